This is an optimization exercise on Yosys and OpenROAD, whose aim is small area, a short achievable clock period and few clock cycles, not a production implementation.
Where RTL was checked, it was by simulation tests only, not by an equivalence proof against the original.
Order is by start time. A run may have started before the one above it ended, and the first run may already hold edits.
Some runs may be left out. An edit can pass the tests and still lose a function that they never use.
Only the layout flow was run in runs 3 to 7, 10, 16 and 19; the RTL was not checked for function there.
Power is estimated from default activity; no workload was simulated.

--- design/flow/config.mk ---
export PLATFORM = sky130hd
export DESIGN_NAME = bbt_feistel
export DESIGN_NICKNAME = bbt_feistel
export VERILOG_FILES = /design/flow/design.v
export SDC_FILE = /design/flow/constraint.sdc
export NUM_CORES = 4
export LEC_CHECK = 0
export CAP_MARGIN = 20
export CORE_MARGIN = 2
export CORE_UTILIZATION = 40
export SLEW_MARGIN = 20
--- design/flow/constraint.sdc ---
create_clock -name core_clock -period 8.0 [get_ports {clk}]
set_input_delay 1.6000 -clock core_clock [delete_from_list [all_inputs] [get_ports {clk}]]
set_output_delay 1.6000 -clock core_clock [all_outputs]
set_load 0.01 [all_outputs]
--- design/flow/run.sh ---
#!/bin/bash
# synth_recipe.tcl (not shown) runs the flow's synth.tcl, then flattens the netlist and writes it again
# the make line also repeats each setting of config.mk as NAME=value (left out here)
make -C /OpenROAD-flow-scripts/flow DESIGN_CONFIG=/design/flow/config.mk WORK_HOME=/design/flow/orfs CLKGATE_MAP_FILE= SYNTH_SCRIPT=/design/flow/synth_recipe.tcl finish
--- design/flow/design.v ---
module bbt_feistel (
    input  wire         clk,
    input  wire         rst,
    input  wire         cmd_valid,
    output wire         cmd_ready,
    input  wire [2:0]   cmd_op,
    input  wire [31:0]  cmd_arg,
    input  wire [31:0]  cmd_a,
    input  wire [31:0]  cmd_b,
    input  wire [127:0] cmd_fkey,
    output reg          done,
    output reg          err,
    output reg  [31:0]  out_a,
    output reg  [31:0]  out_b,
    output reg          emit,
    output reg  [12:0]  kr_raddr,
    input  wire [31:0]  kr_rdata,
    output reg          kr_we,
    output reg  [12:0]  kr_waddr,
    output reg  [31:0]  kr_wdata
);
    localparam OP_KEY_COPY   = 3'd0;
    localparam OP_KEY_XOR    = 3'd1;
    localparam OP_DESCRAMBLE = 3'd2;
    localparam OP_BLOCK_ENC  = 3'd3;
    localparam OP_BLOCK_DEC  = 3'd4;
    localparam OP_SFUNC      = 3'd5;
    localparam OP_STREAM_BEG = 3'd6;
    localparam OP_STREAM_PR  = 3'd7;
    localparam S_IDLE  = 4'd0;
    localparam S_XRD   = 4'd1;     
    localparam S_XWR   = 4'd2;     
    localparam S_RKEY  = 4'd3;     
    localparam S_RS    = 4'd4;     
    localparam S_FIN   = 4'd5;     
    localparam S_DWA   = 4'd6;     
    localparam S_DWB   = 4'd7;     
    localparam S_DEND  = 4'd8;     
    localparam [12:0] K2_BASE = 13'h1000;
    reg [3:0]   state;
    reg [2:0]   op;
    reg         copied;           
    reg         ready;            
    reg [10:0]  k1len;
    reg [12:0]  k2len;
    reg         active;           
    reg [28:0]  pairs_left;
    reg [1:0]   pidx;             
    reg [1:0]   sub;              
    reg [12:0]  i;                
    reg         in_k2;            
    reg [127:0] fk;
    reg         fwd;              
    reg [4:0]   r;                
    reg [1:0]   tsel;             
    reg         fsel;             
    reg [31:0]  L, Rw, t;
    reg [31:0]  s0, s1, s2;
    assign cmd_ready = (state == S_IDLE);
    wire [4:0]  rkey   = fwd ? r : (5'd17 - r);
    wire [4:0]  wkey   = fwd ? (fsel ? 5'd16 : 5'd17) : (fsel ? 5'd1 : 5'd0);
    reg  [12:0] taddr;
    always @(*) begin
        case (tsel)
        2'd0:    taddr = K2_BASE + 13'h300 + {5'd0, t[7:0]};
        2'd1:    taddr = K2_BASE + 13'h200 + {5'd0, t[15:8]};
        2'd2:    taddr = K2_BASE + 13'h100 + {5'd0, t[23:16]};
        default: taddr = K2_BASE + 13'h000 + {5'd0, t[31:24]};
        endcase
    end
    wire [31:0] s_val  = s0 + (s1 ^ s2) + kr_rdata;    
    wire [31:0] fk_word = fk[32*i[1:0] +: 32];
    wire        len_ok = !cmd_arg[0] && cmd_arg[15:0] >= 16'd18 && cmd_arg[15:0] <= 16'd1024 &&
                         !cmd_arg[16] && cmd_arg[31:16] >= 16'd1024 && cmd_arg[31:16] <= 16'd4096;
    task start_block(input f, input [31:0] a, input [31:0] b);
        begin
            fwd   <= f;
            L     <= a;
            Rw    <= b;
            r     <= 5'd0;
            sub   <= 2'd0;
            state <= S_RKEY;
        end
    endtask
    always @(posedge clk) begin
        if (rst) begin
            state    <= S_IDLE;
            op       <= 3'd0;
            copied   <= 1'b0;
            ready    <= 1'b0;
            k1len    <= 11'd0;
            k2len    <= 13'd0;
            active   <= 1'b0;
            pairs_left <= 29'd0;
            pidx     <= 2'd0;
            done     <= 1'b0;
            err      <= 1'b0;
            out_a    <= 32'd0;
            out_b    <= 32'd0;
            emit     <= 1'b0;
            kr_raddr <= 13'd0;
            kr_we    <= 1'b0;
            kr_waddr <= 13'd0;
            kr_wdata <= 32'd0;
        end else begin
            done  <= 1'b0;
            kr_we <= 1'b0;
            case (state)
            S_IDLE: begin
                if (cmd_valid) begin
                    op  <= cmd_op;
                    err <= 1'b0;
                    case (cmd_op)
                    OP_KEY_COPY: begin
                        done <= 1'b1;
                        if (!len_ok) begin
                            err <= 1'b1;
                        end else begin
                            k1len      <= cmd_arg[10:0];
                            k2len      <= cmd_arg[28:16];
                            copied     <= 1'b1;
                            ready      <= 1'b0;
                            active     <= 1'b0;
                            pairs_left <= 29'd0;
                            emit       <= 1'b0;
                        end
                    end
                    OP_KEY_XOR: begin
                        if (!copied) begin
                            done <= 1'b1;
                            err  <= 1'b1;
                        end else begin
                            fk         <= cmd_fkey;
                            i          <= 13'd0;
                            sub        <= 2'd0;
                            ready      <= 1'b0;
                            active     <= 1'b0;
                            pairs_left <= 29'd0;
                            emit       <= 1'b0;
                            state      <= S_XRD;
                        end
                    end
                    OP_DESCRAMBLE: begin
                        if (!copied) begin
                            done <= 1'b1;
                            err  <= 1'b1;
                        end else begin
                            active     <= 1'b0;
                            pairs_left <= 29'd0;
                            emit       <= 1'b0;
                            i          <= 13'd0;
                            in_k2      <= 1'b0;
                            start_block(1'b1, 32'd0, 32'd0);
                        end
                    end
                    OP_BLOCK_ENC, OP_BLOCK_DEC: begin
                        if (!copied) begin
                            done <= 1'b1;
                            err  <= 1'b1;
                        end else begin
                            start_block(cmd_op == OP_BLOCK_ENC, cmd_a, cmd_b);
                        end
                    end
                    OP_SFUNC: begin
                        if (!copied) begin
                            done <= 1'b1;
                            err  <= 1'b1;
                        end else begin
                            t     <= cmd_arg;
                            tsel  <= 2'd0;
                            sub   <= 2'd0;
                            state <= S_RS;
                        end
                    end
                    OP_STREAM_BEG: begin
                        done <= 1'b1;
                        if (!ready || cmd_arg[2:0] != 3'd0) begin
                            err <= 1'b1;
                        end else begin
                            pairs_left <= cmd_arg[31:3];
                            pidx       <= 2'd0;
                            active     <= (cmd_arg[31:3] != 29'd0);
                            emit       <= 1'b0;
                        end
                    end
                    default: begin  
                        if (!active) begin
                            done <= 1'b1;
                            err  <= 1'b1;
                        end else begin
                            start_block(1'b0, cmd_a, cmd_b);
                        end
                    end
                    endcase
                end
            end
            S_XRD: begin
                if (sub == 2'd0) begin
                    kr_raddr <= i;
                    sub      <= 2'd1;
                end else if (sub == 2'd1) begin
                    sub <= 2'd2;
                end else begin
                    kr_we    <= 1'b1;
                    kr_waddr <= i;
                    kr_wdata <= kr_rdata ^ fk_word;
                    sub      <= 2'd0;
                    state    <= S_XWR;
                end
            end
            S_XWR: begin
                if (i == {2'd0, k1len} - 13'd1) begin
                    done  <= 1'b1;
                    state <= S_IDLE;
                end else begin
                    i     <= i + 13'd1;
                    state <= S_XRD;
                end
            end
            S_RKEY: begin
                if (sub == 2'd0) begin
                    kr_raddr <= {8'd0, rkey};
                    sub      <= 2'd1;
                end else if (sub == 2'd1) begin
                    sub <= 2'd2;
                end else begin
                    t     <= L ^ kr_rdata;
                    tsel  <= 2'd0;
                    sub   <= 2'd0;
                    state <= S_RS;
                end
            end
            S_RS: begin
                if (sub == 2'd0) begin
                    kr_raddr <= taddr;
                    sub      <= 2'd1;
                end else if (sub == 2'd1) begin
                    sub <= 2'd2;
                end else begin
                    sub  <= 2'd0;
                    tsel <= tsel + 2'd1;
                    case (tsel)
                    2'd0: s0 <= kr_rdata;
                    2'd1: s1 <= kr_rdata;
                    2'd2: s2 <= kr_rdata;
                    default: begin
                        if (op == OP_SFUNC) begin
                            out_a <= s_val;
                            done  <= 1'b1;
                            state <= S_IDLE;
                        end else begin
                            L  <= Rw ^ s_val;
                            Rw <= t;
                            r  <= r + 5'd1;
                            if (r == 5'd15) begin
                                fsel  <= 1'b0;
                                state <= S_FIN;
                            end else begin
                                state <= S_RKEY;
                            end
                        end
                    end
                    endcase
                end
            end
            S_FIN: begin
                if (sub == 2'd0) begin
                    kr_raddr <= {8'd0, wkey};
                    sub      <= 2'd1;
                end else if (sub == 2'd1) begin
                    sub <= 2'd2;
                end else begin
                    sub <= 2'd0;
                    if (!fsel) begin
                        Rw   <= Rw ^ kr_rdata;
                        fsel <= 1'b1;
                    end else begin
                        L <= L ^ kr_rdata;
                        case (op)
                        OP_DESCRAMBLE: state <= S_DWA;
                        OP_STREAM_PR: begin
                            out_a      <= Rw;
                            out_b      <= L ^ kr_rdata;
                            emit       <= pidx[1];
                            pidx       <= pidx[1] ? pidx : pidx + 2'd1;
                            pairs_left <= pairs_left - 29'd1;
                            active     <= (pairs_left != 29'd1);
                            done       <= 1'b1;
                            state      <= S_IDLE;
                        end
                        default: begin
                            out_a <= Rw;
                            out_b <= L ^ kr_rdata;
                            done  <= 1'b1;
                            state <= S_IDLE;
                        end
                        endcase
                    end
                end
            end
            S_DWA: begin
                kr_we    <= 1'b1;
                kr_waddr <= (in_k2 ? K2_BASE : 13'd0) + i;
                kr_wdata <= Rw;
                state    <= S_DWB;
            end
            S_DWB: begin
                kr_we    <= 1'b1;
                kr_waddr <= (in_k2 ? K2_BASE : 13'd0) + i + 13'd1;
                kr_wdata <= L;
                if (!in_k2 && i + 13'd2 == {2'd0, k1len}) begin
                    in_k2 <= 1'b1;
                    i     <= 13'd0;
                    start_block(1'b1, Rw, L);
                end else if (in_k2 && i + 13'd2 == k2len) begin
                    state <= S_DEND;
                end else begin
                    i <= i + 13'd2;
                    start_block(1'b1, Rw, L);
                end
            end
            S_DEND: begin
                out_a <= Rw;
                out_b <= L;
                ready <= 1'b1;
                done  <= 1'b1;
                state <= S_IDLE;
            end
            default: state <= S_IDLE;
            endcase
        end
    end
endmodule
==> impl_metrics.py, run 1 <==
metrics = {
    "grt": {
        "grt_use_total_pct": 27.4,
        "grt_start_max_net_pins": 129,
        "antenna_found_initial": 4,
        "overflow": 0,
        "grt_pass1_wl_microns": 151000,
        "grt_pass1_vias": 23000,
    },
    "synthesis": {
        "synth_top_area_share_pct": 36.6,
        "synth_area_leader_cell": "edfxtp_1",
        "synth_area_leaders": "edfxtp_1 37%, dfxtp_1 14%, xor2_1 5.0%",
        "ys_types": 85,
        "synth_ff_type": "edfxtp_1",
        "async_flop_share_pct": 0,
        "syn_inst": 2767,
        "synth-edff-count": 345,
        "yosys_warnings": 1,
        "syn_area_sq_um": 28300,
        "ys_ff_latch": 536,
        "ys_seq_area_share_pct": 50.1,
        "synth_area_per_cell_sq_um": 10.2,
    },
    "pwr": {
        "p_int_uw": 5860,
        "ir_drop_v": 0.000200,
        "p_comb_share_pct": 25.8,
        "power.total_uw": 8790,
        "p_seq_share_pct": 40.5,
        "swShare_pct": 33.4,
        "p_clk_share_pct": 33.7,
        "p_leak_uw": 0.0122,
        "p_per_area_nw_per_um2": 250,
        "p_sw_uw": 2940,
    },
    "setup_path": {
        "cp-start-kind": "input pin",
        "cp_slowest_cell": "fa_1",
        "path_cells": "clkdlybuf4s50_1, fa_1, ha_1, inv_1, fa_1, nor2b_1, o2111ai_1, a21oi_1, nor3_1, o211ai_1, a21oi_1, xnor2_1, nor3_1, a211oi_1",
        "arrival_ns": 5.77,
        "cp-startpoint": "kr_rdata[1]",
        "critPathBufInv": 2,
        "end_kind": "register",
        "crit_fanout": 8,
        "required_ns": 8.47,
        "critPathKind": "in2reg",
        "max_stage_delay_ns": 0.62,
        "cp_top_family": "compound AO/OA/AOI/OAI gates",
        "r2r-start": "i[2]",
    },
    "drt": {
        "via_per_inst": 5.86,
        "topRoutingLayerUsed": "met5",
        "drt-met1-wl_microns": 41800,
        "dr_wl_met2_microns": 47100,
        "drtIter0Drc": 2913,
        "wire_per_inst_microns": 25.4,
        "postRouteWirelength_microns": 103000,
        "vias": 23800,
        "drtAntennaViolNets": 0,
        "route.detailed.drc": 0,
        "drt-pass1-iter-count": 8,
        "dr_wl_met3_microns": 10300,
    },
    "timing": {
        "clock_skew_ns": 0.0212,
        "worst_pin_slew_ns": 1.07,
        "max-slew-margin-rel_pct": 28.8,
        "hold_violations": 0,
        "clock.fmax_mhz": 189,
        "fin_setup_tns_ns": 0,
        "period_needed_ns": 5.30,
        "setup_viol": 0,
        "maxSlewViolCount": 0,
        "rsz0062_at_grt": "false",
        "finalCritPeriodShare_pct": 66.3,
    },
    "clock_tree": {
        "htreeDepth": 2,
        "cts_tree": "done",
        "cts_setup_buffers": 0,
        "clockRootBuffer": "clkbuf_16",
        "clkTransAtPathRegs_ns": 0.06,
        "cts.sinks": 536,
        "post_cts_resized": 0,
        "clockBufferDepth": 3,
        "cts_made_buffers": 59,
        "clock_latency_ns": 0.66,
        "hold_buffers": 0,
    },
    "status": {
        "status": "complete, no violations",
    },
    "floorplan": {
        "rows": 97,
        "start_util_pct": 40.4,
        "die_w_microns": 270,
        "die_h_microns": 270,
        "fp.coreArea_sq_um": 70000,
        "dieArea_sq_um": 72900,
        "ios": 389,
    },
    "cells_and_area": {
        "area_growth_pct": 24.0,
        "layout_commonest_cell": "clkdlybuf4s50_1",
        "layout_common_cells": "387 x clkdlybuf4s50_1, 356 x nand2_1, 345 x edfxtp_1",
        "layout-drive-gt1-share_pct": 7.09,
        "fin_cells": 4056,
        "fin_area_sq_um": 35100,
        "layout.nets": 3401,
    },
    "placed_design": {
        "gp_congestion": 0.940,
        "place.port_buffers": 388,
        "hpwl_microns": 72100,
        "place_area_sq_um": 33000,
        "dp_cells": 3943,
    },
    "worst_hold_path": {
        "hp-class": "reg2reg",
        "min-delay-start": "out_a[2]",
    },
    "run": {
        "max_cap_viol_count": 0,
    },
}
-- worst register-to-register path, delay by kind of cell (launching register included) --
kind	cells	cell delay, ns
simple gates	6	1.46
flops	1	0.63
buf+inv	1	0.58
fa+ha+maj	1	0.54
xor+xnor	2	0.45
compound gates	1	0.23
-- synth_stat cells, types with 12 or more instances --
cell      count
nand2_1     359
edfxtp_1    345
nor2_1      300
a21oi_1     224
dfxtp_1     191
xor2_1      160
clkbuf_1    151
a211oi_1    133
o21ai_0     102
xnor2_1     100
nor3_1       67
a222oi_1     49
ha_1         43
nor2b_1      39
inv_1        37
nand3_1      33
fa_1         32
mux4_2       32
mux2i_1      28
o21ai_1      24
a21o_1       19
buf_1        18
a311oi_1     17
nor4_1       16
and2_1       14
and3_1       14
buf_2        14
a31oi_1      13
a32o_1       12
or3_1        12
-- kinds of logic after synthesis --
group	Yosys count	synth area share, %
fa+ha+maj	75	4.16
compound gates	685	16.1
buf+inv	228	3.20
simple gates	915	14.3
xor+xnor	267	8.59
flops	536	50.1
mux	61	3.58
-- sequential cells by signal, indices dropped and copies added (netlist names), 4 cells and up --
signal / cells
fk: 128
L: 32
Rw: 32
kr_wdata: 32
out_a: 32
out_b: 32
s0: 32
s1: 32
s2: 32
t: 32
pairs_left: 29
i: 13
k2len: 13
kr_raddr: 13
kr_waddr: 13
k1len: 11
r: 5
state: 4
-- worst paths after layout --
check	endpoint	slack, ns	depth (start not counted)
worst max-delay path	L[25]	2.70	14
worst min-delay path	out_a[2]	0.47	2
worst max register to register	Rw[9]	3.73	11
worst min register to register	out_a[2]	0.47	2
-- power groups by stage --
stage          clock network (uW)  logic [uW]  registers, uW
5_1_grt                      3110        2440           3590
2_1_floorplan                   0        1410           3480
3_3_place_gp                    0        2200           3600
3_5_place_dp                    0        2230           3610
6_report                     2960        2270           3560
4_1_cts                      3010        2240           3550
-- layer usage --
metal	global-route usage (%)	up-vias
met3	6.15	219
met4	9.56	4
met1	36.9	11600
met5	0	-
met2	43.4	1265
li1	-	10700
-- final cells by class --
class                   instances  area [sq um]
well taps                     940          1180
diodes                          1          2.50
flip-flops and latches        536         14200
clock inverters                37           459
multi-input cells            2003         13300
fillers                      6338         34900
inverters                      38           144
clock buffers                  75          1650
repair buffers                426          4180
-- per-stage QoR --
step                      util (%)  hold WS [ns]  setup slack (ns)
after floorplan                  -         0.450             0.494
after global placement        47.1         0.446              2.20
after detailed placement      47.1         0.457              2.22
after CTS                     50.1         0.468              2.89
after global routing          50.1         0.492              2.61
final                         50.1         0.466              2.70
Testbench counts, summed over its fixed seeds: cycles 1,265,488.
==> run 2: changes to the inputs <==
==> design/flow/design.v (replaced) <==
module bbt_feistel (
    input  wire         clk,
    input  wire         rst,
    input  wire         cmd_valid,
    output wire         cmd_ready,
    input  wire [2:0]   cmd_op,
    input  wire [31:0]  cmd_arg,
    input  wire [31:0]  cmd_a,
    input  wire [31:0]  cmd_b,
    input  wire [127:0] cmd_fkey,
    output reg          done,
    output reg          err,
    output wire [31:0]  out_a,
    output wire [31:0]  out_b,
    output reg          emit,
    output reg  [12:0]  kr_raddr,
    input  wire [31:0]  kr_rdata,
    output wire         kr_we,
    output wire [12:0]  kr_waddr,
    output wire [31:0]  kr_wdata
);
    localparam OP_KEY_COPY   = 3'd0;
    localparam OP_KEY_XOR    = 3'd1;
    localparam OP_DESCRAMBLE = 3'd2;
    localparam OP_BLOCK_ENC  = 3'd3;
    localparam OP_BLOCK_DEC  = 3'd4;
    localparam OP_SFUNC      = 3'd5;
    localparam OP_STREAM_BEG = 3'd6;
    localparam OP_STREAM_PR  = 3'd7;
    localparam S_IDLE = 3'd0;    
    localparam S_CHK  = 3'd1;    
    localparam S_PRO1 = 3'd2;    
    localparam S_PRO2 = 3'd3;    
    localparam S_RND  = 3'd4;    
    localparam S_FIN  = 3'd5;    
    localparam S_XOR  = 3'd6;    
    reg [2:0]   st;
    reg [2:0]   op;
    reg         copied, ready, active;
    reg [9:0]   k1h;             
    reg [10:0]  k2h;             
    reg [28:0]  pairs_left;
    reg [1:0]   pidx;
    reg [2:0]   cyc;             
    reg [3:0]   r;               
    reg [11:0]  cnt;             
    reg         in_k2;
    reg [31:0]  rd, x, y, acc;
    reg [127:0] fk;
    assign cmd_ready = (st == S_IDLE);
    assign out_a = x;
    assign out_b = y;
    wire fwd  = (op == OP_DESCRAMBLE) || (op == OP_BLOCK_ENC);
    wire desc = (op == OP_DESCRAMBLE);
    wire sf   = (op == OP_SFUNC);
    wire [31:0] sum  = acc + rd;
    wire [31:0] xnew = y ^ sum;
    wire [31:0] xpro = x ^ rd;
    function [12:0] tab(input [1:0] t, input [7:0] v);
        tab = {1'b1, 2'b00, t, v};
    endfunction
    function [12:0] key(input f, input [4:0] n);
        key = {8'd0, f ? n : 5'd17 - n};
    endfunction
    wire        len_ok = !acc[0] && acc[15:0] >= 16'd18 && acc[15:0] <= 16'd1024 &&
                         !acc[16] && acc[31:16] >= 16'd1024 && acc[31:16] <= 16'd4096;
    reg         chain;           
    wire        xor_we = (st == S_XOR) && (cnt >= 12'd4);
    wire        dsc_we = desc && ((st == S_FIN) || (st == S_PRO1 && chain));
    wire [11:0] cnt3 = cnt - 12'd4;
    assign kr_we    = xor_we || dsc_we;
    assign kr_wdata = x;
    assign kr_waddr = (st == S_XOR) ? {3'd0, cnt3[9:0]} :
                      {in_k2, cnt[11:1], (st == S_FIN)};
    wire xor_last   = (cnt3[10:0] == {k1h, 1'b1});
    always @(posedge clk) begin
        rd <= kr_rdata;
        if (rst) begin
            st     <= S_IDLE;
            copied <= 1'b0;
            ready  <= 1'b0;
            active <= 1'b0;
            done   <= 1'b0;
            err    <= 1'b0;
        end else begin
            done <= 1'b0;
            fk   <= {fk[31:0], fk[127:32]};
            case (st)
            S_IDLE: begin
                x   <= cmd_a;
                y   <= cmd_b;
                acc <= cmd_arg;
                fk  <= cmd_fkey;
                op  <= cmd_op;
                kr_raddr <= key(cmd_op == OP_DESCRAMBLE || cmd_op == OP_BLOCK_ENC, 5'd0);
                if (cmd_valid) st <= S_CHK;
            end
            S_CHK: begin
                err   <= 1'b0;
                r     <= 4'd0;
                cyc   <= 3'd0;
                cnt   <= 12'd0;
                in_k2 <= 1'b0;
                chain <= 1'b0;
                kr_raddr <= key(fwd, 5'd1);
                case (op)
                OP_KEY_COPY: begin
                    done <= 1'b1;
                    st   <= S_IDLE;
                    if (!len_ok) begin
                        err <= 1'b1;
                    end else begin
                        k1h    <= acc[10:1] - 10'd1;
                        k2h    <= acc[27:17] - 11'd1;
                        copied <= 1'b1;
                        ready  <= 1'b0;
                        active <= 1'b0;
                    end
                end
                OP_STREAM_BEG: begin
                    done <= 1'b1;
                    st   <= S_IDLE;
                    if (!ready || acc[2:0] != 3'd0) begin
                        err <= 1'b1;
                    end else begin
                        pairs_left <= acc[31:3];
                        pidx       <= 2'd0;
                        active     <= (acc[31:3] != 29'd0);
                    end
                end
                default: begin
                    if (op == OP_STREAM_PR ? !active : !copied) begin
                        done <= 1'b1;
                        err  <= 1'b1;
                        st   <= S_IDLE;
                    end else begin
                        case (op)
                        OP_KEY_XOR: begin
                            ready  <= 1'b0;
                            active <= 1'b0;
                            kr_raddr <= 13'd0;
                            cnt    <= 12'd1;
                            st     <= S_XOR;
                        end
                        OP_DESCRAMBLE: begin
                            active <= 1'b0;
                            x      <= 32'd0;
                            y      <= 32'd0;
                            st     <= S_PRO1;
                        end
                        OP_SFUNC: begin
                            x        <= acc;
                            kr_raddr <= tab(2'd2, acc[15:8]);
                            st       <= S_RND;
                        end
                        default: st <= S_PRO1;
                        endcase
                    end
                end
                endcase
            end
            S_PRO1: begin
                st <= S_PRO2;
            end
            S_PRO2: begin
                x        <= (chain && !in_k2 && cnt == 12'd0) ? 32'd0 : xpro;
                kr_raddr <= tab(2'd2, (chain && !in_k2 && cnt == 12'd0) ? 8'd0 : xpro[15:8]);
                if (chain) begin
                    if (!in_k2 && cnt[11:1] == {1'b0, k1h}) begin
                        in_k2 <= 1'b1;
                        cnt   <= 12'd0;
                    end else begin
                        cnt <= cnt + 12'd2;
                    end
                end
                st <= S_RND;
            end
            S_RND: begin
                cyc <= (cyc == 3'd5) ? 3'd0 : cyc + 3'd1;
                case (cyc)
                3'd0: begin
                    y        <= sf ? 32'd0 : y ^ rd;
                    kr_raddr <= tab(2'd1, x[23:16]);
                end
                3'd1: kr_raddr <= tab(2'd3, x[7:0]);
                3'd2: begin
                    acc      <= rd;
                    kr_raddr <= tab(2'd0, x[31:24]);
                end
                3'd3: begin
                    acc      <= acc ^ rd;
                    kr_raddr <= key(fwd, {1'b0, r} + 5'd2);
                end
                3'd4: acc <= sum;
                default: begin
                    x   <= xnew;
                    y   <= x;
                    acc <= 32'd0;
                    r   <= r + 4'd1;
                    kr_raddr <= tab(2'd2, xnew[15:8]);
                    if (sf) begin
                        done <= 1'b1;
                        st   <= S_IDLE;
                    end else if (r == 4'd15) begin
                        kr_raddr <= key(fwd, 5'd0);
                        st       <= S_FIN;
                    end
                end
                endcase
            end
            S_FIN: begin
                x <= xnew;       
                y <= x;
                kr_raddr <= key(fwd, 5'd1);
                r   <= 4'd0;
                cyc <= 3'd0;
                if (desc) begin
                    chain <= 1'b1;
                    st    <= S_PRO1;
                end else begin
                    done <= 1'b1;
                    st   <= S_IDLE;
                    if (op == OP_STREAM_PR) begin
                        emit       <= pidx[1];
                        pidx       <= pidx[1] ? pidx : pidx + 2'd1;
                        pairs_left <= pairs_left - 29'd1;
                        active     <= (pairs_left != 29'd1);
                    end
                end
            end
            S_XOR: begin
                x        <= rd ^ fk[63:32];
                kr_raddr <= {3'd0, cnt[9:0]};
                cnt      <= cnt + 12'd1;
                if (xor_last) begin
                    done <= 1'b1;
                    st   <= S_IDLE;
                end
            end
            default: st <= S_IDLE;
            endcase
            if (st == S_PRO1 && chain && in_k2 && cnt[11:1] == k2h) begin
                ready <= 1'b1;
                done  <= 1'b1;
                st    <= S_IDLE;
            end
        end
    end
endmodule
==> impl_metrics.py, run 2 <==
metrics = {
    "setup_path": {
        "critPathKind": "reg2out",
        "path_cells": "inv_1, ha_1, or3b_4, nor3_4, a41oi_1, nand2_1, o21ai_0, clkdlybuf4s50_1",
        "end_kind": "output port",
        "cp-start-kind": "register",
        "arrival_ns": 3.36,
        "max_stage_delay_ns": 0.62,
        "required_ns": 6.40,
        "cp_slowest_cell": "edfxtp_1",
        "crit_fanout": 10,
    },
    "clock_tree": {
        "post_cts_resized": 0,
        "cts_tree": "done",
        "hold_buffers": 0,
        "cts_made_buffers": 42,
        "clkTransAtPathRegs_ns": 0.06,
        "htreeDepth": 2,
        "clockRootBuffer": "clkbuf_16",
        "clockBufferDepth": 3,
        "clock_latency_ns": 0.59,
        "cts_setup_buffers": 0,
        "cts.sinks": 352,
    },
    "timing": {
        "setup_slack_ns": 3.04,
        "max-slew-margin-rel_pct": 26.7,
        "hold_violations": 0,
        "hold_ws_ns": 0.512,
        "maxSlewViolCount": 0,
        "clock.fmax_mhz": 202,
        "fin_setup_tns_ns": 0,
        "rsz0062_at_grt": "false",
        "finalCritPeriodShare_pct": 62.0,
        "setup_viol": 0,
        "period_needed_ns": 4.96,
        "worst_pin_slew_ns": 1.10,
        "clock_skew_ns": 0.0294,
    },
    "synthesis": {
        "synth_area_leaders": "edfxtp_1 45%, mux2_2 6.9%, xnor2_1 5.6%",
        "yosys_warnings": 1,
        "ys_seq_area_share_pct": 48.7,
        "synth_top_area_share_pct": 44.9,
        "synth-edff-count": 312,
        "synth_ff_type": "edfxtp_1",
        "yosysMostFrequentCell": "edfxtp_1",
        "async_flop_share_pct": 0,
        "synth_area_per_cell_sq_um": 11.0,
        "syn_area_sq_um": 20900,
        "synth_commonest_cells": "312 x edfxtp_1, 166 x nand2_1, 134 x xnor2_1",
        "ys_types": 89,
        "synth_area_leader_cell": "edfxtp_1",
        "syn_inst": 1892,
        "ys_ff_latch": 352,
    },
    "drt": {
        "drtAntennaViolNets": 0,
        "drt-pass1-iter-count": 6,
        "route.detailed.drc": 0,
        "drtIter0Drc": 1754,
        "via_per_inst": 5.89,
        "vias": 17200,
        "postRouteWirelength_microns": 78100,
        "wire_per_inst_microns": 26.8,
    },
    "cells_and_area": {
        "layout-drive-gt1-share_pct": 11.9,
        "top_register": "fk",
        "fill_cells": 4644,
        "fin_area_sq_um": 26600,
        "largest_reg_flops": 128,
        "layout_commonest_cell": "clkdlybuf4s50_1",
        "layout_common_cells": "386 x clkdlybuf4s50_1, 312 x edfxtp_1, 166 x nand2_1",
        "layout.nets": 2518,
        "area_growth_pct": 27.7,
    },
    "grt": {
        "grt_start_max_net_pins": 71,
        "grt_use_total_pct": 28.4,
        "grt_pass1_wl_microns": 113000,
        "overflow": 0,
        "antenna_found_initial": 12,
        "grt_pass1_vias": 17200,
    },
    "placed_design": {
        "hpwl_microns": 58000,
        "place_area_sq_um": 25200,
        "gp_congestion": 0.942,
        "place.port_buffers": 386,
        "dpl_worst_slack_ns": 3.62,
    },
    "worst_hold_path": {
        "hp-class": "reg2reg",
    },
    "floorplan": {
        "die_h_microns": 232,
        "ios": 389,
        "fp.coreArea_sq_um": 51400,
        "dieArea_sq_um": 54000,
        "die_w_microns": 232,
        "rows": 83,
        "start_util_pct": 40.6,
    },
    "pwr": {
        "ir_drop_v": 0.000161,
        "p_per_area_nw_per_um2": 248,
        "p_leak_uw": 0.00950,
        "power.total_uw": 6610,
    },
    "run": {
        "max_cap_viol_count": 0,
    },
    "status": {
        "status": "complete, no violations",
    },
}
run 2: cell count changes in the layout (fill, tap and decap cells not counted), moves of 33 or more:
cell      previous run  this run
nand2_1            356       166
nor2_1             298       116
a21oi_1            223        66
dfxtp_1            190        40
mux2_2               1       128
a211oi_1           133        14
xor2_1             160        92
xnor2_1            100       134
a22oi_1              6        39
edfxtp_1           345       312
run 2: power breakdown:
group,switching [uW],internal [uW]
registers,331,2340
logic,966,937
clock network,809,1230
total,2110,4500
run 2: layout make-up:
class	instances	area (sq um)	area share, %
Antenna cell	3	7.51	0.0282
Clock buffer	57	1210	4.55
Clock inverter	19	236	0.887
Inverter	35	136	0.512
Multi-Input combinational cell	1355	9940	37.3
Sequential cell	352	10200	38.2
Tap cell	680	851	3.19
Timing Repair Buffer	417	4100	15.4
run 2: worst max-delay path, delay by kind of cell, from the launching register on:
| kind | cells | cell delay [ns] |
|---|---|---|
| and+or+nand+nor | 3 | 0.83 |
| buffers and inverters | 2 | 0.76 |
| DFF | 1 | 0.62 |
| AOI/OAI and AO/OA | 2 | 0.31 |
| adders and majority gates | 1 | 0.28 |
run 2: worst paths after layout:
| path | startpoint | to | slack (ns) | depth (start not counted) |
|---|---|---|---|---|
| max | cnt[3] | kr_we | 3.04 | 8 |
| min | pidx[1] | emit | 0.51 | 0 |
| max reg2reg | st[1] | y[11] | 4.20 | 7 |
| min reg2reg | pidx[1] | emit | 0.51 | 0 |
run 2: cells by family after synthesis:
logic type | Yosys count | synth area share, %
other | 1 | 0.0180
buffers and inverters | 186 | 4.03
adders and majority gates | 53 | 3.21
and+or+nand+nor | 459 | 10.8
AOI/OAI and AO/OA | 471 | 15.6
xor gates and xnor gates | 234 | 10.4
muxes | 136 | 7.29
DFF | 352 | 48.7
run 2: metrics by stage:
stage / std cells / util (%)
after global placement: 2839 / 49.0
final: 2918 / 51.8
after global routing: 2915 / 51.8
after CTS: 2915 / 51.8
after floorplan: 1893 / -
after detailed placement: 2839 / 49.0
run 2: per-layer routing:
layer | global-route usage (%) | wire, microns | share of wire, %
met1 | 37.5 | 32500 | 42
met2 | 43.9 | 35000 | 45
met3 | 8.14 | 7400 | 9.5
met4 | 11.5 | 3120 | 4.0
met5 | 0 | 119 | 0.15
Testbench counts for the RTL of run 2, summed over its fixed seeds: cycles 507,219.
==> run 3: changes to the inputs <==
==> design/flow/design.v (replaced) <==
module bbt_feistel (
    input  wire         clk,
    input  wire         rst,
    input  wire         cmd_valid,
    output wire         cmd_ready,
    input  wire [2:0]   cmd_op,
    input  wire [31:0]  cmd_arg,
    input  wire [31:0]  cmd_a,
    input  wire [31:0]  cmd_b,
    input  wire [127:0] cmd_fkey,
    output reg          done,
    output reg          err,
    output wire [31:0]  out_a,
    output wire [31:0]  out_b,
    output reg          emit,
    output reg  [12:0]  kr_raddr,
    input  wire [31:0]  kr_rdata,
    output wire         kr_we,
    output wire [12:0]  kr_waddr,
    output wire [31:0]  kr_wdata
);
    localparam OP_KEY_COPY   = 3'd0;
    localparam OP_KEY_XOR    = 3'd1;
    localparam OP_DESCRAMBLE = 3'd2;
    localparam OP_BLOCK_ENC  = 3'd3;
    localparam OP_BLOCK_DEC  = 3'd4;
    localparam OP_SFUNC      = 3'd5;
    localparam OP_STREAM_BEG = 3'd6;
    localparam OP_STREAM_PR  = 3'd7;
    localparam S_IDLE = 3'd0;    
    localparam S_CHK  = 3'd1;    
    localparam S_PRO1 = 3'd2;    
    localparam S_PRO2 = 3'd3;    
    localparam S_RND  = 3'd4;    
    localparam S_FIN  = 3'd5;    
    localparam S_XOR  = 3'd6;    
    reg [2:0]   st;
    reg [2:0]   op;
    reg         copied, ready, active;
    reg [9:0]   k1h;             
    reg [10:0]  k2h;             
    reg [28:0]  pairs_left;
    reg [1:0]   pidx;
    reg [2:0]   cyc;             
    reg [3:0]   r;               
    reg [11:0]  cnt;             
    reg         in_k2;           
    reg         chain;           
    reg [31:0]  rd, x, y, acc;
    reg [127:0] fk;
    wire s_idle = (st == S_IDLE);
    wire s_chk  = (st == S_CHK);
    wire s_pro1 = (st == S_PRO1);
    wire s_pro2 = (st == S_PRO2);
    wire s_rnd  = (st == S_RND);
    wire s_fin  = (st == S_FIN);
    wire s_xor  = (st == S_XOR);
    assign cmd_ready = s_idle;
    assign out_a = x;
    assign out_b = y;
    wire fwd  = (op == OP_DESCRAMBLE) || (op == OP_BLOCK_ENC);
    wire desc = (op == OP_DESCRAMBLE);
    wire sf   = (op == OP_SFUNC);
    wire [31:0] sum  = acc + rd;
    wire [31:0] xnew = y ^ sum;
    wire [31:0] xpro = x ^ rd;
    function [12:0] tab(input [1:0] t, input [7:0] v);
        tab = {1'b1, 2'b00, t, v};
    endfunction
    function [12:0] key(input f, input [4:0] n);
        key = {8'd0, f ? n : 5'd17 - n};
    endfunction
    wire len_ok = !acc[0] && acc[15:0] >= 16'd18 && acc[15:0] <= 16'd1024 &&
                  !acc[16] && acc[31:16] >= 16'd1024 && acc[31:16] <= 16'd4096;
    wire cmd_bad = (op == OP_KEY_COPY)   ? !len_ok :
                   (op == OP_STREAM_BEG) ? (!ready || acc[2:0] != 3'd0) :
                   (op == OP_STREAM_PR)  ? !active : !copied;
    wire one_cycle = (op == OP_KEY_COPY) || (op == OP_STREAM_BEG) || cmd_bad;
    wire first_k1  = chain && !in_k2 && (cnt == 12'd0);    
    wire k1_end    = !in_k2 && (cnt[11:1] == {1'b0, k1h});
    wire desc_end  = s_pro1 && chain && in_k2 && (cnt[11:1] == k2h);
    wire rnd_end   = s_rnd && (cyc == 3'd5);
    wire [11:0] cnt4   = cnt - 12'd4;
    wire        xor_we = s_xor && (cnt >= 12'd4);
    wire        xor_last = (cnt4[10:0] == {k1h, 1'b1});
    assign kr_we    = xor_we || (desc && (s_fin || (s_pro1 && chain)));
    assign kr_wdata = x;
    assign kr_waddr = s_xor ? {3'd0, cnt4[9:0]} : {in_k2, cnt[11:1], s_fin};
    always @(posedge clk) begin
        if (rst) begin
            st     <= S_IDLE;
            copied <= 1'b0;
            ready  <= 1'b0;
            active <= 1'b0;
            done   <= 1'b0;
        end else begin
            done <= 1'b0;
            case (st)
            S_IDLE: if (cmd_valid) st <= S_CHK;
            S_CHK: begin
                if (one_cycle) begin
                    done <= 1'b1;
                    st   <= S_IDLE;
                end else if (op == OP_KEY_XOR) begin
                    st <= S_XOR;
                end else if (sf) begin
                    st <= S_RND;
                end else begin
                    st <= S_PRO1;
                end
                if (!cmd_bad) begin
                    case (op)
                    OP_KEY_COPY: begin
                        copied <= 1'b1;
                        ready  <= 1'b0;
                        active <= 1'b0;
                    end
                    OP_KEY_XOR: begin
                        ready  <= 1'b0;
                        active <= 1'b0;
                    end
                    OP_DESCRAMBLE: active <= 1'b0;
                    OP_STREAM_BEG: active <= (acc[31:3] != 29'd0);
                    default: ;
                    endcase
                end
            end
            S_PRO1: begin
                if (desc_end) begin
                    ready <= 1'b1;
                    done  <= 1'b1;
                    st    <= S_IDLE;
                end else begin
                    st <= S_PRO2;
                end
            end
            S_PRO2: st <= S_RND;
            S_RND: begin
                if (cyc == 3'd5) begin
                    if (sf) begin
                        done <= 1'b1;
                        st   <= S_IDLE;
                    end else if (r == 4'd15) begin
                        st <= S_FIN;
                    end
                end
            end
            S_FIN: begin
                if (desc) begin
                    st <= S_PRO1;
                end else begin
                    done <= 1'b1;
                    st   <= S_IDLE;
                    if (op == OP_STREAM_PR) active <= (pairs_left != 29'd1);
                end
            end
            S_XOR: begin
                if (xor_last) begin
                    done <= 1'b1;
                    st   <= S_IDLE;
                end
            end
            default: st <= S_IDLE;
            endcase
        end
    end
    always @(posedge clk) begin
        rd <= kr_rdata;
        fk <= s_idle ? cmd_fkey : {fk[31:0], fk[127:32]};
        if (s_idle) op <= cmd_op;
        if (s_idle)
            x <= cmd_a;
        else if (s_chk && desc)
            x <= 32'd0;
        else if (s_chk && sf)
            x <= acc;
        else if (s_pro2)
            x <= first_k1 ? 32'd0 : xpro;        
        else if (rnd_end || s_fin)
            x <= xnew;
        else if (s_xor)
            x <= rd ^ fk[63:32];
        if (s_idle)
            y <= cmd_b;
        else if (s_chk && desc)
            y <= 32'd0;
        else if (s_rnd && cyc == 3'd0)
            y <= sf ? 32'd0 : y ^ rd;
        else if (rnd_end || s_fin)
            y <= x;
        if (s_idle)
            acc <= cmd_arg;
        else if (s_chk || rnd_end)
            acc <= 32'd0;
        else if (s_rnd && (cyc == 3'd2 || cyc == 3'd3))
            acc <= acc ^ rd;
        else if (s_rnd && cyc == 3'd4)
            acc <= sum;
        if (s_idle)
            kr_raddr <= key(cmd_op == OP_DESCRAMBLE || cmd_op == OP_BLOCK_ENC, 5'd0);
        else if (s_chk)
            kr_raddr <= (op == OP_KEY_XOR) ? 13'd0 :
                        sf ? tab(2'd2, acc[15:8]) : key(fwd, 5'd1);
        else if (s_pro2)
            kr_raddr <= tab(2'd2, first_k1 ? 8'd0 : xpro[15:8]);
        else if (s_rnd) begin
            case (cyc)
            3'd0: kr_raddr <= tab(2'd1, x[23:16]);
            3'd1: kr_raddr <= tab(2'd3, x[7:0]);
            3'd2: kr_raddr <= tab(2'd0, x[31:24]);
            3'd3: kr_raddr <= key(fwd, {1'b0, r} + 5'd2);
            3'd5: kr_raddr <= (r == 4'd15) ? key(fwd, 5'd0) : tab(2'd2, xnew[15:8]);
            default: ;
            endcase
        end else if (s_fin)
            kr_raddr <= key(fwd, 5'd1);
        else if (s_xor)
            kr_raddr <= {3'd0, cnt[9:0]};
        if (s_chk || s_fin) begin
            cyc <= 3'd0;
            r   <= 4'd0;
        end else if (s_rnd) begin
            cyc <= (cyc == 3'd5) ? 3'd0 : cyc + 3'd1;
            if (cyc == 3'd5) r <= r + 4'd1;
        end
        if (s_chk) begin
            cnt   <= (op == OP_KEY_XOR) ? 12'd1 : 12'd0;
            in_k2 <= 1'b0;
            chain <= 1'b0;
        end else if (s_xor) begin
            cnt <= cnt + 12'd1;
        end else if (s_fin) begin
            chain <= 1'b1;
        end else if (s_pro2 && chain) begin
            if (k1_end) begin
                in_k2 <= 1'b1;
                cnt   <= 12'd0;
            end else begin
                cnt <= cnt + 12'd2;
            end
        end
        if (s_chk) begin
            err <= cmd_bad;
            if (op == OP_KEY_COPY && !cmd_bad) begin
                k1h <= acc[10:1] - 10'd1;
                k2h <= acc[27:17] - 11'd1;
            end
            if (op == OP_STREAM_BEG && !cmd_bad) begin
                pairs_left <= acc[31:3];
                pidx       <= 2'd0;
            end
        end
        if (s_fin && op == OP_STREAM_PR) begin
            emit       <= pidx[1];
            pidx       <= pidx[1] ? pidx : pidx + 2'd1;
            pairs_left <= pairs_left - 29'd1;
        end
    end
endmodule
==> impl_metrics.py, run 3 <==
metrics = {
    "clock_tree": {
        "clockBufferDepth": 3,
        "clockRootBuffer": "clkbuf_16",
        "cts_tree": "done",
        "clkTransAtPathRegs_ns": 0.06,
        "cts.sinks": 352,
        "cts_setup_buffers": 0,
        "htreeDepth": 2,
        "cts_made_buffers": 40,
        "post_cts_resized": 0,
        "hold_buffers": 0,
        "clock_latency_ns": 0.58,
    },
    "timing": {
        "clock_skew_ns": 0.0229,
        "setup_viol": 0,
        "hold_violations": 0,
        "maxSlewViolCount": 0,
        "clock.fmax_mhz": 194,
        "max-slew-margin-rel_pct": 32.8,
        "finalCritPeriodShare_pct": 64.3,
        "rsz0062_at_grt": "false",
        "fin_setup_tns_ns": 0,
        "hold_ws_ns": 0.418,
        "period_needed_ns": 5.14,
        "worst_pin_slew_ns": 1.00,
    },
    "pwr": {
        "p_sw_uw": 2270,
        "ir_drop_v": 0.000136,
        "p_comb_share_pct": 30.3,
        "p_leak_uw": 0.00992,
        "p_clk_share_pct": 28.4,
        "p_per_area_nw_per_um2": 257,
        "power.total_uw": 6470,
        "p_seq_share_pct": 41.3,
        "swShare_pct": 35.1,
        "p_int_uw": 4200,
    },
    "drt": {
        "route.detailed.drc": 0,
        "vias": 18100,
        "wire_per_inst_microns": 23.7,
        "drtAntennaViolNets": 0,
        "postRouteWirelength_microns": 77500,
        "drt-pass1-iter-count": 5,
        "drtIter0Drc": 1725,
        "via_per_inst": 5.56,
    },
    "setup_path": {
        "cp-start-kind": "register",
        "crit_fanout": 23,
        "critPathBufInv": 1,
        "end_kind": "output port",
        "cp_slowest_cell": "dfxtp_1",
        "path_cells": "nor2b_1, and2_1, nand2_1, nor3_1, xor2_1, clkdlybuf4s50_1",
        "required_ns": 6.40,
        "max_stage_delay_ns": 0.86,
        "arrival_ns": 3.54,
        "cp_top_family": "simple AND/OR/NAND/NOR gates",
        "critPathKind": "reg2out",
    },
    "synthesis": {
        "synth-edff-count": 170,
        "synth_top_area_share_pct": 25.7,
        "syn_inst": 2290,
        "synth_ff_type": "dfxtp_1",
        "async_flop_share_pct": 0,
        "synth_area_leader_cell": "edfxtp_1",
        "yosys_warnings": 1,
        "synth_commonest_cells": "573 x nand2_1, 182 x dfxtp_1, 170 x edfxtp_1",
        "ys_ff_latch": 352,
        "synth_area_per_cell_sq_um": 8.68,
        "yosysMostFrequentCell": "nand2_1",
        "ys_seq_area_share_pct": 44.0,
        "syn_area_sq_um": 19900,
        "synth_area_leaders": "edfxtp_1 26%, dfxtp_1 18%, nand2_1 11%",
        "ys_types": 88,
    },
    "floorplan": {
        "start_util_pct": 40.6,
        "ios": 389,
        "die_w_microns": 227,
        "fp.coreArea_sq_um": 49000,
        "dieArea_sq_um": 51500,
        "rows": 81,
        "die_h_microns": 227,
    },
    "worst_hold_path": {
        "hp-class": "reg2reg",
    },
    "cells_and_area": {
        "top_register": "fk",
        "layout-drive-gt1-share_pct": 5.07,
        "ff_latch_area_sq_um": 8750,
        "fin_cells": 3266,
        "layout.nets": 2882,
        "layout_common_cells": "573 x nand2_1, 386 x clkdlybuf4s50_1, 182 x dfxtp_1",
        "diodes": 0,
        "layout_commonest_cell": "nand2_1",
        "largest_reg_flops": 128,
        "multi_input_area_sq_um": 10200,
        "area_growth_pct": 26.9,
        "fill_cells": 4617,
    },
    "placed_design": {
        "hpwl_microns": 58900,
        "gp_congestion": 0.934,
        "dp_cells": 3193,
        "place.port_buffers": 386,
    },
    "grt": {
        "grt_pass1_wl_microns": 112000,
        "overflow": 0,
        "grt_pass1_vias": 17600,
        "grt_start_max_net_pins": 96,
        "grt_use_total_pct": 29.5,
        "antenna_found_initial": 6,
    },
    "run": {
        "max_cap_viol_count": 0,
    },
    "status": {
        "status": "complete, no violations",
    },
}
==> run 3: worst register-to-register path, cell delays in order (launching register included) <==
cell     delay [ns]
dfxtp_1        0.86
or3_4          0.76
inv_6          0.38
a21oi_2        0.26
buf_4          0.43
nor2b_2        0.62
buf_4          0.42
nand2_1        0.09
buf_4          0.30
==> run 3: per-stage QoR <==
stage / cell area [sq um] / setup WS (ns) / utilization [%]
finish: 25200 / 2.86 / 51.6
global route: 25200 / 2.64 / 51.6
CTS: 25200 / 2.87 / 51.6
detailed placement: 23900 / 3.49 / 48.9
global placement: 23900 / 3.52 / 48.9
floorplan: 19900 / 4.44 / -
==> run 3: final timing paths <==
kind / slack, ns / depth (start not counted) / startpoint / end
setup / recovery: 2.86 / 6 / st[1] / kr_waddr[6]
hold / removal: 0.42 / 2 / fk[126] / fk[94]
setup reg to reg: 3.56 / 8 / st[1] / y[24]
hold reg to reg: 0.42 / 2 / fk[126] / fk[94]
==> run 3: final cells by class <==
type	instances	share of cell area [%]
repair buffers	409	16.0
inverters	39	0.600
flip-flops and latches	352	34.7
clock buffers	56	4.62
clock inverters	17	0.521
multi-input cells	1729	40.3
well taps	664	3.29
==> run 3: cells by family after synthesis <==
family,Yosys count,synth area share (%)
other,1,0.0189
DFF,352,44.0
muxes,4,0.208
xor gates and xnor gates,266,11.7
buffers and inverters,210,4.94
AOI/OAI and AO/OA,467,15.2
and+or+nand+nor,941,20.7
adders and majority gates,49,3.12
==> run 3: power by group through the flow <==
stage	Combinational, uW	Sequential [uW]	Clock (uW)
4_1_cts	1950	2660	1870
3_5_place_dp	1940	2700	0
5_1_grt	2140	2690	1930
2_1_floorplan	1220	2500	0
3_3_place_gp	1920	2690	0
6_report	1960	2670	1840
==> run 3: per-layer routing <==
metal / track usage [%] / share of wire (%) / wire length, microns
met1: 39.4 / 42 / 32600
met2: 46.6 / 45 / 35200
met3: 6.75 / 8.8 / 6800
met4: 10.9 / 3.7 / 2860
met5: 0 / 0.085 / 66
==> run 4: changes to the inputs <==
==> design/flow/design.v (replaced) <==
module bbt_feistel (
    input  wire         clk,
    input  wire         rst,
    input  wire         cmd_valid,
    output wire         cmd_ready,
    input  wire [2:0]   cmd_op,
    input  wire [31:0]  cmd_arg,
    input  wire [31:0]  cmd_a,
    input  wire [31:0]  cmd_b,
    input  wire [127:0] cmd_fkey,
    output reg          done,
    output reg          err,
    output wire [31:0]  out_a,
    output wire [31:0]  out_b,
    output reg          emit,
    output reg  [12:0]  kr_raddr,
    input  wire [31:0]  kr_rdata,
    output reg          kr_we,
    output wire [12:0]  kr_waddr,
    output reg  [31:0]  kr_wdata
);
    localparam OP_KEY_COPY   = 3'd0;
    localparam OP_KEY_XOR    = 3'd1;
    localparam OP_DESCRAMBLE = 3'd2;
    localparam OP_BLOCK_ENC  = 3'd3;
    localparam OP_BLOCK_DEC  = 3'd4;
    localparam OP_SFUNC      = 3'd5;
    localparam OP_STREAM_BEG = 3'd6;
    localparam OP_STREAM_PR  = 3'd7;
    reg         s_wait;          
    reg         s_acc;           
    reg         s_chk;           
    reg         s_rnd;           
    reg         s_fin;           
    reg         s_pro1;          
    reg         s_xor;           
    reg [2:0]   op;
    reg         copied, ready, active;
    reg [9:0]   k1h;             
    reg [10:0]  k2h;             
    reg [28:0]  pairs_left;
    reg [1:0]   pidx;
    reg [2:0]   cyc;             
    reg [3:0]   r;               
    reg [11:0]  cnt;             
    reg         in_k2;           
    reg [31:0]  x, y, acc, w;
    assign cmd_ready = s_acc;
    assign out_a = y;
    assign out_b = x;
    wire fwd  = (op == OP_DESCRAMBLE) || (op == OP_BLOCK_ENC);
    wire desc = (op == OP_DESCRAMBLE);
    wire sf   = (op == OP_SFUNC);
    wire kx   = (op == OP_KEY_XOR);
    wire [31:0] sum  = acc + kr_rdata;
    wire [31:0] xnew = y ^ sum;
    wire [31:0] yrd  = y ^ kr_rdata;
    function [12:0] tab(input [1:0] t, input [7:0] v);
        tab = {1'b1, 2'b00, t, v};
    endfunction
    function [12:0] key(input f, input [4:0] n);
        key = {8'd0, f ? n : 5'd17 - n};
    endfunction
    wire len_ok = !x[0] && x[15:0] >= 16'd18 && x[15:0] <= 16'd1024 &&
                  !x[16] && x[31:16] >= 16'd1024 && x[31:16] <= 16'd4096;
    wire cmd_bad = (op == OP_KEY_COPY)   ? !len_ok :
                   (op == OP_STREAM_BEG) ? (!ready || x[2:0] != 3'd0) :
                   (op == OP_STREAM_PR)  ? !active : !copied;
    wire chk_end = cmd_bad || (op == OP_KEY_COPY) || (op == OP_STREAM_BEG);
    wire first_k1  = !in_k2 && (cnt == 12'd0);      
    wire k1_end    = !in_k2 && (cnt[11:1] == {1'b0, k1h});
    wire desc_end  = in_k2 && (cnt[11:1] == k2h);
    wire c4        = s_rnd && (cyc == 3'd4);
    wire rnd_last  = c4 && (sf || r == 4'd15);
    wire swap      = c4 || s_chk || (s_pro1 && !desc_end);
    wire [11:0] cnt1     = cnt + 12'd1;
    wire        xor_last = (cnt[10:0] == {k1h, 1'b1});
    assign kr_waddr = {in_k2, cnt[11:1], cnt[0] | s_fin};
    always @(posedge clk) begin
        if (rst) begin
            s_wait <= 1'b1;
            s_acc  <= 1'b0;
            s_chk  <= 1'b0;
            s_rnd  <= 1'b0;
            s_fin  <= 1'b0;
            s_pro1 <= 1'b0;
            s_xor  <= 1'b0;
            copied <= 1'b0;
            ready  <= 1'b0;
            active <= 1'b0;
            done   <= 1'b0;
            kr_we  <= 1'b0;
        end else begin
            done  <= 1'b0;
            kr_we <= 1'b0;
            if (s_wait && cmd_valid) begin
                s_wait <= 1'b0;
                s_acc  <= 1'b1;
            end
            if (s_acc) begin
                s_acc <= 1'b0;
                if (sf && copied) begin
                    s_rnd <= 1'b1;
                end else if (kx && copied) begin
                    ready  <= 1'b0;
                    active <= 1'b0;
                    s_xor  <= 1'b1;
                end else begin
                    s_chk <= 1'b1;
                end
            end
            if (s_chk) begin
                s_chk <= 1'b0;
                if (chk_end) begin
                    done   <= 1'b1;
                    s_wait <= 1'b1;
                end else begin
                    s_rnd <= 1'b1;
                end
                if (!cmd_bad) begin
                    case (op)
                    OP_KEY_COPY: begin
                        copied <= 1'b1;
                        ready  <= 1'b0;
                        active <= 1'b0;
                    end
                    OP_DESCRAMBLE: active <= 1'b0;
                    OP_STREAM_BEG: active <= (x[31:3] != 29'd0);
                    default: ;
                    endcase
                end
            end
            if (rnd_last) begin
                s_rnd <= 1'b0;
                s_fin <= 1'b1;
                kr_we <= desc;
            end
            if (s_fin) begin
                s_fin <= 1'b0;
                if (desc) begin
                    s_pro1 <= 1'b1;
                    kr_we  <= 1'b1;
                end else begin
                    done   <= 1'b1;
                    s_wait <= 1'b1;
                    if (op == OP_STREAM_PR) active <= (pairs_left != 29'd1);
                end
            end
            if (s_pro1) begin
                s_pro1 <= 1'b0;
                if (desc_end) begin
                    ready  <= 1'b1;
                    done   <= 1'b1;
                    s_wait <= 1'b1;
                end else begin
                    s_rnd <= 1'b1;
                end
            end
            if (s_xor) begin
                if (xor_last) begin
                    done   <= 1'b1;
                    s_xor  <= 1'b0;
                    s_wait <= 1'b1;
                end else begin
                    kr_we <= !cnt1[11];
                end
            end
        end
    end
    always @(posedge clk) begin
        w <= s_acc ? cmd_fkey[95:64] : y;
        if (s_wait) op <= cmd_op;
        if (s_acc)
            x <= kx ? cmd_fkey[31:0] :
                 (sf || op == OP_KEY_COPY || op == OP_STREAM_BEG) ? cmd_arg :
                 desc ? 32'd0 : cmd_b;
        else if (swap)
            x <= (s_pro1 && first_k1) ? 32'd0 : xnew;    
        else if (s_xor)
            x <= acc;
        if (s_acc)
            y <= kx ? cmd_fkey[127:96] : (sf || desc) ? 32'd0 : cmd_a;
        else if (s_rnd && cyc == 3'd0)
            y <= sf ? 32'd0 : yrd;
        else if (s_fin)
            y <= sf ? x : yrd;
        else if (swap || s_xor)
            y <= x;
        if (s_acc)
            acc <= kx ? cmd_fkey[63:32] : 32'd0;
        else if (c4)
            acc <= 32'd0;
        else if (s_rnd && (cyc == 3'd1 || cyc == 3'd2))
            acc <= acc ^ kr_rdata;
        else if (s_rnd && cyc == 3'd3)
            acc <= sum;
        else if (s_xor)
            acc <= w;
        if (c4)
            kr_wdata <= xnew;
        else if (s_fin || s_xor)
            kr_wdata <= yrd;
        if (s_wait)
            kr_raddr <= key(cmd_op == OP_DESCRAMBLE || cmd_op == OP_BLOCK_ENC, 5'd0);
        else if (s_acc)
            kr_raddr <= kx ? 13'd0 : sf ? tab(2'd2, cmd_arg[15:8]) : key(fwd, 5'd1);
        else if (swap && !(c4 && r == 4'd15))
            kr_raddr <= tab(2'd2, (s_pro1 && first_k1) ? 8'd0 : xnew[15:8]);
        else if (c4)
            kr_raddr <= key(fwd, 5'd0);
        else if (s_rnd) begin
            case (cyc)
            3'd0: kr_raddr <= tab(2'd1, x[23:16]);
            3'd1: kr_raddr <= tab(2'd3, x[7:0]);
            3'd2: kr_raddr <= tab(2'd0, x[31:24]);
            default: kr_raddr <= key(fwd, {1'b0, r} + 5'd2);
            endcase
        end else if (s_fin)
            kr_raddr <= key(fwd, 5'd1);
        else if (s_xor)
            kr_raddr <= {3'd0, cnt[9:0] + 10'd3};
        if (!s_rnd) begin
            cyc <= 3'd0;
            r   <= 4'd0;
        end else begin
            cyc <= (cyc == 3'd4) ? 3'd0 : cyc + 3'd1;
            if (cyc == 3'd4) r <= r + 4'd1;
        end
        if (s_acc) begin
            cnt   <= kx ? 12'hffe : 12'd0;
            in_k2 <= 1'b0;
        end else if (s_xor) begin
            cnt <= cnt1;
        end else if (s_pro1) begin
            if (k1_end) begin
                in_k2 <= 1'b1;
                cnt   <= 12'd0;
            end else begin
                cnt <= cnt + 12'd2;
            end
        end
        if (s_acc)
            err <= 1'b0;
        if (s_chk) begin
            err <= cmd_bad;
            if (op == OP_KEY_COPY && !cmd_bad) begin
                k1h <= x[10:1] - 10'd1;
                k2h <= x[27:17] - 11'd1;
            end
            if (op == OP_STREAM_BEG && !cmd_bad) begin
                pairs_left <= x[31:3];
                pidx       <= 2'd0;
            end
        end
        if (s_fin && op == OP_STREAM_PR) begin
            emit       <= pidx[1];
            pidx       <= pidx[1] ? pidx : pidx + 2'd1;
            pairs_left <= pairs_left - 29'd1;
        end
    end
endmodule
==> design/flow/flow/run.sh (new file) <==
#!/bin/bash
# Standard ORFS layout, with the port buffers made of the smallest buffer
# cell instead of the one buffer_ports picks by default.
set -euo pipefail
export BUFFER_PORTS_ARGS="-buffer_cell sky130_fd_sc_hd__buf_1"
bash standard.sh > standard.log 2>&1
==> design/flow/standard.sh (new file) <==
#!/bin/bash
# synth_recipe.tcl (not shown) runs the flow's synth.tcl, then flattens the netlist and writes it again
# the make line also repeats each setting of config.mk as NAME=value (left out here)
make -C /OpenROAD-flow-scripts/flow DESIGN_CONFIG=/design/flow/config.mk WORK_HOME=/design/flow/orfs CLKGATE_MAP_FILE= SYNTH_SCRIPT=/design/flow/synth_recipe.tcl "${@:-finish}"
removed: design/flow/run.sh
==> impl_metrics.py, run 4 <==
metrics = {
    "floorplan": {
        "ios": 389,
        "start_util_pct": 40.3,
        "die_w_microns": 209,
        "fp.coreArea_sq_um": 41700,
        "rows": 75,
        "die_h_microns": 209,
        "dieArea_sq_um": 43700,
    },
    "synthesis": {
        "yosys.area_share.simple_pct": 13.9,
        "synth_area_leaders": "edfxtp_1 36%, dfxtp_1 6.9%, xnor2_1 5.9%",
        "ys_seq_area_share_pct": 43.0,
        "ys_types": 77,
        "yosysMostFrequentCell": "edfxtp_1",
        "synthAdderAreaFrac_pct": 3.84,
        "yosys_warnings": 1,
        "synth_compound_area_share_pct": 20.3,
        "synth_commonest_cells": "202 x edfxtp_1, 177 x nand2_1, 143 x o21ai_0",
        "synth_top_area_share_pct": 36.1,
        "synth_area_per_cell_sq_um": 9.60,
        "ys_ff_latch": 260,
        "synth_ff_type": "edfxtp_1",
        "synth_area_leader_cell": "edfxtp_1",
        "syn_area_sq_um": 16800,
        "synth_comb_area_leader": "compound AO/OA/AOI/OAI gates",
        "synth-edff-count": 202,
        "syn_inst": 1750,
        "muxShareOfSynthArea_pct": 3.75,
        "yosys.area_share.xor_xnor_pct": 10.8,
        "async_flop_share_pct": 0,
    },
    "setup_path": {
        "cp-start-kind": "input pin",
        "critPathKind": "in2reg",
        "cp_top_family": "compound AO/OA/AOI/OAI gates",
        "max_stage_delay_ns": 0.51,
        "arrival_ns": 4.77,
        "required_ns": 8.33,
        "cp_slowest_cell": "a21oi_1",
        "end_kind": "register",
        "critPathBufInv": 1,
        "crit_fanout": 7,
        "path_cells": "buf_1, ha_1, o211ai_1, o21ai_1, o221ai_1, a21oi_1, a31oi_1, o41ai_1, xor2_1, mux2i_1, xnor2_1",
    },
    "cells_and_area": {
        "layout.nets": 2382,
        "area_growth_pct": 17.4,
        "fin_util_pct": 47.3,
        "fin_cells": 2635,
        "layout_common_cells": "386 x buf_1, 202 x edfxtp_1, 176 x nand2_1",
        "fin_area_sq_um": 19700,
        "layout_commonest_cell": "buf_1",
        "layout-drive-gt1-share_pct": 6.98,
    },
    "grt": {
        "antenna_found_initial": 5,
        "grt_use_total_pct": 30.0,
        "overflow": 0,
        "grt_pass1_wl_microns": 98600,
        "grt_start_max_net_pins": 73,
        "grt_pass1_vias": 15400,
    },
    "clock_tree": {
        "cts_tree": "done",
        "clockBufferDepth": 3,
        "clockRootBuffer": "clkbuf_16",
        "clkTransAtPathRegs_ns": 0.06,
        "post_cts_resized": 0,
        "clock_latency_ns": 0.60,
        "hold_buffers": 0,
        "cts_made_buffers": 30,
        "cts.sinks": 260,
        "htreeDepth": 1,
        "cts_setup_buffers": 0,
    },
    "drt": {
        "route.detailed.drc": 0,
        "wire_per_inst_microns": 25.6,
        "drtIter0Drc": 1893,
        "vias": 16000,
        "postRouteWirelength_microns": 67500,
        "drtAntennaViolNets": 0,
        "via_per_inst": 6.08,
        "drt-pass1-iter-count": 8,
    },
    "timing": {
        "clock.fmax_mhz": 225,
        "fin_setup_tns_ns": 0,
        "setup_viol": 0,
        "clock_skew_ns": 0.0291,
        "maxSlewViolCount": 0,
        "period_needed_ns": 4.44,
        "finalCritPeriodShare_pct": 55.5,
        "rsz0062_at_grt": "false",
        "worst_pin_slew_ns": 1.12,
        "max-slew-margin-rel_pct": 24.8,
        "hold_violations": 0,
    },
    "placed_design": {
        "place.port_buffers": 386,
        "dp_cells": 2576,
        "hpwl_microns": 49100,
        "place_area_sq_um": 18700,
        "gp_congestion": 0.946,
    },
    "pwr": {
        "power.total_uw": 3790,
        "ir_drop_v": 0.000120,
        "p_leak_uw": 0.00686,
        "p_per_area_nw_per_um2": 192,
    },
    "run": {
        "max_cap_viol_count": 0,
    },
    "status": {
        "status": "complete, no violations",
    },
    "worst_hold_path": {
        "hp-class": "reg2reg",
    },
}
[run 4: changes by cell type in the layout (fill, tap and decap cells not counted), sizes merged, moves of 35 or more]
| cell | delta |
|---|---|
| o221ai | +35 |
| dfxtp | -124 |
| clkdlybuf4s50 | -386 |
| buf | +401 |
| xnor2 | -52 |
| a22oi | +81 |
| nand2 | -399 |
[run 4: power breakdown]
part           leakage [uW]  switching (uW)  internal (uW)
sequential          0.00234            88.3           1540
clock              0.000505             607            860
combinational       0.00402             422            272
[run 4: area by class of cell]
| class | instances | area (sq um) |
|---|---|---|
| fillers | 4055 | 21900 |
| multi-input cells | 1323 | 8930 |
| flip-flops and latches | 260 | 7230 |
| repair buffers | 424 | 1730 |
| clock buffers | 36 | 783 |
| well taps | 539 | 674 |
| clock inverters | 20 | 243 |
| inverters | 30 | 113 |
| diodes | 3 | 7.51 |
[run 4: final timing paths]
kind / from / end / slack, ns / cells past startpoint
max reg2reg: x[8] / pairs_left[21] / 4.17 / 7
min reg2reg: kr_raddr[8] / kr_raddr[8] / 0.45 / 2
min: kr_raddr[8] / kr_raddr[8] / 0.45 / 2
max: kr_rdata[2] / kr_wdata[29] / 3.56 / 11
[run 4: routing by layer]
| layer | routed length [microns] | vias up | global-route usage (%) |
|---|---|---|---|
| li1 | - | 7195 | - |
| met4 | 2610 | 4 | 11.8 |
| met2 | 30200 | 897 | 46.9 |
| met1 | 28200 | 7763 | 41.1 |
| met3 | 6410 | 149 | 5.67 |
| met5 | 24 | - | 0 |
[run 4: cells by family after synthesis]
group / Yosys count
AOI/OAI and AO/OA: 506
and+or+nand+nor: 499
DFF: 260
xor gates and xnor gates: 206
buffers and inverters: 168
muxes: 59
adders and majority gates: 51
other: 1
[run 4: per-stage QoR]
stage | setup slack [ns] | hold slack (ns)
6_report | 3.56 | 0.454
5_1_grt | 3.35 | 0.492
4_1_cts | 3.66 | 0.459
3_5_place_dp | 3.07 | 0.451
3_3_place_gp | 3.11 | 0.447
2_1_floorplan | 3.21 | 0.433
[run 4: tightest hold or removal path: cells and delay by family (launching register included)]
kind,cells,cell delay (ns)
flops,1,0.31
simple gates,1,0.05
compound gates,1,0.05
==> run 5: changes to the inputs <==
==> design/flow/run.sh (new file) <==
#!/bin/bash
# synth_recipe.tcl (not shown) runs the flow's synth.tcl, then flattens the netlist and writes it again
# the make line also repeats each setting of config.mk as NAME=value (left out here)
make -C /OpenROAD-flow-scripts/flow DESIGN_CONFIG=/design/flow/config.mk WORK_HOME=/design/flow/orfs CLKGATE_MAP_FILE= SYNTH_SCRIPT=/design/flow/synth_recipe.tcl finish
removed: design/flow/flow/run.sh
removed: design/flow/standard.sh
==> impl_metrics.py, run 5 <==
metrics = {
    "clock_tree": {
        "cts_setup_buffers": 0,
        "htreeDepth": 1,
        "clock_latency_ns": 0.59,
        "cts_made_buffers": 30,
        "hold_buffers": 0,
        "clockBufferDepth": 3,
        "cts.sinks": 260,
        "clkTransAtPathRegs_ns": 0.07,
        "cts_tree": "done",
        "post_cts_resized": 0,
        "clockRootBuffer": "clkbuf_16",
    },
    "placed_design": {
        "hpwl_microns": 50800,
        "gp_congestion": 0.926,
        "dpl_worst_slack_ns": 2.74,
        "place.port_buffers": 386,
        "place_area_sq_um": 21100,
    },
    "setup_path": {
        "end_kind": "register",
        "r2r-start": "cnt[2]",
        "crit_fanout": 6,
        "worstReg2RegEnd": "y[30]",
        "cp-start-kind": "input pin",
        "ff2ff_path_depth": 8,
        "arrival_ns": 5.08,
        "required_ns": 8.33,
        "reg2reg_slack_ns": 4.07,
        "critPathKind": "in2reg",
    },
    "timing": {
        "rsz0062_at_grt": "false",
        "clock_skew_ns": 0.0132,
        "setup_slack_ns": 3.25,
        "setup_viol": 0,
        "max-slew-margin-rel_pct": 30.8,
        "period_needed_ns": 4.75,
        "maxSlewViolCount": 0,
        "fin_setup_tns_ns": 0,
        "worst_pin_slew_ns": 1.03,
        "hold_violations": 0,
        "hold_ws_ns": 0.463,
        "finalCritPeriodShare_pct": 59.4,
        "clock.fmax_mhz": 211,
    },
    "synthesis": {
        "ys_types": 77,
        "synth_ff_type": "edfxtp_1",
        "synth_top_area_share_pct": 36.1,
        "ys_seq_area_share_pct": 43.0,
        "synth_area_per_cell_sq_um": 9.60,
        "ys_ff_latch": 260,
        "synth_commonest_cells": "202 x edfxtp_1, 177 x nand2_1, 143 x o21ai_0",
        "yosys_warnings": 1,
        "synth_area_leaders": "edfxtp_1 36%, dfxtp_1 6.9%, xnor2_1 5.9%",
        "yosysMostFrequentCell": "edfxtp_1",
        "synth-edff-count": 202,
        "syn_area_sq_um": 16800,
        "syn_inst": 1750,
        "synth_area_leader_cell": "edfxtp_1",
        "async_flop_share_pct": 0,
    },
    "drt": {
        "wire_per_inst_microns": 26.7,
        "via_per_inst": 6.02,
        "postRouteWirelength_microns": 70300,
        "route.detailed.drc": 0,
        "drt-pass1-iter-count": 6,
        "drtAntennaViolNets": 0,
        "vias": 15900,
        "drtIter0Drc": 1535,
    },
    "floorplan": {
        "die_h_microns": 209,
        "rows": 75,
        "start_util_pct": 40.3,
        "dieArea_sq_um": 43700,
        "ios": 389,
        "fp.coreArea_sq_um": 41700,
        "die_w_microns": 209,
    },
    "grt": {
        "overflow": 0,
        "grt_pass1_vias": 15800,
        "antenna_found_initial": 7,
        "grt_pass1_wl_microns": 103000,
        "grt_use_total_pct": 31.5,
        "grt_start_max_net_pins": 71,
    },
    "pwr": {
        "ir_drop_v": 0.000135,
        "p_leak_uw": 0.00791,
        "p_per_area_nw_per_um2": 178,
    },
    "status": {
        "status": "complete, no violations",
    },
    "cells_and_area": {
        "layout.nets": 2378,
        "fin_area_sq_um": 22100,
        "layout_common_cells": "386 x clkdlybuf4s50_1, 202 x edfxtp_1, 176 x nand2_1",
        "layout_commonest_cell": "clkdlybuf4s50_1",
        "layout-drive-gt1-share_pct": 6.80,
        "area_growth_pct": 31.8,
    },
    "worst_hold_path": {
        "min_path_cells": 2,
        "min-delay-start": "kr_raddr[8]",
        "min_to": "kr_raddr[8]",
        "hp-class": "reg2reg",
    },
    "run": {
        "max_cap_viol_count": 0,
    },
}
[run 5: worst max path at each step]
stage | startpoint | to | slack [ns] | cells after the start
global route | kr_rdata[4] | kr_wdata[29] | 3.12 | 11
global placement | kr_rdata[0] | kr_wdata[24] | 2.83 | 12
CTS | kr_rdata[4] | kr_wdata[29] | 3.33 | 11
floorplan | x[21] | pairs_left[0] | 3.21 | 8
detailed placement | kr_rdata[4] | kr_wdata[29] | 2.74 | 11
finish | kr_rdata[4] | kr_wdata[29] | 3.25 | 11
[run 5: per-layer routing]
metal | routed length (microns) | track usage [%] | part of all wire (%) | vias up
li1 | - | - | - | 7179
met1 | 29900 | 43.1 | 43 | 7723
met2 | 31800 | 49.9 | 45 | 804
met3 | 5910 | 5.40 | 8.4 | 146
met4 | 2620 | 11.7 | 3.7 | 2
met5 | 16 | 0 | 0.023 | -
[run 5: logic make-up (layout without fill, tap and decap cells)]
family / Yosys count / after routing / share of synthesized area, %
fa+ha+maj: 51 / 51 / 3.84
xor+xnor: 206 / 206 / 10.8
buf+inv: 168 / 506 / 4.30
mux: 59 / 59 / 3.75
compound gates: 506 / 506 / 20.3
flops: 260 / 260 / 43.0
other cells: 1 / 8 / 0.0223
simple gates: 499 / 499 / 13.9
[run 5: worst max-delay path, stage by stage]
cell             delay (ns)
clkdlybuf4s50_1        0.49
ha_1                   0.46
o211ai_1               0.13
o21ai_1                0.33
o221ai_1               0.28
a21oi_1                0.41
a31oi_1                0.21
o41ai_1                0.51
xor2_1                 0.34
mux2i_1                0.15
xnor2_1                0.16
[run 5: final cells by class]
cell class	instances	area [sq um]
fill	3843	19500
multi-input combinational	1323	8930
sequential	260	7230
timing repair buffer	420	4120
clock buffer	44	906
tap	539	674
clock inverter	12	164
inverter	30	113
antenna	6	15.0
[run 5: report_power, final]
group / internal (uW) / switching [uW]
sequential: 1540 / 96.9
combinational: 388 / 414
clock: 909 / 597
[run 5: stage by stage]
step	total power, uW	std cells	utilization [%]
2_1_floorplan	2050	1751	-
3_3_place_gp	2440	2572	50.6
3_5_place_dp	2450	2572	50.6
4_1_cts	3950	2628	53.1
5_1_grt	4060	2634	53.2
6_report	3940	2634	53.2
==> run 6: changes to the inputs <==
==> design/flow/flow/run.sh (new file) <==
#!/bin/bash
# Standard ORFS layout, with the port buffers made of the smallest buffer
# cell instead of the one buffer_ports picks by default.
set -euo pipefail
export BUFFER_PORTS_ARGS="-buffer_cell sky130_fd_sc_hd__buf_1"
bash standard.sh > standard.log 2>&1
==> design/flow/standard.sh (new file) <==
#!/bin/bash
# synth_recipe.tcl (not shown) runs the flow's synth.tcl, then flattens the netlist and writes it again
# the make line also repeats each setting of config.mk as NAME=value (left out here)
make -C /OpenROAD-flow-scripts/flow DESIGN_CONFIG=/design/flow/config.mk WORK_HOME=/design/flow/orfs CLKGATE_MAP_FILE= SYNTH_SCRIPT=/design/flow/synth_recipe.tcl "${@:-finish}"
--- a/design/flow/config.mk
+++ b/design/flow/config.mk
@@ -10,2 +10,3 @@
 export CORE_UTILIZATION = 40
+export SETUP_SLACK_MARGIN = 4
 export SLEW_MARGIN = 20
removed: design/flow/run.sh
==> impl_metrics.py, run 6 <==
metrics = {
    "synthesis": {
        "synth_commonest_cells": "202 x edfxtp_1, 177 x nand2_1, 143 x o21ai_0",
        "yosysMostFrequentCell": "edfxtp_1",
        "synth-edff-count": 202,
        "synth_area_per_cell_sq_um": 9.60,
        "synth_area_leaders": "edfxtp_1 36%, dfxtp_1 6.9%, xnor2_1 5.9%",
        "syn_inst": 1750,
        "syn_area_sq_um": 16800,
        "ys_seq_area_share_pct": 43.0,
        "ys_types": 77,
        "synth_area_leader_cell": "edfxtp_1",
        "ys_ff_latch": 260,
        "synth_top_area_share_pct": 36.1,
        "synth_ff_type": "edfxtp_1",
        "yosys_warnings": 1,
        "async_flop_share_pct": 0,
    },
    "timing": {
        "finalCritPeriodShare_pct": 49.2,
        "maxSlewViolCount": 0,
        "clock_skew_ns": 0.0226,
        "rsz0062_at_grt": "true",
        "clock.fmax_mhz": 254,
        "worst_pin_slew_ns": 1.10,
        "hold_violations": 0,
        "max-slew-margin-rel_pct": 26.4,
        "setup_viol": 0,
        "fin_setup_tns_ns": 0,
        "setup_slack_ns": 4.06,
        "period_needed_ns": 3.94,
    },
    "setup_path": {
        "cp-start-kind": "input pin",
        "end_kind": "register",
        "arrival_ns": 4.22,
        "required_ns": 8.28,
        "crit_fanout": 5,
        "reg2reg_slack_ns": 4.30,
        "critPathKind": "in2reg",
    },
    "drt": {
        "wire_per_inst_microns": 26.1,
        "route.detailed.drc": 0,
        "via_per_inst": 6.06,
        "drt-pass1-iter-count": 8,
        "vias": 16000,
        "postRouteWirelength_microns": 68700,
        "drtIter0Drc": 1741,
        "drtAntennaViolNets": 0,
    },
    "cells_and_area": {
        "ff_latch_area_sq_um": 7230,
        "multi_input_area_sq_um": 9090,
        "layout.nets": 2384,
        "area_growth_pct": 18.7,
        "layout_commonest_cell": "buf_1",
        "layout-drive-gt1-share_pct": 8.16,
        "fill_cells": 4083,
        "layout_common_cells": "386 x buf_1, 202 x edfxtp_1, 176 x nand2_1",
    },
    "grt": {
        "grt-busiest-layer": "met2",
        "grt_pass1_vias": 15600,
        "antenna_found_initial": 2,
        "overflow": 0,
        "grt_use_met1_pct": 42.1,
        "grt_use_total_pct": 30.9,
        "grt_start_max_net_pins": 73,
        "met3_usage_pct": 5.32,
        "use_met2_pct": 48.5,
        "grt_pass1_wl_microns": 101000,
    },
    "floorplan": {
        "die_w_microns": 209,
        "start_util_pct": 40.3,
        "die_h_microns": 209,
        "ios": 389,
        "dieArea_sq_um": 43700,
        "fp.coreArea_sq_um": 41700,
        "rows": 75,
    },
    "clock_tree": {
        "clkTransAtPathRegs_ns": 0.06,
        "clockBufferDepth": 3,
        "cts.sinks": 260,
        "hold_buffers": 0,
        "clockRootBuffer": "clkbuf_16",
        "cts_tree": "done",
        "cts_made_buffers": 34,
        "htreeDepth": 2,
        "clock_latency_ns": 0.55,
    },
    "pwr": {
        "p_leak_uw": 0.00691,
        "p_per_area_nw_per_um2": 194,
        "ir_drop_v": 0.000106,
    },
    "placed_design": {
        "hpwl_microns": 49300,
        "dpl_worst_slack_ns": 3.22,
        "place.port_buffers": 386,
        "gp_congestion": 0.968,
    },
    "status": {
        "status": "complete, no violations",
    },
    "worst_hold_path": {
        "hp-class": "reg2reg",
    },
    "run": {
        "max_cap_viol_count": 0,
    },
}
[run 6: cell types whose count changed in the layout (fill, tap and decap cells not counted), moves of 4 or more]
cell / before / now
clkdlybuf4s50_1: 386 / 0
diode_2: 6 / 2
buf_1: 0 / 386
clkinvlp_4: 1 / 5
[run 6: what timing repair did]
item	CTS	global route
setup buffers	1	1
gates resized for setup	8	15
setup endpoints to repair	24	22
pin swaps	2	3
[run 6: routing by layer]
layer,share of wire (%),wire length (microns),up-vias
met3,9.1,6230,166
met1,42,28600,7727
met5,0,0,-
li1,-,-,7177
met4,3.9,2680,0
met2,45,31200,900
[run 6: through the flow]
step	area, sq um	utilization, %	total power, uW	hold slack [ns]	instances
final	19900	47.8	3870	0.458	2637
after CTS	19800	47.6	3870	0.456	2634
after global routing	19900	47.8	4000	0.478	2637
after global placement	18700	44.8	2330	0.447	2572
after detailed placement	18700	44.8	2330	0.445	2572
after floorplan	16800	-	2050	0.433	1751
[run 6: area by class of cell]
type / instances / share of cell area [%]
Inverter: 30 / 0.565
Timing Repair Buffer: 422 / 8.62
Tap cell: 539 / 3.38
Multi-Input combinational cell: 1323 / 45.6
Clock inverter: 15 / 0.703
Clock buffer: 46 / 4.85
Sequential cell: 260 / 36.3
Antenna cell: 2 / 0.0251
[run 6: final timing paths]
path,from,end,cells after the start
max,kr_rdata[0],kr_wdata[26],13
min,kr_raddr[8],kr_raddr[8],2
max reg2reg,cnt[2],y[2],8
min reg2reg,kr_raddr[8],kr_raddr[8],2
[run 6: power by group]
group,switching (uW),internal (uW),total [uW]
combinational,427,277,703
sequential,93.9,1540,1630
clock,619,915,1530
[run 6: logic make-up (layout without fill, tap and decap cells)]
kind of cell	Yosys count	in the layout	synth area share (%)
adder cells (fa/ha/maj)	51	51	3.84
other	1	4	0.0223
XOR/XNOR	206	206	10.8
multiplexers	59	59	3.75
AO/OA/AOI/OAI	506	506	20.3
buffers and inverters	168	513	4.30
AND/OR/NAND/NOR	499	499	13.9
flip-flops	260	260	43.0
[run 6: worst max-delay path: stages]
cell      delay [ns]
buf_1           0.16
ha_2            0.26
fa_2            0.29
a211oi_2        0.10
o21ai_2         0.20
nand4_1         0.12
buf_4           0.18
a211oi_1        0.39
o21ai_2         0.17
nand2_1         0.11
xor2_1          0.31
mux2i_1         0.16
xnor2_1         0.15
==> run 7: changes to the inputs <==
--- a/design/flow/config.mk
+++ b/design/flow/config.mk
@@ -10,3 +10,3 @@
 export CORE_UTILIZATION = 40
-export SETUP_SLACK_MARGIN = 4
+export SETUP_SLACK_MARGIN = 5
 export SLEW_MARGIN = 20
==> impl_metrics.py, run 7 <==
metrics = {
    "placed_design": {
        "gp_congestion": 0.982,
        "hpwl_microns": 49100,
        "place.port_buffers": 386,
    },
    "grt": {
        "grt_use_met1_pct": 42.5,
        "grt_pass1_vias": 16100,
        "met3_usage_pct": 5.86,
        "overflow": 0,
        "grt_pass1_wl_microns": 104000,
        "grt-busiest-layer": "met2",
        "grt_start_max_net_pins": 63,
        "use_met2_pct": 51.4,
        "antenna_found_initial": 2,
        "grt_use_total_pct": 31.9,
    },
    "setup_path": {
        "required_ns": 8.32,
        "reg2reg_slack_ns": 4.76,
        "worstReg2RegEnd": "x[23]",
        "critPathKind": "in2reg",
        "r2r-start": "cnt[1]",
        "cp-start-kind": "input pin",
        "crit_fanout": 5,
        "arrival_ns": 4.03,
        "cp-startpoint": "kr_rdata[0]",
        "end_kind": "register",
        "ff2ff_path_depth": 7,
    },
    "drt": {
        "drt-pass1-iter-count": 7,
        "drtAntennaViolNets": 0,
        "via_per_inst": 6.12,
        "route.detailed.drc": 0,
        "drtIter0Drc": 1767,
        "wire_per_inst_microns": 26.5,
        "vias": 16900,
        "postRouteWirelength_microns": 73000,
    },
    "cells_and_area": {
        "area_growth_pct": 33.1,
        "layout-drive-gt1-share_pct": 20.8,
        "layout.nets": 2504,
        "layout_common_cells": "366 x buf_1, 202 x edfxtp_1, 169 x nand2_1",
        "layout_commonest_cell": "buf_1",
        "fin_util_pct": 53.6,
        "fill_cells": 3840,
    },
    "status": {
        "status": "complete, no violations",
    },
    "synthesis": {
        "synth_area_leader_cell": "edfxtp_1",
        "syn_inst": 1750,
        "yosysMostFrequentCell": "edfxtp_1",
        "synth_area_per_cell_sq_um": 9.60,
        "ys_ff_latch": 260,
        "syn_area_sq_um": 16800,
        "yosys_warnings": 1,
        "async_flop_share_pct": 0,
        "synth_top_area_share_pct": 36.1,
        "ys_seq_area_share_pct": 43.0,
        "synth-edff-count": 202,
        "synth_ff_type": "edfxtp_1",
        "synth_commonest_cells": "202 x edfxtp_1, 177 x nand2_1, 143 x o21ai_0",
        "synth_area_leaders": "edfxtp_1 36%, dfxtp_1 6.9%, xnor2_1 5.9%",
        "ys_types": 77,
    },
    "pwr": {
        "ir_drop_v": 0.000178,
        "p_leak_uw": 0.00789,
        "p_per_area_nw_per_um2": 185,
    },
    "worst_hold_path": {
        "min_to": "kr_raddr[8]",
        "min_path_cells": 2,
        "min-delay-start": "kr_raddr[8]",
        "hp-class": "reg2reg",
    },
    "floorplan": {
        "fp.coreArea_sq_um": 41700,
        "die_h_microns": 209,
        "dieArea_sq_um": 43700,
        "rows": 75,
        "start_util_pct": 40.3,
        "ios": 389,
        "die_w_microns": 209,
    },
    "timing": {
        "finalCritPeriodShare_pct": 46.3,
        "period_needed_ns": 3.71,
        "rsz0062_at_grt": "true",
        "setup_viol": 0,
        "clock_skew_ns": 0.0114,
        "clock.fmax_mhz": 270,
        "hold_violations": 0,
        "maxSlewViolCount": 0,
        "worst_pin_slew_ns": 0.991,
        "max-slew-margin-rel_pct": 33.4,
        "fin_setup_tns_ns": 0,
    },
    "clock_tree": {
        "clock_latency_ns": 0.60,
        "clockBufferDepth": 3,
        "cts_made_buffers": 31,
        "clockRootBuffer": "clkbuf_16",
        "hold_buffers": 0,
        "cts.sinks": 260,
        "htreeDepth": 1,
        "cts_tree": "done",
        "clkTransAtPathRegs_ns": 0.06,
    },
    "run": {
        "max_cap_viol_count": 0,
    },
}
-- run 7: cell families (layout without fill, tap and decap cells) --
group | Yosys count | count (layout) | share of synthesized area (%)
and+or+nand+nor | 499 | 499 | 13.9
AOI/OAI and AO/OA | 506 | 507 | 20.3
muxes | 59 | 59 | 3.75
DFF | 260 | 260 | 43.0
xor gates and xnor gates | 206 | 206 | 10.8
other | 1 | 4 | 0.0223
adders and majority gates | 51 | 51 | 3.84
buffers and inverters | 168 | 632 | 4.30
-- run 7: stage by stage --
stage / instance area (sq um) / instances / total power, uW / hold slack [ns] / worst slack (ns)
final: 22400 / 2757 / 4140 / 0.459 / 4.29
after global routing: 22400 / 2756 / 4260 / 0.487 / 4.21
after CTS: 21700 / 2724 / 4040 / 0.459 / 4.32
after detailed placement: 18900 / 2570 / 2350 / 0.451 / 3.38
after global placement: 18900 / 2570 / 2340 / 0.449 / 3.41
after floorplan: 17100 / 1751 / 2080 / 0.433 / 4.08
-- run 7: metal layers --
metal / vias up / wire length, microns
met4: 2 / 2900
met1: 8246 / 29100
li1: 7410 / -
met2: 1034 / 33700
met5: - / 11
met3: 180 / 7250
-- run 7: layout make-up --
type / instances / area, sq um / share of cell area (%)
timing repair buffer: 544 / 2890 / 12.9
antenna: 2 / 5.00 / 0.0224
inverter: 30 / 114 / 0.509
tap: 539 / 674 / 3.02
clock buffer: 36 / 815 / 3.64
multi-input combinational: 1324 / 10300 / 46.3
clock inverter: 22 / 278 / 1.24
sequential: 260 / 7230 / 32.4
-- run 7: how the worst max path moves through the flow --
| stage | end | slack (ns) | cells past startpoint |
|---|---|---|---|
| 6_report | x[31] | 4.29 | 13 |
| 4_1_cts | kr_wdata[18] | 4.32 | 12 |
| 3_5_place_dp | kr_wdata[24] | 3.38 | 12 |
| 3_3_place_gp | kr_wdata[24] | 3.41 | 12 |
| 5_1_grt | x[28] | 4.21 | 15 |
| 2_1_floorplan | kr_wdata[24] | 4.08 | 11 |
-- run 7: repair_timing --
| action | 4_1_cts | 5_1_grt |
|---|---|---|
| pin swaps | 107 | 77 |
| setup buffers | 95 | 31 |
| cloned | 1 | 0 |
| hold endpoints to repair | 0 | 0 |
| setup endpoints to repair | 251 | 157 |
| resized for setup | 195 | 98 |
-- run 7: critical path, cell delays in order --
cell and delay, ns:
buf_8 0.10, ha_4 0.16, buf_4 0.13, buf_6 0.12, a211oi_4 0.27, o21ai_2 0.12
o221ai_4 0.25, nand3_2 0.16, a31o_4 0.29, a21o_1 0.21, a311oi_4 0.36, xor2_1 0.18
o21ai_1 0.06
-- run 7: power by group --
part	internal [uW]	leakage, uW	switching [uW]	total [uW]
Sequential	1540	0.00234	74.3	1610
Combinational	433	0.00502	552	985
Clock	923	0.000536	620	1540
Total	2890	0.00789	1250	4140
==> run 8: changes to the inputs <==
--- a/design/flow/design.v
+++ b/design/flow/design.v
@@ -36,2 +36,4 @@
     reg         s_xor;           
+    reg         s_pre;           
+    reg         s_wr;            
     reg [2:0]   op;
@@ -40,3 +42,2 @@
     reg [10:0]  k2h;             
-    reg [28:0]  pairs_left;
     reg [1:0]   pidx;
@@ -54,2 +55,5 @@
     wire kx   = (op == OP_KEY_XOR);
+    wire spr  = (op == OP_STREAM_PR);
+    wire sbeg = (op == OP_STREAM_BEG);
+    localparam [12:0] CNT = 13'h0400;
     wire [31:0] sum  = acc + kr_rdata;
@@ -74,3 +78,3 @@
     wire rnd_last  = c4 && (sf || r == 4'd15);
-    wire swap      = c4 || s_chk || (s_pro1 && !desc_end);
+    wire swap      = c4 || (s_chk && !spr) || s_pre || (s_pro1 && !desc_end);
     wire [11:0] cnt1     = cnt + 12'd1;
@@ -87,2 +91,4 @@
             s_xor  <= 1'b0;
+            s_pre  <= 1'b0;
+            s_wr   <= 1'b0;
             copied <= 1'b0;
@@ -113,5 +119,12 @@
                 s_chk <= 1'b0;
-                if (chk_end) begin
-                    done   <= 1'b1;
-                    s_wait <= 1'b1;
+                if (sbeg && !cmd_bad) begin
+                    kr_we <= 1'b1;
+                    s_wr  <= 1'b1;
+                end else if (chk_end) begin
+                    done   <= 1'b1;
+                    s_wait <= 1'b1;
+                end else if (spr) begin
+                    kr_we  <= 1'b1;
+                    active <= (kr_rdata[31:3] != 29'd1);
+                    s_pre  <= 1'b1;
                 end else begin
@@ -145,4 +158,12 @@
                     s_wait <= 1'b1;
-                    if (op == OP_STREAM_PR) active <= (pairs_left != 29'd1);
-                end
+                end
+            end
+            if (s_pre) begin
+                s_pre <= 1'b0;
+                s_rnd <= 1'b1;
+            end
+            if (s_wr) begin
+                s_wr   <= 1'b0;
+                done   <= 1'b1;
+                s_wait <= 1'b1;
             end
@@ -188,6 +209,6 @@
             y <= x;
-        if (s_acc)
-            acc <= kx ? cmd_fkey[63:32] : 32'd0;
-        else if (c4)
-            acc <= 32'd0;
+        if (s_acc && kx)
+            acc <= cmd_fkey[63:32];
+        else if (s_acc && spr)
+            acc <= 32'hfffffff8;         
         else if (s_rnd && (cyc == 3'd1 || cyc == 3'd2))
@@ -198,10 +219,14 @@
             acc <= w;
-        if (c4)
-            kr_wdata <= xnew;
-        else if (s_fin || s_xor)
-            kr_wdata <= yrd;
+        else
+            acc <= 32'd0;
+        kr_wdata <= (s_fin || s_xor) ? yrd :
+                    (s_chk && spr)   ? sum :
+                    (s_chk && sbeg)  ? x : xnew;
         if (s_wait)
-            kr_raddr <= key(cmd_op == OP_DESCRAMBLE || cmd_op == OP_BLOCK_ENC, 5'd0);
+            kr_raddr <= (cmd_op == OP_STREAM_PR) ? CNT :
+                        key(cmd_op == OP_DESCRAMBLE || cmd_op == OP_BLOCK_ENC, 5'd0);
         else if (s_acc)
-            kr_raddr <= kx ? 13'd0 : sf ? tab(2'd2, cmd_arg[15:8]) : key(fwd, 5'd1);
+            kr_raddr <= kx ? 13'd0 : sf ? tab(2'd2, cmd_arg[15:8]) : key(fwd, spr ? 5'd0 : 5'd1);
+        else if (s_chk && spr)
+            kr_raddr <= key(1'b0, 5'd1);
         else if (swap && !(c4 && r == 4'd15))
@@ -229,3 +254,3 @@
         if (s_acc) begin
-            cnt   <= kx ? 12'hffe : 12'd0;
+            cnt   <= kx ? 12'hffe : (spr || sbeg) ? CNT[11:0] : 12'd0;
             in_k2 <= 1'b0;
@@ -249,6 +274,4 @@
             end
-            if (op == OP_STREAM_BEG && !cmd_bad) begin
-                pairs_left <= x[31:3];
-                pidx       <= 2'd0;
-            end
+            if (sbeg && !cmd_bad)
+                pidx <= 2'd0;
         end
@@ -257,3 +280,2 @@
             pidx       <= pidx[1] ? pidx : pidx + 2'd1;
-            pairs_left <= pairs_left - 29'd1;
         end
--- a/design/flow/config.mk
+++ b/design/flow/config.mk
@@ -10,3 +10,3 @@
 export CORE_UTILIZATION = 40
-export SETUP_SLACK_MARGIN = 5
+export SETUP_SLACK_MARGIN = 4
 export SLEW_MARGIN = 20
==> impl_metrics.py, run 8 <==
metrics = {
    "timing": {
        "fin_setup_tns_ns": 0,
        "hold_violations": 0,
        "rsz0062_at_grt": "true",
        "worst_pin_slew_ns": 1.01,
        "maxSlewViolCount": 0,
        "period_needed_ns": 3.92,
        "clock.fmax_mhz": 255,
        "finalCritPeriodShare_pct": 49.0,
        "setup_viol": 0,
        "max-slew-margin-rel_pct": 32.6,
        "clock_skew_ns": 0.0179,
    },
    "synthesis": {
        "ys_ff_latch": 234,
        "syn_area_sq_um": 16900,
        "yosysMostFrequentCell": "a21oi_1",
        "yosys_warnings": 1,
        "synth_area_per_cell_sq_um": 8.37,
        "ys_seq_area_share_pct": 34.5,
        "synth-edff-count": 116,
        "yosys.area_share.xor_xnor_pct": 7.90,
        "syn_inst": 2025,
        "muxShareOfSynthArea_pct": 4.18,
        "synth_top_area_share_pct": 20.6,
        "synth_commonest_cells": "197 x a21oi_1, 193 x nor2_1, 173 x nand2_1",
        "synth_comb_area_leader": "compound AO/OA/AOI/OAI gates",
        "synth_compound_area_share_pct": 27.6,
        "synth_area_leaders": "edfxtp_1 21%, dfxtp_1 14%, a21oi_1 5.8%",
        "synth_area_leader_cell": "edfxtp_1",
        "synth_ff_type": "dfxtp_1",
        "ys_types": 90,
        "async_flop_share_pct": 0,
        "yosys.area_share.simple_pct": 16.7,
        "synthAdderAreaFrac_pct": 3.96,
    },
    "drt": {
        "drtAntennaViolNets": 0,
        "drtIter0Drc": 2163,
        "via_per_inst": 6.38,
        "postRouteWirelength_microns": 77300,
        "route.detailed.drc": 0,
        "wire_per_inst_microns": 27.0,
        "vias": 18300,
        "drt-pass1-iter-count": 7,
    },
    "setup_path": {
        "critPathKind": "in2reg",
        "end_kind": "register",
        "required_ns": 8.40,
        "r2r-start": "op[0]",
        "reg2reg_slack_ns": 4.23,
        "ff2ff_path_depth": 7,
        "cp-start-kind": "input pin",
        "arrival_ns": 4.33,
        "cp-startpoint": "kr_rdata[8]",
        "crit_fanout": 7,
        "worstReg2RegEnd": "y[24]",
    },
    "floorplan": {
        "die_w_microns": 210,
        "ios": 389,
        "start_util_pct": 40.5,
        "fp.coreArea_sq_um": 41900,
        "dieArea_sq_um": 44000,
        "die_h_microns": 210,
        "rows": 75,
    },
    "placed_design": {
        "place.port_buffers": 387,
        "hpwl_microns": 56400,
        "place_area_sq_um": 18600,
        "gp_congestion": 0.985,
    },
    "clock_tree": {
        "cts_tree": "done",
        "cts.sinks": 234,
        "clockBufferDepth": 3,
        "clkTransAtPathRegs_ns": 0.06,
        "clockRootBuffer": "clkbuf_16",
        "clock_latency_ns": 0.58,
        "cts_made_buffers": 28,
        "htreeDepth": 1,
        "hold_buffers": 0,
    },
    "pwr": {
        "p_leak_uw": 0.00710,
        "ir_drop_v": 0.000131,
        "p_per_area_nw_per_um2": 177,
    },
    "cells_and_area": {
        "layout_commonest_cell": "buf_1",
        "fin_area_sq_um": 19700,
        "layout_common_cells": "387 x buf_1, 194 x a21oi_1, 190 x nor2_1",
        "layout-drive-gt1-share_pct": 8.18,
        "layout.nets": 2613,
        "area_growth_pct": 16.2,
    },
    "worst_hold_path": {
        "min_path_cells": 1,
        "min_to": "s_pre",
        "hp-class": "reg2reg",
        "min-delay-start": "s_pre",
    },
    "grt": {
        "grt_use_total_pct": 33.8,
        "grt_pass1_wl_microns": 111000,
        "grt_start_max_net_pins": 83,
        "overflow": 0,
        "grt_pass1_vias": 17000,
        "antenna_found_initial": 3,
    },
    "run": {
        "max_cap_viol_count": 0,
    },
    "status": {
        "status": "complete, no violations",
    },
}
[run 8: repair_timing]
action / in CTS / in global routing
setup buffers: 4 / 3
pin swaps: 2 / 5
endpoints found under the setup margin: 19 / 29
resized for setup: 2 / 8
cloned: 1 / 0
[run 8: worst max-delay path by stage]
stage | end | depth (start not counted)
floorplan | x[28] | 10
global placement | x[26] | 11
detailed placement | kr_raddr[6] | 11
CTS | x[28] | 11
global route | x[29] | 10
finish | kr_raddr[7] | 11
[run 8: where the power goes]
part | switching (uW) | total (uW) | internal [uW]
clock | 548 | 1310 | 766
sequential | 116 | 1470 | 1350
combinational | 446 | 708 | 262
[run 8: cell type report]
cell class	instances	area (sq um)
well taps	539	674
flip-flops and latches	234	5850
inverters	34	128
repair buffers	422	1730
clock buffers	45	898
multi-input cells	1582	10400
diodes	1	2.50
fillers	4189	22200
clock inverters	7	40.0
[run 8: stage by stage]
| step | power (uW) | utilization, % | hold slack, ns | cells | setup WS, ns |
|---|---|---|---|---|---|
| final | 3490 | 47.0 | 0.428 | 2864 | 4.08 |
| after global routing | 3600 | 47.0 | 0.450 | 2864 | 3.96 |
| after CTS | 3470 | 46.8 | 0.428 | 2860 | 4.02 |
| after detailed placement | 2180 | 44.5 | 0.419 | 2803 | 3.37 |
| after global placement | 2170 | 44.5 | 0.417 | 2803 | 3.37 |
| after floorplan | 1870 | - | 0.398 | 2025 | 3.84 |
[run 8: routing by layer]
metal | share of wire (%) | GRT usage (%)
met5 | 0.032 | 0
met1 | 41 | 46.5
met4 | 4.2 | 13.3
met2 | 45 | 53.1
met3 | 9.8 | 5.36
[run 8: cells by family after synthesis]
logic type / Yosys count
flip-flops: 234
multiplexers: 64
AND/OR/NAND/NOR: 604
other: 1
XOR/XNOR: 148
adder cells (fa/ha/maj): 54
AO/OA/AOI/OAI: 710
buffers and inverters: 210
[run 8: worst max-delay path, stage by stage]
cell and delay [ns]:
buf_1 0.17, ha_1 0.47, nand4_1 0.17, nor2_1 0.28, a211oi_4 0.14, buf_4 0.16
o21a_1 0.20, a211oi_4 0.36, xnor2_1 0.22, o311a_1 0.35, a211oi_2 0.20
Testbench counts for the RTL of run 8, summed over its fixed seeds: cycles 421,286.
==> run 9: changes to the inputs <==
--- a/design/flow/design.v
+++ b/design/flow/design.v
@@ -36,4 +36,2 @@
     reg         s_xor;           
-    reg         s_pre;           
-    reg         s_wr;            
     reg [2:0]   op;
@@ -42,2 +40,3 @@
     reg [10:0]  k2h;             
+    reg [28:0]  pairs_left;
     reg [1:0]   pidx;
@@ -55,5 +54,2 @@
     wire kx   = (op == OP_KEY_XOR);
-    wire spr  = (op == OP_STREAM_PR);
-    wire sbeg = (op == OP_STREAM_BEG);
-    localparam [12:0] CNT = 13'h0400;
     wire [31:0] sum  = acc + kr_rdata;
@@ -78,3 +74,3 @@
     wire rnd_last  = c4 && (sf || r == 4'd15);
-    wire swap      = c4 || (s_chk && !spr) || s_pre || (s_pro1 && !desc_end);
+    wire swap      = c4 || s_chk || (s_pro1 && !desc_end);
     wire [11:0] cnt1     = cnt + 12'd1;
@@ -91,4 +87,2 @@
             s_xor  <= 1'b0;
-            s_pre  <= 1'b0;
-            s_wr   <= 1'b0;
             copied <= 1'b0;
@@ -119,12 +113,5 @@
                 s_chk <= 1'b0;
-                if (sbeg && !cmd_bad) begin
-                    kr_we <= 1'b1;
-                    s_wr  <= 1'b1;
-                end else if (chk_end) begin
-                    done   <= 1'b1;
-                    s_wait <= 1'b1;
-                end else if (spr) begin
-                    kr_we  <= 1'b1;
-                    active <= (kr_rdata[31:3] != 29'd1);
-                    s_pre  <= 1'b1;
+                if (chk_end) begin
+                    done   <= 1'b1;
+                    s_wait <= 1'b1;
                 end else begin
@@ -158,12 +145,4 @@
                     s_wait <= 1'b1;
-                end
-            end
-            if (s_pre) begin
-                s_pre <= 1'b0;
-                s_rnd <= 1'b1;
-            end
-            if (s_wr) begin
-                s_wr   <= 1'b0;
-                done   <= 1'b1;
-                s_wait <= 1'b1;
+                    if (op == OP_STREAM_PR) active <= (pairs_left != 29'd1);
+                end
             end
@@ -211,4 +190,2 @@
             acc <= cmd_fkey[63:32];
-        else if (s_acc && spr)
-            acc <= 32'hfffffff8;         
         else if (s_rnd && (cyc == 3'd1 || cyc == 3'd2))
@@ -221,12 +198,7 @@
             acc <= 32'd0;
-        kr_wdata <= (s_fin || s_xor) ? yrd :
-                    (s_chk && spr)   ? sum :
-                    (s_chk && sbeg)  ? x : xnew;
+        kr_wdata <= (s_fin || s_xor) ? yrd : xnew;
         if (s_wait)
-            kr_raddr <= (cmd_op == OP_STREAM_PR) ? CNT :
-                        key(cmd_op == OP_DESCRAMBLE || cmd_op == OP_BLOCK_ENC, 5'd0);
+            kr_raddr <= key(cmd_op == OP_DESCRAMBLE || cmd_op == OP_BLOCK_ENC, 5'd0);
         else if (s_acc)
-            kr_raddr <= kx ? 13'd0 : sf ? tab(2'd2, cmd_arg[15:8]) : key(fwd, spr ? 5'd0 : 5'd1);
-        else if (s_chk && spr)
-            kr_raddr <= key(1'b0, 5'd1);
+            kr_raddr <= kx ? 13'd0 : sf ? tab(2'd2, cmd_arg[15:8]) : key(fwd, 5'd1);
         else if (swap && !(c4 && r == 4'd15))
@@ -254,3 +226,3 @@
         if (s_acc) begin
-            cnt   <= kx ? 12'hffe : (spr || sbeg) ? CNT[11:0] : 12'd0;
+            cnt   <= kx ? 12'hffe : 12'd0;
             in_k2 <= 1'b0;
@@ -274,4 +246,6 @@
             end
-            if (sbeg && !cmd_bad)
-                pidx <= 2'd0;
+            if (op == OP_STREAM_BEG && !cmd_bad) begin
+                pairs_left <= x[31:3];
+                pidx       <= 2'd0;
+            end
         end
@@ -280,2 +254,3 @@
             pidx       <= pidx[1] ? pidx : pidx + 2'd1;
+            pairs_left <= pairs_left - 29'd1;
         end
==> impl_metrics.py, run 9 <==
metrics = {
    "status": {
        "status": "complete, no violations",
    },
    "synthesis": {
        "async_flop_share_pct": 0,
        "syn_inst": 1807,
        "yosys.area_share.simple_pct": 15.8,
        "synth_area_leaders": "edfxtp_1 26%, dfxtp_1 15%, xnor2_1 6.5%",
        "ys_types": 76,
        "synth-edff-count": 138,
        "ys_seq_area_share_pct": 40.7,
        "ys_ff_latch": 260,
        "yosys.area_share.xor_xnor_pct": 11.2,
        "yosys_warnings": 1,
        "synth_compound_area_share_pct": 20.0,
        "synth_ff_type": "edfxtp_1",
        "syn_area_sq_um": 16200,
        "yosysMostFrequentCell": "nand2_1",
        "synthAdderAreaFrac_pct": 3.99,
        "muxShareOfSynthArea_pct": 4.07,
        "synth_area_leader_cell": "edfxtp_1",
        "synth_commonest_cells": "193 x nand2_1, 148 x a21oi_1, 138 x edfxtp_1",
        "synth_top_area_share_pct": 25.6,
        "synth_area_per_cell_sq_um": 8.96,
        "synth_comb_area_leader": "compound AO/OA/AOI/OAI gates",
    },
    "setup_path": {
        "max_stage_delay_ns": 0.36,
        "end_kind": "register",
        "critPathBufInv": 1,
        "cp_top_family": "compound AO/OA/AOI/OAI gates",
        "path_cells": "buf_1, ha_1, a21o_1, and4_1, o21bai_1, nand2_1, xor2_1, xor2_1, a21oi_1, o21ai_0, nor2b_1",
        "arrival_ns": 4.24,
        "critPathKind": "in2reg",
        "required_ns": 8.29,
        "cpMostUsedCell": "xor2_1",
        "crit_fanout": 4,
        "cp_slowest_cell": "o21bai_1",
        "cp-start-kind": "input pin",
    },
    "cells_and_area": {
        "fin_cells": 2679,
        "layout-drive-gt1-share_pct": 7.44,
        "layout.nets": 2440,
        "area_growth_pct": 18.5,
        "layout_commonest_cell": "buf_1",
        "layout_common_cells": "386 x buf_1, 190 x nand2_1, 146 x a21oi_1",
    },
    "grt": {
        "grt_use_total_pct": 31.2,
        "overflow": 0,
        "grt_pass1_wl_microns": 97600,
        "grt_start_max_net_pins": 59,
        "grt_pass1_vias": 15400,
        "antenna_found_initial": 5,
    },
    "placed_design": {
        "dp_cells": 2613,
        "place.port_buffers": 386,
        "gp_congestion": 0.959,
        "hpwl_microns": 49900,
    },
    "timing": {
        "clock_skew_ns": 0.0209,
        "clock.fmax_mhz": 253,
        "setup_viol": 0,
        "hold_violations": 0,
        "rsz0062_at_grt": "true",
        "period_needed_ns": 3.95,
        "fin_setup_tns_ns": 0,
        "max-slew-margin-rel_pct": 22.7,
        "finalCritPeriodShare_pct": 49.4,
        "maxSlewViolCount": 0,
        "worst_pin_slew_ns": 1.16,
    },
    "clock_tree": {
        "cts_made_buffers": 31,
        "clock_latency_ns": 0.58,
        "hold_buffers": 0,
        "clockBufferDepth": 3,
        "clkTransAtPathRegs_ns": 0.06,
        "cts.sinks": 260,
        "cts_tree": "done",
        "htreeDepth": 1,
        "clockRootBuffer": "clkbuf_16",
    },
    "pwr": {
        "ir_drop_v": 0.000147,
        "p_per_area_nw_per_um2": 184,
        "p_leak_uw": 0.00705,
    },
    "drt": {
        "drtIter0Drc": 1704,
        "wire_per_inst_microns": 25.2,
        "drtAntennaViolNets": 0,
        "postRouteWirelength_microns": 67400,
        "route.detailed.drc": 0,
        "vias": 16100,
        "via_per_inst": 5.99,
        "drt-pass1-iter-count": 8,
    },
    "worst_hold_path": {
        "hp-class": "reg2reg",
    },
    "floorplan": {
        "die_h_microns": 205,
        "die_w_microns": 205,
        "dieArea_sq_um": 42100,
        "rows": 73,
        "start_util_pct": 40.7,
        "fp.coreArea_sq_um": 39800,
        "ios": 389,
    },
    "run": {
        "max_cap_viol_count": 0,
    },
}
## run 9: changes by cell type after synthesis, moves of 21 or more
cell,change
xnor2_1,+55
mux2_2,-23
o221ai_1,-35
a21oi_1,-49
mux2i_1,+21
o21ai_0,-36
edfxtp_1,+22
a221oi_1,+38
nor2_1,-65
## run 9: cell type report
class / count / area, sq um
inverters: 35 / 131
fillers: 3942 / 20600
repair buffers: 422 / 1740
flip-flops and latches: 260 / 6590
multi-input cells: 1377 / 9090
diodes: 3 / 7.51
clock buffers: 44 / 886
well taps: 525 / 657
clock inverters: 13 / 93.8
## run 9: per-stage QoR
step	power, uW	util, %	cell area [sq um]	hold WS [ns]	setup slack [ns]
2_1_floorplan	1900	-	16200	0.433	4.04
3_3_place_gp	2160	45.3	18000	0.450	3.00
3_5_place_dp	2170	45.3	18100	0.449	3.00
4_1_cts	3540	48.0	19100	0.458	3.99
5_1_grt	3650	48.2	19200	0.495	3.95
6_report	3530	48.2	19200	0.459	4.05
## run 9: cells by family after synthesis
| group | Yosys count |
|---|---|
| mux | 62 |
| xor+xnor | 205 |
| flops | 260 |
| compound gates | 515 |
| simple gates | 542 |
| other cells | 1 |
| fa+ha+maj | 51 |
| buf+inv | 171 |
## run 9: path summary, 6_finish.rpt
| check | slack [ns] | cells after the start | endpoint | start |
|---|---|---|---|---|
| worst max-delay path | 4.05 | 11 | kr_raddr[1] | kr_rdata[1] |
| worst min-delay path | 0.46 | 2 | kr_raddr[9] | kr_raddr[9] |
| worst max register to register | 4.15 | 10 | pairs_left[9] | x[20] |
| worst min register to register | 0.46 | 2 | kr_raddr[9] | kr_raddr[9] |
## run 9: worst min-delay path: stages, from the launching register on
cell and delay [ns]:
dfxtp_1 0.31, nand2_1 0.05, a21oi_1 0.05
## run 9: repair_timing
| item | in CTS | in global routing |
|---|---|---|
| gates resized for setup | 9 | 8 |
| endpoints found under the setup margin | 34 | 37 |
| pin swaps | 3 | 4 |
| setup buffers | 2 | 3 |
## run 9: layer usage
| layer | vias to the layer above | GRT usage [%] | part of all wire [%] |
|---|---|---|---|
| li1 | 7220 | - | - |
| met1 | 7828 | 42.3 | 42 |
| met2 | 876 | 51.0 | 46 |
| met3 | 123 | 4.86 | 9.1 |
| met4 | 4 | 10.2 | 3.4 |
| met5 | - | 0 | 0.034 |
## run 9: power breakdown
part | switching [uW] | internal, uW | leakage, uW
clock | 584 | 797 | 0.000475
combinational | 340 | 210 | 0.00427
sequential | 105 | 1500 | 0.00230
Testbench counts for the RTL of run 9, summed over its fixed seeds: cycles 420,510.
==> run 10: changes to the inputs <==
--- a/design/flow/design.v
+++ b/design/flow/design.v
@@ -35,2 +35,5 @@
     reg         s_pro1;          
+    reg         s_pro2;          
+    reg         s_rst;           
+    reg         s_sf2;           
     reg         s_xor;           
@@ -54,5 +57,14 @@
     wire kx   = (op == OP_KEY_XOR);
-    wire [31:0] sum  = acc + kr_rdata;
-    wire [31:0] xnew = y ^ sum;
-    wire [31:0] yrd  = y ^ kr_rdata;
+    wire first_k1  = !in_k2 && (cnt == 12'd0);      
+    wire k1_end    = !in_k2 && (cnt[11:1] == {1'b0, k1h});
+    wire desc_end  = in_k2 && (cnt[11:1] == k2h);
+    wire        c0   = s_rnd && (cyc == 3'd0);
+    wire        c4   = s_rnd && (cyc == 3'd4);
+    wire        swap = c4 || s_chk || (s_pro2 && !desc_end && !first_k1);
+    wire        fold = (c0 && !sf) || s_fin;
+    wire [31:0] wrd  = w ^ kr_rdata;
+    wire [8:0]  slo  = {1'b0, acc[7:0]} + {1'b0, wrd[7:0]};
+    wire [7:0]  xlo  = y[7:0] ^ slo[7:0];
+    wire [31:0] aw   = acc + w;
+    wire [23:0] xhi  = y[31:8] ^ aw[31:8];
     function [12:0] tab(input [1:0] t, input [7:0] v);
@@ -69,11 +81,6 @@
     wire chk_end = cmd_bad || (op == OP_KEY_COPY) || (op == OP_STREAM_BEG);
-    wire first_k1  = !in_k2 && (cnt == 12'd0);      
-    wire k1_end    = !in_k2 && (cnt[11:1] == {1'b0, k1h});
-    wire desc_end  = in_k2 && (cnt[11:1] == k2h);
-    wire c4        = s_rnd && (cyc == 3'd4);
     wire rnd_last  = c4 && (sf || r == 4'd15);
-    wire swap      = c4 || s_chk || (s_pro1 && !desc_end);
     wire [11:0] cnt1     = cnt + 12'd1;
     wire        xor_last = (cnt[10:0] == {k1h, 1'b1});
-    assign kr_waddr = {in_k2, cnt[11:1], cnt[0] | s_fin};
+    assign kr_waddr = {in_k2, cnt[11:1], cnt[0] | s_pro1};
     always @(posedge clk) begin
@@ -86,2 +93,5 @@
             s_pro1 <= 1'b0;
+            s_pro2 <= 1'b0;
+            s_rst  <= 1'b0;
+            s_sf2  <= 1'b0;
             s_xor  <= 1'b0;
@@ -111,2 +121,6 @@
             end
+            if (s_rst) begin
+                s_rst <= 1'b0;
+                s_chk <= 1'b1;
+            end
             if (s_chk) begin
@@ -135,3 +149,2 @@
                 s_fin <= 1'b1;
-                kr_we <= desc;
             end
@@ -142,2 +155,4 @@
                     kr_we  <= 1'b1;
+                end else if (sf) begin
+                    s_sf2 <= 1'b1;
                 end else begin
@@ -148,4 +163,14 @@
             end
+            if (s_sf2) begin
+                s_sf2  <= 1'b0;
+                done   <= 1'b1;
+                s_wait <= 1'b1;
+            end
             if (s_pro1) begin
                 s_pro1 <= 1'b0;
+                s_pro2 <= 1'b1;
+                kr_we  <= 1'b1;
+            end
+            if (s_pro2) begin
+                s_pro2 <= 1'b0;
                 if (desc_end) begin
@@ -154,2 +179,4 @@
                     s_wait <= 1'b1;
+                end else if (first_k1) begin
+                    s_rst <= 1'b1;
                 end else begin
@@ -170,47 +197,70 @@
     always @(posedge clk) begin
-        w <= s_acc ? cmd_fkey[95:64] : y;
         if (s_wait) op <= cmd_op;
         if (s_acc)
-            x <= kx ? cmd_fkey[31:0] :
+            x <= kx ? cmd_fkey[63:32] :
                  (sf || op == OP_KEY_COPY || op == OP_STREAM_BEG) ? cmd_arg :
                  desc ? 32'd0 : cmd_b;
-        else if (swap)
-            x <= (s_pro1 && first_k1) ? 32'd0 : xnew;    
         else if (s_xor)
             x <= acc;
-        if (s_acc)
-            y <= kx ? cmd_fkey[127:96] : (sf || desc) ? 32'd0 : cmd_a;
-        else if (s_rnd && cyc == 3'd0)
-            y <= sf ? 32'd0 : yrd;
-        else if (s_fin)
-            y <= sf ? x : yrd;
-        else if (swap || s_xor)
+        else begin
+            if (swap) x[7:0]  <= xlo;
+            if (fold) x[31:8] <= xhi;
+        end
+        if (s_acc) begin
+            y[31:8] <= kx ? cmd_fkey[31:8] : sf ? cmd_arg[31:8] : desc ? 24'd0 : cmd_a[31:8];
+            y[7:0]  <= kx ? cmd_fkey[7:0] : (sf || desc) ? 8'd0 : cmd_a[7:0];
+        end else if (c0 && sf)
+            y <= 32'd0;
+        else if (s_xor || s_sf2)
             y <= x;
+        else begin
+            if (swap) y[7:0]  <= x[7:0];
+            if (fold) begin
+                y[31:8] <= x[31:8] ^ kr_rdata[31:8];
+                y[7:0]  <= y[7:0] ^ kr_rdata[7:0];
+            end
+        end
         if (s_acc && kx)
-            acc <= cmd_fkey[63:32];
-        else if (s_rnd && (cyc == 3'd1 || cyc == 3'd2))
-            acc <= acc ^ kr_rdata;
+            acc <= cmd_fkey[95:64];
+        else if ((s_rnd && cyc == 3'd2) || s_xor)
+            acc <= w;                            
         else if (s_rnd && cyc == 3'd3)
-            acc <= sum;
-        else if (s_xor)
-            acc <= w;
+            acc <= aw;                           
+        else if (swap)
+            acc <= {acc[31:8], 8'hff};           
         else
             acc <= 32'd0;
-        kr_wdata <= (s_fin || s_xor) ? yrd : xnew;
+        if (s_acc && kx)
+            w <= cmd_fkey[127:96];
+        else if (s_rnd && (cyc == 3'd1 || cyc == 3'd2 || cyc == 3'd3))
+            w <= kr_rdata;                       
+        else if (swap)
+            w <= {wrd[31:8], 7'd0, slo[8]};      
+        else if (s_xor)
+            w <= y;
+        else
+            w <= 32'd0;
+        if (s_fin)
+            kr_wdata <= {xhi, x[7:0]};
+        else if (s_pro1)
+            kr_wdata <= y;
+        else
+            kr_wdata <= wrd;
         if (s_wait)
             kr_raddr <= key(cmd_op == OP_DESCRAMBLE || cmd_op == OP_BLOCK_ENC, 5'd0);
-        else if (s_acc)
-            kr_raddr <= kx ? 13'd0 : sf ? tab(2'd2, cmd_arg[15:8]) : key(fwd, 5'd1);
-        else if (swap && !(c4 && r == 4'd15))
-            kr_raddr <= tab(2'd2, (s_pro1 && first_k1) ? 8'd0 : xnew[15:8]);
-        else if (c4)
-            kr_raddr <= key(fwd, 5'd0);
+        else if (s_acc || s_rst)
+            kr_raddr <= (s_acc && kx) ? 13'd0 : (s_acc && sf) ? tab(2'd3, cmd_arg[7:0]) :
+                        key(fwd, 5'd1);
+        else if (swap)
+            kr_raddr <= tab(2'd3, xlo);                      
         else if (s_rnd) begin
             case (cyc)
-            3'd0: kr_raddr <= tab(2'd1, x[23:16]);
-            3'd1: kr_raddr <= tab(2'd3, x[7:0]);
-            3'd2: kr_raddr <= tab(2'd0, x[31:24]);
+            3'd0: kr_raddr <= tab(2'd0, sf ? x[31:24] : xhi[23:16]);    
+            3'd1: kr_raddr <= tab(2'd2, x[15:8]);            
+            3'd2: kr_raddr <= tab(2'd1, x[23:16]);           
             default: kr_raddr <= key(fwd, {1'b0, r} + 5'd2);
             endcase
-        end else if (s_fin)
+        end else if (s_fin || s_pro2)
+            kr_raddr <= key(fwd, 5'd0);
+        else if (s_pro1)
             kr_raddr <= key(fwd, 5'd1);
@@ -230,3 +280,3 @@
             cnt <= cnt1;
-        end else if (s_pro1) begin
+        end else if (s_pro2) begin
             if (k1_end) begin
--- a/design/flow/config.mk
+++ b/design/flow/config.mk
@@ -10,3 +10,3 @@
 export CORE_UTILIZATION = 40
-export SETUP_SLACK_MARGIN = 4
+export SETUP_SLACK_MARGIN = 5
 export SLEW_MARGIN = 20
==> impl_metrics.py, run 10 <==
metrics = {
    "placed_design": {
        "dp_cells": 3123,
        "place.port_buffers": 386,
        "hpwl_microns": 62000,
        "gp_congestion": 0.981,
    },
    "synthesis": {
        "synth_ff_type": "edfxtp_1",
        "synth_area_per_cell_sq_um": 8.55,
        "async_flop_share_pct": 0,
        "synth_commonest_cells": "244 x nor2_1, 200 x o21ai_0, 171 x nand2_1",
        "synth_top_area_share_pct": 25.2,
        "syn_area_sq_um": 19300,
        "synth-edff-count": 162,
        "ys_types": 86,
        "syn_inst": 2256,
        "synth_area_leader_cell": "edfxtp_1",
        "ys_seq_area_share_pct": 35.7,
        "yosysMostFrequentCell": "nor2_1",
        "ys_ff_latch": 263,
        "yosys_warnings": 1,
        "synth_area_leaders": "edfxtp_1 25%, dfxtp_1 10%, xnor2_1 5.9%",
    },
    "grt": {
        "grt_use_met1_pct": 46.3,
        "use_met2_pct": 51.9,
        "grt_pass1_vias": 19400,
        "grt-busiest-layer": "met2",
        "overflow": 0,
        "grt_start_max_net_pins": 75,
        "met3_usage_pct": 5.13,
        "antenna_found_initial": 2,
        "grt_pass1_wl_microns": 125000,
        "grt_use_total_pct": 33.2,
    },
    "floorplan": {
        "dieArea_sq_um": 50000,
        "die_w_microns": 224,
        "ios": 389,
        "rows": 80,
        "start_util_pct": 40.5,
        "die_h_microns": 224,
        "fp.coreArea_sq_um": 47600,
    },
    "timing": {
        "finalCritPeriodShare_pct": 41.0,
        "setup_viol": 0,
        "max-slew-margin-rel_pct": 29.5,
        "rsz0062_at_grt": "true",
        "period_needed_ns": 3.28,
        "clock.fmax_mhz": 305,
        "clock_skew_ns": 0.0143,
        "hold_violations": 0,
        "worst_pin_slew_ns": 1.06,
        "maxSlewViolCount": 0,
        "fin_setup_tns_ns": 0,
        "hold_ws_ns": 0.479,
    },
    "cells_and_area": {
        "layout_commonest_cell": "buf_1",
        "fin_util_pct": 51.4,
        "fin_cells": 3313,
        "ff_latch_area_sq_um": 6930,
        "layout_common_cells": "377 x buf_1, 235 x nor2_1, 184 x o21ai_0",
        "layout.nets": 2994,
        "layout-drive-gt1-share_pct": 15.4,
        "area_growth_pct": 27.0,
        "fill_cells": 4564,
        "diodes": 0,
        "multi_input_area_sq_um": 12400,
    },
    "setup_path": {
        "crit_fanout": 2,
        "cp-start-kind": "input pin",
        "required_ns": 8.51,
        "arrival_ns": 3.80,
        "r2r-start": "acc[17]",
        "ff2ff_path_depth": 11,
        "cp-startpoint": "kr_rdata[0]",
        "end_kind": "register",
        "critPathKind": "in2reg",
    },
    "clock_tree": {
        "clock_latency_ns": 0.60,
        "hold_buffers": 0,
        "clockRootBuffer": "clkbuf_16",
        "clockBufferDepth": 3,
        "cts.sinks": 263,
        "clkTransAtPathRegs_ns": 0.07,
        "cts_made_buffers": 31,
        "cts_tree": "done",
        "htreeDepth": 1,
    },
    "pwr": {
        "ir_drop_v": 0.000142,
        "p_per_area_nw_per_um2": 159,
        "p_leak_uw": 0.00914,
    },
    "drt": {
        "wire_per_inst_microns": 26.6,
        "postRouteWirelength_microns": 88000,
        "drtIter0Drc": 2385,
        "vias": 20800,
        "drtAntennaViolNets": 0,
        "via_per_inst": 6.27,
        "drt-pass1-iter-count": 6,
        "route.detailed.drc": 0,
    },
    "worst_hold_path": {
        "min-delay-start": "s_chk",
        "hp-class": "reg2reg",
        "min_path_cells": 1,
    },
    "status": {
        "status": "complete, no violations",
    },
    "run": {
        "max_cap_viol_count": 0,
    },
}
## run 10: changes by cell type in the layout (fill, tap and decap cells not counted), moves of 24 or more
cell	delta
nand3b_1	+28
buf_6	+25
a211oi_1	+25
buf_4	+103
nor2_1	+110
inv_1	+37
a32o_1	+25
edfxtp_1	+24
dfxtp_1	-42
o221ai_1	+25
mux2_2	-30
o21ai_0	+58
a22oi_1	-56
## run 10: cell families (layout without fill, tap and decap cells)
| group | count (synthesis) | count (layout) | share of synthesized area [%] |
|---|---|---|---|
| AO/OA/AOI/OAI | 703 | 703 | 24.0 |
| flip-flops | 263 | 263 | 35.7 |
| adder cells (fa/ha/maj) | 80 | 80 | 5.00 |
| XOR/XNOR | 222 | 222 | 10.4 |
| buffers and inverters | 258 | 698 | 5.43 |
| AND/OR/NAND/NOR | 671 | 672 | 16.5 |
| multiplexers | 58 | 58 | 3.02 |
| other | 1 | 2 | 0.0194 |
## run 10: timing repair
action | 4_1_cts | 5_1_grt
cloned | 3 | 3
setup buffers | 84 | 42
resized for setup | 144 | 114
setup endpoints to repair | 278 | 195
endpoints found under the hold margin | 0 | 0
pin swaps | 27 | 69
## run 10: cell type report
class / count / area share [%]
inverters: 76 / 1.18
well taps: 615 / 3.14
flip-flops and latches: 263 / 28.3
repair inverters: 3 / 0.0920
clock inverters: 12 / 0.276
multi-input cells: 1737 / 50.7
repair buffers: 561 / 12.5
clock buffers: 46 / 3.78
## run 10: worst max-delay path: stages
cell      delay, ns
buf_8          0.11
xor2_2         0.14
ha_2           0.20
fa_2           0.35
a21o_1         0.18
a21oi_2        0.17
o21bai_2       0.09
a21oi_2        0.21
xnor2_2        0.15
o21ai_1        0.10
o21ba_4        0.26
a211oi_2       0.03
a211oi_1       0.20
## run 10: final timing paths
| path | slack, ns | endpoint |
|---|---|---|
| worst max register to register | 4.90 | x[27] |
| worst max-delay path | 4.72 | kr_raddr[6] |
| worst min-delay path | 0.48 | s_chk |
| worst min register to register | 0.48 | s_chk |
## run 10: through the flow
stage                     setup slack, ns  power (uW)  instance area, sq um
final                                4.72        3890                 24500
after global routing                 4.63        3980                 24500
after CTS                            4.76        3810                 23500
after detailed placement             3.94        2330                 21200
after global placement               3.92        2330                 21200
after floorplan                      4.42        2020                 19300
## run 10: power by group
group	leakage, uW	switching (uW)	internal [uW]
combinational	0.00624	526	339
clock	0.000496	628	800
sequential	0.00240	74.8	1520
total	0.00914	1230	2660
## run 10: layer usage
metal,wire length (microns),vias to the layer above
met5,7,-
met4,4190,2
met3,8590,251
met2,39000,1266
met1,36200,10100
li1,-,9127
==> run 11: changes to the inputs <==
==> design/flow/design.v: back to that of run 9 <==
--- a/design/flow/config.mk
+++ b/design/flow/config.mk
@@ -7,6 +7,8 @@
 export LEC_CHECK = 0
-export CAP_MARGIN = 20
+export CAP_MARGIN = 5
 export CORE_MARGIN = 2
-export CORE_UTILIZATION = 40
-export SETUP_SLACK_MARGIN = 5
-export SLEW_MARGIN = 20
+export CORE_UTILIZATION = 70
+export CTS_BUF_LIST = sky130_fd_sc_hd__clkbuf_4 sky130_fd_sc_hd__clkbuf_8
+export PLACE_DENSITY = 0.8
+export SETUP_SLACK_MARGIN = 4
+export SLEW_MARGIN = 5
==> impl_metrics.py, run 11 <==
metrics = {
    "floorplan": {
        "die_w_microns": 156,
        "start_util_pct": 71.3,
        "rows": 55,
        "die_h_microns": 156,
        "ios": 389,
        "fp.coreArea_sq_um": 22700,
        "dieArea_sq_um": 24400,
    },
    "synthesis": {
        "ys_seq_area_share_pct": 40.7,
        "async_flop_share_pct": 0,
        "ys_ff_latch": 260,
        "synth_area_leader_cell": "edfxtp_1",
        "yosys_warnings": 1,
        "synth-edff-count": 138,
        "yosysMostFrequentCell": "nand2_1",
        "synth_top_area_share_pct": 25.6,
        "synth_commonest_cells": "193 x nand2_1, 148 x a21oi_1, 138 x edfxtp_1",
        "syn_inst": 1807,
        "synth_area_leaders": "edfxtp_1 26%, dfxtp_1 15%, xnor2_1 6.5%",
        "ys_types": 76,
        "syn_area_sq_um": 16200,
        "synth_area_per_cell_sq_um": 8.96,
        "synth_ff_type": "edfxtp_1",
    },
    "grt": {
        "grt_pass1_vias": 16400,
        "grt_use_total_pct": 48.4,
        "antenna_found_initial": 2,
        "grt_start_max_net_pins": 94,
        "grt_pass1_wl_microns": 90300,
        "overflow": 0,
    },
    "drt": {
        "via_per_inst": 7.03,
        "wire_per_inst_microns": 25.1,
        "route.detailed.drc": 0,
        "drtIter0Drc": 2676,
        "drt-met1-wl_microns": 20700,
        "postRouteWirelength_microns": 61700,
        "topRoutingLayerUsed": "met5",
        "drtAntennaViolNets": 0,
        "vias": 17200,
        "drt-pass1-iter-count": 9,
        "dr_wl_met2_microns": 27100,
        "dr_wl_met3_microns": 9480,
    },
    "setup_path": {
        "cpMostUsedCell": "o21ai_0",
        "cp-start-kind": "input pin",
        "required_ns": 8.27,
        "crit_fanout": 4,
        "critPathKind": "in2reg",
        "arrival_ns": 4.26,
        "cp_slowest_cell": "fa_2",
        "path_cells": "buf_1, ha_1, fa_2, a21oi_2, o21ai_1, o211ai_1, nand4_1, a31oi_4, o21ai_0, xor2_1, xnor2_1, o21ai_0",
        "end_kind": "register",
        "max_stage_delay_ns": 0.40,
    },
    "cells_and_area": {
        "layout.nets": 2446,
        "fill_cells": 1379,
        "layout_common_cells": "386 x buf_1, 193 x nand2_1, 144 x a21oi_1",
        "multi_input_area_sq_um": 9030,
        "ff_latch_area_sq_um": 6590,
        "area_growth_pct": 15.7,
        "layout-drive-gt1-share_pct": 8.30,
        "layout_commonest_cell": "buf_1",
        "fin_area_sq_um": 18800,
    },
    "timing": {
        "clock_skew_ns": 0.0248,
        "fin_setup_tns_ns": 0,
        "finalCritPeriodShare_pct": 49.9,
        "clock.fmax_mhz": 250,
        "worst_pin_slew_ns": 1.20,
        "hold_violations": 0,
        "period_needed_ns": 3.99,
        "rsz0062_at_grt": "true",
        "setup_viol": 0,
        "maxSlewViolCount": 0,
        "max-slew-margin-rel_pct": 20.3,
    },
    "clock_tree": {
        "clock_latency_ns": 0.57,
        "clockBufferDepth": 3,
        "cts.sinks": 260,
        "htreeDepth": 2,
        "cts_tree": "done",
        "hold_buffers": 0,
        "clockRootBuffer": "clkbuf_8",
        "clkTransAtPathRegs_ns": 0.06,
        "cts_made_buffers": 44,
    },
    "pwr": {
        "p_seq_share_pct": 46.0,
        "p_per_area_nw_per_um2": 186,
        "p_comb_share_pct": 15.6,
        "p_clk_share_pct": 38.4,
        "p_int_uw": 2460,
        "p_leak_uw": 0.00704,
        "swShare_pct": 29.5,
        "ir_drop_v": 0.000141,
        "p_sw_uw": 1030,
    },
    "placed_design": {
        "gp_congestion": 1.00,
        "hpwl_microns": 42900,
        "place_area_sq_um": 17700,
        "place.port_buffers": 386,
    },
    "run": {
        "max_cap_viol_count": 0,
    },
    "status": {
        "status": "complete, no violations",
    },
    "worst_hold_path": {
        "hp-class": "reg2reg",
    },
}
[run 11: cell types whose count changed after synthesis, moves of 28 or more]
cell / delta
a211oi_1: -31
a22oi_1: +56
inv_1: -39
mux2_2: +30
nand3b_1: -28
nor2_1: -116
o21ai_0: -72
[run 11: timing repair]
action / CTS / global route
setup endpoints to repair: 14 / 32
gates resized for setup: 6 / 6
setup buffers: 1 / 2
endpoints found under the hold margin: 0 / 0
pin swaps: 1 / 5
[run 11: cells by family after synthesis]
logic type / Yosys count / synth area share, %
AO/OA/AOI/OAI: 515 / 20.0
XOR/XNOR: 205 / 11.2
adder cells (fa/ha/maj): 51 / 3.99
buffers and inverters: 171 / 4.30
flip-flops: 260 / 40.7
multiplexers: 62 / 4.07
other: 1 / 0.0231
AND/OR/NAND/NOR: 542 / 15.8
[run 11: final timing paths]
path                from           to  slack (ns)  depth (start not counted)
max          kr_rdata[0]        x[30]        4.01                         12
max reg2reg       cnt[2]  kr_raddr[1]        4.18                          8
min          kr_raddr[9]  kr_raddr[9]        0.45                          2
min reg2reg  kr_raddr[9]  kr_raddr[9]        0.45                          2
[run 11: final cells by class]
type	instances	share of cell area [%]
Antenna cell	1	0.0133
Clock buffer	66	4.38
Clock inverter	16	0.834
Inverter	35	0.701
Multi-Input combinational cell	1377	48.1
Sequential cell	260	35.1
Tap cell	285	1.90
Timing Repair Buffer	415	8.89
[run 11: worst max-delay path, delay by kind of cell]
family	cells	cell delay, ns
buffers and inverters	1	0.11
XOR/XNOR	2	0.45
AO/OA/AOI/OAI	6	1.21
AND/OR/NAND/NOR	1	0.25
adder cells (fa/ha/maj)	2	0.63
[run 11: per-layer routing]
metal / track usage [%] / up-vias
met3: 14.6 / 416
met2: 74.3 / 1734
met4: 30.6 / 2
li1: - / 7235
met1: 59.9 / 7860
met5: 0 / -
[run 11: metrics by stage]
| step | hold WS (ns) | util [%] | std cells | power [uW] | setup slack, ns |
|---|---|---|---|---|---|
| global placement | 0.444 | 77.9 | 2369 | 2120 | 3.27 |
| global route | 0.483 | 82.6 | 2454 | 3570 | 3.94 |
| detailed placement | 0.446 | 77.9 | 2369 | 2140 | 3.19 |
| CTS | 0.454 | 82.4 | 2452 | 3440 | 3.97 |
| floorplan | 0.433 | - | 1808 | 1900 | 4.04 |
| finish | 0.452 | 82.6 | 2455 | 3490 | 4.01 |
[run 11: power by group through the flow]
stage	combinational [uW]	clock, uW	sequential (uW)
after floorplan	307	0	1600
after global placement	502	0	1620
after detailed placement	517	0	1620
after CTS	526	1320	1600
after global routing	579	1380	1610
final	545	1340	1610
Testbench counts for the RTL of run 11, summed over its fixed seeds: cycles 420,510.
==> run 12: changes to the inputs <==
==> design/flow/config.mk (replaced) <==
export PLATFORM = sky130hd
export DESIGN_NAME = bbt_feistel
export DESIGN_NICKNAME = bbt_feistel
export VERILOG_FILES = /design/flow/design.v
export SDC_FILE = /design/flow/constraint.sdc
export NUM_CORES = 4
export LEC_CHECK = 0
export CAP_MARGIN = 20
export CORE_MARGIN = 2
export CORE_UTILIZATION = 60
export CTS_BUF_LIST = sky130_fd_sc_hd__clkbuf_8
export PLACE_DENSITY = 0.7
export SETUP_SLACK_MARGIN = 4
export SLEW_MARGIN = 20
==> impl_metrics.py, run 12 <==
metrics = {
    "status": {
        "status": "complete, no violations",
    },
    "synthesis": {
        "syn_inst": 1807,
        "ys_seq_area_share_pct": 40.7,
        "synth_area_leaders": "edfxtp_1 26%, dfxtp_1 15%, xnor2_1 6.5%",
        "syn_area_sq_um": 16200,
        "yosys_warnings": 1,
        "synth_area_leader_cell": "edfxtp_1",
        "synth-edff-count": 138,
        "synth_commonest_cells": "193 x nand2_1, 148 x a21oi_1, 138 x edfxtp_1",
        "ys_ff_latch": 260,
        "synth_area_per_cell_sq_um": 8.96,
        "async_flop_share_pct": 0,
        "synth_top_area_share_pct": 25.6,
        "synth_ff_type": "edfxtp_1",
        "ys_types": 76,
        "yosysMostFrequentCell": "nand2_1",
    },
    "timing": {
        "fin_setup_tns_ns": 0,
        "maxSlewViolCount": 0,
        "clock_skew_ns": 0.0234,
        "clock.fmax_mhz": 257,
        "period_needed_ns": 3.90,
        "max-slew-margin-rel_pct": 24.6,
        "hold_violations": 0,
        "worst_pin_slew_ns": 1.13,
        "rsz0062_at_grt": "false",
        "setup_viol": 0,
        "finalCritPeriodShare_pct": 48.7,
    },
    "setup_path": {
        "cp-start-kind": "input pin",
        "critPathBufInv": 1,
        "path_cells": "buf_1, ha_2, fa_2, a21oi_2, o21ai_2, o211ai_1, nand4_1, a31oi_4, o21ai_1, xor2_1, xnor2_1, o21ai_0",
        "arrival_ns": 4.16,
        "cp_top_family": "compound AO/OA/AOI/OAI gates",
        "required_ns": 8.26,
        "critPathKind": "in2reg",
        "end_kind": "register",
        "max_stage_delay_ns": 0.39,
        "cp_slowest_cell": "fa_2",
        "crit_fanout": 3,
    },
    "clock_tree": {
        "cts_made_buffers": 45,
        "clock_latency_ns": 0.57,
        "cts_tree": "done",
        "clockRootBuffer": "clkbuf_8",
        "hold_buffers": 0,
        "clockBufferDepth": 3,
        "clkTransAtPathRegs_ns": 0.06,
        "cts.sinks": 260,
        "htreeDepth": 2,
    },
    "drt": {
        "drtAntennaViolNets": 0,
        "drtIter0Drc": 1987,
        "vias": 16300,
        "wire_per_inst_microns": 24.0,
        "postRouteWirelength_microns": 60600,
        "route.detailed.drc": 0,
        "drt-pass1-iter-count": 6,
        "via_per_inst": 6.46,
    },
    "floorplan": {
        "start_util_pct": 60.6,
        "fp.coreArea_sq_um": 26700,
        "rows": 60,
        "die_w_microns": 168,
        "dieArea_sq_um": 28300,
        "ios": 389,
        "die_h_microns": 168,
    },
    "grt": {
        "antenna_found_initial": 1,
        "overflow": 0,
        "grt_pass1_wl_microns": 88700,
        "grt_use_total_pct": 41.2,
        "grt_pass1_vias": 15100,
        "grt_start_max_net_pins": 59,
    },
    "cells_and_area": {
        "layout.nets": 2454,
        "layout_common_cells": "386 x buf_1, 192 x nand2_1, 145 x a21oi_1",
        "layout-drive-gt1-share_pct": 8.13,
        "layout_commonest_cell": "buf_1",
        "fin_cells": 2520,
        "fin_util_pct": 70.4,
        "area_growth_pct": 16.2,
    },
    "pwr": {
        "p_leak_uw": 0.00706,
        "ir_drop_v": 0.000143,
        "p_per_area_nw_per_um2": 179,
        "power.total_uw": 3370,
    },
    "run": {
        "max_cap_viol_count": 0,
    },
    "placed_design": {
        "hpwl_microns": 43400,
        "place.port_buffers": 386,
        "gp_congestion": 0.981,
        "dp_cells": 2430,
    },
    "worst_hold_path": {
        "hp-class": "reg2reg",
    },
}
run 12: cell counts after synthesis:
Identical to the previous run, type by type.
run 12: where the power goes:
part | internal [uW] | switching [uW] | total (uW)
logic | 209 | 335 | 544
registers | 1500 | 102 | 1600
clock network | 650 | 579 | 1230
total | 2360 | 1020 | 3370
run 12: kinds of logic after synthesis:
family / count (synthesis) / synth area share, %
and+or+nand+nor: 542 / 15.8
DFF: 260 / 40.7
AOI/OAI and AO/OA: 515 / 20.0
xor gates and xnor gates: 205 / 11.2
muxes: 62 / 4.07
adders and majority gates: 51 / 3.99
other: 1 / 0.0231
buffers and inverters: 171 / 4.30
run 12: area by class of cell:
cell class / count / area (sq um)
Inverter: 35 / 131
Sequential cell: 260 / 6590
Clock buffer: 51 / 702
Tap cell: 341 / 427
Antenna cell: 1 / 2.50
Multi-Input combinational cell: 1377 / 9060
Clock inverter: 33 / 190
Timing Repair Buffer: 422 / 1720
Fill cell: 2167 / 7900
run 12: repair_timing:
item	in CTS	in global routing
setup buffers	1	4
endpoints found under the setup margin	17	30
resized for setup	4	17
pin swaps	1	7
run 12: path summary, 6_finish.rpt:
| kind | startpoint | to | slack (ns) | depth (start not counted) |
|---|---|---|---|---|
| worst max-delay path | kr_rdata[0] | x[30] | 4.10 | 12 |
| worst min-delay path | kr_raddr[9] | kr_raddr[9] | 0.47 | 2 |
| worst max register to register | x[7] | pairs_left[18] | 4.20 | 9 |
| worst min register to register | kr_raddr[9] | kr_raddr[9] | 0.47 | 2 |
run 12: per-layer routing:
metal  GRT usage (%)  routed length (microns)  up-vias
met5               0                        0        -
met4            16.8                     2610        0
met3            7.76                     7270      177
met2            64.8                    27200     1120
met1            56.1                    23500     7716
li1                -                        -     7263
run 12: worst min-delay path, cell delays in order, from the launching register on:
cell,delay [ns]
dfxtp_1,0.31
nand2_1,0.05
a21oi_1,0.05
run 12: metrics by stage:
stage / worst slack, ns / hold WS, ns / instance area (sq um)
after floorplan: 4.04 / 0.433 / 16200
after global placement: 3.20 / 0.441 / 17800
after detailed placement: 3.18 / 0.452 / 17800
after CTS: 3.98 / 0.460 / 18700
after global routing: 4.02 / 0.486 / 18800
final: 4.10 / 0.468 / 18800
==> run 13: changes to the inputs <==
==> design/flow/design.v: back to that of run 8 <==
==> design/flow/flow/run.sh (replaced) <==
#!/bin/bash
# Standard ORFS layout (standard.sh) with two changes:
#  - the port buffers are the smallest buffer cell instead of the one
#    buffer_ports picks by default;
#  - synthesis maps the logic with an area-recovering ABC script (yosys's
#    usual liberty script with a 3 ns delay target) instead of ORFS's speed
#    script. Everything else in synthesis (registers, names, flattening) is
#    the standard one: only abc_speed.script differs in the scripts copy.
set -euo pipefail
rm -rf scripts
cp -r "$FLOW_HOME/scripts" scripts
cat > scripts/abc_speed.script <<'ABC'
strash
&get -n
&fraig -x
&put
scorr
dc2
dretime
strash
&get -n
&dch -f
&nf {D}
&put
buffer -c
topo
stime -c
upsize -c
dnsize -c
ABC
export SCRIPTS_DIR="$PWD/scripts"
export BUFFER_PORTS_ARGS="-buffer_cell sky130_fd_sc_hd__buf_1"
bash standard.sh > standard.log 2>&1
--- a/design/flow/config.mk
+++ b/design/flow/config.mk
@@ -7,7 +7,6 @@
 export LEC_CHECK = 0
+export ABC_CLOCK_PERIOD_IN_PS = 3000
 export CAP_MARGIN = 20
 export CORE_MARGIN = 2
-export CORE_UTILIZATION = 60
-export CTS_BUF_LIST = sky130_fd_sc_hd__clkbuf_8
-export PLACE_DENSITY = 0.7
+export CORE_UTILIZATION = 40
 export SETUP_SLACK_MARGIN = 4
==> impl_metrics.py, run 13 <==
metrics = {
    "timing": {
        "clock.fmax_mhz": 195,
        "rsz0062_at_grt": "true",
        "setup_slack_ns": 2.86,
        "hold_violations": 0,
        "max-slew-margin-rel_pct": 21.1,
        "worst_pin_slew_ns": 1.18,
        "fin_setup_tns_ns": 0,
        "clock_skew_ns": 0.0183,
        "finalCritPeriodShare_pct": 64.2,
        "maxSlewViolCount": 0,
        "period_needed_ns": 5.14,
        "setup_viol": 0,
    },
    "grt": {
        "overflow": 0,
        "antenna_found_initial": 1,
        "grt_pass1_vias": 15000,
        "grt_start_max_net_pins": 59,
        "grt_use_total_pct": 33.1,
        "grt_pass1_wl_microns": 95400,
    },
    "setup_path": {
        "max_stage_delay_ns": 0.36,
        "cpMostUsedCell": "a21oi_2",
        "end_kind": "register",
        "cp-start-kind": "input pin",
        "critPathKind": "in2reg",
        "required_ns": 8.29,
        "crit_fanout": 3,
        "arrival_ns": 5.43,
        "cp_slowest_cell": "fa_2",
    },
    "clock_tree": {
        "clockBufferDepth": 3,
        "htreeDepth": 1,
        "clkTransAtPathRegs_ns": 0.06,
        "hold_buffers": 0,
        "cts.sinks": 234,
        "cts_made_buffers": 28,
        "cts_tree": "done",
        "clock_latency_ns": 0.56,
        "clockRootBuffer": "clkbuf_16",
    },
    "cells_and_area": {
        "layout.nets": 2365,
        "layout_common_cells": "384 x buf_1, 185 x nor2_1, 130 x o21ai_0",
        "fin_util_pct": 52.3,
        "layout-drive-gt1-share_pct": 16.5,
        "diodes": 0,
        "layout_commonest_cell": "buf_1",
        "fin_cells": 2543,
        "area_growth_pct": 29.5,
    },
    "synthesis": {
        "ys_seq_area_share_pct": 39.8,
        "synth-edff-count": 116,
        "synthAdderAreaFrac_pct": 4.23,
        "yosysMostFrequentCell": "nor2_1",
        "syn_area_sq_um": 14700,
        "synth_area_leader_cell": "edfxtp_1",
        "synth_comb_area_leader": "compound AO/OA/AOI/OAI gates",
        "synth_commonest_cells": "198 x nor2_1, 150 x o21ai_0, 129 x a21oi_1",
        "syn_inst": 1658,
        "muxShareOfSynthArea_pct": 2.46,
        "synth_ff_type": "dfxtp_1",
        "yosys.area_share.xor_xnor_pct": 8.39,
        "ys_types": 67,
        "yosys.area_share.simple_pct": 12.9,
        "yosys_warnings": 1,
        "synth_compound_area_share_pct": 27.4,
        "async_flop_share_pct": 0,
        "synth_top_area_share_pct": 23.7,
        "synth_area_per_cell_sq_um": 8.85,
        "synth_area_leaders": "edfxtp_1 24%, dfxtp_1 16%, o21ai_0 5.1%",
        "ys_ff_latch": 234,
    },
    "floorplan": {
        "start_util_pct": 40.4,
        "die_w_microns": 196,
        "die_h_microns": 196,
        "ios": 389,
        "fp.coreArea_sq_um": 36300,
        "rows": 70,
        "dieArea_sq_um": 38200,
    },
    "placed_design": {
        "gp_congestion": 0.978,
        "dpl_worst_slack_ns": 1.86,
        "hpwl_microns": 45700,
        "place.port_buffers": 387,
        "dp_cells": 2407,
    },
    "pwr": {
        "p_leak_uw": 0.00712,
        "p_per_area_nw_per_um2": 187,
        "p_clk_share_pct": 37.6,
        "ir_drop_v": 0.000164,
        "p_comb_share_pct": 20.9,
        "swShare_pct": 30.6,
        "power.total_uw": 3560,
        "p_sw_uw": 1090,
        "p_int_uw": 2470,
        "p_seq_share_pct": 41.4,
    },
    "drt": {
        "postRouteWirelength_microns": 66600,
        "wire_per_inst_microns": 26.2,
        "route.detailed.drc": 0,
        "drtIter0Drc": 2162,
        "drtAntennaViolNets": 0,
        "via_per_inst": 6.31,
        "drt-pass1-iter-count": 6,
        "vias": 16100,
    },
    "worst_hold_path": {
        "hp-class": "reg2reg",
    },
    "run": {
        "max_cap_viol_count": 0,
    },
    "status": {
        "status": "complete, no violations",
    },
}
-- run 13: cell count changes in the layout (fill, tap and decap cells not counted), sizes merged, moves of 29 or more --
cell / change
a32oi: +34
buf: +78
mux2i: -31
nand2: -87
nand3: -30
nor2: +69
o221ai: +29
xnor2: -68
-- run 13: final timing paths --
path / start / to / slack, ns / depth (start not counted)
min: s_wr / s_wr / 0.43 / 1
max: kr_rdata[0] / x[28] / 2.86 / 25
min reg2reg: s_wr / s_wr / 0.43 / 1
max reg2reg: acc[1] / x[31] / 3.65 / 23
-- run 13: per-stage QoR --
step                      cell area, sq um  hold slack [ns]
after floorplan                      14800            0.390
after global placement               16600            0.406
after detailed placement             16600            0.410
after CTS                            18400            0.423
after global routing                 19000            0.448
final                                19000            0.434
-- run 13: kinds of logic (layout without fill, tap and decap cells) --
logic type / count (synthesis) / count (layout)
buffers and inverters: 173 / 590
AOI/OAI and AO/OA: 602 / 602
adders and majority gates: 49 / 49
muxes: 32 / 32
other: 1 / 1
and+or+nand+nor: 429 / 429
DFF: 234 / 234
xor gates and xnor gates: 138 / 138
-- run 13: power groups by stage --
stage	clock network, uW	logic [uW]	registers [uW]
4_1_cts	1340	680	1470
2_1_floorplan	0	353	1470
6_report	1340	744	1470
3_5_place_dp	0	609	1490
3_3_place_gp	0	601	1490
5_1_grt	1390	791	1480
-- run 13: per-layer routing --
metal / routed length, microns / up-vias / GRT usage, %
met5: 12 / - / 0
met4: 3170 / 2 / 13.7
met3: 7360 / 204 / 5.49
met2: 29800 / 1189 / 52.6
met1: 26300 / 7696 / 44.9
li1: - / 6961 / -
-- run 13: final cells by class --
type	count	area, sq um
fill	3373	17300
multi-input combinational	1251	9010
sequential	234	5850
timing repair buffer	501	2470
clock buffer	35	800
tap	468	586
clock inverter	16	159
inverter	38	143
-- run 13: critical path, delay by kind of cell --
kind,cells,cell delay [ns]
AO/OA/AOI/OAI,20,2.85
XOR/XNOR,2,0.35
buffers and inverters,1,0.10
adder cells (fa/ha/maj),2,0.52
-- run 13: what timing repair did --
action,CTS,global route
endpoints found under the setup margin,104,84
cloned,0,0
resized for setup,84,73
pin swaps,72,90
setup buffers,56,29
Testbench counts for the RTL of run 13, summed over its fixed seeds: cycles 421,286.
==> run 14: changes to the inputs <==
==> design/flow/flow/run.sh (replaced) <==
#!/bin/bash
# Standard ORFS layout, with the port buffers made of the smallest buffer
# cell instead of the one buffer_ports picks by default.
set -euo pipefail
export BUFFER_PORTS_ARGS="-buffer_cell sky130_fd_sc_hd__buf_1"
bash standard.sh > standard.log 2>&1
--- a/design/flow/config.mk
+++ b/design/flow/config.mk
@@ -7,6 +7,9 @@
 export LEC_CHECK = 0
-export ABC_CLOCK_PERIOD_IN_PS = 3000
 export CAP_MARGIN = 20
 export CORE_MARGIN = 2
-export CORE_UTILIZATION = 40
+export CORE_UTILIZATION = 60
+export CTS_BUF_LIST = sky130_fd_sc_hd__clkbuf_8
+export CTS_CLUSTER_DIAMETER = 80
+export CTS_CLUSTER_SIZE = 14
+export PLACE_DENSITY = 0.7
 export SETUP_SLACK_MARGIN = 4
==> impl_metrics.py, run 14 <==
metrics = {
    "status": {
        "status": "complete, no violations",
    },
    "synthesis": {
        "ys_types": 90,
        "synth_area_per_cell_sq_um": 8.37,
        "synth_commonest_cells": "197 x a21oi_1, 193 x nor2_1, 173 x nand2_1",
        "synth_area_leaders": "edfxtp_1 21%, dfxtp_1 14%, a21oi_1 5.8%",
        "synth_top_area_share_pct": 20.6,
        "synth_ff_type": "dfxtp_1",
        "yosysMostFrequentCell": "a21oi_1",
        "syn_area_sq_um": 16900,
        "synth-edff-count": 116,
        "ys_ff_latch": 234,
        "synth_area_leader_cell": "edfxtp_1",
        "syn_inst": 2025,
        "ys_seq_area_share_pct": 34.5,
        "async_flop_share_pct": 0,
        "yosys_warnings": 1,
    },
    "timing": {
        "worst_pin_slew_ns": 1.30,
        "finalCritPeriodShare_pct": 49.6,
        "hold_ws_ns": 0.434,
        "maxSlewViolCount": 0,
        "setup_viol": 0,
        "max-slew-margin-rel_pct": 12.6,
        "rsz0062_at_grt": "true",
        "fin_setup_tns_ns": 0,
        "clock_skew_ns": 0.0318,
        "period_needed_ns": 3.97,
        "hold_violations": 0,
        "setup_slack_ns": 4.03,
        "clock.fmax_mhz": 252,
    },
    "drt": {
        "via_per_inst": 6.96,
        "postRouteWirelength_microns": 71200,
        "drtIter0Drc": 3040,
        "vias": 18700,
        "drtAntennaViolNets": 0,
        "route.detailed.drc": 0,
        "wire_per_inst_microns": 26.5,
        "drt-pass1-iter-count": 10,
    },
    "pwr": {
        "p_per_area_nw_per_um2": 154,
        "ir_drop_v": 0.000159,
        "power.total_uw": 2900,
        "p_leak_uw": 0.00682,
    },
    "cells_and_area": {
        "fin_area_sq_um": 18800,
        "layout_common_cells": "387 x buf_1, 195 x a21oi_1, 190 x nor2_1",
        "layout.nets": 2599,
        "area_growth_pct": 11.2,
        "layout_commonest_cell": "buf_1",
        "layout-drive-gt1-share_pct": 6.95,
    },
    "clock_tree": {
        "cts.sinks": 234,
        "clockBufferDepth": 3,
        "clockRootBuffer": "clkbuf_8",
        "cts_tree": "done",
        "cts_made_buffers": 21,
        "htreeDepth": 1,
        "clkTransAtPathRegs_ns": 0.10,
        "hold_buffers": 0,
        "clock_latency_ns": 0.59,
    },
    "grt": {
        "grt_start_max_net_pins": 87,
        "grt_use_total_pct": 46.5,
        "antenna_found_initial": 3,
        "grt_pass1_wl_microns": 103000,
        "grt_pass1_vias": 17000,
        "overflow": 0,
    },
    "floorplan": {
        "rows": 61,
        "dieArea_sq_um": 29600,
        "die_w_microns": 172,
        "ios": 389,
        "fp.coreArea_sq_um": 27800,
        "die_h_microns": 172,
        "start_util_pct": 61.0,
    },
    "placed_design": {
        "hpwl_microns": 51200,
        "dpl_worst_slack_ns": 3.45,
        "gp_congestion": 1.05,
        "place_area_sq_um": 18400,
        "place.port_buffers": 387,
    },
    "setup_path": {
        "critPathKind": "reg2reg",
        "required_ns": 8.36,
        "path_cells": "nor2b_1, nand2_1, a22oi_2, buf_4, a22oi_1, o21ai_0",
        "arrival_ns": 4.33,
        "critPathBufInv": 1,
        "max_stage_delay_ns": 1.08,
        "end_kind": "register",
        "cp-start-kind": "register",
        "cp_slowest_cell": "a22oi_2",
        "cp_top_family": "compound AO/OA/AOI/OAI gates",
        "crit_fanout": 19,
    },
    "run": {
        "max_cap_viol_count": 0,
    },
    "worst_hold_path": {
        "hp-class": "reg2reg",
    },
}
## run 14: per-layer routing
| layer | up-vias | global-route usage (%) | share of wire, % |
|---|---|---|---|
| met4 | 2 | 25.0 | 6.3 |
| met5 | - | 0 | 0.025 |
| met1 | 8630 | 61.4 | 36 |
| met2 | 1624 | 68.6 | 42 |
| li1 | 8049 | - | - |
| met3 | 348 | 13.7 | 15 |
## run 14: final timing paths
path,startpoint,to,slack (ns),depth (start not counted)
setup / recovery,op[0],y[21],4.03,6
hold / removal,s_pre,s_pre,0.43,1
setup reg to reg,op[0],y[21],4.03,6
hold reg to reg,s_pre,s_pre,0.43,1
## run 14: timing repair
| action | 4_1_cts | 5_1_grt |
|---|---|---|
| gates resized for setup | 0 | 4 |
| endpoints found under the hold margin | 0 | 0 |
| endpoints found under the setup margin | 0 | 12 |
| setup buffers | 0 | 1 |
## run 14: cell families (layout without fill, tap and decap cells)
| group | after synthesis | after routing | synth area share [%] |
|---|---|---|---|
| compound gates | 710 | 710 | 27.6 |
| other cells | 1 | 3 | 0.0221 |
| buf+inv | 210 | 486 | 5.13 |
| flops | 234 | 234 | 34.5 |
| mux | 64 | 64 | 4.18 |
| xor+xnor | 148 | 148 | 7.90 |
| fa+ha+maj | 54 | 54 | 3.96 |
| simple gates | 604 | 604 | 16.7 |
## run 14: cell type report
cell class / count / area [sq um]
Tap cell: 378 / 473
Clock inverter: 15 / 91.3
Clock buffer: 21 / 289
Inverter: 34 / 128
Antenna cell: 2 / 5.00
Multi-Input combinational cell: 1581 / 10300
Fill cell: 2434 / 8940
Sequential cell: 234 / 5850
Timing Repair Buffer: 416 / 1670
## run 14: stage by stage
step,utilization (%),cells
floorplan,-,2025
global placement,66.2,2641
detailed placement,66.2,2641
CTS,67.6,2677
global route,67.8,2679
finish,67.8,2681
## run 14: power breakdown
group          leakage (uW)  total [uW]  internal [uW]  switching [uW]
Sequential          0.00208        1470           1350             115
Combinational       0.00450         703            261             443
Clock              0.000236         728            280             448
Total               0.00682        2900           1890            1010
==> run 15: changes to the inputs <==
==> design/flow/design.v: back to that of run 9 <==
==> impl_metrics.py, run 15 <==
metrics = {
    "status": {
        "status": "complete, no violations",
    },
    "placed_design": {
        "place_area_sq_um": 17800,
        "gp_congestion": 0.981,
        "place.port_buffers": 386,
        "hpwl_microns": 43400,
    },
    "clock_tree": {
        "clockBufferDepth": 3,
        "cts_made_buffers": 22,
        "cts.sinks": 260,
        "clkTransAtPathRegs_ns": 0.10,
        "htreeDepth": 1,
        "clock_latency_ns": 0.60,
        "cts_tree": "done",
        "clockRootBuffer": "clkbuf_8",
        "hold_buffers": 0,
    },
    "timing": {
        "finalCritPeriodShare_pct": 48.3,
        "worst_pin_slew_ns": 1.12,
        "maxSlewViolCount": 0,
        "setup_viol": 0,
        "hold_violations": 0,
        "rsz0062_at_grt": "true",
        "fin_setup_tns_ns": 0,
        "clock.fmax_mhz": 259,
        "period_needed_ns": 3.86,
        "clock_skew_ns": 0.0453,
        "max-slew-margin-rel_pct": 25.1,
    },
    "synthesis": {
        "synth_area_leader_cell": "edfxtp_1",
        "ys_ff_latch": 260,
        "syn_inst": 1807,
        "synth-edff-count": 138,
        "async_flop_share_pct": 0,
        "yosys_warnings": 1,
        "ys_types": 76,
        "synth_commonest_cells": "193 x nand2_1, 148 x a21oi_1, 138 x edfxtp_1",
        "synth_area_per_cell_sq_um": 8.96,
        "yosysMostFrequentCell": "nand2_1",
        "synth_ff_type": "edfxtp_1",
        "ys_seq_area_share_pct": 40.7,
        "syn_area_sq_um": 16200,
        "synth_area_leaders": "edfxtp_1 26%, dfxtp_1 15%, xnor2_1 6.5%",
        "synth_top_area_share_pct": 25.6,
    },
    "floorplan": {
        "die_h_microns": 168,
        "rows": 60,
        "die_w_microns": 168,
        "dieArea_sq_um": 28300,
        "fp.coreArea_sq_um": 26700,
        "ios": 389,
        "start_util_pct": 60.6,
    },
    "grt": {
        "grt_pass1_wl_microns": 87700,
        "grt_pass1_vias": 14800,
        "grt_use_total_pct": 40.6,
        "overflow": 0,
        "grt_start_max_net_pins": 59,
        "antenna_found_initial": 4,
    },
    "drt": {
        "postRouteWirelength_microns": 60200,
        "drt-pass1-iter-count": 6,
        "via_per_inst": 6.48,
        "drtAntennaViolNets": 0,
        "vias": 16100,
        "drtIter0Drc": 2235,
        "wire_per_inst_microns": 24.3,
        "route.detailed.drc": 0,
    },
    "cells_and_area": {
        "layout.nets": 2430,
        "layout-drive-gt1-share_pct": 6.43,
        "fin_area_sq_um": 18300,
        "layout_commonest_cell": "buf_1",
        "layout_common_cells": "386 x buf_1, 192 x nand2_1, 145 x a21oi_1",
        "fill_cells": 2221,
        "fin_util_pct": 68.6,
        "area_growth_pct": 13.1,
        "ff_latch_area_sq_um": 6590,
        "multi_input_area_sq_um": 9060,
    },
    "setup_path": {
        "critPathKind": "in2reg",
        "arrival_ns": 4.17,
        "required_ns": 8.31,
        "end_kind": "register",
        "cp-start-kind": "input pin",
        "crit_fanout": 4,
    },
    "run": {
        "max_cap_viol_count": 0,
    },
    "pwr": {
        "ir_drop_v": 0.000161,
        "p_leak_uw": 0.00680,
        "p_per_area_nw_per_um2": 159,
    },
    "worst_hold_path": {
        "hp-class": "reg2reg",
    },
}
[run 15: cell types whose count changed after synthesis, moves of 21 or more]
cell      before  now
mux2i_1       10   31
mux2_2        54   31
xnor2_1       65  120
a21oi_1      197  148
nor2_1       193  128
o221ai_1      37    2
a221oi_1      15   53
edfxtp_1     116  138
o21ai_0      164  128
[run 15: final timing paths]
kind	from	to	slack, ns	cells after the start
setup / recovery	kr_rdata[0]	x[30]	4.14	12
hold / removal	kr_raddr[9]	kr_raddr[9]	0.46	2
setup reg to reg	x[7]	pairs_left[18]	4.16	9
hold reg to reg	kr_raddr[9]	kr_raddr[9]	0.46	2
[run 15: area by class of cell]
class / count / share of cell area (%)
timing repair buffer: 421 / 9.34
clock inverter: 16 / 0.471
inverter: 35 / 0.717
clock buffer: 23 / 1.73
tap: 341 / 2.33
multi-input combinational: 1377 / 49.4
antenna: 3 / 0.0410
sequential: 260 / 36.0
[run 15: report_power, final]
group	switching, uW	internal (uW)	total (uW)
combinational	336	209	545
clock	475	300	774
sequential	101	1500	1600
total	911	2000	2920
[run 15: what timing repair did]
action                     4_1_cts  5_1_grt
setup buffers                    1        3
pin swaps                        1        6
gates resized for setup          4       13
setup endpoints to repair       12       60
[run 15: critical path: stages]
cell and delay, ns:
buf_1 0.11, ha_1 0.23, fa_2 0.39, a21oi_2 0.20
o21ai_2 0.11, o211ai_1 0.33, nand4_1 0.24, a31oi_4 0.28
o21ai_0 0.14, xor2_1 0.29, xnor2_1 0.15, o21ai_0 0.10
[run 15: through the flow]
step                total power [uW]  instances  hold slack, ns  worst slack [ns]
floorplan                       1900       1808           0.433              4.04
global placement                2140       2430           0.441              3.20
detailed placement              2150       2430           0.452              3.18
CTS                             2900       2470           0.465              4.02
global route                    3010       2475           0.492              3.95
finish                          2920       2476           0.464              4.14
[run 15: layer usage]
| metal | part of all wire, % | wire, microns | up-vias | global-route usage (%) |
|---|---|---|---|---|
| met5 | 0.022 | 13 | - | 0 |
| met4 | 4.5 | 2690 | 2 | 16.4 |
| met3 | 11 | 6840 | 176 | 6.39 |
| met2 | 45 | 26800 | 1093 | 63.7 |
| met1 | 40 | 23800 | 7596 | 56.5 |
| li1 | - | - | 7187 | - |
[run 15: logic make-up after synthesis]
logic type,synth area share (%)
XOR/XNOR,11.2
buffers and inverters,4.30
multiplexers,4.07
other,0.0231
flip-flops,40.7
AND/OR/NAND/NOR,15.8
AO/OA/AOI/OAI,20.0
adder cells (fa/ha/maj),3.99
Testbench counts for the RTL of run 15, summed over its fixed seeds: cycles 420,510.
==> run 16: changes to the inputs <==
--- a/design/flow/design.v
+++ b/design/flow/design.v
@@ -63,11 +63,11 @@
     endfunction
-    wire len_ok = !x[0] && x[15:0] >= 16'd18 && x[15:0] <= 16'd1024 &&
-                  !x[16] && x[31:16] >= 16'd1024 && x[31:16] <= 16'd4096;
-    wire cmd_bad = (op == OP_KEY_COPY)   ? !len_ok :
-                   (op == OP_STREAM_BEG) ? (!ready || x[2:0] != 3'd0) :
+    reg  a_lenok, a_al8, a_nz;
+    wire len_ok = !cmd_arg[0] && cmd_arg[15:0] >= 16'd18 && cmd_arg[15:0] <= 16'd1024 &&
+                  !cmd_arg[16] && cmd_arg[31:16] >= 16'd1024 && cmd_arg[31:16] <= 16'd4096;
+    wire cmd_bad = (op == OP_KEY_COPY)   ? !a_lenok :
+                   (op == OP_STREAM_BEG) ? (!ready || !a_al8) :
                    (op == OP_STREAM_PR)  ? !active : !copied;
     wire chk_end = cmd_bad || (op == OP_KEY_COPY) || (op == OP_STREAM_BEG);
-    wire first_k1  = !in_k2 && (cnt == 12'd0);      
-    wire k1_end    = !in_k2 && (cnt[11:1] == {1'b0, k1h});
-    wire desc_end  = in_k2 && (cnt[11:1] == k2h);
+    reg  first_k1;                                   
+    reg  k1_end, desc_end, xl;
     wire c4        = s_rnd && (cyc == 3'd4);
@@ -76,3 +76,3 @@
     wire [11:0] cnt1     = cnt + 12'd1;
-    wire        xor_last = (cnt[10:0] == {k1h, 1'b1});
+    wire        xor_last = xl;
     assign kr_waddr = {in_k2, cnt[11:1], cnt[0] | s_fin};
@@ -127,3 +127,3 @@
                     OP_DESCRAMBLE: active <= 1'b0;
-                    OP_STREAM_BEG: active <= (x[31:3] != 29'd0);
+                    OP_STREAM_BEG: active <= a_nz;
                     default: ;
@@ -172,2 +172,11 @@
         if (s_wait) op <= cmd_op;
+        if (s_acc) begin
+            a_lenok <= len_ok;
+            a_al8   <= (cmd_arg[2:0] == 3'd0);
+            a_nz    <= (cmd_arg[31:3] != 29'd0);
+        end
+        first_k1 <= !in_k2 && (cnt == 12'd0);
+        k1_end   <= !in_k2 && (cnt[11:1] == {1'b0, k1h});
+        desc_end <= in_k2 && (cnt[11:1] == k2h);
+        xl       <= s_xor && (cnt[10:0] == {k1h, 1'b0});
         if (s_acc)
--- a/design/flow/config.mk
+++ b/design/flow/config.mk
@@ -14,3 +14,3 @@
 export PLACE_DENSITY = 0.7
-export SETUP_SLACK_MARGIN = 4
+export SETUP_SLACK_MARGIN = 4.4
 export SLEW_MARGIN = 20
==> impl_metrics.py, run 16 <==
metrics = {
    "status": {
        "status": "complete, no violations",
    },
    "placed_design": {
        "dpl_worst_slack_ns": 3.50,
        "place_area_sq_um": 18400,
        "hpwl_microns": 45500,
        "place.port_buffers": 386,
        "gp_congestion": 1.00,
    },
    "cells_and_area": {
        "fin_util_pct": 71.2,
        "layout.nets": 2449,
        "ff_latch_area_sq_um": 6760,
        "layout_commonest_cell": "buf_1",
        "fill_cells": 2196,
        "multi_input_area_sq_um": 9670,
        "layout-drive-gt1-share_pct": 9.70,
        "fin_area_sq_um": 19200,
        "area_growth_pct": 16.0,
        "layout_common_cells": "377 x buf_1, 169 x nand2_1, 141 x edfxtp_1",
        "diodes": 0,
    },
    "timing": {
        "rsz0062_at_grt": "true",
        "period_needed_ns": 3.63,
        "hold_violations": 0,
        "maxSlewViolCount": 0,
        "clock_skew_ns": 0.0343,
        "max-slew-margin-rel_pct": 36.0,
        "fin_setup_tns_ns": 0,
        "clock.fmax_mhz": 276,
        "finalCritPeriodShare_pct": 45.4,
        "setup_slack_ns": 4.37,
        "worst_pin_slew_ns": 0.960,
        "setup_viol": 0,
    },
    "drt": {
        "vias": 16500,
        "drt-pass1-iter-count": 7,
        "wire_per_inst_microns": 25.5,
        "drtAntennaViolNets": 0,
        "via_per_inst": 6.62,
        "drtIter0Drc": 2042,
        "postRouteWirelength_microns": 63700,
        "route.detailed.drc": 0,
    },
    "floorplan": {
        "die_h_microns": 170,
        "rows": 60,
        "die_w_microns": 170,
        "start_util_pct": 61.4,
        "ios": 389,
        "fp.coreArea_sq_um": 27000,
        "dieArea_sq_um": 29000,
    },
    "synthesis": {
        "synth_ff_type": "edfxtp_1",
        "syn_area_sq_um": 16600,
        "synth_area_leaders": "edfxtp_1 26%, dfxtp_1 15%, xnor2_1 6.2%",
        "ys_types": 83,
        "synth_area_per_cell_sq_um": 9.13,
        "ys_seq_area_share_pct": 40.7,
        "synth_area_leader_cell": "edfxtp_1",
        "ys_ff_latch": 267,
        "yosys_warnings": 1,
        "syn_inst": 1816,
        "synth_top_area_share_pct": 25.5,
        "synth-edff-count": 141,
        "synth_commonest_cells": "173 x nand2_1, 141 x edfxtp_1, 139 x nor2_1",
        "async_flop_share_pct": 0,
        "yosysMostFrequentCell": "nand2_1",
    },
    "setup_path": {
        "cp-start-kind": "input pin",
        "critPathKind": "in2reg",
        "crit_fanout": 5,
        "end_kind": "register",
        "arrival_ns": 4.10,
        "required_ns": 8.47,
    },
    "clock_tree": {
        "cts_tree": "done",
        "clkTransAtPathRegs_ns": 0.11,
        "clock_latency_ns": 0.59,
        "clockBufferDepth": 3,
        "cts_made_buffers": 23,
        "clockRootBuffer": "clkbuf_8",
        "cts.sinks": 267,
        "htreeDepth": 1,
    },
    "grt": {
        "grt_use_total_pct": 42.4,
        "grt_start_max_net_pins": 56,
        "antenna_found_initial": 1,
        "grt_pass1_wl_microns": 92300,
        "grt_pass1_vias": 15400,
        "overflow": 0,
    },
    "pwr": {
        "ir_drop_v": 0.000143,
        "p_per_area_nw_per_um2": 156,
        "power.total_uw": 2990,
        "p_leak_uw": 0.00704,
    },
    "worst_hold_path": {
        "hp-class": "reg2reg",
    },
    "run": {
        "max_cap_viol_count": 0,
    },
}
==> run 16: through the flow <==
| step | hold WS, ns | cells |
|---|---|---|
| CTS | 0.481 | 2476 |
| global route | 0.515 | 2495 |
| global placement | 0.448 | 2430 |
| floorplan | 0.433 | 1817 |
| detailed placement | 0.468 | 2430 |
| finish | 0.483 | 2495 |
==> run 16: power by group <==
part	switching, uW	internal [uW]
Combinational	343	232
Sequential	109	1530
Clock	504	272
==> run 16: metal layers <==
metal	wire length, microns	vias to the layer above	track usage, %
li1	-	7293	-
met1	24100	7790	56.0
met2	28500	1174	66.6
met3	7180	247	8.05
met4	3930	2	21.4
met5	12	-	0
==> run 16: cells by family (layout without fill, tap and decap cells) <==
kind of cell	Yosys count	after routing	share of synthesized area [%]
adder cells (fa/ha/maj)	48	48	3.67
other	1	2	0.0226
multiplexers	57	57	3.65
AND/OR/NAND/NOR	548	548	15.6
buffers and inverters	176	513	4.41
flip-flops	267	267	40.7
AO/OA/AOI/OAI	521	521	21.0
XOR/XNOR	198	198	10.9
==> run 16: area by class of cell <==
class / count / share of cell area, %
flip-flops and latches: 267 / 35.1
clock buffers: 23 / 1.65
multi-input cells: 1374 / 50.3
repair buffers: 433 / 9.55
clock inverters: 17 / 0.397
inverters: 40 / 0.794
well taps: 341 / 2.22
==> run 16: final timing paths <==
check / slack, ns / startpoint / depth (start not counted) / to
max: 4.37 / kr_rdata[0] / 13 / kr_raddr[2]
min: 0.48 / kr_raddr[9] / 2 / kr_raddr[9]
max reg2reg: 4.51 / s_acc / 7 / ready
min reg2reg: 0.48 / kr_raddr[9] / 2 / kr_raddr[9]
==> run 16: worst max-delay path, cell delays in order <==
cell,delay (ns)
buf_8,0.08
ha_4,0.15
inv_4,0.04
fa_2,0.41
nor2b_4,0.17
o2111ai_4,0.16
nand2_1,0.14
a31oi_1,0.17
o21bai_1,0.24
a211oi_2,0.11
nor3_2,0.36
nor4b_1,0.29
o31a_1,0.18
==> run 16: what timing repair did <==
| action | CTS | global route |
|---|---|---|
| setup buffers | 6 | 19 |
| resized for setup | 18 | 42 |
| hold buffers | 0 | 0 |
| setup endpoints to repair | 27 | 34 |
| pin swaps | 14 | 42 |
==> run 17: changes to the inputs <==
--- a/design/flow/design.v
+++ b/design/flow/design.v
@@ -63,11 +63,11 @@
     endfunction
-    reg  a_lenok, a_al8, a_nz;
-    wire len_ok = !cmd_arg[0] && cmd_arg[15:0] >= 16'd18 && cmd_arg[15:0] <= 16'd1024 &&
-                  !cmd_arg[16] && cmd_arg[31:16] >= 16'd1024 && cmd_arg[31:16] <= 16'd4096;
-    wire cmd_bad = (op == OP_KEY_COPY)   ? !a_lenok :
-                   (op == OP_STREAM_BEG) ? (!ready || !a_al8) :
+    wire len_ok = !x[0] && x[15:0] >= 16'd18 && x[15:0] <= 16'd1024 &&
+                  !x[16] && x[31:16] >= 16'd1024 && x[31:16] <= 16'd4096;
+    wire cmd_bad = (op == OP_KEY_COPY)   ? !len_ok :
+                   (op == OP_STREAM_BEG) ? (!ready || x[2:0] != 3'd0) :
                    (op == OP_STREAM_PR)  ? !active : !copied;
     wire chk_end = cmd_bad || (op == OP_KEY_COPY) || (op == OP_STREAM_BEG);
-    reg  first_k1;                                   
-    reg  k1_end, desc_end, xl;
+    wire first_k1  = !in_k2 && (cnt == 12'd0);      
+    wire k1_end    = !in_k2 && (cnt[11:1] == {1'b0, k1h});
+    wire desc_end  = in_k2 && (cnt[11:1] == k2h);
     wire c4        = s_rnd && (cyc == 3'd4);
@@ -76,3 +76,3 @@
     wire [11:0] cnt1     = cnt + 12'd1;
-    wire        xor_last = xl;
+    wire        xor_last = (cnt[10:0] == {k1h, 1'b1});
     assign kr_waddr = {in_k2, cnt[11:1], cnt[0] | s_fin};
@@ -127,3 +127,3 @@
                     OP_DESCRAMBLE: active <= 1'b0;
-                    OP_STREAM_BEG: active <= a_nz;
+                    OP_STREAM_BEG: active <= (x[31:3] != 29'd0);
                     default: ;
@@ -172,11 +172,2 @@
         if (s_wait) op <= cmd_op;
-        if (s_acc) begin
-            a_lenok <= len_ok;
-            a_al8   <= (cmd_arg[2:0] == 3'd0);
-            a_nz    <= (cmd_arg[31:3] != 29'd0);
-        end
-        first_k1 <= !in_k2 && (cnt == 12'd0);
-        k1_end   <= !in_k2 && (cnt[11:1] == {1'b0, k1h});
-        desc_end <= in_k2 && (cnt[11:1] == k2h);
-        xl       <= s_xor && (cnt[10:0] == {k1h, 1'b0});
         if (s_acc)
--- a/design/flow/config.mk
+++ b/design/flow/config.mk
@@ -7,3 +7,3 @@
 export LEC_CHECK = 0
-export CAP_MARGIN = 20
+export CAP_MARGIN = 10
 export CORE_MARGIN = 2
@@ -14,3 +14,3 @@
 export PLACE_DENSITY = 0.7
-export SETUP_SLACK_MARGIN = 4.4
-export SLEW_MARGIN = 20
+export SETUP_SLACK_MARGIN = 4.8
+export SLEW_MARGIN = 10
==> impl_metrics.py, run 17 <==
metrics = {
    "setup_path": {
        "crit_fanout": 3,
        "cp_top_family": "compound AO/OA/AOI/OAI gates",
        "cp_slowest_cell": "fa_2",
        "critPathBufInv": 1,
        "path_cells": "buf_8, ha_4, fa_2, a21oi_4, o21ai_4, o211ai_1, nand4_1, a31oi_4, o21bai_1, xor2_1, xnor2_1, o21ai_1",
        "reg2reg_slack_ns": 4.79,
        "end_kind": "register",
        "max_stage_delay_ns": 0.37,
        "cp-start-kind": "input pin",
        "required_ns": 8.35,
        "critPathKind": "in2reg",
        "cp-startpoint": "kr_rdata[0]",
        "arrival_ns": 4.01,
        "r2r-start": "x[23]",
    },
    "timing": {
        "fin_setup_tns_ns": 0,
        "finalCritPeriodShare_pct": 45.8,
        "clock_skew_ns": 0.0413,
        "rsz0062_at_grt": "true",
        "clock.fmax_mhz": 273,
        "hold_violations": 0,
        "setup_viol": 0,
        "maxSlewViolCount": 0,
        "max-slew-margin-rel_pct": 20.0,
        "hold_ws_ns": 0.485,
        "worst_pin_slew_ns": 1.20,
        "period_needed_ns": 3.66,
    },
    "floorplan": {
        "rows": 60,
        "start_util_pct": 60.6,
        "die_h_microns": 168,
        "die_w_microns": 168,
        "dieArea_sq_um": 28300,
        "ios": 389,
        "fp.coreArea_sq_um": 26700,
    },
    "drt": {
        "postRouteWirelength_microns": 64800,
        "vias": 16800,
        "wire_per_inst_microns": 25.1,
        "route.detailed.drc": 0,
        "via_per_inst": 6.53,
        "drtIter0Drc": 2388,
        "drt-pass1-iter-count": 6,
        "drtAntennaViolNets": 0,
    },
    "grt": {
        "antenna_found_initial": 1,
        "overflow": 0,
        "grt_pass1_wl_microns": 93200,
        "grt_use_total_pct": 43.3,
        "grt_pass1_vias": 15500,
        "grt_start_max_net_pins": 69,
    },
    "cells_and_area": {
        "layout_common_cells": "371 x buf_1, 180 x nand2_1, 138 x edfxtp_1",
        "layout.nets": 2532,
        "multi_input_area_sq_um": 10200,
        "ff_latch_area_sq_um": 6590,
        "layout-drive-gt1-share_pct": 17.3,
        "layout_commonest_cell": "buf_1",
        "fill_cells": 2002,
        "area_growth_pct": 25.3,
    },
    "synthesis": {
        "ys_types": 76,
        "yosys.area_share.simple_pct": 15.8,
        "async_flop_share_pct": 0,
        "yosys.area_share.xor_xnor_pct": 11.2,
        "synth_comb_area_leader": "compound AO/OA/AOI/OAI gates",
        "synthAdderAreaFrac_pct": 3.99,
        "yosysMostFrequentCell": "nand2_1",
        "synth_commonest_cells": "193 x nand2_1, 148 x a21oi_1, 138 x edfxtp_1",
        "synth_top_area_share_pct": 25.6,
        "muxShareOfSynthArea_pct": 4.07,
        "synth_compound_area_share_pct": 20.0,
        "syn_inst": 1807,
        "synth_area_leader_cell": "edfxtp_1",
        "ys_seq_area_share_pct": 40.7,
        "synth-edff-count": 138,
        "synth_ff_type": "edfxtp_1",
        "ys_ff_latch": 260,
        "syn_area_sq_um": 16200,
        "synth_area_leaders": "edfxtp_1 26%, dfxtp_1 15%, xnor2_1 6.5%",
        "yosys_warnings": 1,
        "synth_area_per_cell_sq_um": 8.96,
    },
    "status": {
        "status": "complete, no violations",
    },
    "run": {
        "max_cap_viol_count": 0,
    },
    "clock_tree": {
        "clkTransAtPathRegs_ns": 0.10,
        "htreeDepth": 1,
        "clockRootBuffer": "clkbuf_8",
        "clockBufferDepth": 3,
        "clock_latency_ns": 0.60,
        "cts.sinks": 260,
        "hold_buffers": 0,
        "cts_tree": "done",
        "cts_made_buffers": 22,
    },
    "placed_design": {
        "hpwl_microns": 44200,
        "place.port_buffers": 386,
        "gp_congestion": 0.980,
    },
    "pwr": {
        "p_leak_uw": 0.00759,
        "p_per_area_nw_per_um2": 147,
        "ir_drop_v": 0.000142,
    },
    "worst_hold_path": {
        "min-delay-start": "cyc[0]",
        "hp-class": "reg2reg",
    },
}
==> run 17: changes by cell type after synthesis, moves of 5 or more <==
cell	previous run	this run
a221oi_1	60	53
nand2_1	173	193
a21oi_1	124	148
a22oi_1	64	74
xor2_1	76	84
and3_1	22	17
nor3_1	35	28
o21a_1	10	3
and2_1	19	12
a31oi_1	19	24
nor2_1	139	128
o211ai_1	9	4
==> run 17: cell families (layout without fill, tap and decap cells) <==
group	count (synthesis)	in the layout
XOR/XNOR	205	205
AO/OA/AOI/OAI	515	515
AND/OR/NAND/NOR	542	544
multiplexers	62	62
adder cells (fa/ha/maj)	51	51
other	1	3
buffers and inverters	171	595
flip-flops	260	260
==> run 17: area by class of cell <==
| class | count | share of cell area (%) |
|---|---|---|
| Multi-Input combinational cell | 1379 | 50.0 |
| Sequential cell | 260 | 32.5 |
| Timing Repair Buffer | 521 | 12.8 |
| Tap cell | 341 | 2.10 |
| Clock buffer | 23 | 1.56 |
| Inverter | 35 | 0.647 |
| Clock inverter | 16 | 0.321 |
| Antenna cell | 1 | 0.0123 |
==> run 17: per-stage QoR <==
| stage | utilization, % | cells | cell area, sq um | total power (uW) | setup WS [ns] |
|---|---|---|---|---|---|
| after detailed placement | 68.1 | 2424 | 18200 | 2160 | 3.59 |
| final | 75.9 | 2576 | 20300 | 2980 | 4.34 |
| after global routing | 75.9 | 2575 | 20300 | 3070 | 4.25 |
| after CTS | 72.9 | 2520 | 19500 | 2910 | 4.38 |
| after global placement | 68.1 | 2424 | 18200 | 2150 | 3.63 |
| after floorplan | - | 1808 | 16700 | 1920 | 4.23 |
==> run 17: path summary, 6_finish.rpt <==
path / endpoint / depth (start not counted)
min reg2reg: cyc[0] / 1
max: x[26] / 12
min: cyc[0] / 1
max reg2reg: pidx[0] / 8
==> run 17: metal layers <==
layer	part of all wire, %	vias to the layer above	wire [microns]	global-route usage [%]
met3	13	229	8320	8.23
met5	0	-	0	0
met2	45	1250	29100	68.3
li1	-	7392	-	-
met4	5.6	0	3610	20.8
met1	37	7955	23700	57.5
==> run 17: power by group <==
| group | leakage, uW | switching, uW | internal [uW] |
|---|---|---|---|
| combinational | 0.00504 | 374 | 267 |
| sequential | 0.00230 | 96.5 | 1500 |
| clock | 0.000249 | 480 | 268 |
| total | 0.00759 | 950 | 2030 |
==> run 17: worst register-to-register path, delay by kind of cell (launching register included) <==
family	cells	cell delay, ns
DFF	1	0.64
muxes	1	0.28
AOI/OAI and AO/OA	2	0.47
and+or+nand+nor	5	1.50
==> run 17: what timing repair did <==
item | in CTS | in global routing
resized for setup | 91 | 94
pin swaps | 58 | 72
gates cloned | 2 | 0
endpoints found under the setup margin | 129 | 150
setup buffers | 55 | 55
Testbench counts for the RTL of run 17, summed over its fixed seeds: cycles 420,510.
==> run 18: changes to the inputs <==
--- a/design/flow/config.mk
+++ b/design/flow/config.mk
@@ -14,3 +14,3 @@
 export PLACE_DENSITY = 0.7
-export SETUP_SLACK_MARGIN = 4.8
+export SETUP_SLACK_MARGIN = 4.4
 export SLEW_MARGIN = 10
==> impl_metrics.py, run 18 <==
metrics = {
    "status": {
        "status": "complete, no violations",
    },
    "clock_tree": {
        "clockBufferDepth": 3,
        "cts_made_buffers": 22,
        "cts_tree": "done",
        "clkTransAtPathRegs_ns": 0.09,
        "hold_buffers": 0,
        "htreeDepth": 1,
        "clockRootBuffer": "clkbuf_8",
        "cts.sinks": 260,
        "clock_latency_ns": 0.59,
    },
    "run": {
        "max_cap_viol_count": 0,
    },
    "drt": {
        "wire_per_inst_microns": 24.7,
        "drtIter0Drc": 2189,
        "via_per_inst": 6.53,
        "route.detailed.drc": 0,
        "vias": 16200,
        "postRouteWirelength_microns": 61200,
        "drtAntennaViolNets": 0,
        "drt-pass1-iter-count": 7,
    },
    "synthesis": {
        "synth_top_area_share_pct": 25.6,
        "ys_types": 76,
        "synth_comb_area_leader": "compound AO/OA/AOI/OAI gates",
        "async_flop_share_pct": 0,
        "muxShareOfSynthArea_pct": 4.07,
        "synth_area_per_cell_sq_um": 8.96,
        "syn_inst": 1807,
        "yosys.area_share.simple_pct": 15.8,
        "ys_seq_area_share_pct": 40.7,
        "syn_area_sq_um": 16200,
        "synth_compound_area_share_pct": 20.0,
        "synth_commonest_cells": "193 x nand2_1, 148 x a21oi_1, 138 x edfxtp_1",
        "yosys_warnings": 1,
        "synth_ff_type": "edfxtp_1",
        "yosys.area_share.xor_xnor_pct": 11.2,
        "synth_area_leader_cell": "edfxtp_1",
        "synthAdderAreaFrac_pct": 3.99,
        "ys_ff_latch": 260,
        "synth_area_leaders": "edfxtp_1 26%, dfxtp_1 15%, xnor2_1 6.5%",
        "yosysMostFrequentCell": "nand2_1",
        "synth-edff-count": 138,
    },
    "pwr": {
        "p_seq_share_pct": 54.6,
        "p_sw_uw": 932,
        "p_int_uw": 1980,
        "p_clk_share_pct": 25.9,
        "swShare_pct": 32.0,
        "ir_drop_v": 0.000168,
        "p_leak_uw": 0.00688,
        "p_per_area_nw_per_um2": 156,
        "p_comb_share_pct": 19.5,
    },
    "timing": {
        "hold_violations": 0,
        "fin_setup_tns_ns": 0,
        "rsz0062_at_grt": "true",
        "clock_skew_ns": 0.0296,
        "period_needed_ns": 3.58,
        "clock.fmax_mhz": 279,
        "worst_pin_slew_ns": 1.17,
        "setup_slack_ns": 4.42,
        "max-slew-margin-rel_pct": 21.4,
        "setup_viol": 0,
        "finalCritPeriodShare_pct": 44.8,
        "maxSlewViolCount": 0,
    },
    "grt": {
        "grt_use_total_pct": 41.8,
        "grt_pass1_vias": 15300,
        "grt_start_max_net_pins": 64,
        "met3_usage_pct": 6.96,
        "use_met2_pct": 66.2,
        "antenna_found_initial": 1,
        "grt-busiest-layer": "met2",
        "grt_use_met1_pct": 56.8,
        "grt_pass1_wl_microns": 90200,
        "overflow": 0,
    },
    "placed_design": {
        "hpwl_microns": 44000,
        "place.port_buffers": 386,
        "dpl_worst_slack_ns": 3.58,
        "gp_congestion": 1.00,
    },
    "worst_hold_path": {
        "hp-class": "reg2reg",
    },
    "floorplan": {
        "die_w_microns": 168,
        "fp.coreArea_sq_um": 26700,
        "rows": 60,
        "die_h_microns": 168,
        "start_util_pct": 60.6,
        "dieArea_sq_um": 28300,
        "ios": 389,
    },
    "cells_and_area": {
        "fill_cells": 2193,
        "layout-drive-gt1-share_pct": 8.88,
        "area_growth_pct": 15.3,
        "layout_common_cells": "382 x buf_1, 192 x nand2_1, 140 x a21oi_1",
        "ff_latch_area_sq_um": 6590,
        "multi_input_area_sq_um": 9360,
        "layout.nets": 2439,
        "layout_commonest_cell": "buf_1",
    },
    "setup_path": {
        "end_kind": "register",
        "arrival_ns": 4.05,
        "crit_fanout": 4,
        "cp-start-kind": "input pin",
        "required_ns": 8.47,
        "critPathKind": "in2reg",
    },
}
[run 18: cell count changes in the layout (fill, tap and decap cells not counted), sizes merged]
cell	previous run	this run
inv	50	49
nand2	196	194
buf	518	428
clkbuf	26	25
[run 18: layout make-up]
cell class	count	area share [%]
Multi-Input combinational cell	1377	50.1
Tap cell	341	2.28
Clock buffer	23	1.69
Inverter	35	0.703
Timing Repair Buffer	430	9.62
Antenna cell	1	0.0134
Clock inverter	15	0.328
Sequential cell	260	35.3
[run 18: metrics by stage]
stage	cell area [sq um]	total power, uW	utilization, %	hold WS (ns)	instances
floorplan	16400	1910	-	0.433	1808
finish	18700	2920	69.9	0.467	2482
global route	18700	3000	69.9	0.492	2482
global placement	18000	2140	67.4	0.442	2431
CTS	18500	2880	69.2	0.463	2476
detailed placement	18000	2160	67.4	0.450	2431
[run 18: final timing paths]
path,start,to,slack (ns),depth (start not counted)
min reg2reg,kr_raddr[8],kr_raddr[8],0.47,2
max reg2reg,x[21],pairs_left[11],4.53,10
min,kr_raddr[8],kr_raddr[8],0.47,2
max,kr_rdata[1],kr_wdata[29],4.42,11
[run 18: logic make-up after synthesis]
family,after synthesis
multiplexers,62
XOR/XNOR,205
buffers and inverters,171
flip-flops,260
AND/OR/NAND/NOR,542
adder cells (fa/ha/maj),51
AO/OA/AOI/OAI,515
other,1
[run 18: worst max-delay path, cell delays in order]
cell	delay (ns)
buf_2	0.15
ha_4	0.27
a21o_1	0.16
and4_4	0.28
o21bai_4	0.10
a2111oi_4	0.46
o31a_1	0.20
o211ai_1	0.17
and3b_2	0.31
o31ai_4	0.26
xnor2_1	0.09
[run 18: power groups by stage]
stage	Combinational [uW]	Clock [uW]	Sequential, uW
after global routing	607	793	1600
final	569	756	1590
after floorplan	315	0	1600
after CTS	546	750	1590
after global placement	527	0	1620
after detailed placement	538	0	1620
[run 18: repair_timing]
item,CTS,global route
setup buffers,7,5
setup endpoints to repair,113,73
pin swaps,8,11
resized for setup,13,35
[run 18: layer usage]
metal	vias to the layer above	routed length, microns
li1	7194	-
met1	7670	23600
met2	1142	27500
met3	191	7170
met4	0	2920
met5	-	0
==> run 19: changes to the inputs <==
==> design/flow/design.v: back to that of run 10 <==
==> impl_metrics.py, run 19 <==
metrics = {
    "status": {
        "status": "complete, no violations",
    },
    "drt": {
        "drtIter0Drc": 3081,
        "route.detailed.drc": 0,
        "postRouteWirelength_microns": 77700,
        "vias": 20400,
        "drt-pass1-iter-count": 14,
        "via_per_inst": 6.93,
        "wire_per_inst_microns": 26.4,
        "drtAntennaViolNets": 0,
    },
    "grt": {
        "grt_pass1_wl_microns": 113000,
        "grt_pass1_vias": 18400,
        "grt_use_total_pct": 44.5,
        "grt_start_max_net_pins": 75,
        "overflow": 0,
        "antenna_found_initial": 6,
    },
    "setup_path": {
        "cp_slowest_cell": "dfxtp_1",
        "path_cells": "ha_1, a211oi_1, o21ai_1, a211oi_1, o21ai_2, nand3_1, a21oi_1, xnor2_1, mux2i_1, o21ai_0",
        "end_kind": "register",
        "critPathKind": "reg2reg",
        "required_ns": 8.39,
        "cp-start-kind": "register",
        "max_stage_delay_ns": 0.51,
        "arrival_ns": 3.99,
        "crit_fanout": 4,
        "cpMostUsedCell": "a211oi_1",
    },
    "synthesis": {
        "synth-edff-count": 162,
        "synth_top_area_share_pct": 25.2,
        "synth_commonest_cells": "244 x nor2_1, 200 x o21ai_0, 171 x nand2_1",
        "syn_area_sq_um": 19300,
        "ys_types": 86,
        "synth_area_leaders": "edfxtp_1 25%, dfxtp_1 10%, xnor2_1 5.9%",
        "synth_area_leader_cell": "edfxtp_1",
        "async_flop_share_pct": 0,
        "syn_inst": 2256,
        "ys_ff_latch": 263,
        "synth_area_per_cell_sq_um": 8.55,
        "yosysMostFrequentCell": "nor2_1",
        "synth_ff_type": "edfxtp_1",
        "ys_seq_area_share_pct": 35.7,
        "yosys_warnings": 1,
    },
    "timing": {
        "hold_violations": 0,
        "finalCritPeriodShare_pct": 45.1,
        "worst_pin_slew_ns": 1.19,
        "maxSlewViolCount": 0,
        "rsz0062_at_grt": "true",
        "hold_ws_ns": 0.490,
        "clock_skew_ns": 0.0550,
        "fin_setup_tns_ns": 0,
        "setup_viol": 0,
        "period_needed_ns": 3.61,
        "clock.fmax_mhz": 277,
        "max-slew-margin-rel_pct": 20.6,
    },
    "pwr": {
        "swShare_pct": 33.9,
        "p_clk_share_pct": 26.0,
        "p_seq_share_pct": 51.9,
        "p_leak_uw": 0.00788,
        "p_int_uw": 2070,
        "p_sw_uw": 1060,
        "p_comb_share_pct": 22.1,
        "p_per_area_nw_per_um2": 147,
        "ir_drop_v": 0.000145,
    },
    "cells_and_area": {
        "area_growth_pct": 10.5,
        "fin_cells": 2940,
        "layout_common_cells": "386 x buf_1, 241 x nor2_1, 197 x o21ai_0",
        "layout_commonest_cell": "buf_1",
        "layout.nets": 2841,
        "fill_cells": 2711,
        "ff_latch_area_sq_um": 6890,
        "layout-drive-gt1-share_pct": 4.30,
        "multi_input_area_sq_um": 11500,
    },
    "floorplan": {
        "die_h_microns": 183,
        "dieArea_sq_um": 33600,
        "ios": 389,
        "die_w_microns": 183,
        "rows": 65,
        "fp.coreArea_sq_um": 31600,
        "start_util_pct": 61.0,
    },
    "clock_tree": {
        "cts_tree": "done",
        "htreeDepth": 1,
        "clkTransAtPathRegs_ns": 0.12,
        "cts_made_buffers": 23,
        "cts.sinks": 263,
        "clockRootBuffer": "clkbuf_8",
        "hold_buffers": 0,
        "clockBufferDepth": 3,
        "clock_latency_ns": 0.62,
    },
    "placed_design": {
        "gp_congestion": 1.02,
        "hpwl_microns": 57300,
        "dp_cells": 2896,
        "place.port_buffers": 386,
    },
    "worst_hold_path": {
        "hp-class": "reg2reg",
    },
    "run": {
        "max_cap_viol_count": 0,
    },
}
[run 19: cell count changes in the layout (fill, tap and decap cells not counted), moves of 23 or more]
cell / previous run / this run
a211oi_1: 4 / 34
a22oi_1: 73 / 18
a32o_1: 0 / 25
edfxtp_1: 138 / 162
inv_1: 48 / 87
mux2_2: 31 / 1
mux2i_1: 30 / 56
nand2_1: 192 / 168
nand3b_1: 3 / 31
nor2_1: 124 / 241
o21ai_0: 118 / 197
o221ai_1: 1 / 27
o32ai_1: 0 / 23
[run 19: final timing paths]
| check | cells past startpoint | slack [ns] | to | startpoint |
|---|---|---|---|---|
| worst min register to register | 2 | 0.49 | ready | ready |
| worst max-delay path | 10 | 4.39 | x[25] | w[1] |
| worst max register to register | 10 | 4.39 | x[25] | w[1] |
| worst min-delay path | 2 | 0.49 | ready | ready |
[run 19: power by group through the flow]
stage                     Combinational, uW  Sequential, uW  Clock [uW]
after floorplan                         412            1610           0
after global placement                  650            1650           0
after detailed placement                659            1650           0
after CTS                               663            1620         802
after global routing                    734            1630         845
final                                   692            1630         815
[run 19: timing repair]
action,in CTS,in global routing
pin swaps,0,1
hold endpoints to repair,0,0
endpoints found under the setup margin,85,100
setup buffers,0,1
resized for setup,3,12
[run 19: cells by family after synthesis]
logic type | Yosys count | synth area share (%)
xor gates and xnor gates | 222 | 10.4
DFF | 263 | 35.7
AOI/OAI and AO/OA | 703 | 24.0
muxes | 58 | 3.02
other | 1 | 0.0194
and+or+nand+nor | 671 | 16.5
adders and majority gates | 80 | 5.00
buffers and inverters | 258 | 5.43
[run 19: final cells by class]
cell class              count  area share [%]
repair buffers            420            8.03
well taps                 402            2.36
diodes                      4          0.0470
inverters                  76            1.36
clock inverters            16           0.464
flip-flops and latches    263            32.3
clock buffers              23            1.49
multi-input cells        1736            53.9
[run 19: metrics by stage]
stage          utilization, %  total power [uW]  setup slack, ns  instance area [sq um]
2_1_floorplan               -              2020             4.39                  19300
3_3_place_gp             65.7              2300             3.96                  20800
3_5_place_dp             65.7              2310             3.90                  20800
4_1_cts                  67.1              3080             4.45                  21200
5_1_grt                  67.3              3210             4.33                  21300
6_report                 67.3              3130             4.39                  21300
[run 19: layer usage]
metal	GRT usage [%]	vias to the layer above	wire length, microns
met5	0	-	11
met4	19.6	2	4180
met3	9.13	291	10800
met2	68.2	1624	33600
met1	61.1	9663	29100
li1	-	8791	-
[run 19: critical path: cells and delay by family, from the launching register on]
family,cells,cell delay [ns]
xor gates and xnor gates,1,0.45
adders and majority gates,1,0.30
muxes,1,0.20
and+or+nand+nor,1,0.21
AOI/OAI and AO/OA,6,1.69
DFF,1,0.51
==> run 20: changes to the inputs <==
==> design/flow/design.v: back to that of run 9 <==
--- a/design/flow/config.mk
+++ b/design/flow/config.mk
@@ -14,3 +14,3 @@
 export PLACE_DENSITY = 0.7
-export SETUP_SLACK_MARGIN = 4.4
+export SETUP_SLACK_MARGIN = 4.6
 export SLEW_MARGIN = 10
==> impl_metrics.py, run 20 <==
metrics = {
    "status": {
        "status": "complete, no violations",
    },
    "drt": {
        "route.detailed.drc": 0,
        "drt-pass1-iter-count": 6,
        "vias": 16300,
        "wire_per_inst_microns": 24.3,
        "postRouteWirelength_microns": 61000,
        "via_per_inst": 6.51,
        "drtAntennaViolNets": 0,
        "drtIter0Drc": 2295,
    },
    "pwr": {
        "p_comb_share_pct": 20.1,
        "p_sw_uw": 933,
        "p_int_uw": 1990,
        "p_leak_uw": 0.00703,
        "p_per_area_nw_per_um2": 153,
        "p_clk_share_pct": 25.6,
        "p_seq_share_pct": 54.3,
        "swShare_pct": 31.9,
        "ir_drop_v": 0.000137,
    },
    "timing": {
        "finalCritPeriodShare_pct": 44.6,
        "fin_setup_tns_ns": 0,
        "rsz0062_at_grt": "true",
        "clock_skew_ns": 0.0309,
        "maxSlewViolCount": 0,
        "hold_ws_ns": 0.472,
        "worst_pin_slew_ns": 1.11,
        "setup_viol": 0,
        "period_needed_ns": 3.57,
        "hold_violations": 0,
        "clock.fmax_mhz": 280,
        "max-slew-margin-rel_pct": 26.1,
    },
    "synthesis": {
        "ys_seq_area_share_pct": 40.7,
        "synth_area_leaders": "edfxtp_1 26%, dfxtp_1 15%, xnor2_1 6.5%",
        "syn_inst": 1807,
        "synth_area_leader_cell": "edfxtp_1",
        "synth_area_per_cell_sq_um": 8.96,
        "synth_ff_type": "edfxtp_1",
        "ys_ff_latch": 260,
        "synth-edff-count": 138,
        "yosysMostFrequentCell": "nand2_1",
        "synth_top_area_share_pct": 25.6,
        "synth_commonest_cells": "193 x nand2_1, 148 x a21oi_1, 138 x edfxtp_1",
        "async_flop_share_pct": 0,
        "ys_types": 76,
        "yosys_warnings": 1,
        "syn_area_sq_um": 16200,
    },
    "clock_tree": {
        "hold_buffers": 0,
        "htreeDepth": 1,
        "cts_tree": "done",
        "clockRootBuffer": "clkbuf_8",
        "cts.sinks": 260,
        "clkTransAtPathRegs_ns": 0.11,
        "clock_latency_ns": 0.61,
        "cts_made_buffers": 22,
        "clockBufferDepth": 3,
    },
    "grt": {
        "grt_pass1_vias": 15200,
        "overflow": 0,
        "antenna_found_initial": 6,
        "grt_start_max_net_pins": 90,
        "grt_use_total_pct": 41.3,
        "grt_pass1_wl_microns": 89500,
    },
    "placed_design": {
        "place.port_buffers": 386,
        "place_area_sq_um": 18100,
        "hpwl_microns": 43700,
        "dp_cells": 2433,
        "gp_congestion": 0.994,
    },
    "cells_and_area": {
        "layout_commonest_cell": "buf_1",
        "fin_area_sq_um": 19100,
        "fin_util_pct": 71.3,
        "layout_common_cells": "381 x buf_1, 190 x nand2_1, 138 x edfxtp_1",
        "layout.nets": 2457,
        "fin_cells": 2505,
        "layout-drive-gt1-share_pct": 11.1,
        "area_growth_pct": 17.7,
    },
    "floorplan": {
        "rows": 60,
        "ios": 389,
        "die_w_microns": 168,
        "fp.coreArea_sq_um": 26700,
        "die_h_microns": 168,
        "start_util_pct": 60.6,
        "dieArea_sq_um": 28300,
    },
    "setup_path": {
        "end_kind": "register",
        "ff2ff_path_depth": 10,
        "worstReg2RegEnd": "pairs_left[16]",
        "reg2reg_slack_ns": 4.66,
        "crit_end": "x[26]",
        "critPathKind": "in2reg",
        "crit_fanout": 3,
        "arrival_ns": 3.90,
        "cp-startpoint": "kr_rdata[0]",
        "r2r-start": "x[21]",
        "required_ns": 8.33,
        "cp-start-kind": "input pin",
    },
    "worst_hold_path": {
        "hp-class": "reg2reg",
    },
    "run": {
        "max_cap_viol_count": 0,
    },
}
==> run 20: cell types whose count changed after synthesis, sizes merged, moves of 28 or more <==
cell    previous run  this run
nand3b            31         3
a22oi             18        74
nor2             245       129
o21ai            221       133
mux2               1        31
a211oi            35         4
inv               75        35
==> run 20: stage by stage <==
| step | power (uW) | setup WS [ns] |
|---|---|---|
| 2_1_floorplan | 1920 | 4.23 |
| 3_3_place_gp | 2150 | 3.65 |
| 3_5_place_dp | 2160 | 3.60 |
| 4_1_cts | 2880 | 4.42 |
| 5_1_grt | 3010 | 4.34 |
| 6_report | 2920 | 4.43 |
==> run 20: power by group through the flow <==
stage / combinational (uW) / clock (uW) / sequential [uW]
4_1_cts: 561 / 738 / 1580
5_1_grt: 627 / 790 / 1590
6_report: 588 / 748 / 1590
3_3_place_gp: 531 / 0 / 1610
3_5_place_dp: 542 / 0 / 1610
2_1_floorplan: 320 / 0 / 1600
==> run 20: how the worst min path moves through the flow <==
stage	from	to	depth (start not counted)
2_1_floorplan	cyc[0]	cyc[0]	1
3_3_place_gp	kr_raddr[9]	kr_raddr[9]	2
3_5_place_dp	kr_raddr[8]	kr_raddr[8]	2
4_1_cts	kr_raddr[8]	kr_raddr[8]	2
5_1_grt	kr_raddr[9]	kr_raddr[9]	2
6_report	kr_raddr[8]	kr_raddr[8]	2
==> run 20: final cells by class <==
class | count | area, sq um
Timing Repair Buffer | 448 | 1940
Clock buffer | 22 | 303
Antenna cell | 5 | 12.5
Multi-Input combinational cell | 1377 | 9580
Clock inverter | 17 | 73.8
Tap cell | 341 | 427
Fill cell | 2159 | 7660
Inverter | 35 | 135
Sequential cell | 260 | 6590
==> run 20: critical path, cell delays in order <==
cell and delay, ns:
buf_8 0.10, ha_4 0.15, fa_2 0.37, a21oi_4 0.15
o21ai_2 0.10, o211ai_1 0.30, nand4_1 0.22, a31oi_4 0.27
o21bai_1 0.11, xor2_1 0.29, xnor2_1 0.15, o21ai_1 0.08
==> run 20: kinds of logic (layout without fill, tap and decap cells) <==
logic type / after synthesis / after routing / share of synthesized area, %
fa+ha+maj: 51 / 51 / 3.99
mux: 62 / 62 / 4.07
xor+xnor: 205 / 205 / 11.2
flops: 260 / 260 / 40.7
other cells: 1 / 7 / 0.0231
simple gates: 542 / 542 / 15.8
buf+inv: 171 / 522 / 4.30
compound gates: 515 / 515 / 20.0
==> run 20: what timing repair did <==
action | CTS | global route
pin swaps | 25 | 31
setup endpoints to repair | 134 | 76
gates cloned | 0 | 0
resized for setup | 37 | 46
setup buffers | 16 | 12
==> run 20: layer usage <==
metal / wire (microns) / vias to the layer above / GRT usage (%)
met5: 51 / - / 0
met4: 2800 / 2 / 16.0
met3: 7750 / 187 / 7.50
met2: 27100 / 1158 / 65.0
met1: 23300 / 7710 / 56.8
li1: - / 7244 / -
Testbench counts for the RTL of run 20, summed over its fixed seeds: cycles 420,510.
==> run 21: changes to the inputs <==
--- a/design/flow/config.mk
+++ b/design/flow/config.mk
@@ -7,3 +7,3 @@
 export LEC_CHECK = 0
-export CAP_MARGIN = 10
+export CAP_MARGIN = 0
 export CORE_MARGIN = 2
@@ -14,3 +14,3 @@
 export PLACE_DENSITY = 0.7
-export SETUP_SLACK_MARGIN = 4.6
-export SLEW_MARGIN = 10
+export SETUP_SLACK_MARGIN = 4.4
+export SLEW_MARGIN = 0
==> impl_metrics.py, run 21 <==
metrics = {
    "drt": {
        "via_per_inst": 6.53,
        "vias": 16200,
        "route.detailed.drc": 0,
        "wire_per_inst_microns": 24.7,
        "drt-pass1-iter-count": 7,
        "drtIter0Drc": 2189,
        "dr_wl_met3_microns": 7170,
        "postRouteWirelength_microns": 61200,
        "drtAntennaViolNets": 0,
        "topRoutingLayerUsed": "met4",
        "dr_wl_met2_microns": 27500,
        "drt-met1-wl_microns": 23600,
    },
    "floorplan": {
        "start_util_pct": 60.6,
        "die_w_microns": 168,
        "fp.coreArea_sq_um": 26700,
        "die_h_microns": 168,
        "dieArea_sq_um": 28300,
        "rows": 60,
        "ios": 389,
    },
    "synthesis": {
        "ys_ff_latch": 260,
        "ys_types": 76,
        "yosysMostFrequentCell": "nand2_1",
        "synth_comb_area_leader": "compound AO/OA/AOI/OAI gates",
        "muxShareOfSynthArea_pct": 4.07,
        "synth_commonest_cells": "193 x nand2_1, 148 x a21oi_1, 138 x edfxtp_1",
        "yosys.area_share.simple_pct": 15.8,
        "synth_top_area_share_pct": 25.6,
        "synth_area_leaders": "edfxtp_1 26%, dfxtp_1 15%, xnor2_1 6.5%",
        "synthAdderAreaFrac_pct": 3.99,
        "syn_area_sq_um": 16200,
        "synth_ff_type": "edfxtp_1",
        "synth-edff-count": 138,
        "yosys.area_share.xor_xnor_pct": 11.2,
        "synth_compound_area_share_pct": 20.0,
        "synth_area_leader_cell": "edfxtp_1",
        "ys_seq_area_share_pct": 40.7,
        "syn_inst": 1807,
        "yosys_warnings": 1,
        "async_flop_share_pct": 0,
        "synth_area_per_cell_sq_um": 8.96,
    },
    "timing": {
        "period_needed_ns": 3.58,
        "setup_viol": 0,
        "worst_pin_slew_ns": 1.17,
        "maxSlewViolCount": 0,
        "clock_skew_ns": 0.0296,
        "finalCritPeriodShare_pct": 44.8,
        "max-slew-margin-rel_pct": 21.4,
        "rsz0062_at_grt": "true",
        "hold_violations": 0,
        "clock.fmax_mhz": 279,
        "hold_ws_ns": 0.467,
        "fin_setup_tns_ns": 0,
    },
    "clock_tree": {
        "clockBufferDepth": 3,
        "clockRootBuffer": "clkbuf_8",
        "cts_made_buffers": 22,
        "htreeDepth": 1,
        "clock_latency_ns": 0.59,
        "cts_tree": "done",
        "cts.sinks": 260,
        "clkTransAtPathRegs_ns": 0.09,
    },
    "cells_and_area": {
        "layout_commonest_cell": "buf_1",
        "layout-drive-gt1-share_pct": 8.88,
        "multi_input_area_sq_um": 9360,
        "ff_latch_area_sq_um": 6590,
        "area_growth_pct": 15.3,
        "fill_cells": 2193,
        "layout.nets": 2439,
        "layout_common_cells": "382 x buf_1, 192 x nand2_1, 140 x a21oi_1",
    },
    "placed_design": {
        "place.port_buffers": 386,
        "gp_congestion": 1.00,
        "hpwl_microns": 44000,
    },
    "setup_path": {
        "critPathKind": "in2reg",
        "path_cells": "buf_2, ha_4, a21o_1, and4_4, o21bai_4, a2111oi_4, o31a_1, o211ai_1, and3b_2, o31ai_4, xnor2_1",
        "cp_slowest_cell": "a2111oi_4",
        "cp-start-kind": "input pin",
        "arrival_ns": 4.05,
        "max_stage_delay_ns": 0.46,
        "critPathBufInv": 1,
        "end_kind": "register",
        "crit_fanout": 4,
        "cp_top_family": "compound AO/OA/AOI/OAI gates",
        "required_ns": 8.47,
    },
    "run": {
        "max_cap_viol_count": 0,
    },
    "grt": {
        "grt_pass1_vias": 15300,
        "antenna_found_initial": 1,
        "grt_use_total_pct": 41.8,
        "grt_pass1_wl_microns": 90200,
        "grt_start_max_net_pins": 64,
        "overflow": 0,
    },
    "status": {
        "status": "complete, no violations",
    },
    "pwr": {
        "p_leak_uw": 0.00688,
        "p_per_area_nw_per_um2": 156,
        "ir_drop_v": 0.000168,
    },
    "worst_hold_path": {
        "hp-class": "reg2reg",
    },
}
==> run 21: metal layers <==
layer | track usage [%] | vias up
li1 | - | 7194
met1 | 56.8 | 7670
met2 | 66.2 | 1142
met3 | 6.96 | 191
met4 | 18.0 | 0
met5 | 0 | -
==> run 21: power breakdown <==
group	switching [uW]	leakage, uW	total [uW]	internal, uW
Combinational	349	0.00433	569	220
Sequential	95.6	0.00230	1590	1500
Clock	488	0.000244	756	268
==> run 21: final timing paths <==
path | startpoint | to | slack (ns) | depth (start not counted)
setup / recovery | kr_rdata[1] | kr_wdata[29] | 4.42 | 11
hold reg to reg | kr_raddr[8] | kr_raddr[8] | 0.47 | 2
hold / removal | kr_raddr[8] | kr_raddr[8] | 0.47 | 2
setup reg to reg | x[21] | pairs_left[11] | 4.53 | 10
==> run 21: layout make-up <==
class                           instances  share of cell area (%)
Multi-Input combinational cell       1377                    50.1
Sequential cell                       260                    35.3
Timing Repair Buffer                  430                    9.62
Tap cell                              341                    2.28
Clock buffer                           23                    1.69
Inverter                               35                   0.703
Clock inverter                         15                   0.328
Antenna cell                            1                  0.0134
==> run 21: metrics by stage <==
stage / std cells / worst slack [ns] / area, sq um / total power (uW) / util [%]
floorplan: 1808 / 4.23 / 16400 / 1910 / -
global placement: 2431 / 3.61 / 18000 / 2140 / 67.4
detailed placement: 2431 / 3.58 / 18000 / 2160 / 67.4
CTS: 2476 / 4.41 / 18500 / 2880 / 69.2
global route: 2482 / 4.31 / 18700 / 3000 / 69.9
finish: 2482 / 4.42 / 18700 / 2920 / 69.9
==> run 21: cell families after synthesis <==
| family | after synthesis |
|---|---|
| and+or+nand+nor | 542 |
| DFF | 260 |
| other | 1 |
| muxes | 62 |
| xor gates and xnor gates | 205 |
| buffers and inverters | 171 |
| adders and majority gates | 51 |
| AOI/OAI and AO/OA | 515 |
==> run 21: timing repair <==
| item | CTS | global route |
|---|---|---|
| pin swaps | 8 | 11 |
| setup buffers | 7 | 5 |
| hold buffers | 0 | 0 |
| gates resized for setup | 13 | 35 |
| setup endpoints to repair | 113 | 73 |
==> run 21: worst register-to-register path: cells and delay by family, from the launching register on <==
kind / cells / cell delay, ns
simple gates: 7 / 1.96
compound gates: 2 / 0.46
buf+inv: 1 / 0.29
flops: 1 / 0.44
==> run 22: changes to the inputs <==
==> design/flow/flow/run.sh (replaced) <==
#!/bin/bash
# Standard ORFS layout (standard.sh) with two changes: the port
# buffers are the smallest buffer cell instead of the one buffer_ports picks
# by default, and the buffers ABC put in the netlist are removed at the
# floorplan (ORFS's REMOVE_ABC_BUFFERS), so the later repair steps buffer
# only where the placed design needs it.
set -euo pipefail
export BUFFER_PORTS_ARGS="-buffer_cell sky130_fd_sc_hd__buf_1"
export REMOVE_ABC_BUFFERS=1
bash standard.sh > standard.log 2>&1
--- a/design/flow/config.mk
+++ b/design/flow/config.mk
@@ -7,3 +7,3 @@
 export LEC_CHECK = 0
-export CAP_MARGIN = 0
+export CAP_MARGIN = 10
 export CORE_MARGIN = 2
@@ -15,2 +15,2 @@
 export SETUP_SLACK_MARGIN = 4.4
-export SLEW_MARGIN = 0
+export SLEW_MARGIN = 10
==> impl_metrics.py, run 22 <==
metrics = {
    "cells_and_area": {
        "layout.nets": 2445,
        "layout_commonest_cell": "buf_1",
        "fin_util_pct": 70.2,
        "multi_input_area_sq_um": 9350,
        "area_growth_pct": 15.8,
        "layout-drive-gt1-share_pct": 8.99,
        "layout_common_cells": "383 x buf_1, 190 x nand2_1, 141 x a21oi_1",
        "fill_cells": 2235,
        "ff_latch_area_sq_um": 6590,
    },
    "setup_path": {
        "end_kind": "register",
        "cp_top_family": "compound AO/OA/AOI/OAI gates",
        "cp_slowest_cell": "ha_1",
        "arrival_ns": 3.89,
        "critPathKind": "in2reg",
        "path_cells": "buf_1, ha_1, a21oi_2, o21bai_1, a21oi_1, o22ai_1, a41oi_2, o21ai_0, xnor2_1, buf_4, xnor2_1, o21ai_0",
        "required_ns": 8.33,
        "cp-start-kind": "input pin",
        "critPathBufInv": 2,
        "crit_fanout": 7,
        "max_stage_delay_ns": 0.45,
    },
    "clock_tree": {
        "clock_latency_ns": 0.62,
        "cts_made_buffers": 22,
        "hold_buffers": 0,
        "clockRootBuffer": "clkbuf_8",
        "htreeDepth": 1,
        "clockBufferDepth": 3,
        "clkTransAtPathRegs_ns": 0.10,
        "cts_tree": "done",
        "cts.sinks": 260,
    },
    "grt": {
        "grt_pass1_wl_microns": 91500,
        "grt_pass1_vias": 15600,
        "grt_use_total_pct": 42.2,
        "grt_start_max_net_pins": 56,
        "overflow": 0,
        "antenna_found_initial": 3,
    },
    "timing": {
        "setup_slack_ns": 4.44,
        "hold_violations": 0,
        "rsz0062_at_grt": "true",
        "setup_viol": 0,
        "clock_skew_ns": 0.0506,
        "period_needed_ns": 3.56,
        "worst_pin_slew_ns": 1.16,
        "max-slew-margin-rel_pct": 22.3,
        "finalCritPeriodShare_pct": 44.5,
        "maxSlewViolCount": 0,
        "clock.fmax_mhz": 281,
        "fin_setup_tns_ns": 0,
    },
    "pwr": {
        "ir_drop_v": 0.000134,
        "p_leak_uw": 0.00696,
        "p_per_area_nw_per_um2": 156,
    },
    "synthesis": {
        "ys_types": 76,
        "synth_top_area_share_pct": 25.6,
        "syn_inst": 1807,
        "yosysMostFrequentCell": "nand2_1",
        "synth_area_leader_cell": "edfxtp_1",
        "synth_area_leaders": "edfxtp_1 26%, dfxtp_1 15%, xnor2_1 6.5%",
        "ys_ff_latch": 260,
        "synth_area_per_cell_sq_um": 8.96,
        "syn_area_sq_um": 16200,
        "synth-edff-count": 138,
        "ys_seq_area_share_pct": 40.7,
        "async_flop_share_pct": 0,
        "synth_commonest_cells": "193 x nand2_1, 148 x a21oi_1, 138 x edfxtp_1",
        "yosys_warnings": 1,
        "synth_ff_type": "edfxtp_1",
    },
    "drt": {
        "via_per_inst": 6.53,
        "route.detailed.drc": 0,
        "dr_wl_met2_microns": 27800,
        "drt-met1-wl_microns": 23000,
        "postRouteWirelength_microns": 61900,
        "dr_wl_met3_microns": 7640,
        "drt-pass1-iter-count": 6,
        "drtAntennaViolNets": 0,
        "topRoutingLayerUsed": "met5",
        "wire_per_inst_microns": 24.9,
        "drtIter0Drc": 2172,
        "vias": 16300,
    },
    "worst_hold_path": {
        "hp-class": "reg2reg",
    },
    "placed_design": {
        "place.port_buffers": 386,
        "dpl_worst_slack_ns": 3.12,
        "gp_congestion": 0.959,
        "hpwl_microns": 43500,
    },
    "floorplan": {
        "die_h_microns": 168,
        "fp.coreArea_sq_um": 26700,
        "die_w_microns": 168,
        "dieArea_sq_um": 28300,
        "rows": 60,
        "ios": 389,
        "start_util_pct": 60.6,
    },
    "status": {
        "status": "complete, no violations",
    },
    "run": {
        "max_cap_viol_count": 0,
    },
}
run 22: cell families (layout without fill, tap and decap cells):
logic type	after synthesis	after routing	share of synthesized area, %
AO/OA/AOI/OAI	515	515	20.0
XOR/XNOR	205	205	11.2
adder cells (fa/ha/maj)	51	51	3.99
buffers and inverters	171	511	4.30
flip-flops	260	260	40.7
multiplexers	62	62	4.07
other	1	4	0.0231
AND/OR/NAND/NOR	542	542	15.8
run 22: per-stage QoR:
step	power, uW	instances	cell area (sq um)	hold WS [ns]
final	2920	2491	18800	0.470
after global routing	3010	2490	18800	0.494
after CTS	2890	2482	18500	0.467
after detailed placement	2150	2431	17800	0.455
after global placement	2140	2431	17800	0.449
after floorplan	1890	1672	15600	0.433
run 22: timing repair:
item,CTS,global route
setup buffers,11,6
resized for setup,34,52
gates cloned,0,0
pin swaps,14,20
endpoints found under the setup margin,119,109
run 22: where the power goes:
part | total [uW] | internal (uW) | switching, uW | leakage (uW)
Clock | 756 | 269 | 487 | 0.000255
Sequential | 1590 | 1500 | 95.7 | 0.00230
Combinational | 574 | 222 | 352 | 0.00440
run 22: metal layers:
layer  vias to the layer above  track usage [%]
met5                         -                0
met3                       232             8.89
met1                      7650             55.0
li1                       7213                -
met4                         2             21.6
met2                      1157             66.7
run 22: layout make-up:
cell class	instances	share of cell area (%)
multi-input combinational	1377	49.8
sequential	260	35.1
timing repair buffer	436	9.97
tap	341	2.27
clock buffer	23	1.69
inverter	35	0.700
clock inverter	17	0.367
antenna	2	0.0267
run 22: worst paths after layout:
kind	start	endpoint	slack, ns	depth (start not counted)
max	kr_rdata[16]	x[27]	4.44	12
min	kr_raddr[8]	kr_raddr[8]	0.47	2
max reg2reg	x[21]	pairs_left[7]	4.56	10
min reg2reg	kr_raddr[8]	kr_raddr[8]	0.47	2
run 22: tightest hold or removal path, stage by stage (launching register included):
cell	delay, ns
dfxtp_1	0.33
nand2_1	0.05
a21oi_1	0.05
==> run 23: changes to the inputs <==
==> design/flow/flow/run.sh (replaced) <==
#!/bin/bash
# Standard ORFS layout, with the port buffers made of the smallest buffer
# cell instead of the one buffer_ports picks by default.
set -euo pipefail
export BUFFER_PORTS_ARGS="-buffer_cell sky130_fd_sc_hd__buf_1"
bash standard.sh > standard.log 2>&1
--- a/design/flow/config.mk
+++ b/design/flow/config.mk
@@ -14,3 +14,3 @@
 export PLACE_DENSITY = 0.7
-export SETUP_SLACK_MARGIN = 4.4
+export SETUP_SLACK_MARGIN = 4.3
 export SLEW_MARGIN = 10
==> impl_metrics.py, run 23 <==
metrics = {
    "setup_path": {
        "cp-start-kind": "input pin",
        "reg2reg_slack_ns": 4.39,
        "arrival_ns": 4.06,
        "critPathKind": "in2reg",
        "crit_fanout": 3,
        "r2r-start": "x[21]",
        "path_cells": "buf_8, ha_4, fa_2, a21oi_4, o21ai_4, o211ai_1, nand4_1, a31oi_4, o21bai_1, xor2_1, xnor2_1, o21ai_1",
        "worstReg2RegEnd": "pairs_left[8]",
        "max_stage_delay_ns": 0.39,
        "cp_slowest_cell": "fa_2",
        "cp-startpoint": "kr_rdata[0]",
        "end_kind": "register",
        "ff2ff_path_depth": 10,
        "required_ns": 8.31,
        "crit_end": "x[26]",
    },
    "clock_tree": {
        "clkTransAtPathRegs_ns": 0.10,
        "cts_made_buffers": 22,
        "clockRootBuffer": "clkbuf_8",
        "clockBufferDepth": 3,
        "cts_tree": "done",
        "clock_latency_ns": 0.58,
        "hold_buffers": 0,
        "htreeDepth": 1,
        "cts.sinks": 260,
    },
    "status": {
        "status": "complete, no violations",
    },
    "pwr": {
        "p_sw_uw": 909,
        "p_seq_share_pct": 55.0,
        "p_leak_uw": 0.00690,
        "power.total_uw": 2890,
        "p_int_uw": 1980,
        "swShare_pct": 31.4,
        "ir_drop_v": 0.000146,
        "p_per_area_nw_per_um2": 155,
        "p_comb_share_pct": 19.5,
        "p_clk_share_pct": 25.5,
    },
    "worst_hold_path": {
        "hp-class": "reg2reg",
        "min_path_cells": 1,
    },
    "synthesis": {
        "synth_area_per_cell_sq_um": 8.96,
        "syn_inst": 1807,
        "syn_area_sq_um": 16200,
        "synth-edff-count": 138,
        "async_flop_share_pct": 0,
        "ys_ff_latch": 260,
        "synth_area_leaders": "edfxtp_1 26%, dfxtp_1 15%, xnor2_1 6.5%",
        "yosys_warnings": 1,
        "ys_seq_area_share_pct": 40.7,
        "synth_area_leader_cell": "edfxtp_1",
        "yosysMostFrequentCell": "nand2_1",
        "ys_types": 76,
        "synth_ff_type": "edfxtp_1",
        "synth_commonest_cells": "193 x nand2_1, 148 x a21oi_1, 138 x edfxtp_1",
        "synth_top_area_share_pct": 25.6,
    },
    "floorplan": {
        "die_w_microns": 168,
        "ios": 389,
        "rows": 60,
        "die_h_microns": 168,
        "dieArea_sq_um": 28300,
        "start_util_pct": 60.6,
        "fp.coreArea_sq_um": 26700,
    },
    "placed_design": {
        "dpl_worst_slack_ns": 3.52,
        "gp_congestion": 1.00,
        "hpwl_microns": 44500,
        "place.port_buffers": 386,
    },
    "cells_and_area": {
        "fin_util_pct": 69.8,
        "area_growth_pct": 15.2,
        "layout_common_cells": "384 x buf_1, 192 x nand2_1, 141 x a21oi_1",
        "layout_commonest_cell": "buf_1",
        "layout-drive-gt1-share_pct": 8.66,
        "layout.nets": 2445,
    },
    "drt": {
        "via_per_inst": 6.50,
        "drtAntennaViolNets": 0,
        "wire_per_inst_microns": 24.5,
        "drtIter0Drc": 2178,
        "postRouteWirelength_microns": 61100,
        "route.detailed.drc": 0,
        "drt-pass1-iter-count": 6,
        "vias": 16200,
    },
    "timing": {
        "finalCritPeriodShare_pct": 46.8,
        "rsz0062_at_grt": "true",
        "maxSlewViolCount": 0,
        "setup_slack_ns": 4.26,
        "period_needed_ns": 3.74,
        "clock.fmax_mhz": 267,
        "setup_viol": 0,
        "fin_setup_tns_ns": 0,
        "max-slew-margin-rel_pct": 32.7,
        "clock_skew_ns": 0.0242,
        "worst_pin_slew_ns": 1.01,
        "hold_violations": 0,
    },
    "grt": {
        "grt_pass1_vias": 15400,
        "grt_pass1_wl_microns": 90600,
        "grt_start_max_net_pins": 74,
        "overflow": 0,
        "grt_use_total_pct": 41.9,
        "antenna_found_initial": 3,
    },
    "run": {
        "max_cap_viol_count": 0,
    },
}
## run 23: cell type report
cell class | instances | area, sq um
diodes | 3 | 7.51
clock buffers | 23 | 317
clock inverters | 16 | 65.1
fillers | 2229 | 8070
inverters | 35 | 135
multi-input cells | 1377 | 9270
flip-flops and latches | 260 | 6590
well taps | 341 | 427
repair buffers | 436 | 1840
## run 23: metal layers
layer / wire, microns / track usage [%]
met1: 22900 / 54.7
met2: 28000 / 68.5
met3: 7000 / 6.79
met4: 3270 / 19.5
met5: 0 / 0
## run 23: critical path: cells and delay by family
family	cells	cell delay (ns)
AO/OA/AOI/OAI	6	1.10
adder cells (fa/ha/maj)	2	0.55
buffers and inverters	1	0.10
AND/OR/NAND/NOR	1	0.25
XOR/XNOR	2	0.44
## run 23: cell families (layout without fill, tap and decap cells)
logic type / count (synthesis) / in the layout / share of synthesized area [%]
DFF: 260 / 260 / 40.7
AOI/OAI and AO/OA: 515 / 515 / 20.0
other: 1 / 5 / 0.0231
and+or+nand+nor: 542 / 542 / 15.8
xor gates and xnor gates: 205 / 205 / 11.2
muxes: 62 / 62 / 4.07
adders and majority gates: 51 / 51 / 3.99
buffers and inverters: 171 / 510 / 4.30
## run 23: what timing repair did
item                                    CTS  global route
setup buffers                             9             7
pin swaps                                11            20
resized for setup                        13            42
endpoints found under the setup margin   81            61
## run 23: through the flow
stage	instance area (sq um)	cells	hold slack [ns]
after floorplan	16300	1808	0.433
after global placement	17900	2433	0.450
after detailed placement	17900	2433	0.461
after CTS	18400	2481	0.485
after global routing	18700	2490	0.507
final	18700	2491	0.482
## run 23: worst min path at each step
stage / to / slack [ns] / start
2_1_floorplan: cyc[0] / 0.43 / cyc[0]
3_3_place_gp: cyc[0] / 0.45 / cyc[0]
3_5_place_dp: cyc[0] / 0.46 / cyc[0]
4_1_cts: cyc[0] / 0.49 / cyc[0]
5_1_grt: kr_raddr[9] / 0.51 / kr_raddr[9]
6_report: cyc[0] / 0.48 / cyc[0]
## run 23: power groups by stage
stage	sequential (uW)	combinational (uW)	clock (uW)
4_1_cts	1590	543	737
6_report	1590	564	737
5_1_grt	1590	608	785
2_1_floorplan	1600	311	0
3_5_place_dp	1620	532	0
3_3_place_gp	1620	521	0
==> run 24: changes to the inputs <==
--- a/design/flow/config.mk
+++ b/design/flow/config.mk
@@ -13,4 +13,5 @@
 export CTS_CLUSTER_SIZE = 14
+export GPL_ROUTABILITY_DRIVEN = 0
 export PLACE_DENSITY = 0.7
-export SETUP_SLACK_MARGIN = 4.3
+export SETUP_SLACK_MARGIN = 4.4
 export SLEW_MARGIN = 10
==> impl_metrics.py, run 24 <==
metrics = {
    "status": {
        "status": "complete, no violations",
    },
    "clock_tree": {
        "htreeDepth": 1,
        "clockRootBuffer": "clkbuf_8",
        "cts_tree": "done",
        "cts.sinks": 260,
        "clockBufferDepth": 3,
        "cts_made_buffers": 22,
        "hold_buffers": 0,
        "clock_latency_ns": 0.60,
        "clkTransAtPathRegs_ns": 0.10,
    },
    "cells_and_area": {
        "layout.nets": 2433,
        "layout_common_cells": "382 x buf_1, 192 x nand2_1, 141 x a21oi_1",
        "fin_cells": 2477,
        "multi_input_area_sq_um": 9330,
        "fill_cells": 2261,
        "layout_commonest_cell": "buf_1",
        "layout-drive-gt1-share_pct": 8.43,
        "diodes": 0,
        "ff_latch_area_sq_um": 6590,
        "area_growth_pct": 14.9,
        "fin_area_sq_um": 18600,
    },
    "timing": {
        "hold_violations": 0,
        "fin_setup_tns_ns": 0,
        "maxSlewViolCount": 0,
        "setup_viol": 0,
        "finalCritPeriodShare_pct": 45.0,
        "setup_slack_ns": 4.40,
        "worst_pin_slew_ns": 1.20,
        "rsz0062_at_grt": "true",
        "clock.fmax_mhz": 278,
        "clock_skew_ns": 0.0449,
        "period_needed_ns": 3.60,
        "max-slew-margin-rel_pct": 19.8,
    },
    "drt": {
        "drtAntennaViolNets": 0,
        "wire_per_inst_microns": 24.3,
        "drt-pass1-iter-count": 6,
        "via_per_inst": 6.46,
        "postRouteWirelength_microns": 60200,
        "drtIter0Drc": 2303,
        "route.detailed.drc": 0,
        "vias": 16000,
    },
    "synthesis": {
        "synth-edff-count": 138,
        "ys_seq_area_share_pct": 40.7,
        "ys_ff_latch": 260,
        "synth_ff_type": "edfxtp_1",
        "syn_area_sq_um": 16200,
        "yosys.area_share.simple_pct": 15.8,
        "yosys.area_share.xor_xnor_pct": 11.2,
        "ys_types": 76,
        "synth_area_leader_cell": "edfxtp_1",
        "synth_area_leaders": "edfxtp_1 26%, dfxtp_1 15%, xnor2_1 6.5%",
        "async_flop_share_pct": 0,
        "yosys_warnings": 1,
        "synth_comb_area_leader": "compound AO/OA/AOI/OAI gates",
        "syn_inst": 1807,
        "synth_commonest_cells": "193 x nand2_1, 148 x a21oi_1, 138 x edfxtp_1",
        "synth_top_area_share_pct": 25.6,
        "synth_area_per_cell_sq_um": 8.96,
        "yosysMostFrequentCell": "nand2_1",
        "muxShareOfSynthArea_pct": 4.07,
        "synth_compound_area_share_pct": 20.0,
        "synthAdderAreaFrac_pct": 3.99,
    },
    "setup_path": {
        "cp-start-kind": "input pin",
        "arrival_ns": 3.93,
        "required_ns": 8.33,
        "critPathKind": "in2reg",
        "end_kind": "register",
        "r2r-start": "cnt[2]",
        "crit_fanout": 3,
        "reg2reg_slack_ns": 4.45,
        "cp-startpoint": "kr_rdata[0]",
    },
    "placed_design": {
        "place_area_sq_um": 18000,
        "dpl_worst_slack_ns": 3.61,
        "place.port_buffers": 386,
        "hpwl_microns": 43400,
        "dp_cells": 2431,
    },
    "floorplan": {
        "start_util_pct": 60.6,
        "dieArea_sq_um": 28300,
        "rows": 60,
        "die_w_microns": 168,
        "fp.coreArea_sq_um": 26700,
        "die_h_microns": 168,
        "ios": 389,
    },
    "grt": {
        "grt_pass1_wl_microns": 89300,
        "grt_start_max_net_pins": 80,
        "overflow": 0,
        "antenna_found_initial": 1,
        "grt_pass1_vias": 14900,
        "grt_use_total_pct": 41.1,
    },
    "pwr": {
        "power.total_uw": 2900,
        "p_leak_uw": 0.00687,
        "ir_drop_v": 0.000131,
        "p_per_area_nw_per_um2": 156,
    },
    "worst_hold_path": {
        "min-delay-start": "kr_raddr[9]",
        "hp-class": "reg2reg",
    },
    "run": {
        "max_cap_viol_count": 0,
    },
}
[run 24: cell types whose count changed in the layout (fill, tap and decap cells not counted), sizes merged]
| cell | delta |
|---|---|
| clkbuf | +2 |
| clkinvlp | -1 |
| clkinv | +1 |
| diode | -3 |
| inv | +1 |
| buf | -14 |
[run 24: area by class of cell]
cell class | count | area share (%)
multi-input combinational | 1377 | 50.1
sequential | 260 | 35.4
timing repair buffer | 424 | 9.42
tap | 341 | 2.29
clock buffer | 23 | 1.70
inverter | 35 | 0.706
clock inverter | 17 | 0.356
[run 24: metal layers]
layer / wire (microns) / vias up / track usage [%]
li1: - / 7190 / -
met1: 23200 / 7564 / 56.0
met2: 27100 / 1092 / 65.4
met3: 7390 / 162 / 7.95
met4: 2470 / 0 / 15.0
met5: 0 / - / 0
[run 24: report_power, final]
group | switching, uW | total (uW) | internal (uW)
sequential | 95.8 | 1590 | 1500
clock | 478 | 747 | 269
combinational | 344 | 561 | 216
total | 919 | 2900 | 1980
[run 24: kinds of logic after synthesis]
| kind of cell | after synthesis |
|---|---|
| adders and majority gates | 51 |
| buffers and inverters | 171 |
| muxes | 62 |
| DFF | 260 |
| other | 1 |
| and+or+nand+nor | 542 |
| AOI/OAI and AO/OA | 515 |
| xor gates and xnor gates | 205 |
[run 24: timing repair]
action,4_1_cts,5_1_grt
setup endpoints to repair,71,92
setup buffers,3,3
resized for setup,9,32
endpoints found under the hold margin,0,0
pin swaps,8,18
[run 24: worst max-delay path: stages]
cell	delay, ns
buf_8	0.10
ha_4	0.15
fa_2	0.42
a21oi_4	0.16
o21ai_2	0.09
o211ai_1	0.29
nand4_1	0.22
a31oi_4	0.28
o21bai_1	0.11
xor2_1	0.27
xnor2_1	0.16
o21ai_1	0.07
[run 24: metrics by stage]
step / hold slack [ns] / util [%]
floorplan: 0.433 / -
global placement: 0.442 / 67.4
detailed placement: 0.446 / 67.4
CTS: 0.460 / 69.0
global route: 0.496 / 69.6
finish: 0.463 / 69.6
[run 24: worst paths after layout]
kind | to | cells past startpoint
setup reg to reg | kr_raddr[4] | 7
hold / removal | kr_raddr[9] | 2
setup / recovery | x[26] | 12
hold reg to reg | kr_raddr[9] | 2
==> run 25: changes to the inputs <==
--- a/design/flow/config.mk
+++ b/design/flow/config.mk
@@ -13,4 +13,3 @@
 export CTS_CLUSTER_SIZE = 14
-export GPL_ROUTABILITY_DRIVEN = 0
-export PLACE_DENSITY = 0.7
+export PLACE_DENSITY = 0.8
 export SETUP_SLACK_MARGIN = 4.4
==> impl_metrics.py, run 25 <==
metrics = {
    "status": {
        "status": "complete, no violations",
    },
    "clock_tree": {
        "clkTransAtPathRegs_ns": 0.10,
        "cts_made_buffers": 22,
        "clock_latency_ns": 0.59,
        "htreeDepth": 1,
        "clockRootBuffer": "clkbuf_8",
        "cts_tree": "done",
        "clockBufferDepth": 3,
        "cts.sinks": 260,
    },
    "synthesis": {
        "synth_area_per_cell_sq_um": 8.96,
        "yosysMostFrequentCell": "nand2_1",
        "synth-edff-count": 138,
        "synth_commonest_cells": "193 x nand2_1, 148 x a21oi_1, 138 x edfxtp_1",
        "syn_inst": 1807,
        "synth_area_leaders": "edfxtp_1 26%, dfxtp_1 15%, xnor2_1 6.5%",
        "ys_types": 76,
        "async_flop_share_pct": 0,
        "synth_area_leader_cell": "edfxtp_1",
        "yosys_warnings": 1,
        "synth_top_area_share_pct": 25.6,
        "synth_ff_type": "edfxtp_1",
        "ys_ff_latch": 260,
        "ys_seq_area_share_pct": 40.7,
        "syn_area_sq_um": 16200,
    },
    "cells_and_area": {
        "layout_commonest_cell": "buf_1",
        "layout_common_cells": "382 x buf_1, 190 x nand2_1, 138 x a21oi_1, 138 x edfxtp_1, 123 x nor2_1",
        "area_growth_pct": 15.4,
        "layout-drive-gt1-share_pct": 9.07,
        "layout.nets": 2439,
        "fill_cells": 2167,
        "fin_cells": 2482,
        "fin_util_pct": 70.0,
    },
    "setup_path": {
        "ff2ff_path_depth": 5,
        "cp-start-kind": "input pin",
        "r2r-start": "s_acc",
        "reg2reg_slack_ns": 4.52,
        "end_kind": "register",
        "crit_fanout": 6,
        "critPathKind": "in2reg",
        "worstReg2RegEnd": "x[23]",
        "arrival_ns": 3.90,
        "required_ns": 8.31,
    },
    "timing": {
        "clock_skew_ns": 0.0237,
        "period_needed_ns": 3.59,
        "worst_pin_slew_ns": 1.10,
        "rsz0062_at_grt": "true",
        "finalCritPeriodShare_pct": 44.9,
        "fin_setup_tns_ns": 0,
        "clock.fmax_mhz": 279,
        "max-slew-margin-rel_pct": 26.4,
        "setup_viol": 0,
        "maxSlewViolCount": 0,
        "hold_violations": 0,
    },
    "placed_design": {
        "gp_congestion": 0.994,
        "dp_cells": 2431,
        "hpwl_microns": 44500,
        "place.port_buffers": 386,
    },
    "worst_hold_path": {
        "min_to": "kr_raddr[8]",
        "min-delay-start": "kr_raddr[8]",
        "min_path_cells": 2,
        "hp-class": "reg2reg",
    },
    "grt": {
        "grt_pass1_wl_microns": 89400,
        "antenna_found_initial": 0,
        "grt_start_max_net_pins": 81,
        "grt_pass1_vias": 15200,
        "overflow": 0,
        "grt_use_total_pct": 41.2,
    },
    "drt": {
        "drtIter0Drc": 2239,
        "drt-pass1-iter-count": 8,
        "vias": 16400,
        "drtAntennaViolNets": 0,
        "wire_per_inst_microns": 24.5,
        "postRouteWirelength_microns": 60900,
        "route.detailed.drc": 0,
        "via_per_inst": 6.61,
    },
    "floorplan": {
        "ios": 389,
        "die_h_microns": 168,
        "rows": 60,
        "die_w_microns": 168,
        "fp.coreArea_sq_um": 26700,
        "dieArea_sq_um": 28300,
        "start_util_pct": 60.6,
    },
    "pwr": {
        "p_leak_uw": 0.00689,
        "ir_drop_v": 0.000128,
        "p_per_area_nw_per_um2": 155,
    },
    "run": {
        "max_cap_viol_count": 0,
    },
}
==> run 25: cell count changes in the layout (fill, tap and decap cells not counted), moves of 3 or more <==
cell / previous run / this run
ha_1: 36 / 33
o21ai_0: 119 / 116
buf_4: 37 / 43
o21ai_1: 9 / 13
a21oi_2: 4 / 8
a21oi_1: 141 / 138
==> run 25: cell type report <==
cell class	instances	area (sq um)	area share, %
clock buffers	23	317	1.69
inverters	35	131	0.702
multi-input cells	1377	9380	50.2
diodes	1	2.50	0.0134
well taps	341	427	2.28
flip-flops and latches	260	6590	35.2
repair buffers	430	1790	9.59
clock inverters	15	60.1	0.321
==> run 25: repair_timing <==
action                                 in CTS  in global routing
pin swaps                                   9                 17
setup endpoints to repair                  88                 51
gates resized for setup                    15                 39
hold buffers                                0                  0
endpoints found under the hold margin       0                  0
setup buffers                               6                  6
==> run 25: cells by family (layout without fill, tap and decap cells) <==
kind of cell / count (synthesis) / after routing / synth area share [%]
buffers and inverters: 171 / 503 / 4.30
other: 1 / 3 / 0.0231
muxes: 62 / 62 / 4.07
and+or+nand+nor: 542 / 542 / 15.8
adders and majority gates: 51 / 51 / 3.99
DFF: 260 / 260 / 40.7
AOI/OAI and AO/OA: 515 / 515 / 20.0
xor gates and xnor gates: 205 / 205 / 11.2
==> run 25: how the worst max path moves through the flow <==
stage                 from     to  slack (ns)  cells past startpoint
2_1_floorplan  kr_rdata[0]  x[24]        4.23                     11
6_report       kr_rdata[7]  x[26]        4.41                     12
4_1_cts        kr_rdata[0]  x[26]        4.41                     14
5_1_grt        kr_rdata[0]  x[28]        4.36                     13
3_3_place_gp   kr_rdata[0]  x[26]        3.60                     12
3_5_place_dp   kr_rdata[0]  x[26]        3.46                     12
==> run 25: metal layers <==
metal,routed length (microns),vias to the layer above,global-route usage (%)
met5,0,-,0
met4,2920,0,15.4
met3,7580,199,8.65
met2,27200,1200,66.1
met1,23200,7814,55.3
li1,-,7200,-
==> run 25: per-stage QoR <==
stage	worst slack [ns]	instance area [sq um]	power (uW)	hold slack, ns
4_1_cts	4.41	18500	2870	0.459
3_3_place_gp	3.60	18000	2140	0.444
6_report	4.41	18700	2900	0.461
5_1_grt	4.36	18700	2980	0.487
3_5_place_dp	3.46	18000	2150	0.445
2_1_floorplan	4.23	16400	1910	0.433
==> run 25: power breakdown <==
part / switching [uW] / total [uW] / internal, uW
Combinational: 337 / 557 / 219
Clock: 478 / 746 / 267
Sequential: 105 / 1600 / 1500
Total: 921 / 2900 / 1980
==> run 25: critical path, stage by stage <==
cell      delay, ns
buf_1          0.18
ha_2           0.35
a21oi_1        0.24
o21bai_1       0.11
o21bai_1       0.29
nand4_1        0.23
a31oi_4        0.26
o21bai_1       0.11
xor2_1         0.14
buf_4          0.16
xnor2_2        0.15
o21ai_1        0.07
==> run 26: changes to the inputs <==
--- a/design/flow/config.mk
+++ b/design/flow/config.mk
@@ -9,3 +9,3 @@
 export CORE_MARGIN = 2
-export CORE_UTILIZATION = 60
+export CORE_UTILIZATION = 70
 export CTS_BUF_LIST = sky130_fd_sc_hd__clkbuf_8
==> impl_metrics.py, run 26 <==
metrics = {
    "drt": {
        "drt-pass1-iter-count": 8,
        "drtIter0Drc": 2725,
        "wire_per_inst_microns": 24.9,
        "via_per_inst": 6.97,
        "postRouteWirelength_microns": 60300,
        "route.detailed.drc": 0,
        "vias": 16900,
        "drtAntennaViolNets": 0,
    },
    "synthesis": {
        "synth_commonest_cells": "193 x nand2_1, 148 x a21oi_1, 138 x edfxtp_1",
        "yosysMostFrequentCell": "nand2_1",
        "yosys_warnings": 1,
        "ys_types": 76,
        "syn_inst": 1807,
        "ys_seq_area_share_pct": 40.7,
        "synth_ff_type": "edfxtp_1",
        "synth_area_per_cell_sq_um": 8.96,
        "synth_top_area_share_pct": 25.6,
        "synth-edff-count": 138,
        "ys_ff_latch": 260,
        "async_flop_share_pct": 0,
        "syn_area_sq_um": 16200,
        "synth_area_leader_cell": "edfxtp_1",
        "synth_area_leaders": "edfxtp_1 26%, dfxtp_1 15%, xnor2_1 6.5%",
    },
    "floorplan": {
        "fp.coreArea_sq_um": 22700,
        "ios": 389,
        "dieArea_sq_um": 24400,
        "die_h_microns": 156,
        "start_util_pct": 71.3,
        "die_w_microns": 156,
        "rows": 55,
    },
    "timing": {
        "worst_pin_slew_ns": 1.22,
        "hold_violations": 0,
        "clock.fmax_mhz": 262,
        "fin_setup_tns_ns": 0,
        "setup_viol": 0,
        "rsz0062_at_grt": "true",
        "maxSlewViolCount": 0,
        "finalCritPeriodShare_pct": 47.7,
        "max-slew-margin-rel_pct": 18.6,
        "period_needed_ns": 3.81,
        "clock_skew_ns": 0.0240,
    },
    "worst_hold_path": {
        "hp-class": "reg2reg",
    },
    "pwr": {
        "p_int_uw": 2020,
        "swShare_pct": 31.3,
        "p_sw_uw": 918,
        "p_leak_uw": 0.00690,
        "p_seq_share_pct": 54.5,
        "p_comb_share_pct": 19.3,
        "p_per_area_nw_per_um2": 157,
        "ir_drop_v": 0.000182,
        "p_clk_share_pct": 26.2,
    },
    "setup_path": {
        "crit_fanout": 3,
        "critPathKind": "in2reg",
        "cp-start-kind": "input pin",
        "arrival_ns": 4.27,
        "required_ns": 8.45,
        "end_kind": "register",
    },
    "clock_tree": {
        "htreeDepth": 1,
        "hold_buffers": 0,
        "clockRootBuffer": "clkbuf_8",
        "clock_latency_ns": 0.57,
        "cts.sinks": 260,
        "cts_made_buffers": 22,
        "cts_tree": "done",
        "clkTransAtPathRegs_ns": 0.10,
        "clockBufferDepth": 3,
    },
    "cells_and_area": {
        "area_growth_pct": 15.1,
        "layout-drive-gt1-share_pct": 8.78,
        "fin_area_sq_um": 18600,
        "layout.nets": 2438,
        "layout_common_cells": "381 x buf_1, 192 x nand2_1, 139 x a21oi_1",
        "fill_cells": 1425,
        "layout_commonest_cell": "buf_1",
        "diodes": 0,
        "fin_util_pct": 82.1,
    },
    "grt": {
        "grt_pass1_vias": 15900,
        "overflow": 0,
        "grt_use_total_pct": 47.2,
        "antenna_found_initial": 1,
        "grt_start_max_net_pins": 94,
        "grt_pass1_wl_microns": 88000,
    },
    "placed_design": {
        "place.port_buffers": 386,
        "place_area_sq_um": 17900,
        "hpwl_microns": 42400,
        "gp_congestion": 0.978,
    },
    "run": {
        "max_cap_viol_count": 0,
    },
    "status": {
        "status": "complete, no violations",
    },
}
==> run 26: cell counts after synthesis <==
Identical to the previous run, type by type.
==> run 26: logic make-up (layout without fill, tap and decap cells) <==
family | count (synthesis) | after routing | synth area share, %
DFF | 260 | 260 | 40.7
xor gates and xnor gates | 205 | 205 | 11.2
buffers and inverters | 171 | 504 | 4.30
AOI/OAI and AO/OA | 515 | 515 | 20.0
adders and majority gates | 51 | 51 | 3.99
muxes | 62 | 62 | 4.07
other | 1 | 2 | 0.0231
and+or+nand+nor | 542 | 542 | 15.8
==> run 26: timing repair <==
| item | in CTS | in global routing |
|---|---|---|
| gates resized for setup | 7 | 49 |
| setup endpoints to repair | 72 | 96 |
| pin swaps | 7 | 22 |
| setup buffers | 10 | 6 |
==> run 26: per-stage QoR <==
step           setup slack (ns)  hold WS (ns)  total power (uW)  cells
4_1_cts                    4.34         0.478              2880   2420
3_5_place_dp               3.60         0.465              2140   2370
6_report                   4.19         0.479              2930   2426
2_1_floorplan              4.23         0.433              1910   1808
5_1_grt                    4.22         0.501              3000   2426
3_3_place_gp               3.66         0.447              2130   2370
==> run 26: cell type report <==
| class | count | area, sq um | area share [%] |
|---|---|---|---|
| clock buffer | 23 | 317 | 1.70 |
| clock inverter | 17 | 90.1 | 0.483 |
| inverter | 35 | 131 | 0.705 |
| multi-input combinational | 1377 | 9370 | 50.2 |
| sequential | 260 | 6590 | 35.3 |
| tap | 285 | 357 | 1.91 |
| timing repair buffer | 429 | 1800 | 9.63 |
==> run 26: per-layer routing <==
metal	routed length [microns]	up-vias	GRT usage, %
met5	0	-	0
met4	4070	0	26.3
met3	9120	326	11.4
met2	26600	1620	74.4
met1	20500	7776	60.1
li1	-	7198	-
==> run 26: worst paths after layout <==
check / from / to / slack, ns / cells after the start
worst max-delay path: kr_rdata[0] / kr_wdata[26] / 4.19 / 13
worst max register to register: x[5] / pairs_left[17] / 4.59 / 9
worst min register to register: kr_raddr[8] / kr_raddr[8] / 0.48 / 2
worst min-delay path: kr_raddr[8] / kr_raddr[8] / 0.48 / 2
==> run 26: worst max-delay path, stage by stage <==
cell	delay, ns
buf_8	0.10
ha_4	0.15
fa_2	0.40
a21oi_4	0.20
o21ai_4	0.08
o211ai_1	0.33
nand4_1	0.25
a31oi_4	0.30
o21bai_1	0.11
xor2_1	0.32
buf_4	0.18
mux2i_2	0.07
xnor2_1	0.15
==> run 26: power groups by stage <==
stage,Sequential [uW],Combinational [uW],Clock (uW)
floorplan,1600,315,0
global placement,1620,508,0
detailed placement,1620,524,0
CTS,1590,534,755
global route,1600,600,801
finish,1600,565,770

==> separate check: timing with driven ports <==
The results above use ideal ports. As a check the final layouts listed here were re-extracted and re-timed, cells and wires unchanged. Step 1, drivers: a clkbuf_16 drives clk and a buf_2 each remaining input, both assumed. Step 2 times the ports against the registers' clock, not the clock port: input delays grow and output delays shrink by t, the midpoint of the rising clock arrivals with the driver on. Slacks: no drivers / after step 1 / after step 2; pairs: no drivers / after step 1.
run | shift t [ns] | setup slack, ns | hold slack, ns | worst setup path at the end | latest minus earliest clock arrival (ns)
run 1 | 0.713 | 2.700 / 2.733 / 2.020 | 0.466 / 0.466 / 0.466 | input to register | 0.024 / 0.024
run 2 | 0.635 | 3.040 / 2.978 / 3.612 | 0.512 / 0.512 / 0.512 | register to output | 0.029 / 0.029
run 3 | 0.627 | 2.858 / 2.797 / 3.424 | 0.418 / 0.418 / 0.418 | register to output | 0.026 / 0.026
run 4 | 0.641 | 3.557 / 3.583 / 2.941 | 0.454 / 0.454 / 0.454 | input to register | 0.029 / 0.029
run 5 | 0.637 | 3.251 / 3.278 / 2.640 | 0.463 / 0.463 / 0.463 | input to register | 0.015 / 0.015
run 6 | 0.591 | 4.064 / 4.091 / 3.500 | 0.458 / 0.458 / 0.458 | input to register | 0.023 / 0.023
run 7 | 0.646 | 4.293 / 4.308 / 3.662 | 0.459 / 0.459 / 0.459 | input to register | 0.012 / 0.012
run 8 | 0.623 | 4.079 / 4.096 / 3.483 | 0.428 / 0.428 / 0.428 | input to register | 0.019 / 0.019
run 9 | 0.627 | 4.048 / 4.076 / 3.449 | 0.459 / 0.459 / 0.459 | input to register | 0.021 / 0.021
run 10 | 0.655 | 4.716 / 4.736 / 4.081 | 0.479 / 0.479 / 0.479 | input to register | 0.014 / 0.015
run 11 | 0.607 | 4.008 / 4.025 / 3.418 | 0.452 / 0.452 / 0.452 | input to register | 0.026 / 0.026
run 12 | 0.603 | 4.102 / 4.116 / 3.512 | 0.468 / 0.468 / 0.468 | input to register | 0.023 / 0.023
run 13 | 0.611 | 2.861 / 2.881 / 2.270 | 0.434 / 0.434 / 0.434 | input to register | 0.019 / 0.019
run 14 | 0.622 | 4.028 / 4.028 / 3.474 | 0.434 / 0.434 / 0.434 | input to register | 0.033 / 0.032
run 15 | 0.621 | 4.138 / 4.154 / 3.533 | 0.464 / 0.464 / 0.464 | input to register | 0.045 / 0.046
run 16 | 0.627 | 4.371 / 4.365 / 3.737 | 0.483 / 0.483 / 0.483 | input to register | 0.039 / 0.039
run 17 | 0.631 | 4.336 / 4.338 / 3.707 | 0.485 / 0.485 / 0.485 | input to register | 0.042 / 0.042
run 18 | 0.625 | 4.417 / 4.444 / 3.819 | 0.467 / 0.467 / 0.467 | input to register | 0.030 / 0.029
run 19 | 0.641 | 4.394 / 4.348 / 4.013 | 0.490 / 0.490 / 0.490 | input to register | 0.055 / 0.055
run 20 | 0.643 | 4.430 / 4.437 / 3.794 | 0.472 / 0.472 / 0.472 | input to register | 0.033 / 0.032
run 21 | 0.625 | 4.417 / 4.444 / 3.819 | 0.467 / 0.467 / 0.467 | input to register | 0.030 / 0.029
run 22 | 0.645 | 4.439 / 4.440 / 3.808 | 0.470 / 0.470 / 0.470 | input to register | 0.051 / 0.051
run 23 | 0.620 | 4.256 / 4.263 / 3.643 | 0.482 / 0.482 / 0.482 | input to register | 0.024 / 0.024
run 24 | 0.625 | 4.403 / 4.398 / 3.773 | 0.463 / 0.463 / 0.463 | input to register | 0.045 / 0.045
run 25 | 0.621 | 4.412 / 4.435 / 3.814 | 0.461 / 0.461 / 0.461 | input to register | 0.024 / 0.024
run 26 | 0.602 | 4.186 / 4.181 / 3.579 | 0.479 / 0.479 / 0.479 | input to register | 0.024 / 0.024
After both steps setup and hold are still met in every run listed. For run 1, which loses most, drivers alone change the setup slack by +0.033 ns; drivers and shift together by -0.680 ns.
